Source: an optimization exercise on an open RTL-to-GDS flow (aim: small area). Production flows keep margins and buffers that such runs may drop.
Where RTL was checked, it was by simulation tests only, not by an equivalence proof against the original.
Order is by start time. A run may have started before the one above it ended, and the first run may already hold edits.
Some runs may be left out. An edit can pass the tests and still lose a function that they never use.
The RTL of runs 5, 6 and 15 was laid out without a check of its function.

===== flow/config.mk =====
export PLATFORM = sky130hd
export DESIGN_NAME = bitw_core
export DESIGN_NICKNAME = bitw_core
export VERILOG_FILES = /design/flow/design.v
export SDC_FILE = /design/flow/constraint.sdc
export NUM_CORES = 4
export LEC_CHECK = 0
export CAP_MARGIN = 20
export CORE_MARGIN = 2
export CORE_UTILIZATION = 40
export SLEW_MARGIN = 20

===== flow/constraint.sdc =====
create_clock -name core_clock -period 8.0 [get_ports {clk}]
set_input_delay 1.6000 -clock core_clock [delete_from_list [all_inputs] [get_ports {clk}]]
set_output_delay 1.6000 -clock core_clock [all_outputs]
set_load 0.01 [all_outputs]

===== flow/design.v =====
module bitw_core (
    input  wire        clk,
    input  wire        rst,           
    input  wire        cmd_valid,
    output wire        cmd_ready,
    input  wire [2:0]  cmd_op,
    input  wire [7:0]  cmd_n,         
    input  wire [31:0] cmd_arg,       
    input  wire [31:0] cmd_num,       
    input  wire [31:0] cmd_den,       
    output reg         rsp_valid,
    output reg  [2:0]  rsp_status,
    output reg  [31:0] rsp_val,
    output reg  [2:0]  rsp_nbytes,
    output reg  [31:0] rsp_bytes
);
    localparam [2:0] OP_INIT    = 3'd0,
                     OP_WRITE   = 3'd1,
                     OP_SIZE    = 3'd2,
                     OP_EXTRACT = 3'd3,
                     OP_CAP     = 3'd4;
    localparam [2:0] ST_OK       = 3'd0,
                     ST_RATE     = 3'd1,
                     ST_BITCOUNT = 3'd3,
                     ST_CAPACITY = 3'd4,
                     ST_ILLEGAL  = 3'd5;
    localparam [31:0] MAX_BYTES = 32'h1000_0000;    
    localparam [3:0] S_IDLE  = 4'd0,
                     S_WRITE = 4'd1,    
                     S_FLUSH = 4'd2,    
                     S_MUL   = 4'd3,    
                     S_DIV   = 4'd4,    
                     S_GROWN = 4'd5,    
                     S_DONE  = 4'd6;    
    reg [3:0] state;
    reg [31:0] size_q, cap_q, num_q, den_q;
    reg [7:0]  cb_q;
    reg [2:0]  nb_q;
    reg [2:0]  op_w;
    reg [31:0] data_w;
    reg [5:0]  rem_w;
    reg [31:0] size_w, cap_w, num_w, den_w;
    reg [7:0]  cb_w;
    reg [3:0]  nb_w;
    reg [31:0] obytes_w;
    reg [2:0]  ocnt_w;
    reg [63:0] mcand, prod;
    reg [31:0] mplier;
    reg [5:0]  mcount;
    reg [63:0] dvd;
    reg [32:0] drem;
    reg [63:0] quot;
    reg [6:0]  dcount;
    assign cmd_ready = (state == S_IDLE);
    wire [3:0]  available = 4'd8 - nb_w;
    wire [3:0]  chunk     = ({2'b00, rem_w} < {2'b00, available}) ? rem_w[3:0] : available;
    wire [31:0] shifted   = data_w >> (rem_w - {2'b00, chunk});
    wire [7:0]  chunk_mask = (8'd1 << chunk) - 8'd1;
    wire [7:0]  bits      = shifted[7:0] & chunk_mask;
    wire [7:0]  cb_next   = cb_w | (bits << (available - chunk));
    wire [3:0]  nb_next   = nb_w + chunk;
    wire [32:0] drem_sh  = {drem[31:0], dvd[63]};
    wire        dsub_ok  = drem_sh >= {1'b0, den_w};
    wire [31:0] required = size_w + 32'd1;
    wire [63:0] newcap   = (op_w == OP_INIT) ? quot :
                           (quot > {32'd0, required}) ? quot : {32'd0, required};
    task respond(input [2:0] status, input [31:0] val, input [2:0] nbytes, input [31:0] bytes);
        begin
            rsp_valid  <= 1'b1;
            rsp_status <= status;
            rsp_val    <= val;
            rsp_nbytes <= nbytes;
            rsp_bytes  <= bytes;
        end
    endtask
    always @(posedge clk) begin
        if (rst) begin
            state     <= S_IDLE;
            size_q    <= 32'd0;
            cap_q     <= 32'd0;
            num_q     <= 32'd3;
            den_q     <= 32'd2;
            cb_q      <= 8'd0;
            nb_q      <= 3'd0;
            rsp_valid <= 1'b0;
        end else begin
            rsp_valid <= 1'b0;
            case (state)
            S_IDLE: if (cmd_valid) begin
                op_w     <= cmd_op;
                data_w   <= cmd_arg;
                rem_w    <= cmd_n[5:0];
                size_w   <= size_q;
                cap_w    <= cap_q;
                num_w    <= num_q;
                den_w    <= den_q;
                cb_w     <= cb_q;
                nb_w     <= {1'b0, nb_q};
                obytes_w <= 32'd0;
                ocnt_w   <= 3'd0;
                case (cmd_op)
                OP_INIT: begin
                    if (cmd_den == 32'd0 || cmd_num[31] || cmd_num <= cmd_den)
                        respond(ST_RATE, 32'd0, 3'd0, 32'd0);
                    else if (cmd_arg > MAX_BYTES)
                        respond(ST_CAPACITY, 32'd0, 3'd0, 32'd0);
                    else begin
                        num_w  <= cmd_num;
                        den_w  <= cmd_den;
                        size_w <= cmd_arg;
                        mcand  <= {32'd0, cmd_arg};
                        mplier <= cmd_num;
                        prod   <= 64'd0;
                        mcount <= 6'd0;
                        state  <= S_MUL;
                    end
                end
                OP_WRITE: begin
                    if (cmd_n > 8'd32)
                        respond(ST_BITCOUNT, 32'd0, 3'd0, 32'd0);
                    else
                        state <= S_WRITE;
                end
                OP_SIZE:
                    respond(ST_OK, size_q + {31'd0, (nb_q != 3'd0)}, 3'd0, 32'd0);
                OP_EXTRACT: begin
                    if (nb_q != 3'd0)
                        state <= S_FLUSH;
                    else
                        state <= S_DONE;
                end
                OP_CAP:
                    respond(ST_OK, cap_q, 3'd0, 32'd0);
                default:
                    respond(ST_ILLEGAL, 32'd0, 3'd0, 32'd0);
                endcase
            end
            S_WRITE: begin
                if (rem_w == 6'd0) begin
                    state <= S_DONE;
                end else begin
                    cb_w  <= cb_next;
                    nb_w  <= nb_next;
                    rem_w <= rem_w - {2'b00, chunk};
                    if (nb_next == 4'd8)
                        state <= S_FLUSH;
                end
            end
            S_FLUSH: begin
                if (required > cap_w) begin
                    mcand  <= {32'd0, cap_w};
                    mplier <= num_w;
                    prod   <= 64'd0;
                    mcount <= 6'd0;
                    state  <= S_MUL;
                end else begin
                    obytes_w[ocnt_w*8 +: 8] <= cb_w;
                    ocnt_w <= ocnt_w + 3'd1;
                    size_w <= required;
                    cb_w   <= 8'd0;
                    nb_w   <= 4'd0;
                    state  <= (op_w == OP_WRITE) ? S_WRITE : S_DONE;
                end
            end
            S_MUL: begin
                if (mplier[0])
                    prod <= prod + mcand;
                mcand  <= mcand << 1;
                mplier <= mplier >> 1;
                mcount <= mcount + 6'd1;
                if (mcount == 6'd31) begin
                    state  <= S_DIV;
                    dcount <= 7'd0;
                end
            end
            S_DIV: begin
                if (dcount == 7'd0) begin
                    dvd    <= prod + {32'd0, den_w} - 64'd1;
                    drem   <= 33'd0;
                    quot   <= 64'd0;
                    dcount <= 7'd1;
                end else begin
                    dvd  <= dvd << 1;
                    drem <= dsub_ok ? (drem_sh - {1'b0, den_w}) : drem_sh;
                    quot <= {quot[62:0], dsub_ok};
                    dcount <= dcount + 7'd1;
                    if (dcount == 7'd64)
                        state <= S_GROWN;
                end
            end
            S_GROWN: begin
                if (newcap > {32'd0, MAX_BYTES}) begin
                    respond(ST_CAPACITY, 32'd0, 3'd0, 32'd0);
                    state <= S_IDLE;
                end else if (op_w == OP_INIT) begin
                    cap_w <= newcap[31:0];
                    cb_w  <= 8'd0;
                    nb_w  <= 4'd0;
                    state <= S_DONE;
                end else begin
                    cap_w  <= newcap[31:0];
                    obytes_w[ocnt_w*8 +: 8] <= cb_w;
                    ocnt_w <= ocnt_w + 3'd1;
                    size_w <= required;
                    cb_w   <= 8'd0;
                    nb_w   <= 4'd0;
                    state  <= (op_w == OP_WRITE) ? S_WRITE : S_DONE;
                end
            end
            S_DONE: begin
                size_q <= size_w;
                cb_q   <= cb_w;
                nb_q   <= nb_w[2:0];
                num_q  <= num_w;
                den_q  <= den_w;
                if (op_w == OP_EXTRACT) begin
                    cap_q <= size_w;                        
                    respond(ST_OK, size_w, ocnt_w, obytes_w);
                end else begin
                    cap_q <= cap_w;
                    respond(ST_OK, 32'd0, ocnt_w, obytes_w);
                end
                state <= S_IDLE;
            end
            default: state <= S_IDLE;
            endcase
        end
    end
endmodule

===== flow/run.sh =====
#!/bin/bash
# synth_recipe.tcl (not shown) runs the flow's synth.tcl, then flattens the netlist and writes it again
# the make line also repeats each setting of config.mk as NAME=value (left out here)
make -C /OpenROAD-flow-scripts/flow DESIGN_CONFIG=/design/flow/config.mk WORK_HOME=/design/flow/orfs CLKGATE_MAP_FILE= SYNTH_SCRIPT=/design/flow/synth_recipe.tcl finish

==> qor.yml, run 1 <==
grt:
  gr-total-overflow: 0
  grt_start_max_net_pins: 176
  antenna_found_initial: 8
  track_usage: 0.228
  grt_first_pass_wirelength_mm: 216
  grt_pass1_vias: 36000
sta:
  hold_violations: 0
  rsz0062_at_grt: "no"
  period_share: 0.818
  drv_slew: 0
  fin_crit_ps: 6540
  maxClockFrequency_mhz: 153
  tns_ps: 0
  setup_viol_count_final: 0
  maxSlewHeadroom: 0.251
  fin_skew_ps: 60.9
  worst_slew_pin_slew_ps: 1120
  whs_ps: 457
worst_setup_path:
  worstPathRequired_ps: 8270
  crit_arrival_ps: 6820
  critPathKind: "reg2reg"
  cp_max_fo: 67
  startpoint_type: "flop"
  endpoint_kind: "flop"
logic_synthesis:
  synth.avg_cell_area_sq_um: 9.42
  ys_types: 88
  async_flop_share: 0
  synthSimpleGateAreaFrac: 0.167
  synth_seq_cells: 762
  yosysTopAreaCell: "edfxtp_1"
  synth-compound-area-share: 0.158
  ys.flop_type: "edfxtp_1"
  synth_xor_area_frac: 0.0410
  syn_inst: 4986
  synth_comb_area_leader: "simple AND/OR/NAND/NOR gates"
  ys_seq_area_frac: 0.457
  synth.top_cell.area_share: 0.396
  synthMuxAreaShare: 0.0449
  synthTopCellsByArea: "edfxtp_1 (40%), ha_1 (8.2%), dfxtp_1 (6.1%)"
  yosysWarnings: 1
  synth-edff-count: 619
  synth_area_sq_um: 47000
  synthAdderAreaFrac: 0.0848
die:
  die-area_sq_um: 120000
  num_io_pins: 182
  core_area_sq_um: 116000
  start_util: 0.404
  fp.dieH_um: 347
  die_w_um: 347
  row_count: 125
cells_and_area:
  fin_nets: 5486
  fin_cells: 6663
  drive_above_1_share: 0.0551
  area_growth_pct: 13.5
drt:
  drt_first_pass_iters: 6
  vias: 37500
  wl_mm: 140
  dr.first_iter.drc_count: 3331
  wl_per_cell_um: 20.9
  drc_errors: 0
  viasPerCell: 5.63
  drtAntennaViolNets: 0
clocking:
  clock-sinks: 762
  cts_tree: "done"
  postCtsResizedCells: 0
  cts.reportedPaths.clkPinSlew_ps: 60
  root_buffer: "clkbuf_16"
  cts_buffers: 90
  clockBufferDepth: 3
  htree_levels: 3
  cts_setup_buffers: 0
  postCtsHoldBufs: 0
  clk-insertion-delay-late_ps: 690
run:
  max-cap-violations: 0
hold_path:
  hp-class: "reg2reg"
placed_design:
  place_congestion: 0.910
  placed_cells: 6493
  hpwl_mm: 101
  port_buffers: 181
status:
  status: "timing/DRC/antenna clean"
layout by cell type, fill, tap and decap left out, types with 19 or more instances in the layout:
master and instances:
inv_1 330, ha_1 308, a21o_1 95, clkbuf_16 93, dfxtp_1 142, o21bai_1 36, a21oi_1 384, clkbuf_1 21
nand3_1 85, nor4_1 42, edfxtp_1 619, o21ai_0 304, xor2_1 92, nor2_1 382, nand2_1 747, buf_4 48
xnor2_1 127, a31oi_1 54, nor3_1 59, clkdlybuf4s50_1 180, a211oi_1 70, and3_1 62, nand4_1 66, and2_1 110
mux4_2 19, nand2b_1 24, o21a_1 32, a22oi_1 69, nor2b_1 40, mux2i_1 152, o211ai_1 27
synthesized netlist by cell type, types with 62 or more instances:
cell type and count:
xnor2_1 127, inv_1 330, nor2_1 387, and3_1 62, and2_1 111, o21ai_0 304, xor2_1 93, mux2i_1 152
a211oi_1 71, a22oi_1 69, a21o_1 95, nand3_1 86, nand4_1 66, ha_1 308, a21oi_1 384, clkbuf_1 213
nand2_1 750, edfxtp_1 619, dfxtp_1 143
layer usage:
layer	share of wire	global-route usage	routed length, um	vias to the layer above
met2	0.44	0.351	61200	1213
met3	0.065	0.0327	9030	238
li1	-	-	-	18100
met5	0.00037	0	51	-
met1	0.46	0.323	63900	18000
met4	0.038	0.0894	5360	8
flip-flops by register name, summed over array words and instances, names as in the netlist, 7 cells and up:
| name | flops |
|---|---|
| prod | 64 |
| den_q | 32 |
| dvd | 64 |
| cb_w | 8 |
| data_w | 32 |
| num_w | 32 |
| mplier | 32 |
| den_w | 32 |
| obytes_w | 32 |
| mcand | 64 |
| size_q | 32 |
| dcount | 7 |
| cb_q | 8 |
| drem | 32 |
| num_q | 32 |
| rsp_bytes | 32 |
| cap_w | 32 |
| size_w | 32 |
| rsp_val | 32 |
| cap_q | 32 |
| quot | 64 |
through the flow:
step           area, sq um  utilization  setup slack, ps
2_1_floorplan        47000            -              347
3_5_place_dp         50300        0.432             1270
4_1_cts              53300        0.458             1540
3_3_place_gp         50300        0.432             1350
5_1_grt              53300        0.458              972
6_report             53300        0.458             1460
cell families (layout without fill, tap and decap cells):
family,Yosys count,after routing
XOR/XNOR,220,220
other,0,1
flip-flops,762,762
AO/OA/AOI/OAI,1205,1205
multiplexers,185,185
adder cells (fa/ha/maj),315,315
buffers and inverters,579,731
AND/OR/NAND/NOR,1720,1720
area by class of cell:
class	instances	area (sq um)
Clock inverter	47	478
Timing Repair Buffer	231	2210
Inverter	332	1250
Sequential cell	762	21500
Antenna cell	1	2.50
Tap cell	1524	1910
Multi-Input combinational cell	3645	23500
Fill cell	11200	63000
Clock buffer	121	2500
final timing paths:
path	slack [ps]	start	to	cells past startpoint
worst min register to register	460	num_q[28]	num_q[28]	2
worst min-delay path	460	num_q[28]	num_q[28]	2
worst max register to register	1460	size_w[0]	obytes_w[11]	18
worst max-delay path	1460	size_w[0]	obytes_w[11]	18
worst max-delay path, stage by stage, from the launching register on:
cell and delay, ps:
edfxtp_1 560, ha_1 320, nand2_1 160, or2_2 440, or4_1 590, xnor2_1 470, inv_1 100, ha_1 200
a21o_1 170, a21o_1 170, a21oi_1 150, o21ai_0 120, a2111oi_0 440, o21ai_1 180, o32ai_4 240, nor4b_4 410
o21ai_1 270, o2bb2ai_4 210, buf_4 740
Power of run 1 is not shown: the default activity estimate is doubtful for this run.
==> run 2, diff against run 1 <==
==> flow/design.v (replaced) <==
module bitw_core (
    input  wire        clk,
    input  wire        rst,           
    input  wire        cmd_valid,
    output wire        cmd_ready,
    input  wire [2:0]  cmd_op,
    input  wire [7:0]  cmd_n,         
    input  wire [31:0] cmd_arg,       
    input  wire [31:0] cmd_num,       
    input  wire [31:0] cmd_den,       
    output wire        rsp_valid,
    output wire [2:0]  rsp_status,
    output wire [31:0] rsp_val,
    output wire [2:0]  rsp_nbytes,
    output wire [31:0] rsp_bytes
);
    localparam [3:0] S_ZAP  = 4'd0,    
                     S_IDLE = 4'd1,
                     S_CMP  = 4'd2,    
                     S_MUL  = 4'd3,    
                     S_DIV  = 4'd4,    
                     S_FIN  = 4'd5,    
                     S_ASM  = 4'd6,    
                     S_REST = 4'd7,    
                     S_RATE = 4'd8,    
                     S_PRE  = 4'd9,    
                     S_PCMP = 4'd10,   
                     S_CLR  = 4'd11,   
                     S_MAT  = 4'd12,   
                     S_RESP = 4'd13;
    reg [3:0]  st;
    reg [5:0]  cnt;
    reg [28:0] S, C;
    reg [30:0] NM;          
    reg [30:0] DN;          
    reg [31:0] H;
    reg [7:0]  cb;
    reg [2:0]  nb;
    reg        cinc;        
    reg        dflt;        
    reg        sc;          
    reg        sticky;
    reg        x;
    reg        fail, rate, g;
    reg [1:0]  i0m1;
    reg [2:0]  i;
    wire isI = (cmd_op == 3'd0);
    wire isW = (cmd_op == 3'd1);
    wire isS = (cmd_op == 3'd2);
    wire isX = (cmd_op == 3'd3);
    wire isC = (cmd_op == 3'd4);
    wire isL = cmd_op[2] & (cmd_op[1] | cmd_op[0]);
    wire badn = (cmd_n[7:6] != 2'b00) | (cmd_n[5] & (cmd_n[4:0] != 5'd0));
    wire [5:0] neff = isW ? cmd_n[5:0] : 6'd0;
    wire [5:0] T    = {3'd0, nb} + neff;
    wire       e    = (nb != 3'd0);
    wire [2:0] k    = isW ? T[5:3] : (isX ? {2'b00, e} : 3'd0);
    wire [2:0] nbp  = isW ? T[2:0] : 3'd0;
    wire       ep   = (nbp != 3'd0);
    wire [3:0] delta = isW ? ({1'b0, k} + {3'd0, ep} - {3'd0, e}) : 4'd0;
    wire c0 = (cnt == 6'd0);
    wire [2:0] ln  = cnt[5] ? k : ((cnt[4:3] == 2'd0) ? 3'd3 : {1'b0, cnt[4:3] - 2'd1});
    wire [5:0] J   = {ln, ~cnt[2:0]};
    wire [5:0] idx = T - 6'd1 - J;
    wire [4:0] aidx = (st == S_ASM) ? idx[4:0] : cnt[4:0];
    wire       abit = cmd_arg[aidx];
    wire J_lt_nb = (J[5:3] == 3'd0) && (J[2:0] < nb);
    wire J_lt_T  = (J < T);
    wire sbit    = J_lt_nb ? cb[0] : (J_lt_T ? abit : 1'b0);
    wire inj     = cnt[5] ? H[0] : ((ln < k) ? sbit : 1'b0);
    reg [3:0] K;
    always @(*) begin
        if (st == S_REST) K = {2'b00, i0m1} - {3'd0, e};
        else if (st == S_ASM) K = delta;
        else K = 4'd0;
    end
    wire Kt   = (cnt[4:2] != 3'd0 || cnt[1:0] == 2'd3) ? K[3] : K[cnt[1:0]];
    wire scin = c0 ? 1'b0 : sc;
    wire sadd = S[0] ^ Kt ^ scin;
    wire scout = (S[0] & Kt) | (S[0] & scin) | (Kt & scin);
    wire cinc_mul = C[0] ^ sc;                    
    wire m     = isI ? abit : cinc_mul;           
    reg  useN, useD, agate, cin, divmode, qforce0;
    always @(*) begin
        useN = 1'b0; useD = 1'b0; agate = 1'b1; cin = 1'b0; divmode = 1'b0; qforce0 = 1'b0;
        case (st)
        S_MUL:  begin useN = m; agate = c0; end
        S_PRE:  begin useN = m; agate = c0; end
        S_DIV:  begin useD = 1'b1; agate = 1'b0; cin = 1'b1; divmode = 1'b1; qforce0 = c0; end
        S_PCMP: begin useD = 1'b1; agate = 1'b0; cin = sticky; end
        S_ASM:  begin agate = 1'b0; end
        S_RATE: case (cnt[1:0])
            2'd0: begin useD = 1'b1; cin = 1'b1; end
            2'd1: begin useN = 1'b1; end
            2'd2: begin divmode = 1'b1; qforce0 = 1'b1; agate = 1'b0; end
            default: begin useD = 1'b1; agate = 1'b0; end
            endcase
        default: ;
        endcase
    end
    wire [31:0] NUMSRC = isI ? cmd_num : (dflt ? 32'd3 : {1'b0, NM});
    wire [31:0] DENINV = isI ? ~cmd_den : (dflt ? ~32'd2 : {1'b1, DN});
    wire [31:0] A = agate ? 32'd0 : H;
    wire [31:0] B = useN ? NUMSRC : (useD ? DENINV : 32'd0);
    wire [32:0] ADD = {1'b0, A} + {1'b0, B} + {32'd0, cin};
    wire [31:0] sum  = ADD[31:0];
    wire        cout = ADD[32];
    wire        q    = cout & ~qforce0;
    wire [31:0] R    = q ? sum : H;
    wire        bin  = (st == S_DIV) ? C[28] : sticky;
    wire [2:0]  o    = i - 3'd1 - {2'b00, e} - {2'b00, cinc};
    wire [30:0] cmpv = {2'b00, S} + {{28{o[2]}}, o} - {2'b00, C};
    wire        grow = ~cmpv[30];
    wire        czero = (C == 29'd0) & ~cinc;
    wire ovf28 = C[28] & ((C[27:0] != 28'd0) | cinc);
    always @(posedge clk) begin
        if (divmode) H <= {R[30:0], bin};
        else         H <= {(st == S_ASM) ? inj : cout, sum[31:1]};
        if (rst) begin
            st   <= S_ZAP;
            cnt  <= 6'd0;
            nb   <= 3'd0;
            cinc <= 1'b0;
            dflt <= 1'b1;
        end else begin
            cnt <= cnt + 6'd1;
            sc  <= scout;
            case (st)
            S_ZAP: begin
                if (cnt < 6'd29) begin
                    S <= {1'b0, S[28:1]};
                    C <= {1'b0, C[28:1]};
                end
                if (cnt < 6'd8) cb <= {1'b0, cb[7:1]};
                if (cnt == 6'd28) st <= S_IDLE;
            end
            S_IDLE: begin
                cnt <= 6'd0;
                if (cmd_valid) begin
                    fail <= 1'b0; rate <= 1'b0; g <= 1'b0; i <= 3'd1;
                    if (isL || (isW && badn) || isS || (isC && !cinc))
                        st <= S_RESP;
                    else if (isC) begin
                        st <= S_MAT; sc <= 1'b1;
                    end else if (isW)
                        st <= (k == 3'd0) ? S_ASM : S_CMP;
                    else if (isX)
                        st <= e ? S_CMP : S_ASM;
                    else
                        st <= S_RATE;
                end
            end
            S_CMP: begin
                cnt <= 6'd0;
                if (grow && !g) begin g <= 1'b1; i0m1 <= i[1:0] - 2'd1; end
                if (grow && !czero) begin
                    st <= S_MUL; sc <= cinc;
                end else begin
                    if (grow) cinc <= 1'b1;      
                    if (i < k) i <= i + 3'd1;
                    else st <= S_ASM;
                end
            end
            S_MUL: begin
                sc <= C[0] & sc;
                C  <= {sum[0], C[28:1]};
                if (cnt == 6'd28) begin st <= S_DIV; cnt <= 6'd0; end
            end
            S_DIV: begin
                C <= {C[27:0], q};
                if (isI) begin
                    if (cnt < 6'd29) S <= {abit, S[28:1]};
                    if (cnt < 6'd8) cb <= {1'b0, cb[7:1]};
                end
                if (c0 && cout) begin
                    fail <= 1'b1; st <= S_REST; cnt <= 6'd0;
                end else if (cnt == 6'd29) begin
                    cinc <= (R != 32'd0);
                    st <= S_FIN;
                end
            end
            S_FIN: begin
                cnt <= 6'd0;
                if (!isI && ovf28) begin
                    fail <= 1'b1; st <= S_REST;
                end else if (isI) begin
                    NM <= cmd_num[30:0]; DN <= ~cmd_den[30:0]; dflt <= 1'b0;
                    st <= S_RESP;
                end else if (isW && i < k) begin
                    i <= i + 3'd1; st <= S_CMP;
                end else
                    st <= S_ASM;
            end
            S_ASM: begin
                if (cnt < 6'd29) begin
                    S <= {sadd, S[28:1]};
                    if (isX) C <= {sadd, C[28:1]};
                end
                if (cnt[5])
                    cb <= {sbit, cb[7:1]};
                else if (cnt[4:3] == 2'd1)
                    cb <= {cb[0], cb[7:1]};
                if (isX) cinc <= 1'b0;
                if (cnt == 6'd39) st <= S_RESP;
            end
            S_REST: begin
                S <= {S[0], S[28:1]};
                C <= {sadd, C[28:1]};
                cinc <= 1'b0;
                if (cnt == 6'd28) st <= S_RESP;
            end
            S_RATE: begin
                if (cnt[1:0] == 2'd0) x <= cout;           
                if (cnt[1:0] == 2'd1) sticky <= sum[0];    
                if (cnt[1:0] == 2'd3) begin
                    cnt <= 6'd0;
                    if (cmd_num[31] || !cout || x) begin rate <= 1'b1; st <= S_CLR; end
                    else if (cmd_arg[31:28] != 4'd0) begin fail <= 1'b1; st <= S_CLR; end
                    else st <= S_PRE;
                end
            end
            S_PRE: begin
                sticky <= (c0 ? 1'b0 : sticky) | sum[0];
                if (cnt == 6'd27) begin st <= S_PCMP; cnt <= 6'd0; end
            end
            S_PCMP: begin
                cnt <= 6'd0;
                if (cout) begin fail <= 1'b1; st <= S_CLR; end
                else st <= S_MUL;
            end
            S_CLR: st <= S_RESP;
            S_MAT: begin
                sc <= C[0] & sc;
                C  <= {C[0] ^ sc, C[28:1]};
                if (cnt == 6'd28) begin cinc <= 1'b0; st <= S_RESP; end
            end
            S_RESP: begin
                st <= S_IDLE;
                if (!fail && !rate && (isW || isX || isI) && !(isW && badn))
                    nb <= nbp;
            end
            default: st <= S_IDLE;
            endcase
        end
    end
    wire resp = (st == S_RESP);
    wire ok   = !isL && !(isW && badn) && !rate && !fail;
    wire selS = ok & (isS | isX);
    wire selC = ok & isC;
    assign cmd_ready  = resp;
    assign rsp_valid  = resp & cmd_valid;
    assign rsp_status = isL ? 3'd5 : (isW && badn) ? 3'd3 : rate ? 3'd1 : fail ? 3'd4 : 3'd0;
    assign rsp_val    = {3'd0, ({29{selS}} & S) | ({29{selC}} & C)};
    assign rsp_nbytes = ok ? k : 3'd0;
    assign rsp_bytes  = H;
endmodule
==> run 2 against run 1 <==
Cell area down 65%. Hold slack got worse by 30 ps. Synthesized cell count decreased by 68%. Sequential cell count fell by 576. Global-route usage up 1.6 points. Count of clock-buffer cells in the layout is 103 lower. Via count shrank 65%.
==> qor.yml, run 2 <==
worst_setup_path:
  endpoint_kind: "flop"
  worst_path_max_delay_cell: "fa_2"
  startpoint_type: "primary input"
  critPathKind: "in2reg"
  worstPathRequired_ps: 8310
  crit_family: "compound AO/OA/AOI/OAI gates"
  critPathMaxStageDelay_ps: 600
  path_buf_inv: 4
  crit_arrival_ps: 8160
  cp_max_fo: 4
sta:
  rsz0062_at_grt: "yes"
  period_share: 0.981
  tns_ps: 0
  fin_skew_ps: 15.3
  hold_violations: 0
  fin_crit_ps: 7850
  maxClockFrequency_mhz: 127
  drv_slew: 0
  maxSlewHeadroom: 0.277
  setup_viol_count_final: 0
  worst_slew_pin_slew_ps: 1080
grt:
  grt.busiest_layer: "met2"
  track_usage: 0.244
  gr-total-overflow: 0
  grt_util_met3: 0.0367
  use_met1: 0.324
  grt_use_met2: 0.406
  grt_start_max_net_pins: 76
  grt_first_pass_wirelength_mm: 69.9
  grt_pass1_vias: 12900
  antenna_found_initial: 0
placed_design:
  place_congestion: 0.902
  placed_area_sq_um: 17700
  port_buffers: 178
  hpwl_mm: 34.5
die:
  die_w_um: 193
  row_count: 69
  start_util: 0.403
  core_area_sq_um: 35300
  die-area_sq_um: 37100
  fp.dieH_um: 193
  num_io_pins: 182
drt:
  wl_per_cell_um: 19.2
  drtAntennaViolNets: 0
  wl_mm: 45.2
  dr.first_iter.drc_count: 1022
  viasPerCell: 5.65
  vias: 13300
  drt_first_pass_iters: 5
  drc_errors: 0
cells_and_area:
  reg_top3: "H (32), DN (31), NM (31)"
  largest_register_ffs: 32
  final_common_cell: "buf_4"
  area_growth_pct: 30.2
  top_register: "H"
  antenna_cells: 0
  fin_area_sq_um: 18500
  fin_nets: 2122
  drive_above_1_share: 0.153
  layout_common_cells: "buf_4 (187), nand2_1 (176), clkdlybuf4s50_1 (175), edfxtp_1 (139), a21oi_1 (127)"
logic_synthesis:
  yosysWarnings: 1
  ys_types: 80
  synth_commonest_cells: "nand2_1 (176), edfxtp_1 (139), a21oi_1 (135)"
  ys.flop_type: "edfxtp_1"
  synth.avg_cell_area_sq_um: 8.95
  yosysTopAreaCell: "edfxtp_1"
  syn_inst: 1588
  synthTopCellsByArea: "edfxtp_1 (29%), ha_1 (8.5%), dfxtp_1 (6.6%)"
  yosys.cell_count.top_type: "nand2_1"
  synth_seq_cells: 186
  async_flop_share: 0
  synth.top_cell.area_share: 0.294
  synth-edff-count: 139
  ys_seq_area_frac: 0.360
  synth_area_sq_um: 14200
clocking:
  cts_buffers: 17
  clk-insertion-delay-late_ps: 450
  htree_levels: 4
  cts_tree: "done"
  root_buffer: "clkbuf_16"
  clock-sinks: 186
  clockBufferDepth: 2
  cts.reportedPaths.clkPinSlew_ps: 70
run:
  max-cap-violations: 0
status:
  status: "timing/DRC/antenna clean"
hold_path:
  hp-class: "reg2reg"
==> run 2: cell count changes in the layout (fill, tap and decap cells not counted), sizes merged, moves of 77 or more <==
cell    previous run  this run
nand2            751       176
edfxtp           619       139
nor2             387        95
a21oi            384       136
inv              334       111
ha               308        97
o21ai            308       126
buf               51       192
mux2i            152        26
xnor2            127        24
and2             111         9
clkbuf           121        21
dfxtp            143        47
xor2              93        16
==> run 2: worst paths after layout <==
path                  from    end  slack (ps)  cells after the start
setup / recovery  cmd_n[1]   cinc         150                     28
hold / removal       cb[1]  cb[0]         430                      0
setup reg to reg     st[1]   cinc        1520                     23
hold reg to reg      cb[1]  cb[0]         430                      0
==> run 2: worst register-to-register path: cells and delay by family, from the launching register on <==
family	cells	cell delay [ps]
AO/OA/AOI/OAI	11	2080
AND/OR/NAND/NOR	3	1480
multiplexers	4	1010
adder cells (fa/ha/maj)	2	770
buffers and inverters	2	520
flip-flops	1	310
XOR/XNOR	1	170
==> run 2: per-layer routing <==
metal  routed length (um)  part of all wire
met1                19900              0.44
met2                21700              0.48
met3                 2390             0.053
met4                 1100             0.024
met5                    0                 0
==> run 2: area by class of cell <==
cell class	instances	area, sq um
inverter	107	402
clock inverter	14	141
sequential	186	5120
fill	3271	16800
timing repair buffer	370	3250
tap	461	577
multi-input combinational	1198	8590
clock buffer	18	429
==> run 2: what timing repair did <==
item,4_1_cts,5_1_grt
setup buffers,5,4
pin swaps,10,13
hold buffers,0,0
endpoints found under the setup margin,18,42
resized for setup,8,32
==> run 2: stage by stage <==
step                       util  instances  setup slack [ps]  hold WS, ps
after floorplan               -       1590              -334          400
after global placement    0.502       2313              -605          407
after detailed placement  0.502       2313              -767          406
after CTS                 0.520       2350              33.3          434
after global routing      0.524       2354              -169          439
final                     0.524       2354               154          427
==> run 2: cell families (layout without fill, tap and decap cells) <==
family,count (synthesis),in the layout,share of synthesized area
AND/OR/NAND/NOR,509,509,0.178
AO/OA/AOI/OAI,482,482,0.219
buffers and inverters,206,509,0.0569
flip-flops,186,186,0.360
adder cells (fa/ha/maj),132,132,0.135
XOR/XNOR,40,40,0.0246
multiplexers,32,32,0.0265
other,1,3,0.000264
Power of run 2 is not shown: the default activity estimate is doubtful for this run.
==> run 3, diff against run 2 <==
--- a/flow/design.v
+++ b/flow/design.v
@@ -42,6 +42,8 @@
     reg        sticky;
     reg        x;
     reg        fail, rate, g;
+    reg        ini;         
+    reg        mreg;        
     reg [1:0]  i0m1;
     reg [2:0]  i;
     wire isI = (cmd_op == 3'd0);
@@ -62,7 +64,13 @@
     wire [2:0] ln  = cnt[5] ? k : ((cnt[4:3] == 2'd0) ? 3'd3 : {1'b0, cnt[4:3] - 2'd1});
     wire [5:0] J   = {ln, ~cnt[2:0]};
     wire [5:0] idx = T - 6'd1 - J;
-    wire [4:0] aidx = (st == S_ASM) ? idx[4:0] : cnt[4:0];
+    reg  [4:0] aidx;
+    always @(*) begin
+        if (st == S_ASM) aidx = idx[4:0];
+        else if (st == S_PRE || st == S_MUL) aidx = cnt[4:0] + 5'd1;
+        else if (st == S_DIV) aidx = cnt[4:0];
+        else aidx = 5'd0;
+    end
     wire       abit = cmd_arg[aidx];
     wire J_lt_nb = (J[5:3] == 3'd0) && (J[2:0] < nb);
     wire J_lt_T  = (J < T);
@@ -79,7 +87,7 @@
     wire sadd = S[0] ^ Kt ^ scin;
     wire scout = (S[0] & Kt) | (S[0] & scin) | (Kt & scin);
     wire cinc_mul = C[0] ^ sc;                    
-    wire m     = isI ? abit : cinc_mul;           
+    wire m     = ini ? mreg : cinc_mul;           
     reg  useN, useD, agate, cin, divmode, qforce0;
     always @(*) begin
         useN = 1'b0; useD = 1'b0; agate = 1'b1; cin = 1'b0; divmode = 1'b0; qforce0 = 1'b0;
@@ -98,8 +106,8 @@
         default: ;
         endcase
     end
-    wire [31:0] NUMSRC = isI ? cmd_num : (dflt ? 32'd3 : {1'b0, NM});
-    wire [31:0] DENINV = isI ? ~cmd_den : (dflt ? ~32'd2 : {1'b1, DN});
+    wire [31:0] NUMSRC = ini ? cmd_num : (dflt ? 32'd3 : {1'b0, NM});
+    wire [31:0] DENINV = ini ? ~cmd_den : (dflt ? ~32'd2 : {1'b1, DN});
     wire [31:0] A = agate ? 32'd0 : H;
     wire [31:0] B = useN ? NUMSRC : (useD ? DENINV : 32'd0);
     wire [32:0] ADD = {1'b0, A} + {1'b0, B} + {32'd0, cin};
@@ -112,7 +120,8 @@
     wire [30:0] cmpv = {2'b00, S} + {{28{o[2]}}, o} - {2'b00, C};
     wire        grow = ~cmpv[30];
     wire        czero = (C == 29'd0) & ~cinc;
-    wire ovf28 = C[28] & ((C[27:0] != 28'd0) | cinc);
+    wire remnz = (H[31:1] != 31'd0);      
+    wire ovf28 = C[28] & ((C[27:0] != 28'd0) | remnz);
     always @(posedge clk) begin
         if (divmode) H <= {R[30:0], bin};
         else         H <= {(st == S_ASM) ? inj : cout, sum[31:1]};
@@ -125,6 +134,7 @@
         end else begin
             cnt <= cnt + 6'd1;
             sc  <= scout;
+            mreg <= abit;
             case (st)
             S_ZAP: begin
                 if (cnt < 6'd29) begin
@@ -137,7 +147,7 @@
             S_IDLE: begin
                 cnt <= 6'd0;
                 if (cmd_valid) begin
-                    fail <= 1'b0; rate <= 1'b0; g <= 1'b0; i <= 3'd1;
+                    fail <= 1'b0; rate <= 1'b0; g <= 1'b0; i <= 3'd1; ini <= isI;
                     if (isL || (isW && badn) || isS || (isC && !cinc))
                         st <= S_RESP;
                     else if (isC) begin
@@ -168,22 +178,21 @@
             end
             S_DIV: begin
                 C <= {C[27:0], q};
-                if (isI) begin
+                if (ini) begin
                     if (cnt < 6'd29) S <= {abit, S[28:1]};
                     if (cnt < 6'd8) cb <= {1'b0, cb[7:1]};
                 end
                 if (c0 && cout) begin
                     fail <= 1'b1; st <= S_REST; cnt <= 6'd0;
-                end else if (cnt == 6'd29) begin
-                    cinc <= (R != 32'd0);
+                end else if (cnt == 6'd29)
                     st <= S_FIN;
-                end
             end
             S_FIN: begin
                 cnt <= 6'd0;
-                if (!isI && ovf28) begin
+                cinc <= remnz;
+                if (!ini && ovf28) begin
                     fail <= 1'b1; st <= S_REST;
-                end else if (isI) begin
+                end else if (ini) begin
                     NM <= cmd_num[30:0]; DN <= ~cmd_den[30:0]; dflt <= 1'b0;
                     st <= S_RESP;
                 end else if (isW && i < k) begin
==> run 3 against run 2 <==
Still clean. Utilization down 3.5 points. Setup slack better by 890 ps. First-iteration DRC count decreased by 18%. Hold slack got worse by 1.9 ps. Sequential cell count increased by 2. Critical endpoint is now S[28].
==> qor.yml, run 3 <==
status:
  status: "timing/DRC/antenna clean"
grt:
  grt_pass1_vias: 11900
  track_usage: 0.224
  gr-total-overflow: 0
  antenna_found_initial: 1
  grt_first_pass_wirelength_mm: 64.5
  grt_start_max_net_pins: 63
worst_setup_path:
  critPathKind: "in2reg"
  startpoint_type: "primary input"
  worstPathRequired_ps: 8270
  crit_arrival_ps: 7220
  critPathMaxStageDelay_ps: 580
  worst_path_max_delay_cell: "clkdlybuf4s50_1"
  endpoint_kind: "flop"
  path_cells: "clkdlybuf4s50_1, nor2b_1, nor2b_1, buf_4, and2_1, ha_1, a21o_1, a2111oi_0, a221oi_1, o22ai_1, inv_1, ha_1, and2_1, mux2_2, nor2_1, mux2_1, o211ai_1, o21ai_1, mux2i_1, nand2_1, a221oi_1"
  cp_max_fo: 9
  r2r_slack_ps: 1590
  path_buf_inv: 3
  crit_family: "compound AO/OA/AOI/OAI gates"
drt:
  drt_first_pass_iters: 5
  dr.first_iter.drc_count: 838
  wl_per_cell_um: 19.0
  viasPerCell: 5.61
  vias: 12100
  drtAntennaViolNets: 0
  drc_errors: 0
  wl_mm: 41.0
clocking:
  postCtsHoldBufs: 0
  clock-sinks: 188
  cts.reportedPaths.clkPinSlew_ps: 80
  postCtsResizedCells: 0
  cts_buffers: 17
  root_buffer: "clkbuf_16"
  cts_setup_buffers: 0
  clockBufferDepth: 2
  clk-insertion-delay-late_ps: 450
  cts_tree: "done"
  htree_levels: 4
die:
  num_io_pins: 182
  core_area_sq_um: 34500
  die-area_sq_um: 36600
  row_count: 68
  start_util: 0.407
  die_w_um: 191
  fp.dieH_um: 191
cells_and_area:
  fin_nets: 1927
  reg_top3: "H (32), DN (31), NM (31)"
  layout_common_cells: "nand2_1 (182), clkdlybuf4s50_1 (178), inv_1 (163), edfxtp_1 (141), ha_1 (97)"
  top_register: "H"
  final_common_cell: "nand2_1"
  drive_above_1_share: 0.0530
  area_growth_pct: 20.2
  fin_util: 0.489
  largest_register_ffs: 32
logic_synthesis:
  yosysTopAreaCell: "edfxtp_1"
  yosys.cell_count.top_type: "nand2_1"
  synth.avg_cell_area_sq_um: 9.14
  synthTopCellsByArea: "edfxtp_1 (30%), ha_1 (8.6%), dfxtp_1 (6.7%)"
  yosysWarnings: 1
  syn_inst: 1538
  synth_area_sq_um: 14100
  synth.top_cell.area_share: 0.301
  ys.flop_type: "edfxtp_1"
  synth_seq_cells: 188
  async_flop_share: 0
  ys_seq_area_frac: 0.368
  synth_commonest_cells: "nand2_1 (182), inv_1 (163), edfxtp_1 (141)"
  synth-edff-count: 141
  ys_types: 90
sta:
  worst_slew_pin_slew_ps: 1020
  maxClockFrequency_mhz: 144
  rsz0062_at_grt: "no"
  fin_crit_ps: 6960
  maxSlewHeadroom: 0.317
  hold_violations: 0
  fin_skew_ps: 17.1
  drv_slew: 0
  tns_ps: 0
  period_share: 0.870
  setup_viol_count_final: 0
placed_design:
  port_buffers: 178
  hpwl_mm: 30.3
  place_congestion: 0.872
run:
  max-cap-violations: 0
hold_path:
  hp-class: "reg2reg"
## run 3: cells by family after synthesis
group | after synthesis | synth area share
AO/OA/AOI/OAI | 435 | 0.209
other | 1 | 0.000267
multiplexers | 59 | 0.0434
adder cells (fa/ha/maj) | 132 | 0.136
flip-flops | 188 | 0.368
AND/OR/NAND/NOR | 439 | 0.149
XOR/XNOR | 39 | 0.0243
buffers and inverters | 245 | 0.0690
## run 3: layout make-up
class                      count  area, sq um
antenna                        1         2.50
clock buffer                  19          433
clock inverter                13          119
fill                        3355        17700
inverter                     165          619
multi-input combinational   1107         7980
sequential                   188         5170
tap                          455          569
timing repair buffer         206         1990
## run 3: routing by layer
layer	vias to the layer above	global-route usage	share of wire
met1	5820	0.300	0.45
met4	0	0.0574	0.016
met5	-	0	0
li1	5861	-	-
met2	363	0.370	0.47
met3	40	0.0459	0.066
## run 3: path summary, 6_finish.rpt
check / startpoint / cells past startpoint / endpoint
min: cb[6] / 0 / cb[5]
max reg2reg: cnt[0] / 21 / H[20]
max: cmd_op[0] / 21 / S[28]
min reg2reg: cb[6] / 0 / cb[5]
## run 3: through the flow
step / hold WS, ps / std cells / cell area (sq um) / setup WS, ps
4_1_cts: 426 / 2153 / 16900 / 1070
3_3_place_gp: 406 / 2121 / 16300 / 876
3_5_place_dp: 412 / 2121 / 16300 / 619
5_1_grt: 432 / 2153 / 16900 / 489
2_1_floorplan: 400 / 1540 / 14100 / 1280
6_report: 425 / 2154 / 16900 / 1040
Power of run 3 is not shown: the default activity estimate is doubtful for this run.
==> run 4, diff against run 3 <==
==> flow/flow/run.sh (new file) <==
#!/bin/bash
# The standard layout (standard.sh) with two changes that only affect how
# the cells are chosen:
#  * synthesis is the standard flow's own synthesis script, with Yosys's abc pass given an
#    area-oriented ABC script (abc_area.script) instead of ORFS's speed script;
#  * the port buffers that buffer_ports inserts are buf_1 cells.
# Each tool's output goes to a log file in this folder (and ORFS's own logs).
set -euo pipefail
work=$(pwd)
fl=$work/flow

# synth_recipe.tcl with the abc pass redirected to our ABC script
{
  head -n 1 synth_recipe.tcl
  cat <<TCL
proc abc {args} {
  set i [lsearch -exact \$args -script]
  if {\$i >= 0} { lset args [expr {\$i + 1}] {$fl/abc_area.script} }
  yosys abc {*}\$args
}
TCL
  tail -n +2 synth_recipe.tcl
} > synth_area.tcl

# the standard command, synthesis only, with our synthesis script
sed -E "s#SYNTH_SCRIPT=[^ ]+#SYNTH_SCRIPT=$work/synth_area.tcl#" standard.sh > standard_area.sh
bash standard_area.sh synth > synth.log 2>&1

# the rest of the standard flow; synthesis is up to date and not rerun
bash standard.sh BUFFER_PORTS_ARGS="-buffer_cell sky130_fd_sc_hd__buf_1" finish > layout.log 2>&1
==> flow/flow/abc_area.script (new file) <==
strash
&get -n
&fraig -x
&put
scorr
dc2
strash
&get -n
&dch -f
&nf -R 1000
&put
strash
&get -n
&dch -f
&nf -R 1000
&put
topo
stime -c
==> flow/standard.sh (new file) <==
#!/bin/bash
# synth_recipe.tcl (not shown) runs the flow's synth.tcl, then flattens the netlist and writes it again
# the make line also repeats each setting of config.mk as NAME=value (left out here)
make -C /OpenROAD-flow-scripts/flow DESIGN_CONFIG=/design/flow/config.mk WORK_HOME=/design/flow/orfs CLKGATE_MAP_FILE= SYNTH_SCRIPT=/design/flow/synth_recipe.tcl "${@:-finish}"
removed: flow/run.sh
==> run 4 against run 3 <==
Largest cell class unchanged. Cell area is 12% lower. Highest routed layer unchanged. Routed wire length down 13%. Utilization decreased by 1.5 points. Die area fell by 9.3%. Global-route usage decreased by 0.44 points.
==> qor.yml, run 4 <==
logic_synthesis:
  yosys.cell_count.top_type: "nor2_1"
  synth_xor_area_frac: 0.0303
  async_flop_share: 0
  synth_commonest_cells: "nor2_1 (202), clkinv_1 (160), edfxtp_1 (141)"
  syn_inst: 1391
  synth_area_sq_um: 12700
  synthMuxAreaShare: 0.00157
  yosysWarnings: 1
  synth_comb_area_leader: "compound AO/OA/AOI/OAI gates"
  ys.flop_type: "edfxtp_1"
  ys_types: 50
  synthTopCellsByArea: "edfxtp_1 (33%), ha_1 (9.5%), dfxtp_1 (7.4%)"
  synth-compound-area-share: 0.197
  synth_seq_cells: 188
  synth-edff-count: 141
  synthSimpleGateAreaFrac: 0.164
  synthAdderAreaFrac: 0.151
  synth.top_cell.area_share: 0.333
  yosysTopAreaCell: "edfxtp_1"
  synth.avg_cell_area_sq_um: 9.14
  ys_seq_area_frac: 0.407
placed_design:
  place_congestion: 0.917
  port_buffers: 178
  placed_cells: 2007
  hpwl_mm: 26.6
cells_and_area:
  layout_common_cells: "nor2_1 (196), buf_1 (178), clkinv_1 (160), edfxtp_1 (141), nand2_1 (102)"
  fin_cells: 2040
  reg_top3: "H (32), DN (31), NM (31)"
  antenna_cells: 0
  final_common_cell: "nor2_1"
  largest_register_ffs: 32
  final-seq-area_sq_um: 5170
  fin_util: 0.474
  nFillCells: 3072
  area_growth_pct: 17.0
  fin_nets: 1867
  multi_input_area_sq_um: 6990
  drive_above_1_share: 0.0507
  top_register: "H"
worst_setup_path:
  worstPathRequired_ps: 8310
  crit_arrival_ps: 7580
  startpoint_type: "flop"
  cp_max_fo: 9
  critPathKind: "reg2reg"
  worst_path_max_delay_cell: "dfxtp_1"
  endpoint_kind: "flop"
  critPathMaxStageDelay_ps: 470
  critPathMostFrequentCell: "nand2_1"
hold_path:
  hp-class: "reg2reg"
grt:
  grt_first_pass_wirelength_mm: 58.3
  track_usage: 0.220
  gr-total-overflow: 0
  antenna_found_initial: 0
  grt_start_max_net_pins: 63
  grt_pass1_vias: 11200
clocking:
  htree_levels: 4
  cts_buffers: 17
  clock-sinks: 188
  cts_tree: "done"
  cts.reportedPaths.clkPinSlew_ps: 80
  postCtsHoldBufs: 0
  clk-insertion-delay-late_ps: 450
  cts_setup_buffers: 0
  root_buffer: "clkbuf_16"
  clockBufferDepth: 2
  postCtsResizedCells: 0
die:
  start_util: 0.405
  row_count: 65
  die-area_sq_um: 33200
  num_io_pins: 182
  fp.dieH_um: 182
  die_w_um: 182
  core_area_sq_um: 31400
drt:
  drc_errors: 0
  viasPerCell: 5.57
  wl_mm: 35.7
  drt_first_pass_iters: 5
  drtAntennaViolNets: 0
  wl_per_cell_um: 17.5
  vias: 11400
  dr.first_iter.drc_count: 943
sta:
  hold_violations: 0
  maxSlewHeadroom: 0.432
  fin_skew_ps: 15.6
  worst_slew_pin_slew_ps: 853
  maxClockFrequency_mhz: 138
  tns_ps: 0
  rsz0062_at_grt: "no"
  period_share: 0.909
  setup_viol_count_final: 0
  fin_crit_ps: 7270
  whs_ps: 425
  drv_slew: 0
run:
  max-cap-violations: 0
status:
  status: "timing/DRC/antenna clean"
==> run 4: cell count changes after synthesis, moves of 9 or more <==
cell / previous run / this run
a21oi_1: 72 / 88
mux2i_1: 52 / 2
o211ai_1: 13 / 4
o21ai_1: 34 / 0
nor2b_1: 43 / 12
xor2_1: 13 / 22
inv_1: 163 / 0
o21ai_0: 48 / 89
clkinv_1: 1 / 160
clkbuf_1: 61 / 0
and2_0: 0 / 35
nand2_1: 182 / 102
nor2_1: 65 / 202
o21a_1: 16 / 7
==> run 4: layer usage <==
| metal | GRT usage | vias up | part of all wire | wire, um |
|---|---|---|---|---|
| met4 | 0.0568 | 0 | 0.016 | 560 |
| li1 | - | 5515 | - | - |
| met3 | 0.0443 | 39 | 0.057 | 2020 |
| met2 | 0.360 | 347 | 0.47 | 16800 |
| met5 | 0 | - | 0 | 0 |
| met1 | 0.299 | 5459 | 0.46 | 16400 |
==> run 4: layout make-up <==
type | count | area share
Clock inverter | 13 | 0.0108
Multi-Input combinational cell | 1042 | 0.470
Sequential cell | 188 | 0.348
Clock buffer | 19 | 0.0320
Timing Repair Buffer | 216 | 0.0651
Tap cell | 402 | 0.0338
Inverter | 160 | 0.0404
==> run 4: critical path: cells and delay by family, from the launching register on <==
| kind | cells | cell delay, ps |
|---|---|---|
| and+or+nand+nor | 26 | 2780 |
| buffers and inverters | 2 | 370 |
| AOI/OAI and AO/OA | 15 | 2620 |
| adders and majority gates | 2 | 880 |
| DFF | 1 | 470 |
==> run 4: stage by stage <==
stage | cell area [sq um] | setup WS, ps
2_1_floorplan | 12700 | 96.2
3_3_place_gp | 14200 | 488
3_5_place_dp | 14200 | 404
4_1_cts | 14900 | 694
5_1_grt | 14900 | 30.8
6_report | 14900 | 727
==> run 4: logic make-up (layout without fill, tap and decap cells) <==
| group | after synthesis | in the layout |
|---|---|---|
| buffers and inverters | 163 | 408 |
| DFF | 188 | 188 |
| AOI/OAI and AO/OA | 397 | 397 |
| adders and majority gates | 132 | 132 |
| muxes | 2 | 2 |
| other | 1 | 3 |
| xor gates and xnor gates | 44 | 44 |
| and+or+nand+nor | 464 | 464 |
==> run 4: final timing paths <==
check	startpoint	slack [ps]	to	cells after the start
worst min register to register	cb[3]	430	cb[2]	0
worst min-delay path	cb[3]	430	cb[2]	0
worst max-delay path	st[3]	730	st[0]	45
worst max register to register	st[3]	730	st[0]	45
Power of run 4 is not shown: the default activity estimate is doubtful for this run.
==> run 5, diff against run 4 <==
==> flow/design.v (replaced) <==
module bitw_core (
    input  wire        clk,
    input  wire        rst,           
    input  wire        cmd_valid,
    output wire        cmd_ready,
    input  wire [2:0]  cmd_op,
    input  wire [7:0]  cmd_n,         
    input  wire [31:0] cmd_arg,       
    input  wire [31:0] cmd_num,       
    input  wire [31:0] cmd_den,       
    output wire        rsp_valid,
    output wire [2:0]  rsp_status,
    output wire [31:0] rsp_val,
    output wire [2:0]  rsp_nbytes,
    output wire [31:0] rsp_bytes
);
    localparam [3:0] S_ZAP   = 4'd0,    
                     S_IDLE  = 4'd1,
                     S_CMP   = 4'd2,    
                     S_MUL   = 4'd3,    
                     S_DIV   = 4'd4,    
                     S_FIN   = 4'd5,    
                     S_ASM   = 4'd6,    
                     S_REST  = 4'd7,    
                     S_RATE  = 4'd8,    
                     S_PRE   = 4'd9,    
                     S_PCMP  = 4'd10,   
                     S_CLR   = 4'd11,   
                     S_MAT   = 4'd12,   
                     S_RESP  = 4'd13,
                     S_UNMAT = 4'd14,   
                     S_CONV  = 4'd15;   
    reg [3:0]  st;
    reg [5:0]  cnt;
    reg [28:0] S, G;
    reg [2:0]  goff;        
    reg [30:0] NM;          
    reg [30:0] DN;          
    reg [31:0] H;
    reg [7:0]  cb;
    reg [2:0]  nb;
    reg        dflt;        
    reg        cs, cg, cv;  
    reg        cmpf;        
    reg        ck;          
    reg        asmd;        
    reg        post;        
    reg        sticky;
    reg        x;
    reg        fail, rate, g;
    reg        ini;         
    reg        mreg;        
    reg [1:0]  i0m1;
    reg [2:0]  i;
    wire isI = (cmd_op == 3'd0);
    wire isW = (cmd_op == 3'd1);
    wire isS = (cmd_op == 3'd2);
    wire isX = (cmd_op == 3'd3);
    wire isC = (cmd_op == 3'd4);
    wire isL = cmd_op[2] & (cmd_op[1] | cmd_op[0]);
    wire badn = (cmd_n[7:6] != 2'b00) | (cmd_n[5] & (cmd_n[4:0] != 5'd0));
    wire [5:0] neff = isW ? cmd_n[5:0] : 6'd0;
    wire [5:0] T    = {3'd0, nb} + neff;
    wire       e    = (nb != 3'd0);
    wire [2:0] k    = isW ? T[5:3] : (isX ? {2'b00, e} : 3'd0);
    wire [2:0] nbp  = isW ? T[2:0] : 3'd0;
    wire       ep   = (nbp != 3'd0);
    wire [3:0] delta = isW ? ({1'b0, k} + {3'd0, ep} - {3'd0, e}) : 4'd0;
    wire c0 = (cnt == 6'd0);
    wire serial = (cnt < 6'd29);
    wire [2:0] ln  = cnt[5] ? k : ((cnt[4:3] == 2'd0) ? 3'd3 : {1'b0, cnt[4:3] - 2'd1});
    wire [5:0] J   = {ln, ~cnt[2:0]};
    wire [5:0] idx = T - 6'd1 - J;
    reg  [4:0] aidx;
    always @(*) begin
        if (st == S_ASM) aidx = idx[4:0];
        else if (st == S_PRE || st == S_MUL) aidx = cnt[4:0] + 5'd1;
        else if (st == S_CONV) aidx = cnt[4:0];
        else aidx = 5'd0;
    end
    wire       abit = cmd_arg[aidx];
    wire J_lt_nb = (J[5:3] == 3'd0) && (J[2:0] < nb);
    wire J_lt_T  = (J < T);
    wire sbit    = J_lt_nb ? cb[0] : (J_lt_T ? abit : 1'b0);
    wire inj     = cnt[5] ? H[0] : ((ln < k) ? sbit : 1'b0);
    reg [3:0] Ks;
    always @(*) begin
        case (st)
        S_MUL:   Ks = {1'b0, i} - 4'd1 - {3'd0, e};
        S_ASM:   Ks = delta;
        S_REST:  Ks = asmd ? (4'd0 - delta) : 4'd0;
        S_MAT:   Ks = {1'b0, goff} - {3'd0, e};
        S_UNMAT: Ks = 4'd0 - {3'd0, e};
        default: Ks = 4'd0;
        endcase
    end
    wire [3:0] Kg = {1'b0, goff} - {1'b0, k};
    wire hi3  = cnt[5] | (cnt[4:2] != 3'd0) | (cnt[1:0] == 2'd3);
    wire Kst  = hi3 ? Ks[3] : Ks[cnt[1:0]];
    wire Kgt  = hi3 ? Kg[3] : Kg[cnt[1:0]];
    wire csin = c0 ? 1'b0 : cs;
    wire sadd = S[0] ^ Kst ^ csin;
    wire scout = (S[0] & Kst) | (S[0] & csin) | (Kst & csin);
    wire cgin = c0 ? 1'b0 : cg;
    wire gadd = G[0] ^ Kgt ^ cgin;
    wire gcout = (G[0] & Kgt) | (G[0] & cgin) | (Kgt & cgin);
    wire vx   = (st == S_UNMAT) ? ~sadd : ((st == S_CONV) ? ~abit : sadd);
    wire vy   = (st == S_ASM) ? gadd : G[0];
    wire cvin = c0 ? ((st == S_UNMAT) || (st == S_CONV)) : cv;
    wire vadd = vx ^ vy ^ cvin;
    wire vcout = (vx & vy) | (vx & cvin) | (vy & cvin);
    wire kb    = (cnt == 6'd28) | (c0 & ep);
    wire cmpin = c0 ? 1'b0 : cmpf;
    wire cmpn  = (~kb & vadd) | (~(kb ^ vadd) & cmpin);
    wire m = ini ? mreg : sadd;                   
    reg  useN, useD, agate, cin, divmode, qforce0;
    always @(*) begin
        useN = 1'b0; useD = 1'b0; agate = 1'b1; cin = 1'b0; divmode = 1'b0; qforce0 = 1'b0;
        case (st)
        S_MUL:  begin useN = m; agate = c0; end
        S_PRE:  begin useN = m; agate = c0; end
        S_DIV:  begin useD = 1'b1; agate = 1'b0; cin = 1'b1; divmode = 1'b1; qforce0 = c0; end
        S_PCMP: begin useD = 1'b1; agate = 1'b0; cin = sticky; end
        S_ASM:  begin agate = 1'b0; end
        S_RATE: case (cnt[2:0])
            3'd0: begin useD = 1'b1; cin = 1'b1; end
            3'd1: begin useN = 1'b1; end
            3'd2: begin divmode = 1'b1; qforce0 = 1'b1; agate = 1'b0; end
            3'd3: begin useD = 1'b1; agate = 1'b0; cin = post; end
            default: ;
            endcase
        default: ;
        endcase
    end
    wire [31:0] NUMSRC = ini ? cmd_num : (dflt ? 32'd1 : {1'b0, NM});
    wire [31:0] DENINV = ini ? ~cmd_den : (dflt ? ~32'd2 : {1'b1, DN});
    wire [31:0] A = agate ? 32'd0 : H;
    wire [31:0] B = useN ? NUMSRC : (useD ? DENINV : 32'd0);
    wire [32:0] ADD = {1'b0, A} + {1'b0, B} + {32'd0, cin};
    wire [31:0] sum  = ADD[31:0];
    wire        cout = ADD[32];
    wire        q    = cout & ~qforce0;
    wire [31:0] R    = q ? sum : H;
    wire        bin  = (st == S_DIV) ? G[28] : sticky;
    wire [4:0] gsm  = {2'b00, G[2:0]} + {2'b00, goff};
    wire       grow = (G[28:3] == 26'd0) && (gsm < {2'b00, i});
    wire       czero = (i == 3'd1) && (S[28:1] == 28'd0) && (S[0] == e);    
    wire       remnz = (H[31:1] != 31'd0);      
    always @(posedge clk) begin
        if (divmode) H <= {R[30:0], bin};
        else         H <= {(st == S_ASM) ? inj : cout, sum[31:1]};
        if (rst) begin
            st   <= S_ZAP;
            cnt  <= 6'd0;
            nb   <= 3'd0;
            goff <= 3'd0;
            dflt <= 1'b1;
        end else begin
            cnt  <= cnt + 6'd1;
            cs   <= scout;
            cg   <= gcout;
            cv   <= vcout;
            cmpf <= cmpn;
            mreg <= abit;
            case (st)
            S_ZAP: begin
                if (serial) begin
                    S <= {1'b0, S[28:1]};
                    G <= {1'b0, G[28:1]};
                end
                if (cnt < 6'd8) cb <= {1'b0, cb[7:1]};
                if (cnt == 6'd28) st <= S_IDLE;
            end
            S_IDLE: begin
                cnt <= 6'd0;
                if (cmd_valid) begin
                    fail <= 1'b0; rate <= 1'b0; g <= 1'b0; i <= 3'd1; ini <= isI;
                    asmd <= 1'b0; post <= 1'b0;
                    if (isL || (isW && badn) || isS)
                        st <= S_RESP;
                    else if (isC)
                        st <= S_MAT;
                    else if (isW)
                        st <= (k == 3'd0) ? S_ASM : S_CMP;
                    else if (isX)
                        st <= e ? S_CMP : S_ASM;
                    else
                        st <= S_RATE;
                end
            end
            S_CMP: begin
                cnt <= 6'd0;
                if (grow && !g) begin g <= 1'b1; i0m1 <= i[1:0] - 2'd1; end
                if (grow && !czero)
                    st <= S_MUL;
                else begin
                    if (grow) goff <= 3'd1;      
                    if (i < k) i <= i + 3'd1;
                    else st <= S_ASM;
                end
            end
            S_MUL: begin
                S <= {S[0], S[28:1]};
                G <= {sum[0], G[28:1]};
                if (cnt == 6'd28) begin st <= S_DIV; cnt <= 6'd0; end
            end
            S_DIV: begin
                G <= {G[27:0], q};
                if (c0 && cout) begin
                    fail <= 1'b1; st <= S_REST; cnt <= 6'd0;
                end else if (cnt == 6'd29)
                    st <= S_FIN;
            end
            S_FIN: begin
                cnt <= 6'd0;
                goff <= {1'b0, i[1:0] - 2'd1} + {2'b00, remnz};
                if (ini)
                    st <= S_CONV;
                else if (isW && i < k) begin
                    i <= i + 3'd1; st <= S_CMP;
                end else
                    st <= S_ASM;
            end
            S_ASM: begin
                if (serial) begin
                    S <= {sadd, S[28:1]};
                    G <= {isX ? 1'b0 : gadd, G[28:1]};
                end
                if (cnt == 6'd28) ck <= cmpn | vcout;
                if (cnt[5] && !ck)
                    cb <= {sbit, cb[7:1]};
                else if (cnt[5:3] == 3'd1)
                    cb <= {cb[0], cb[7:1]};
                if (cnt == 6'd39) begin
                    goff <= 3'd0;
                    cnt <= 6'd0;
                    if (ck) begin fail <= 1'b1; asmd <= 1'b1; st <= S_REST; end
                    else st <= S_RESP;
                end
            end
            S_REST: begin
                if (serial) begin
                    S <= {sadd, S[28:1]};
                    G <= {(c0 & i0m1[0]) | ((cnt == 6'd1) & i0m1[1]), G[28:1]};
                end
                goff <= 3'd0;
                if (cnt == 6'd28) st <= S_RESP;
            end
            S_RATE: begin
                if (cnt[2:0] == 3'd0) x <= cout;           
                if (cnt[2:0] == 3'd1) sticky <= sum[0];    
                if (cnt[2:0] == 3'd3) begin
                    if (post) begin
                        NM <= sum[30:0]; DN <= ~cmd_den[30:0]; dflt <= 1'b0;
                    end else
                        x <= x | ~cout | cmd_num[31];      
                end
                if (cnt[2:0] == 3'd4) begin
                    cnt <= 6'd0;
                    if (post) st <= S_RESP;
                    else if (x) begin rate <= 1'b1; st <= S_RESP; end
                    else if (cmd_arg[31:28] != 4'd0) begin fail <= 1'b1; st <= S_RESP; end
                    else st <= S_PRE;
                end
            end
            S_PRE: begin
                sticky <= (c0 ? 1'b0 : sticky) | sum[0];
                if (cnt == 6'd27) begin st <= S_PCMP; cnt <= 6'd0; end
            end
            S_PCMP: begin
                cnt <= 6'd0;
                if (cout) begin fail <= 1'b1; st <= S_CLR; end
                else st <= S_MUL;
            end
            S_CLR: st <= S_RESP;
            S_MAT: begin
                if (serial) begin
                    S <= {S[0], S[28:1]};
                    G <= {vadd, G[28:1]};
                end
                if (cnt == 6'd28) begin goff <= 3'd0; st <= S_RESP; end
            end
            S_UNMAT: begin
                if (serial) begin
                    S <= {S[0], S[28:1]};
                    G <= {vadd, G[28:1]};
                end
                if (cnt == 6'd28) st <= S_IDLE;
            end
            S_CONV: begin
                if (serial) begin
                    S <= {abit, S[28:1]};
                    G <= {vadd, G[28:1]};
                end
                if (cnt < 6'd8) cb <= {1'b0, cb[7:1]};
                if (cnt == 6'd28) begin st <= S_RATE; post <= 1'b1; cnt <= 6'd0; end
            end
            S_RESP: begin
                cnt <= 6'd0;
                st <= (isC && !rate && !fail) ? S_UNMAT : S_IDLE;
                if (!fail && !rate && (isW || isX || isI) && !(isW && badn))
                    nb <= nbp;
            end
            default: st <= S_IDLE;
            endcase
        end
    end
    wire resp = (st == S_RESP);
    wire ok   = !isL && !(isW && badn) && !rate && !fail;
    wire selS = ok & (isS | isX);
    wire selG = ok & isC;
    assign cmd_ready  = resp;
    assign rsp_valid  = resp & cmd_valid;
    assign rsp_status = isL ? 3'd5 : (isW && badn) ? 3'd3 : rate ? 3'd1 : fail ? 3'd4 : 3'd0;
    assign rsp_val    = {3'd0, ({29{selS}} & S) | ({29{selG}} & G)};
    assign rsp_nbytes = ok ? k : 3'd0;
    assign rsp_bytes  = H;
endmodule
--- a/flow/config.mk
+++ b/flow/config.mk
@@ -7,5 +7,6 @@
 export LEC_CHECK = 0
 export CAP_MARGIN = 20
 export CORE_MARGIN = 2
-export CORE_UTILIZATION = 40
+export CORE_UTILIZATION = 70
+export CTS_BUF_LIST = sky130_fd_sc_hd__clkbuf_4 sky130_fd_sc_hd__clkbuf_8
 export SLEW_MARGIN = 20
==> run 5 against run 4 <==
The flow now stops in clock tree synthesis (4_1_cts). Synthesized cell count decreased by 7.5%. Area after synthesis decreased by 5.1%.
==> qor.yml, run 5 <==
logic_synthesis:
  yosys.cell_count.top_type: "nor2_1"
  synth_seq_cells: 196
  ys_seq_area_frac: 0.447
  async_flop_share: 0
  synth_area_sq_um: 12100
  synthTopCellsByArea: "edfxtp_1 (37%), ha_1 (8.2%), dfxtp_1 (8.1%)"
  synth.top_cell.area_share: 0.366
  ys_types: 56
  ys.flop_type: "edfxtp_1"
  synth-edff-count: 147
  yosysWarnings: 1
  synth_commonest_cells: "nor2_1 (202), edfxtp_1 (147), nand2_1 (98)"
  yosysTopAreaCell: "edfxtp_1"
  syn_inst: 1286
  synth.avg_cell_area_sq_um: 9.38
clocking:
  clock-sinks: 196
  postCtsHoldBufs: 0
  cts_setup_buffers: 134
  postCtsResizedCells: 178
  clockBufferDepth: 2
  htree_levels: 4
  root_buffer: "clkbuf_8"
  cts_buffers: 17
placed_design:
  hpwl_mm: 30.8
  place_congestion: 1.03
  dpl_worst_slack_ps: -3450
  placed_cells: 1838
  port_buffers: 178
status:
  error: "[ERROR DPL-0033] detailed placement checks failed during check placement."
  status: "aborted with a tool error"
  lastStage: "clock tree synthesis (4_1_cts)"
die:
  num_io_pins: 182
  start_util: 0.722
  row_count: 47
  die_w_um: 135
  fp.dieH_um: 135
-- run 5: changes by cell type after synthesis, moves of 7 or more --
| cell | previous run | this run |
|---|---|---|
| fa_1 | 35 | 10 |
| nand4_1 | 12 | 5 |
| clkinv_1 | 160 | 73 |
| nor4_1 | 16 | 28 |
| o21ai_0 | 89 | 72 |
| ha_1 | 97 | 79 |
| a21oi_1 | 88 | 96 |
-- run 5: cell families after synthesis --
family | share of synthesized area
buffers and inverters | 0.0246
adder cells (fa/ha/maj) | 0.0985
AND/OR/NAND/NOR | 0.184
AO/OA/AOI/OAI | 0.211
multiplexers | 0.00166
XOR/XNOR | 0.0327
other | 0.000311
flip-flops | 0.447
-- run 5: worst min-delay path by stage --
stage	to	start	cells after the start	slack (ps)
2_1_floorplan	cb[0]	cb[1]	0	400
3_3_place_gp	cb[1]	cb[2]	0	400
3_5_place_dp	cb[6]	cb[7]	0	410
-- run 5: stage by stage --
step | util | instance area (sq um)
2_1_floorplan | - | 12200
3_3_place_gp | 0.861 | 14400
3_5_place_dp | 0.861 | 14400
==> run 6, diff against run 5 <==
--- a/flow/config.mk
+++ b/flow/config.mk
@@ -7,6 +7,5 @@
 export LEC_CHECK = 0
 export CAP_MARGIN = 20
 export CORE_MARGIN = 2
-export CORE_UTILIZATION = 70
-export CTS_BUF_LIST = sky130_fd_sc_hd__clkbuf_4 sky130_fd_sc_hd__clkbuf_8
+export CORE_UTILIZATION = 40
 export SLEW_MARGIN = 20
==> run 6 against run 5 <==
Synthesized cell count unchanged. Area after synthesis unchanged. Now fails the layout checks on negative setup slack.
==> qor.yml, run 6 <==
status:
  status: "finished with violations"
  so.violations: "negative setup slack"
logic_synthesis:
  async_flop_share: 0
  synth_seq_cells: 196
  yosysWarnings: 1
  yosys.cell_count.top_type: "nor2_1"
  synth_commonest_cells: "nor2_1 (202), edfxtp_1 (147), nand2_1 (98)"
  syn_inst: 1286
  ys_seq_area_frac: 0.447
  synth.avg_cell_area_sq_um: 9.38
  yosysTopAreaCell: "edfxtp_1"
  synth-edff-count: 147
  ys.flop_type: "edfxtp_1"
  synth.top_cell.area_share: 0.366
  synthTopCellsByArea: "edfxtp_1 (37%), ha_1 (8.2%), dfxtp_1 (8.1%)"
  synth_area_sq_um: 12100
  ys_types: 56
die:
  die-area_sq_um: 31600
  die_w_um: 178
  fp.dieH_um: 178
  num_io_pins: 182
  start_util: 0.407
  row_count: 63
  core_area_sq_um: 29600
clocking:
  clock-sinks: 196
  cts_buffers: 17
  htree_levels: 4
  cts_tree: "done"
  cts.reportedPaths.clkPinSlew_ps: 70
  root_buffer: "clkbuf_16"
  clk-insertion-delay-late_ps: 450
  clockBufferDepth: 2
placed_design:
  port_buffers: 178
  hpwl_mm: 28.8
  place_congestion: 0.939
cells_and_area:
  drive_above_1_share: 0.244
  fin_nets: 1929
  top_register: "H"
  largest_register_ffs: 32
  antenna_cells: 0
  reg_top3: "H (32), DN (31), NM (31)"
  layout_common_cells: "buf_4 (209), nor2_1 (193), buf_1 (176), edfxtp_1 (147), nand2_1 (75)"
  final_common_cell: "buf_4"
  area_growth_pct: 40.0
sta:
  hold_violations: 0
  period_share: 1.32
  fin_skew_ps: 13.8
  rsz0062_at_grt: "yes"
  timing.final.ws_setup_ps: -2530
  maxClockFrequency_mhz: 95.0
  setup_viol_count_final: 61
  maxSlewHeadroom: 0.369
  tns_ps: -126380
  fin_crit_ps: 10530
  drv_slew: 0
  worst_slew_pin_slew_ps: 941
worst_setup_path:
  endpoint_kind: "flop"
  crit_arrival_ps: 10860
  worst_path_max_delay_cell: "fa_2"
  worstPathRequired_ps: 8340
  cp_max_fo: 8
  startpoint_type: "primary input"
  critPathKind: "in2reg"
  critPathMaxStageDelay_ps: 610
drt:
  vias: 12300
  wl_mm: 42.4
  drtAntennaViolNets: 0
  wl_per_cell_um: 19.9
  wl_met2_mm: 20.1
  dr.first_iter.drc_count: 1062
  drc_errors: 0
  drt_first_pass_iters: 5
  wl_met1_mm: 17.8
  viasPerCell: 5.76
  wl_met3_mm: 3.20
  highest_layer: "met4"
run:
  max-cap-violations: 0
grt:
  gr-total-overflow: 0
  antenna_found_initial: 0
  grt_pass1_vias: 12000
  grt_first_pass_wirelength_mm: 65.1
  track_usage: 0.267
  grt_start_max_net_pins: 39
hold_path:
  hp-class: "reg2reg"
==> run 6: cell counts after synthesis <==
Identical to the previous run, type by type.
==> run 6: what timing repair did <==
item,4_1_cts,5_1_grt
pin swaps,45,79
endpoints found under the hold margin,0,0
endpoints found under the setup margin,62,65
resized for setup,96,103
hold buffers,0,0
gates cloned,2,1
setup buffers,125,28
==> run 6: final timing paths <==
path	start	end	slack (ps)	cells past startpoint
max	cmd_op[2]	st[1]	-2530	59
max reg2reg	nb[0]	st[1]	-1340	55
min	cb[3]	cb[2]	420	0
min reg2reg	cb[3]	cb[2]	420	0
==> run 6: layout make-up <==
type | count | area, sq um
fill | 2680 | 12700
timing repair buffer | 426 | 2760
clock inverter | 12 | 181
multi-input combinational | 1016 | 7350
sequential | 196 | 5400
tap | 390 | 488
inverter | 73 | 285
clock buffer | 20 | 437
==> run 6: logic make-up after synthesis <==
kind of cell	synth area share
xor gates and xnor gates	0.0327
and+or+nand+nor	0.184
other	0.000311
buffers and inverters	0.0246
AOI/OAI and AO/OA	0.211
adders and majority gates	0.0985
DFF	0.447
muxes	0.00166
==> run 6: critical path: cells and delay by family <==
kind / cells / cell delay [ps]
simple gates: 21 / 2450
compound gates: 23 / 3400
fa+ha+maj: 9 / 2920
buf+inv: 5 / 410
mux: 1 / 90
==> run 6: per-stage QoR <==
step                hold slack, ps  worst slack (ps)  area [sq um]  utilization  std cells
finish                         423             -2530         16900        0.570       2133
global route                   443             -2940         16900        0.570       2133
CTS                            426             -2430         16700        0.562       2164
detailed placement             405             -3070         14700        0.494       2015
global placement               404             -3110         14600        0.494       2014
floorplan                      400             -2740         12200            -       1288
==> run 6: routing by layer <==
| layer | vias up | track usage |
|---|---|---|
| met1 | 5882 | 0.350 |
| li1 | 5725 | - |
| met5 | - | 0 |
| met2 | 582 | 0.445 |
| met4 | 0 | 0.0980 |
| met3 | 101 | 0.0424 |
Power of run 6 is not shown: the default activity estimate is doubtful for this run.
==> run 7, diff against run 6 <==
--- a/flow/design.v
+++ b/flow/design.v
@@ -74,8 +74,7 @@
     reg  [4:0] aidx;
     always @(*) begin
         if (st == S_ASM) aidx = idx[4:0];
-        else if (st == S_PRE || st == S_MUL) aidx = cnt[4:0] + 5'd1;
-        else if (st == S_CONV) aidx = cnt[4:0];
+        else if (st == S_PRE || st == S_MUL || st == S_CONV) aidx = cnt[4:0];
         else aidx = 5'd0;
     end
     wire       abit = cmd_arg[aidx];
@@ -112,13 +111,12 @@
     wire kb    = (cnt == 6'd28) | (c0 & ep);
     wire cmpin = c0 ? 1'b0 : cmpf;
     wire cmpn  = (~kb & vadd) | (~(kb ^ vadd) & cmpin);
-    wire m = ini ? mreg : sadd;                   
     reg  useN, useD, agate, cin, divmode, qforce0;
     always @(*) begin
         useN = 1'b0; useD = 1'b0; agate = 1'b1; cin = 1'b0; divmode = 1'b0; qforce0 = 1'b0;
         case (st)
-        S_MUL:  begin useN = m; agate = c0; end
-        S_PRE:  begin useN = m; agate = c0; end
+        S_MUL:  begin useN = mreg & ~c0; agate = c0; end
+        S_PRE:  begin useN = mreg & ~c0; agate = c0; end
         S_DIV:  begin useD = 1'b1; agate = 1'b0; cin = 1'b1; divmode = 1'b1; qforce0 = c0; end
         S_PCMP: begin useD = 1'b1; agate = 1'b0; cin = sticky; end
         S_ASM:  begin agate = 1'b0; end
@@ -161,7 +159,7 @@
             cg   <= gcout;
             cv   <= vcout;
             cmpf <= cmpn;
-            mreg <= abit;
+            mreg <= ini ? abit : sadd;    
             case (st)
             S_ZAP: begin
                 if (serial) begin
@@ -200,9 +198,9 @@
                 end
             end
             S_MUL: begin
-                S <= {S[0], S[28:1]};
-                G <= {sum[0], G[28:1]};
-                if (cnt == 6'd28) begin st <= S_DIV; cnt <= 6'd0; end
+                if (serial) S <= {S[0], S[28:1]};
+                if (!c0) G <= {sum[0], G[28:1]};
+                if (cnt == 6'd29) begin st <= S_DIV; cnt <= 6'd0; end
             end
             S_DIV: begin
                 G <= {G[27:0], q};
@@ -264,8 +262,8 @@
                 end
             end
             S_PRE: begin
-                sticky <= (c0 ? 1'b0 : sticky) | sum[0];
-                if (cnt == 6'd27) begin st <= S_PCMP; cnt <= 6'd0; end
+                sticky <= ((cnt == 6'd1) ? 1'b0 : sticky) | sum[0];
+                if (cnt == 6'd28) begin st <= S_PCMP; cnt <= 6'd0; end
             end
             S_PCMP: begin
                 cnt <= 6'd0;
--- a/flow/config.mk
+++ b/flow/config.mk
@@ -7,5 +7,5 @@
 export LEC_CHECK = 0
 export CAP_MARGIN = 20
 export CORE_MARGIN = 2
-export CORE_UTILIZATION = 40
+export CORE_UTILIZATION = 55
 export SLEW_MARGIN = 20
==> run 7 against run 6 <==
Now clean on timing, DRC and antenna. Final cell count down 15%. Hold slack gained 1.1 ps. Global-route usage rose by 3.7 points. Critical endpoint is now ck. Highest routed layer unchanged. Die area decreased by 27%. First-iteration DRC count is 14% lower.
==> qor.yml, run 7 <==
cells_and_area:
  reg_top3: "H (32), DN (31), NM (31)"
  fin_nets: 1724
  final_common_cell: "nor2_1"
  antenna_cells: 0
  layout_common_cells: "nor2_1 (179), buf_1 (178), edfxtp_1 (147), nand2_1 (111), o21ai_0 (108)"
  drive_above_1_share: 0.0761
  top_register: "H"
  area_growth_pct: 18.0
  largest_register_ffs: 32
run:
  max-cap-violations: 0
worst_setup_path:
  worstPathRequired_ps: 8190
  crit_arrival_ps: 7810
  critPathKind: "in2reg"
  critical_path.reg2reg.startpoint: "st[0]"
  r2r-end: "H[14]"
  endpoint_kind: "flop"
  cp_max_fo: 8
  r2r_slack_ps: 660
  startpoint_type: "primary input"
  rr_worst_depth: 41
logic_synthesis:
  synth.top_cell.area_share: 0.368
  ys_types: 52
  synthSimpleGateAreaFrac: 0.178
  synthAdderAreaFrac: 0.0991
  synth_area_sq_um: 12000
  synth.avg_cell_area_sq_um: 9.47
  synthTopCellsByArea: "edfxtp_1 (37%), ha_1 (8.2%), dfxtp_1 (8.2%)"
  async_flop_share: 0
  synth-edff-count: 147
  synthMuxAreaShare: 0.0167
  yosys.cell_count.top_type: "nor2_1"
  ys.flop_type: "edfxtp_1"
  synth_seq_cells: 196
  ys_seq_area_frac: 0.450
  synth-compound-area-share: 0.196
  synth_xor_area_frac: 0.0336
  yosysTopAreaCell: "edfxtp_1"
  yosysWarnings: 1
  synth_commonest_cells: "nor2_1 (185), edfxtp_1 (147), nand2_1 (111), o21ai_0 (111), a21oi_1 (86)"
  syn_inst: 1267
  synth_comb_area_leader: "compound AO/OA/AOI/OAI gates"
clocking:
  clock-sinks: 196
  root_buffer: "clkbuf_16"
  htree_levels: 4
  cts_setup_buffers: 0
  cts.reportedPaths.clkPinSlew_ps: 70
  cts_buffers: 17
  cts_tree: "done"
  clockBufferDepth: 2
  clk-insertion-delay-late_ps: 440
die:
  row_count: 54
  core_area_sq_um: 21600
  fp.dieH_um: 152
  die-area_sq_um: 23000
  num_io_pins: 182
  start_util: 0.555
  die_w_um: 152
hold_path:
  min_path_cells: 0
  hp-class: "reg2reg"
  hold_path_end: "cb[0]"
  hp-start: "cb[1]"
placed_design:
  hpwl_mm: 26.1
  port_buffers: 178
  dpl_worst_slack_ps: -22.1
  place_congestion: 0.947
sta:
  worst_slew_pin_slew_ps: 1110
  timing.final.ws_setup_ps: 382
  period_share: 0.952
  hold_violations: 0
  fin_skew_ps: 13.1
  maxClockFrequency_mhz: 131
  drv_slew: 0
  setup_viol_count_final: 0
  fin_crit_ps: 7620
  maxSlewHeadroom: 0.261
drt:
  drt_first_pass_iters: 5
  drtAntennaViolNets: 0
  viasPerCell: 5.98
  wl_mm: 34.9
  vias: 10900
  dr.first_iter.drc_count: 917
  wl_per_cell_um: 19.2
  drc_errors: 0
grt:
  antenna_found_initial: 0
  track_usage: 0.304
  gr-total-overflow: 0
  grt_pass1_vias: 10300
  grt_start_max_net_pins: 64
  grt_first_pass_wirelength_mm: 54.3
status:
  status: "timing/DRC/antenna clean"
[run 7: cells by family (layout without fill, tap and decap cells)]
logic type                 after synthesis  in the layout
adders and majority gates               89             89
AOI/OAI and AO/OA                      378            378
xor gates and xnor gates                46             46
DFF                                    196            196
other                                    1              3
muxes                                   10             10
and+or+nand+nor                        466            466
buffers and inverters                   81            350
[run 7: routing by layer]
| metal | GRT usage | part of all wire | vias to the layer above |
|---|---|---|---|
| met2 | 0.478 | 0.45 | 420 |
| li1 | - | - | 5234 |
| met3 | 0.0518 | 0.073 | 58 |
| met1 | 0.429 | 0.45 | 5165 |
| met5 | 0 | 0 | - |
| met4 | 0.0972 | 0.027 | 0 |
[run 7: critical path: stages]
cell      delay, ps
buf_1           150
nand2b_1        130
nor2_1          240
buf_4           210
and2_0          150
ha_1            260
and2_0          190
nor2_1          150
nand2_1          80
and3_1          200
ha_1            290
clkinv_1         60
ha_1            220
fa_1            490
nand2_1          80
ha_1            280
a311oi_1        250
a21oi_1         110
o31ai_1         240
a22oi_1         130
fa_1            650
a21oi_1          70
a311oi_1        350
fa_1            490
ha_1            320
a31o_1          220
or2_0           190
[run 7: worst max-delay path by stage]
stage	from	slack, ps	cells past startpoint	to
3_5_place_dp	cmd_op[0]	-20	27	ck
6_report	cmd_op[0]	380	27	ck
3_3_place_gp	cmd_den[0]	140	38	H[5]
2_1_floorplan	cnt[1]	40	36	H[17]
5_1_grt	cnt[2]	-50	40	H[15]
4_1_cts	cnt[3]	290	42	st[1]
[run 7: cell type report]
cell class	instances	area, sq um
inverters	78	293
clock buffers	19	454
flip-flops and latches	196	5400
well taps	280	350
repair buffers	240	1160
fillers	1864	7470
clock inverters	13	150
multi-input cells	992	6350
[run 7: through the flow]
stage / TNS, ps / area (sq um) / cells / utilization / hold slack [ps]
2_1_floorplan: 0 / 12000 / 1269 / - / 400
3_3_place_gp: 0 / 13500 / 1786 / 0.626 / 403
3_5_place_dp: -22.1 / 13500 / 1786 / 0.626 / 408
4_1_cts: 0 / 14100 / 1818 / 0.654 / 427
5_1_grt: -199 / 14100 / 1818 / 0.654 / 443
6_report: 0 / 14100 / 1818 / 0.654 / 424
[run 7: timing repair]
item | in CTS | in global routing
setup endpoints to repair | 0 | 41
resized for setup | 0 | 8
endpoints found under the hold margin | 0 | 0
hold buffers | 0 | 0
Power of run 7 is not shown: the default activity estimate is doubtful for this run.
==> run 8, diff against run 7 <==
--- a/flow/config.mk
+++ b/flow/config.mk
@@ -7,5 +7,5 @@
 export LEC_CHECK = 0
 export CAP_MARGIN = 20
 export CORE_MARGIN = 2
-export CORE_UTILIZATION = 55
+export CORE_UTILIZATION = 40
 export SLEW_MARGIN = 20
==> run 8 against run 7 <==
First-iteration DRC count is 9.9% higher. Critical path depth stayed put. Highest routed layer unchanged. Largest cell class unchanged. Utilization is 17 points lower. Sequential cell count stayed put. Setup slack better by 140 ps. Via count is 0.89% lower. Maximum frequency is 1.8% higher. Hold slack better by 3.8 ps. Clock skew is 3.4 ps higher. Area after synthesis stayed put. Routed wire length is 4.7% higher. Synthesized cell count stayed put.
==> qor.yml, run 8 <==
worst_setup_path:
  cp_max_fo: 6
  worstPathRequired_ps: 8210
  startpoint_type: "primary input"
  crit_arrival_ps: 7690
  endpoint_kind: "flop"
  critPathKind: "in2reg"
clocking:
  root_buffer: "clkbuf_16"
  clock-sinks: 196
  postCtsHoldBufs: 0
  htree_levels: 4
  cts_buffers: 17
  cts_setup_buffers: 0
  cts_tree: "done"
  clk-insertion-delay-late_ps: 450
  cts.reportedPaths.clkPinSlew_ps: 80
  postCtsResizedCells: 0
  clockBufferDepth: 2
sta:
  hold_violations: 0
  fin_crit_ps: 7480
  period_share: 0.935
  timing.final.ws_setup_ps: 518
  maxSlewHeadroom: 0.465
  tns_ps: 0
  drv_slew: 0
  fin_skew_ps: 16.5
  setup_viol_count_final: 0
  rsz0062_at_grt: "no"
  maxClockFrequency_mhz: 134
  worst_slew_pin_slew_ps: 796
logic_synthesis:
  async_flop_share: 0
  yosys.cell_count.top_type: "nor2_1"
  synth.avg_cell_area_sq_um: 9.47
  synth.top_cell.area_share: 0.368
  syn_inst: 1267
  ys_seq_area_frac: 0.450
  synth_commonest_cells: "nor2_1 (185), edfxtp_1 (147), nand2_1 (111), o21ai_0 (111), a21oi_1 (86)"
  ys_types: 52
  yosysWarnings: 1
  synth_seq_cells: 196
  synth-edff-count: 147
  synth_area_sq_um: 12000
  yosysTopAreaCell: "edfxtp_1"
  ys.flop_type: "edfxtp_1"
  synthTopCellsByArea: "edfxtp_1 (37%), ha_1 (8.2%), dfxtp_1 (8.2%)"
grt:
  antenna_found_initial: 0
  grt_first_pass_wirelength_mm: 57.6
  track_usage: 0.235
  grt_start_max_net_pins: 50
  grt_pass1_vias: 10200
  gr-total-overflow: 0
die:
  die-area_sq_um: 31400
  row_count: 63
  fp.dieH_um: 177
  core_area_sq_um: 29600
  start_util: 0.406
  die_w_um: 177
  num_io_pins: 182
drt:
  drtAntennaViolNets: 0
  wl_per_cell_um: 19.0
  wl_mm: 36.6
  dr.first_iter.drc_count: 1008
  vias: 10800
  drt_first_pass_iters: 5
  viasPerCell: 5.59
  drc_errors: 0
cells_and_area:
  nFillCells: 2860
  fin_nets: 1725
  layout_common_cells: "nor2_1 (178), buf_1 (178), edfxtp_1 (147), nand2_1 (111), o21ai_0 (108)"
  largest_register_ffs: 32
  drive_above_1_share: 0.0786
  area_growth_pct: 19.3
  reg_top3: "H (32), DN (31), NM (31)"
  antenna_cells: 0
  top_register: "H"
  fin_cells: 1929
placed_design:
  placed_cells: 1897
  hpwl_mm: 27.5
  place_congestion: 0.966
  dpl_worst_slack_ps: -103
  port_buffers: 178
status:
  status: "timing/DRC/antenna clean"
run:
  max-cap-violations: 0
hold_path:
  hp-class: "reg2reg"
## run 8: area by class of cell
type | count | area, sq um | area share
inverter | 78 | 293 | 0.0205
clock buffer | 18 | 429 | 0.0300
sequential | 196 | 5400 | 0.377
tap | 390 | 488 | 0.0341
multi-input combinational | 992 | 6390 | 0.446
clock inverter | 14 | 130 | 0.00909
timing repair buffer | 241 | 1190 | 0.0829
## run 8: logic make-up (layout without fill, tap and decap cells)
group	after synthesis	count (layout)	share of synthesized area
AOI/OAI and AO/OA	378	378	0.196
xor gates and xnor gates	46	46	0.0336
adders and majority gates	89	89	0.0991
buffers and inverters	81	351	0.0263
DFF	196	196	0.450
muxes	10	10	0.0167
other	1	3	0.000313
and+or+nand+nor	466	466	0.178
## run 8: worst max-delay path: stages
cell	delay [ps]
buf_1	120
nand2b_1	170
nor2_1	120
and2_0	180
ha_1	210
fa_1	380
and2_0	160
nor2_1	150
nand2_1	90
and3_1	190
ha_1	280
clkinv_1	50
ha_1	220
fa_1	490
nand2_1	90
ha_1	290
a311oi_1	290
a21oi_1	120
o31ai_1	210
a22oi_1	120
fa_1	650
a21oi_1	70
a311oi_2	240
fa_1	480
ha_1	310
a31o_1	220
or2_0	190
## run 8: stage by stage
stage          cell area [sq um]  hold WS (ps)   util
3_5_place_dp               13700           407  0.463
2_1_floorplan              12000           400      -
3_3_place_gp               13700           405  0.463
5_1_grt                    14300           432  0.484
4_1_cts                    14300           434  0.482
6_report                   14300           428  0.484
## run 8: final timing paths
path | endpoint | slack (ps) | depth (start not counted) | startpoint
max reg2reg | H[2] | 680 | 43 | cnt[1]
max | ck | 520 | 27 | cmd_op[0]
min reg2reg | cb[2] | 430 | 0 | cb[3]
min | cb[2] | 430 | 0 | cb[3]
## run 8: per-layer routing
metal	share of wire	GRT usage	vias to the layer above
met3	0.054	0.0337	48
met1	0.47	0.338	5139
met4	0.021	0.0720	0
met2	0.46	0.366	369
li1	-	-	5224
met5	0	0	-
Power of run 8 is not shown: the default activity estimate is doubtful for this run.
==> run 9, diff against run 8 <==
--- a/flow/config.mk
+++ b/flow/config.mk
@@ -5,7 +5,7 @@
 export SDC_FILE = /design/flow/constraint.sdc
 export NUM_CORES = 4
 export LEC_CHECK = 0
-export CAP_MARGIN = 20
+export CAP_MARGIN = 0
 export CORE_MARGIN = 2
 export CORE_UTILIZATION = 40
-export SLEW_MARGIN = 20
+export SLEW_MARGIN = 0
==> run 9 against run 8 <==
Synthesized cell count unchanged. Final cell count unchanged. Hold slack got worse by 1.8 ps. Count of clock-buffer cells in the layout unchanged. Area after synthesis unchanged. Non-clock buffer count unchanged. Critical path type unchanged.
==> qor.yml, run 9 <==
status:
  status: "timing/DRC/antenna clean"
logic_synthesis:
  syn_inst: 1267
  synth_seq_cells: 196
  ys_seq_area_frac: 0.450
  yosysWarnings: 1
  yosysTopAreaCell: "edfxtp_1"
  synth.top_cell.area_share: 0.368
  ys.flop_type: "edfxtp_1"
  ys_types: 52
  synth.avg_cell_area_sq_um: 9.47
  yosys.cell_count.top_type: "nor2_1"
  synth_commonest_cells: "nor2_1 (185), edfxtp_1 (147), nand2_1 (111), o21ai_0 (111), a21oi_1 (86)"
  synth-edff-count: 147
  synth_area_sq_um: 12000
  async_flop_share: 0
  synthTopCellsByArea: "edfxtp_1 (37%), ha_1 (8.2%), dfxtp_1 (8.2%)"
run:
  max-cap-violations: 0
worst_setup_path:
  critPathMaxStageDelay_ps: 630
  critPathMostFrequentCell: "ha_1"
  r2r_slack_ps: 650
  critical_path.reg2reg.startpoint: "cnt[1]"
  endpoint: "ck"
  r2r-end: "H[2]"
  crit_family: "adder cells"
  cp-startpoint: "cmd_op[0]"
  critPathKind: "in2reg"
  cp_num_cells: 27
  worstPathRequired_ps: 8210
  path_buf_inv: 2
  startpoint_type: "primary input"
  endpoint_kind: "flop"
  cp_max_fo: 6
  worst_path_max_delay_cell: "fa_1"
  rr_worst_depth: 42
  crit_arrival_ps: 7810
hold_path:
  hp-class: "reg2reg"
  hp-start: "cb[3]"
clocking:
  cts.reportedPaths.clkPinSlew_ps: 80
  root_buffer: "clkbuf_16"
  cts_tree: "done"
  cts_buffers: 17
  clk-insertion-delay-late_ps: 450
  htree_levels: 4
  clockBufferDepth: 2
  clock-sinks: 196
die:
  start_util: 0.406
  die-area_sq_um: 31400
  fp.dieH_um: 177
  num_io_pins: 182
  core_area_sq_um: 29600
  row_count: 63
  die_w_um: 177
cells_and_area:
  final-seq-area_sq_um: 5400
  area_growth_pct: 19.2
  multi_input_area_sq_um: 6370
  fin_nets: 1725
  drive_above_1_share: 0.0786
  antenna_cells: 0
  layout_common_cells: "nor2_1 (178), buf_1 (178), edfxtp_1 (147), nand2_1 (111), o21ai_0 (108)"
  largest_register_ffs: 32
  nFillCells: 2855
  reg_top3: "H (32), DN (31), NM (31)"
  top_register: "H"
sta:
  period_share: 0.951
  maxSlewHeadroom: 0.202
  maxClockFrequency_mhz: 131
  setup_viol_count_final: 0
  rsz0062_at_grt: "no"
  fin_crit_ps: 7610
  drv_slew: 0
  worst_slew_pin_slew_ps: 1190
  fin_skew_ps: 15.8
  timing.final.ws_setup_ps: 392
  hold_violations: 0
drt:
  drc_errors: 0
  dr.first_iter.drc_count: 1090
  vias: 10900
  wl_mm: 36.6
  drtAntennaViolNets: 0
  wl_per_cell_um: 19.0
  viasPerCell: 5.64
  drt_first_pass_iters: 8
placed_design:
  hpwl_mm: 27.4
  dpl_worst_slack_ps: -53.5
  port_buffers: 178
  place_congestion: 0.966
grt:
  grt_first_pass_wirelength_mm: 56.9
  gr-total-overflow: 0
  track_usage: 0.233
  antenna_found_initial: 0
  grt_start_max_net_pins: 50
  grt_pass1_vias: 10000
run 9: cell counts after synthesis:
Identical to the previous run, type by type.
run 9: area by class of cell:
cell class / count / share of cell area
Clock buffer: 18 / 0.0307
Clock inverter: 14 / 0.00919
Inverter: 78 / 0.0205
Multi-Input combinational cell: 992 / 0.446
Sequential cell: 196 / 0.377
Tap cell: 390 / 0.0341
Timing Repair Buffer: 241 / 0.0824
run 9: timing repair:
item	4_1_cts	5_1_grt
setup buffers	0	1
resized for setup	0	11
setup endpoints to repair	0	40
hold buffers	0	0
run 9: routing by layer:
layer	up-vias	wire length [um]	track usage
met5	-	0	0
met4	0	723	0.0661
met3	47	2260	0.0352
met2	412	16600	0.364
met1	5188	17100	0.336
li1	5226	-	-
run 9: worst min path at each step:
stage	cells past startpoint	end	slack, ps
finish	0	cb[2]	430
global route	0	cb[2]	430
CTS	0	cb[2]	430
detailed placement	0	cb[4]	410
global placement	0	cb[3]	410
floorplan	0	cb[0]	400
run 9: kinds of logic (layout without fill, tap and decap cells):
family | count (synthesis) | in the layout | synth area share
multiplexers | 10 | 10 | 0.0167
other | 1 | 3 | 0.000313
adder cells (fa/ha/maj) | 89 | 89 | 0.0991
XOR/XNOR | 46 | 46 | 0.0336
buffers and inverters | 81 | 351 | 0.0263
flip-flops | 196 | 196 | 0.450
AO/OA/AOI/OAI | 378 | 378 | 0.196
AND/OR/NAND/NOR | 466 | 466 | 0.178
run 9: metrics by stage:
stage	area (sq um)	instances	hold slack (ps)	util	TNS, ps
after floorplan	12000	1269	400	-	0
after global placement	13700	1896	405	0.463	0
after global routing	14300	1929	432	0.484	0
after detailed placement	13700	1896	407	0.463	-55.1
final	14300	1929	426	0.484	0
after CTS	14200	1928	431	0.482	0
Power of run 9 is not shown: the default activity estimate is doubtful for this run.
==> run 10, diff against run 9 <==
--- a/flow/flow/run.sh
+++ b/flow/flow/run.sh
@@ -27,4 +27,7 @@
 bash standard_area.sh synth > synth.log 2>&1
 
 # the rest of the standard flow; synthesis is up to date and not rerun
-bash standard.sh BUFFER_PORTS_ARGS="-buffer_cell sky130_fd_sc_hd__buf_1" finish > layout.log 2>&1
+# clock tree options, if the version gives them (flow/cts_args)
+cts=()
+if [[ -f $fl/cts_args ]]; then cts=("CTS_ARGS=$(cat "$fl/cts_args")"); fi
+bash standard.sh BUFFER_PORTS_ARGS="-buffer_cell sky130_fd_sc_hd__buf_1" "${cts[@]}" finish > layout.log 2>&1
==> flow/flow/cts_args (new file) <==
-sink_clustering_enable -repair_clock_nets -buf_list sky130_fd_sc_hd__clkbuf_16 -dont_use_dummy_load
--- a/flow/config.mk
+++ b/flow/config.mk
@@ -5,7 +5,7 @@
 export SDC_FILE = /design/flow/constraint.sdc
 export NUM_CORES = 4
 export LEC_CHECK = 0
-export CAP_MARGIN = 0
+export CAP_MARGIN = 20
 export CORE_MARGIN = 2
 export CORE_UTILIZATION = 40
-export SLEW_MARGIN = 0
+export SLEW_MARGIN = 20
==> run 10 against run 9 <==
Sequential cell count unchanged. Count of clock-buffer cells in the layout down 1. Routed wire length hardly changed. Critical path type unchanged. Cell area down 0.87%. Largest cell class unchanged. Maximum frequency grew 1.5%. Non-clock buffer count stayed put. Still clean on timing, DRC and antenna.
==> qor.yml, run 10 <==
cells_and_area:
  nFillCells: 2864
  top_register: "H"
  drive_above_1_share: 0.0702
  fin_area_sq_um: 14200
  antenna_cells: 0
  layout_common_cells: "nor2_1 (178), buf_1 (178), edfxtp_1 (147), nand2_1 (111), o21ai_0 (108)"
  reg_top3: "H (32), DN (31), NM (31)"
  area_growth_pct: 18.2
  fin_nets: 1725
  largest_register_ffs: 32
die:
  num_io_pins: 182
  die-area_sq_um: 31400
  row_count: 63
  core_area_sq_um: 29600
  fp.dieH_um: 177
  die_w_um: 177
  start_util: 0.406
placed_design:
  place_congestion: 0.966
  port_buffers: 178
  hpwl_mm: 27.5
  placed_area_sq_um: 13700
drt:
  wl_per_cell_um: 19.1
  drtAntennaViolNets: 0
  drc_errors: 0
  dr.first_iter.drc_count: 974
  drt_first_pass_iters: 5
  viasPerCell: 5.59
  wl_mm: 36.6
  vias: 10700
worst_setup_path:
  endpoint_kind: "flop"
  critPathKind: "in2reg"
  cp_max_fo: 6
  startpoint_type: "primary input"
  worstPathRequired_ps: 8190
  r2r_slack_ps: 710
  crit_arrival_ps: 7690
grt:
  grt_pass1_vias: 10300
  grt_start_max_net_pins: 50
  gr-total-overflow: 0
  track_usage: 0.235
  grt_first_pass_wirelength_mm: 57.4
  antenna_found_initial: 0
logic_synthesis:
  yosysWarnings: 1
  synthAdderAreaFrac: 0.0991
  synth_xor_area_frac: 0.0336
  yosysTopAreaCell: "edfxtp_1"
  yosys.cell_count.top_type: "nor2_1"
  synth_seq_cells: 196
  synth_area_sq_um: 12000
  synth_comb_area_leader: "compound AO/OA/AOI/OAI gates"
  ys_types: 52
  synthSimpleGateAreaFrac: 0.178
  synth-edff-count: 147
  synth-compound-area-share: 0.196
  synthTopCellsByArea: "edfxtp_1 (37%), ha_1 (8.2%), dfxtp_1 (8.2%)"
  synth.avg_cell_area_sq_um: 9.47
  synth.top_cell.area_share: 0.368
  syn_inst: 1267
  synth_commonest_cells: "nor2_1 (185), edfxtp_1 (147), nand2_1 (111), o21ai_0 (111), a21oi_1 (86)"
  ys_seq_area_frac: 0.450
  ys.flop_type: "edfxtp_1"
  synthMuxAreaShare: 0.0167
  async_flop_share: 0
clocking:
  cts.reportedPaths.clkPinSlew_ps: 80
  clk-insertion-delay-late_ps: 450
  root_buffer: "clkbuf_16"
  cts_setup_buffers: 0
  cts_buffers: 17
  clock-sinks: 196
  clockBufferDepth: 2
  htree_levels: 4
  cts_tree: "done"
sta:
  maxSlewHeadroom: 0.470
  rsz0062_at_grt: "no"
  drv_slew: 0
  worst_slew_pin_slew_ps: 788
  hold_violations: 0
  fin_crit_ps: 7490
  period_share: 0.937
  maxClockFrequency_mhz: 133
  fin_skew_ps: 26.9
  setup_viol_count_final: 0
hold_path:
  hp-class: "reg2reg"
status:
  status: "timing/DRC/antenna clean"
run:
  max-cap-violations: 0
==> run 10: final timing paths <==
kind,from,to,depth (start not counted)
max,cmd_op[0],ck,27
min,cb[3],cb[2],0
max reg2reg,cnt[1],H[2],43
min reg2reg,cb[3],cb[2],0
==> run 10: critical path, stage by stage <==
cell and delay [ps]:
buf_1 120, nand2b_1 160, nor2_1 110, and2_0 180
ha_1 210, fa_1 380, and2_0 160, nor2_1 150
nand2_1 90, and3_1 190, ha_1 280, clkinv_1 50
ha_1 220, fa_1 490, nand2_1 80, ha_1 290
a311oi_1 290, a21oi_1 130, o31ai_1 220, a22oi_1 120
fa_1 640, a21oi_1 70, a311oi_2 250, fa_1 480
ha_1 310, a31o_1 220, or2_0 190
==> run 10: area by class of cell <==
cell class              count  area, sq um  share of cell area
multi-input cells         992         6390               0.451
clock buffers              17          425              0.0300
repair buffers            241         1190              0.0837
inverters                  78          293              0.0207
well taps                 390          488              0.0344
flip-flops and latches    196         5400               0.381
==> run 10: kinds of logic (layout without fill, tap and decap cells) <==
| kind of cell | Yosys count | count (layout) |
|---|---|---|
| AO/OA/AOI/OAI | 378 | 378 |
| XOR/XNOR | 46 | 46 |
| adder cells (fa/ha/maj) | 89 | 89 |
| buffers and inverters | 81 | 336 |
| flip-flops | 196 | 196 |
| multiplexers | 10 | 10 |
| other | 1 | 3 |
| AND/OR/NAND/NOR | 466 | 466 |
==> run 10: metal layers <==
layer  GRT usage  vias to the layer above  wire, um
li1            -                     5199         -
met1       0.331                     5076     16900
met2       0.360                      374     16400
met3      0.0442                       58      2320
met4      0.0795                        0      1010
met5           0                        -         0
==> run 10: stage by stage <==
step | setup TNS [ps] | utilization | hold WS [ps] | std cells | worst slack (ps)
detailed placement | -189 | 0.463 | 407 | 1897 | -103
global route | 0 | 0.479 | 410 | 1914 | 11.3
CTS | 0 | 0.478 | 413 | 1914 | 54.1
floorplan | 0 | - | 400 | 1269 | 37.9
global placement | 0 | 0.463 | 405 | 1896 | 0.967
finish | 0 | 0.479 | 405 | 1914 | 505
==> run 10: what timing repair did <==
action,in CTS,in global routing
endpoints found under the setup margin,0,42
gates resized for setup,0,12
hold buffers,0,0
Power of run 10 is not shown: the default activity estimate is doubtful for this run.
==> run 11, diff against run 10 <==
--- a/flow/config.mk
+++ b/flow/config.mk
@@ -8,4 +8,5 @@
 export CAP_MARGIN = 20
 export CORE_MARGIN = 2
 export CORE_UTILIZATION = 40
+export GPL_TIMING_DRIVEN = 0
 export SLEW_MARGIN = 20
==> run 11 against run 10 <==
Via count increased by 1.1%. Global-route usage decreased by 0.12 points. Clock skew decreased by 2.5 ps. Critical path type unchanged. Highest routed layer is now met5.
==> qor.yml, run 11 <==
worst_setup_path:
  worstPathRequired_ps: 8180
  critPathKind: "in2reg"
  endpoint_kind: "flop"
  crit_arrival_ps: 7920
  cp-startpoint: "cmd_op[0]"
  startpoint_type: "primary input"
  critical_path.reg2reg.startpoint: "st[0]"
  cp_max_fo: 5
drt:
  wl_per_cell_um: 19.7
  drt_first_pass_iters: 5
  wl_mm: 37.4
  drtAntennaViolNets: 0
  dr.first_iter.drc_count: 933
  vias: 10800
  viasPerCell: 5.71
  drc_errors: 0
logic_synthesis:
  ys.flop_type: "edfxtp_1"
  synth-compound-area-share: 0.196
  yosysWarnings: 1
  synth.top_cell.area_share: 0.368
  synthMuxAreaShare: 0.0167
  synth.avg_cell_area_sq_um: 9.47
  synthAdderAreaFrac: 0.0991
  synthSimpleGateAreaFrac: 0.178
  syn_inst: 1267
  synth_area_sq_um: 12000
  synth_comb_area_leader: "compound AO/OA/AOI/OAI gates"
  synthTopCellsByArea: "edfxtp_1 (37%), ha_1 (8.2%), dfxtp_1 (8.2%)"
  yosysTopAreaCell: "edfxtp_1"
  yosys.cell_count.top_type: "nor2_1"
  synth-edff-count: 147
  synth_xor_area_frac: 0.0336
  async_flop_share: 0
  synth_seq_cells: 196
  synth_commonest_cells: "nor2_1 (185), edfxtp_1 (147), nand2_1 (111), o21ai_0 (111), a21oi_1 (86)"
  ys_types: 52
  ys_seq_area_frac: 0.450
grt:
  gr-total-overflow: 0
  grt_first_pass_wirelength_mm: 56.6
  grt_start_max_net_pins: 49
  track_usage: 0.233
  antenna_found_initial: 1
  grt_pass1_vias: 10100
run:
  max-cap-violations: 0
cells_and_area:
  reg_top3: "H (32), DN (31), NM (31)"
  top_register: "H"
  final-seq-area_sq_um: 5410
  nFillCells: 2860
  fin_cells: 1898
  layout_common_cells: "buf_1 (176), nor2_1 (174), edfxtp_1 (147), o21ai_0 (108), nand2_1 (106)"
  final_common_cell: "buf_1"
  fin_nets: 1709
  largest_register_ffs: 32
  drive_above_1_share: 0.0875
  antenna_cells: 0
  multi_input_area_sq_um: 6620
  area_growth_pct: 19.5
sta:
  hold_violations: 0
  drv_slew: 0
  fin_crit_ps: 7740
  fin_skew_ps: 24.4
  maxClockFrequency_mhz: 129
  period_share: 0.967
  setup_viol_count_final: 0
  worst_slew_pin_slew_ps: 982
  maxSlewHeadroom: 0.341
hold_path:
  hp-start: "cb[4]"
  hp-class: "reg2reg"
placed_design:
  port_buffers: 178
  place_congestion: 0.958
  hpwl_mm: 26.6
  placed_cells: 1857
clocking:
  cts_buffers: 17
  clk-insertion-delay-late_ps: 450
  root_buffer: "clkbuf_16"
  htree_levels: 4
  clock-sinks: 196
  clockBufferDepth: 2
  cts.reportedPaths.clkPinSlew_ps: 60
  cts_tree: "done"
status:
  status: "timing/DRC/antenna clean"
die:
  die-area_sq_um: 31400
  num_io_pins: 182
  row_count: 63
  start_util: 0.406
  die_w_um: 177
  fp.dieH_um: 177
  core_area_sq_um: 29600
==> run 11: critical path, cell delays in order <==
cell and delay [ps]:
buf_1 230, nand2b_2 150, nor2_4 160, and2_0 230, ha_1 270, a21o_1 190, a21oi_1 270, xor2_2 170
nor2_1 150, a211o_1 310, clkinv_1 150, ha_1 230, fa_1 480, nand2_1 90, ha_1 290, a311oi_1 260
a21oi_1 110, o31ai_1 200, a22oi_1 180, fa_2 650, a21oi_1 60, a311oi_2 250, fa_1 480, ha_1 320
a31o_1 210, or2_0 200
==> run 11: cells by family after synthesis <==
logic type               Yosys count
AO/OA/AOI/OAI                    378
XOR/XNOR                          46
adder cells (fa/ha/maj)           89
buffers and inverters             81
flip-flops                       196
multiplexers                      10
other                              1
AND/OR/NAND/NOR                  466
==> run 11: timing repair <==
action	in CTS	in global routing
gates resized for setup	31	32
endpoints found under the setup margin	47	44
hold buffers	0	0
pin swaps	5	7
setup buffers	5	13
cloned	4	2
==> run 11: worst paths after layout <==
check | endpoint | slack (ps) | cells past startpoint
max | ck | 260 | 26
min | cb[3] | 420 | 0
max reg2reg | st[1] | 500 | 39
min reg2reg | cb[3] | 420 | 0
==> run 11: area by class of cell <==
type,count,share of cell area
Sequential cell,196,0.378
Multi-Input combinational cell,998,0.462
Clock buffer,17,0.0297
Buffer,3,0.00157
Inverter,78,0.0216
Tap cell,390,0.0340
Timing Repair Buffer,216,0.0739
==> run 11: per-layer routing <==
metal,GRT usage,wire length [um]
met2,0.364,16700
met1,0.333,17500
met5,0,13
met3,0.0372,2350
met4,0.0699,795
==> run 11: stage by stage <==
step           cell area (sq um)  utilization  TNS [ps]  hold slack, ps  setup WS (ps)
2_1_floorplan              12000            -         0             400           37.9
3_3_place_gp               13200        0.445   -188170             406          -3360
3_5_place_dp               13500        0.456    -64340             405          -1630
4_1_cts                    14100        0.477         0             420           2.74
5_1_grt                    14300        0.485     -25.4             445          -25.4
6_report                   14300        0.485         0             421            262
Power of run 11 is not shown: the default activity estimate is doubtful for this run.
==> run 12, diff against run 11 <==
--- a/flow/config.mk
+++ b/flow/config.mk
@@ -7,6 +7,5 @@
 export LEC_CHECK = 0
 export CAP_MARGIN = 20
 export CORE_MARGIN = 2
-export CORE_UTILIZATION = 40
-export GPL_TIMING_DRIVEN = 0
+export CORE_UTILIZATION = 60
 export SLEW_MARGIN = 20
==> run 12 against run 11 <==
Via count increased by 0.84%. Synthesized cell count unchanged. Sequential share of layout area increased by 1.2 points. Global-route usage increased by 8.8 points. Clock skew increased by 11 ps. Critical path type unchanged. Critical path depth increased by 1. Highest routed layer is now met4. Hold slack improved by 2.1 ps. Maximum frequency increased by 2.4%. Utilization increased by 22 points.
==> qor.yml, run 12 <==
drt:
  wl_met3_mm: 2.65
  viasPerCell: 6.15
  wl_per_cell_um: 19.2
  highest_layer: "met4"
  wl_met1_mm: 14.8
  vias: 10900
  drc_errors: 0
  dr.first_iter.drc_count: 920
  drtAntennaViolNets: 0
  drt_first_pass_iters: 8
  wl_mm: 34.1
  wl_met2_mm: 15.7
die:
  die-area_sq_um: 21100
  die_w_um: 145
  fp.dieH_um: 145
  start_util: 0.614
  core_area_sq_um: 19500
  num_io_pins: 182
  row_count: 51
hold_path:
  hp-class: "reg2reg"
logic_synthesis:
  synth.avg_cell_area_sq_um: 9.47
  synth_xor_area_frac: 0.0336
  synth-compound-area-share: 0.196
  ys.flop_type: "edfxtp_1"
  synth_seq_cells: 196
  synthMuxAreaShare: 0.0167
  synth_comb_area_leader: "compound AO/OA/AOI/OAI gates"
  synth-edff-count: 147
  async_flop_share: 0
  synth_area_sq_um: 12000
  yosysTopAreaCell: "edfxtp_1"
  yosys.cell_count.top_type: "nor2_1"
  syn_inst: 1267
  synth_commonest_cells: "nor2_1 (185), edfxtp_1 (147), nand2_1 (111), o21ai_0 (111), a21oi_1 (86)"
  ys_types: 52
  synth.top_cell.area_share: 0.368
  synthSimpleGateAreaFrac: 0.178
  synthAdderAreaFrac: 0.0991
  synthTopCellsByArea: "edfxtp_1 (37%), ha_1 (8.2%), dfxtp_1 (8.2%)"
  ys_seq_area_frac: 0.450
  yosysWarnings: 1
clocking:
  cts.reportedPaths.clkPinSlew_ps: 60
  cts_setup_buffers: 0
  clock-sinks: 196
  clk-insertion-delay-late_ps: 440
  clockBufferDepth: 2
  cts_buffers: 17
  htree_levels: 4
  cts_tree: "done"
  root_buffer: "clkbuf_16"
sta:
  worst_slew_pin_slew_ps: 911
  fin_crit_ps: 7560
  period_share: 0.945
  hold_violations: 0
  rsz0062_at_grt: "no"
  drv_slew: 0
  tns_ps: 0
  fin_skew_ps: 35.1
  setup_viol_count_final: 0
  maxClockFrequency_mhz: 132
  maxSlewHeadroom: 0.387
grt:
  gr-total-overflow: 0
  grt_start_max_net_pins: 64
  grt_first_pass_wirelength_mm: 54.6
  antenna_found_initial: 0
  track_usage: 0.321
  grt_pass1_vias: 10600
cells_and_area:
  top_register: "H"
  drive_above_1_share: 0.0589
  fin_nets: 1711
  nFillCells: 1542
  reg_top3: "H (32), DN (31), NM (31)"
  final_common_cell: "nor2_1"
  antenna_cells: 0
  area_growth_pct: 15.4
  largest_register_ffs: 32
  layout_common_cells: "nor2_1 (179), buf_1 (178), edfxtp_1 (147), nand2_1 (110), o21ai_0 (108)"
worst_setup_path:
  cp_max_fo: 5
  worstPathRequired_ps: 8180
  startpoint_type: "primary input"
  crit_arrival_ps: 7740
  critPathKind: "in2reg"
  endpoint_kind: "flop"
placed_design:
  port_buffers: 178
  hpwl_mm: 25.2
  place_congestion: 1.01
run:
  max-cap-violations: 0
status:
  status: "timing/DRC/antenna clean"
==> run 12: through the flow <==
stage	setup WS (ps)	utilization	hold WS, ps	std cells	instance area [sq um]
after global routing	4.89	0.709	438	1775	13800
after CTS	341	0.708	426	1775	13800
after global placement	255	0.686	408	1758	13400
final	441	0.709	423	1775	13800
after floorplan	37.9	-	400	1269	12000
after detailed placement	63.3	0.686	408	1758	13400
==> run 12: cell type report <==
type | count | area (sq um) | share of cell area
tap | 265 | 332 | 0.0239
clock buffer | 17 | 425 | 0.0307
sequential | 196 | 5400 | 0.390
multi-input combinational | 992 | 6350 | 0.459
timing repair buffer | 227 | 1050 | 0.0757
inverter | 78 | 293 | 0.0211
==> run 12: worst paths after layout <==
path | to | depth (start not counted) | slack, ps | startpoint
worst min-delay path | cb[2] | 0 | 420 | cb[3]
worst min register to register | cb[2] | 0 | 420 | cb[3]
worst max-delay path | ck | 27 | 440 | cmd_op[0]
worst max register to register | H[2] | 40 | 670 | cnt[4]
==> run 12: what timing repair did <==
action | 4_1_cts | 5_1_grt
endpoints found under the setup margin | 0 | 41
hold buffers | 0 | 0
gates resized for setup | 0 | 5
==> run 12: layer usage <==
layer	vias to the layer above	track usage
li1	5205	-
met1	5147	0.448
met2	503	0.517
met3	66	0.0561
met4	0	0.0995
met5	-	0
==> run 12: cell families (layout without fill, tap and decap cells) <==
group                      after synthesis  after routing
other                                    1              3
muxes                                   10             10
AOI/OAI and AO/OA                      378            378
adders and majority gates               89             89
DFF                                    196            196
and+or+nand+nor                        466            466
xor gates and xnor gates                46             46
buffers and inverters                   81            322
==> run 12: critical path: stages <==
cell and delay [ps]:
buf_1 160, nand2b_1 130, nor2_1 260, buf_4 180, and2_0 130, ha_1 250
and2_0 180, nor2_1 200, nand2_1 110, and3_1 200, ha_1 290, clkinv_1 60
ha_1 220, fa_1 480, nand2_1 80, ha_1 280, a311oi_1 280, a21oi_1 100
o31ai_1 220, a22oi_1 130, fa_1 630, a21oi_1 60, a311oi_1 310, fa_1 490
ha_1 310, a31o_1 210, or2_0 190
Power of run 12 is not shown: the default activity estimate is doubtful for this run.
==> run 13, diff against run 12 <==
==> flow/flow/cts_args (replaced) <==
-sink_clustering_enable -repair_clock_nets -buf_list sky130_fd_sc_hd__clkbuf_8 -dont_use_dummy_load
==> run 13 against run 12 <==
Count of clock-buffer cells in the layout unchanged. Critical path depth unchanged. Largest cell class unchanged. Critical path type unchanged. Setup slack improved by 37 ps. Sequential share of layout area increased by 0.50 points. Sequential cell count unchanged. Still clean. Maximum frequency increased by 0.50%. Hold slack improved by 5.1 ps. Via count unchanged. First-iteration DRC count increased by 0.22%.
==> qor.yml, run 13 <==
status:
  status: "timing/DRC/antenna clean"
logic_synthesis:
  ys_types: 52
  synth.avg_cell_area_sq_um: 9.47
  async_flop_share: 0
  ys.flop_type: "edfxtp_1"
  synth-edff-count: 147
  synth.top_cell.area_share: 0.368
  synth_seq_cells: 196
  yosysTopAreaCell: "edfxtp_1"
  yosys.cell_count.top_type: "nor2_1"
  synth_commonest_cells: "nor2_1 (185), edfxtp_1 (147), nand2_1 (111), o21ai_0 (111), a21oi_1 (86)"
  synth_area_sq_um: 12000
  ys_seq_area_frac: 0.450
  syn_inst: 1267
  synthTopCellsByArea: "edfxtp_1 (37%), ha_1 (8.2%), dfxtp_1 (8.2%)"
  yosysWarnings: 1
sta:
  fin_crit_ps: 7520
  maxClockFrequency_mhz: 133
  fin_skew_ps: 48.3
  period_share: 0.940
  setup_viol_count_final: 0
  tns_ps: 0
  worst_slew_pin_slew_ps: 914
  drv_slew: 0
  hold_violations: 0
  maxSlewHeadroom: 0.385
  rsz0062_at_grt: "no"
clocking:
  cts_setup_buffers: 0
  postCtsResizedCells: 0
  cts_tree: "done"
  clockBufferDepth: 2
  clock-sinks: 196
  cts.reportedPaths.clkPinSlew_ps: 80
  postCtsHoldBufs: 0
  clk-insertion-delay-late_ps: 480
  root_buffer: "clkbuf_8"
  htree_levels: 4
  cts_buffers: 17
drt:
  viasPerCell: 6.15
  dr.first_iter.drc_count: 922
  vias: 10900
  wl_mm: 34.0
  drtAntennaViolNets: 0
  drc_errors: 0
  wl_per_cell_um: 19.2
  drt_first_pass_iters: 7
cells_and_area:
  largest_register_ffs: 32
  fin_nets: 1711
  top_register: "H"
  fin_area_sq_um: 13700
  nFillCells: 1572
  final_common_cell: "nor2_1"
  multi_input_area_sq_um: 6370
  antenna_cells: 0
  reg_top3: "H (32), DN (31), NM (31)"
  layout_common_cells: "nor2_1 (179), buf_1 (178), edfxtp_1 (147), nand2_1 (110), o21ai_0 (108)"
  drive_above_1_share: 0.0596
  area_growth_pct: 14.0
  final-seq-area_sq_um: 5400
placed_design:
  place_congestion: 1.01
  port_buffers: 178
  hpwl_mm: 25.2
  placed_area_sq_um: 13400
grt:
  grt_start_max_net_pins: 64
  grt_first_pass_wirelength_mm: 54.2
  grt_use_met2: 0.512
  gr-total-overflow: 0
  grt.busiest_layer: "met2"
  track_usage: 0.319
  grt_pass1_vias: 10600
  use_met1: 0.447
  antenna_found_initial: 0
  grt_util_met3: 0.0536
worst_setup_path:
  cp_max_fo: 5
  critPathKind: "in2reg"
  startpoint_type: "primary input"
  worstPathRequired_ps: 8210
  endpoint_kind: "flop"
  crit_arrival_ps: 7730
die:
  start_util: 0.614
  die-area_sq_um: 21100
  fp.dieH_um: 145
  num_io_pins: 182
  row_count: 51
  die_w_um: 145
  core_area_sq_um: 19500
run:
  max-cap-violations: 0
hold_path:
  hp-class: "reg2reg"
-- run 13: area by class of cell --
class	count	area share
tap	265	0.0243
sequential	196	0.395
timing repair buffer	227	0.0767
inverter	78	0.0214
multi-input combinational	992	0.466
clock buffer	17	0.0171
-- run 13: stage by stage --
step,instances,util,hold WS (ps),setup WS [ps]
after global routing,1775,0.700,445,62.5
after CTS,1775,0.698,432,333
after detailed placement,1758,0.686,408,63.3
after floorplan,1269,-,400,37.9
final,1775,0.700,428,478
after global placement,1758,0.686,408,255
-- run 13: path summary, 6_finish.rpt --
kind / from / to / slack, ps / cells past startpoint
worst max-delay path: cmd_op[0] / ck / 480 / 27
worst min-delay path: cb[3] / cb[2] / 430 / 0
worst max register to register: cnt[4] / st[3] / 690 / 40
worst min register to register: cb[3] / cb[2] / 430 / 0
-- run 13: layer usage --
| layer | routed length (um) | part of all wire |
|---|---|---|
| met4 | 947 | 0.028 |
| met1 | 14600 | 0.43 |
| met3 | 2950 | 0.087 |
| met2 | 15500 | 0.46 |
| met5 | 0 | 0 |
-- run 13: cell families after synthesis --
family | Yosys count | share of synthesized area
simple gates | 466 | 0.178
fa+ha+maj | 89 | 0.0991
compound gates | 378 | 0.196
other cells | 1 | 0.000313
mux | 10 | 0.0167
buf+inv | 81 | 0.0263
flops | 196 | 0.450
xor+xnor | 46 | 0.0336
-- run 13: worst max-delay path, stage by stage --
cell and delay, ps:
buf_1 170, nand2b_1 130, nor2_1 260, buf_4 180
and2_0 130, ha_1 250, and2_0 180, nor2_1 200
nand2_1 110, and3_1 210, ha_1 290, clkinv_1 60
ha_1 220, fa_1 480, nand2_1 80, ha_1 280
a311oi_1 280, a21oi_1 100, o31ai_1 220, a22oi_1 130
fa_1 630, a21oi_1 60, a311oi_1 310, fa_1 490
ha_1 310, a31o_1 210, or2_0 190
Power of run 13 is not shown: the default activity estimate is doubtful for this run.
==> run 14, diff against run 13 <==
--- a/flow/config.mk
+++ b/flow/config.mk
@@ -7,5 +7,5 @@
 export LEC_CHECK = 0
 export CAP_MARGIN = 20
 export CORE_MARGIN = 2
-export CORE_UTILIZATION = 60
+export CORE_UTILIZATION = 75
 export SLEW_MARGIN = 20
==> run 14 against run 13 <==
Area after synthesis stayed put. Still clean. Maximum frequency is 1.7% lower. Critical path type is now reg2reg. Setup slack got worse by 130 ps. Critical path depth is 14 higher. Largest cell class unchanged. Sequential share of layout area increased by 0.12 points. Global-route usage grew 9.4 points. Hold slack about the same.
==> qor.yml, run 14 <==
clocking:
  clockBufferDepth: 2
  cts.reportedPaths.clkPinSlew_ps: 90
  cts_tree: "done"
  clock-sinks: 196
  clk-insertion-delay-late_ps: 500
  root_buffer: "clkbuf_8"
  cts_buffers: 17
  htree_levels: 4
worst_setup_path:
  r2r_slack_ps: 340
  path_buf_inv: 6
  worstPathRequired_ps: 8380
  cp_max_fo: 28
  worst_path_max_delay_cell: "a2111oi_1"
  crit_arrival_ps: 8030
  critPathKind: "reg2reg"
  critical_path.reg2reg.startpoint: "cnt[1]"
  startpoint_type: "flop"
  rr_worst_depth: 41
  crit_family: "compound AO/OA/AOI/OAI gates"
  critPathMaxStageDelay_ps: 420
  r2r-end: "H[2]"
  endpoint_kind: "flop"
placed_design:
  hpwl_mm: 25.8
  port_buffers: 178
  dpl_worst_slack_ps: -112
  place_congestion: 1.13
logic_synthesis:
  synth_commonest_cells: "nor2_1 (185), edfxtp_1 (147), nand2_1 (111), o21ai_0 (111), a21oi_1 (86)"
  yosys.cell_count.top_type: "nor2_1"
  synth_seq_cells: 196
  yosysTopAreaCell: "edfxtp_1"
  ys.flop_type: "edfxtp_1"
  syn_inst: 1267
  yosysWarnings: 1
  synthTopCellsByArea: "edfxtp_1 (37%), ha_1 (8.2%), dfxtp_1 (8.2%)"
  synth-edff-count: 147
  synth.top_cell.area_share: 0.368
  synth_area_sq_um: 12000
  ys_seq_area_frac: 0.450
  async_flop_share: 0
  ys_types: 52
  synth.avg_cell_area_sq_um: 9.47
cells_and_area:
  top_register: "H"
  largest_register_ffs: 32
  reg_top3: "H (32), DN (31), NM (31)"
  layout_common_cells: "buf_1 (178), nor2_1 (176), edfxtp_1 (147), nand2_1 (110), o21ai_0 (108)"
  drive_above_1_share: 0.0630
  fin_nets: 1708
  fin_util: 0.865
  antenna_cells: 0
  area_growth_pct: 13.7
  final_common_cell: "buf_1"
grt:
  grt_first_pass_wirelength_mm: 54.4
  grt_start_max_net_pins: 64
  grt_pass1_vias: 11000
  gr-total-overflow: 0
  antenna_found_initial: 0
  track_usage: 0.413
die:
  fp.dieH_um: 130
  num_io_pins: 182
  start_util: 0.761
  row_count: 46
  die-area_sq_um: 17000
  die_w_um: 130
  core_area_sq_um: 15800
run:
  max-cap-violations: 0
sta:
  period_share: 0.957
  fin_skew_ps: 48.3
  maxSlewHeadroom: 0.256
  fin_crit_ps: 7660
  worst_slew_pin_slew_ps: 1120
  maxClockFrequency_mhz: 131
  drv_slew: 0
  timing.final.ws_setup_ps: 344
  hold_violations: 0
  tns_ps: 0
  whs_ps: 429
  setup_viol_count_final: 0
status:
  status: "timing/DRC/antenna clean"
drt:
  viasPerCell: 6.85
  drc_errors: 0
  drt_first_pass_iters: 8
  dr.first_iter.drc_count: 1789
  wl_mm: 36.8
  wl_per_cell_um: 21.4
  drtAntennaViolNets: 0
  vias: 11800
hold_path:
  hp-start: "cb[2]"
  hold_path_end: "cb[1]"
  hp-class: "reg2reg"
  min_path_cells: 0
[run 14: worst max path at each step]
stage	startpoint	endpoint	slack, ps	cells past startpoint
2_1_floorplan	cnt[1]	H[17]	40	36
3_3_place_gp	cmd_den[0]	st[0]	250	36
3_5_place_dp	cmd_den[0]	st[0]	-110	36
4_1_cts	cnt[3]	st[0]	120	40
5_1_grt	cnt[1]	H[22]	-40	41
6_report	cnt[1]	H[2]	340	41
[run 14: cell families after synthesis]
kind of cell	synth area share
AO/OA/AOI/OAI	0.196
other	0.000313
AND/OR/NAND/NOR	0.178
adder cells (fa/ha/maj)	0.0991
multiplexers	0.0167
buffers and inverters	0.0263
XOR/XNOR	0.0336
flip-flops	0.450
[run 14: cell type report]
type                       count  area (sq um)
timing repair buffer         224          1040
tap                          216           270
fill                         846          2130
sequential                   196          5400
inverter                      78           293
clock buffer                  17           234
multi-input combinational    992          6400
[run 14: metal layers]
metal | vias to the layer above | routed length [um] | GRT usage
met5 | - | 0 | 0
met4 | 0 | 1910 | 0.186
met3 | 207 | 4600 | 0.0745
met2 | 1013 | 17000 | 0.671
met1 | 5404 | 13300 | 0.549
li1 | 5184 | - | -
[run 14: repair_timing]
item / in CTS / in global routing
resized for setup: 2 / 18
endpoints found under the setup margin: 5 / 42
pin swaps: 0 / 2
hold buffers: 0 / 0
setup buffers: 0 / 2
[run 14: through the flow]
stage               cells  area [sq um]
floorplan            1269         12000
global placement     1704         13300
detailed placement   1704         13300
CTS                  1721         13500
global route         1723         13600
finish               1723         13600
[run 14: worst register-to-register path, delay by kind of cell (launching register included)]
kind / cells / cell delay, ps
DFF: 1 / 360
and+or+nand+nor: 13 / 1530
buffers and inverters: 6 / 1060
adders and majority gates: 2 / 640
AOI/OAI and AO/OA: 20 / 3950
Power of run 14 is not shown: the default activity estimate is doubtful for this run.
==> run 15, diff against run 14 <==
--- a/flow/design.v
+++ b/flow/design.v
@@ -115,8 +115,8 @@
     always @(*) begin
         useN = 1'b0; useD = 1'b0; agate = 1'b1; cin = 1'b0; divmode = 1'b0; qforce0 = 1'b0;
         case (st)
-        S_MUL:  begin useN = mreg & ~c0; agate = c0; end
-        S_PRE:  begin useN = mreg & ~c0; agate = c0; end
+        S_MUL:  begin useN = mreg; agate = 1'b0; end      
+        S_PRE:  begin useN = mreg; agate = 1'b0; end
         S_DIV:  begin useD = 1'b1; agate = 1'b0; cin = 1'b1; divmode = 1'b1; qforce0 = c0; end
         S_PCMP: begin useD = 1'b1; agate = 1'b0; cin = sticky; end
         S_ASM:  begin agate = 1'b0; end
@@ -159,7 +159,7 @@
             cg   <= gcout;
             cv   <= vcout;
             cmpf <= cmpn;
-            mreg <= ini ? abit : sadd;    
+            mreg <= (st == S_MUL || st == S_PRE) && (ini ? abit : sadd);
             case (st)
             S_ZAP: begin
                 if (serial) begin
@@ -267,10 +267,10 @@
             end
             S_PCMP: begin
                 cnt <= 6'd0;
-                if (cout) begin fail <= 1'b1; st <= S_CLR; end
-                else st <= S_MUL;
+                if (cout) fail <= 1'b1;
+                st <= S_CLR;                 
             end
-            S_CLR: st <= S_RESP;
+            S_CLR: begin cnt <= 6'd0; st <= fail ? S_RESP : S_MUL; end
             S_MAT: begin
                 if (serial) begin
                     S <= {S[0], S[28:1]};
--- a/flow/config.mk
+++ b/flow/config.mk
@@ -7,5 +7,5 @@
 export LEC_CHECK = 0
 export CAP_MARGIN = 20
 export CORE_MARGIN = 2
-export CORE_UTILIZATION = 75
+export CORE_UTILIZATION = 60
 export SLEW_MARGIN = 20
==> run 15 against run 14 <==
Count of clock-buffer cells in the layout did not move. Sequential cell count did not move. Area after synthesis rose by 0.55%. Clock skew fell by 3.1 ps. First-iteration DRC count fell by 41%. Largest cell class unchanged.
==> qor.yml, run 15 <==
status:
  status: "timing/DRC/antenna clean"
worst_setup_path:
  crit_arrival_ps: 7590
  startpoint_type: "primary input"
  critPathMostFrequentCell: "ha_1"
  worstPathRequired_ps: 8200
  worst_path_max_delay_cell: "fa_1"
  cp_num_cells: 25
  critPathMaxStageDelay_ps: 540
  rr_worst_depth: 39
  critPathKind: "in2reg"
  endpoint_kind: "flop"
  path_buf_inv: 2
  cp_max_fo: 6
  crit_family: "adder cells"
sta:
  period_share: 0.923
  worst_slew_pin_slew_ps: 1110
  setup_viol_count_final: 0
  fin_skew_ps: 45.2
  drv_slew: 0
  fin_crit_ps: 7390
  maxClockFrequency_mhz: 135
  tns_ps: 0
  maxSlewHeadroom: 0.260
  hold_violations: 0
  whs_ps: 425
  rsz0062_at_grt: "no"
logic_synthesis:
  yosysWarnings: 1
  syn_inst: 1289
  synth-edff-count: 147
  synth_area_sq_um: 12100
  synth_commonest_cells: "nor2_1 (185), edfxtp_1 (147), nand2_1 (112)"
  async_flop_share: 0
  ys_seq_area_frac: 0.447
  yosys.cell_count.top_type: "nor2_1"
  synth.avg_cell_area_sq_um: 9.36
  synth.top_cell.area_share: 0.366
  ys_types: 53
  synth_seq_cells: 196
  ys.flop_type: "edfxtp_1"
  synthTopCellsByArea: "edfxtp_1 (37%), ha_1 (8.2%), dfxtp_1 (8.1%)"
  yosysTopAreaCell: "edfxtp_1"
clocking:
  cts_setup_buffers: 0
  cts_tree: "done"
  postCtsHoldBufs: 0
  clock-sinks: 196
  postCtsResizedCells: 0
  clk-insertion-delay-late_ps: 490
  root_buffer: "clkbuf_8"
  cts_buffers: 17
  cts.reportedPaths.clkPinSlew_ps: 80
  htree_levels: 4
  clockBufferDepth: 2
cells_and_area:
  drive_above_1_share: 0.0486
  antenna_cells: 0
  top_register: "H"
  fin_cells: 1788
  area_growth_pct: 13.4
  fin_nets: 1724
  largest_register_ffs: 32
  fin_util: 0.698
  reg_top3: "H (32), DN (31), NM (31)"
  layout_common_cells: "nor2_1 (181), buf_1 (178), edfxtp_1 (147), nand2_1 (112), o21ai_0 (100)"
  final_common_cell: "nor2_1"
drt:
  viasPerCell: 6.29
  vias: 11300
  wl_mm: 34.7
  dr.first_iter.drc_count: 1054
  drtAntennaViolNets: 0
  wl_per_cell_um: 19.4
  drt_first_pass_iters: 6
  drc_errors: 0
die:
  die_w_um: 146
  start_util: 0.616
  num_io_pins: 182
  fp.dieH_um: 146
  row_count: 51
  core_area_sq_um: 19600
  die-area_sq_um: 21300
placed_design:
  hpwl_mm: 25.3
  place_congestion: 0.993
  placed_cells: 1770
  port_buffers: 178
hold_path:
  min_path_cells: 0
  hp-class: "reg2reg"
grt:
  grt_start_max_net_pins: 64
  track_usage: 0.321
  grt_first_pass_wirelength_mm: 55.0
  antenna_found_initial: 0
  grt_pass1_vias: 10400
  gr-total-overflow: 0
run:
  max-cap-violations: 0
-- run 15: cells by family after synthesis --
kind of cell / share of synthesized area
adders and majority gates: 0.0986
DFF: 0.447
buffers and inverters: 0.0249
other: 0.000311
xor gates and xnor gates: 0.0327
AOI/OAI and AO/OA: 0.210
muxes: 0.00809
and+or+nand+nor: 0.178
-- run 15: area by class of cell --
class | instances | area, sq um
clock buffers | 17 | 234
flip-flops and latches | 196 | 5400
fillers | 1631 | 5910
multi-input cells | 1018 | 6460
well taps | 265 | 332
inverters | 74 | 278
repair buffers | 218 | 981
-- run 15: stage by stage --
step / worst slack (ps) / area, sq um
2_1_floorplan: -88.5 / 12100
3_3_place_gp: 380 / 13400
3_5_place_dp: 203 / 13400
4_1_cts: 649 / 13700
5_1_grt: 28.7 / 13700
6_report: 613 / 13700
-- run 15: final timing paths --
check	endpoint	from	slack, ps
hold / removal	cb[0]	cb[1]	420
hold reg to reg	cb[0]	cb[1]	420
setup / recovery	ck	cmd_op[0]	610
setup reg to reg	st[0]	st[2]	670
-- run 15: worst reg2reg max path: cells and delay by family (launching register included) --
kind,cells,cell delay [ps]
compound gates,19,3180
flops,1,330
buf+inv,5,880
fa+ha+maj,1,450
simple gates,14,2400
-- run 15: layer usage --
| metal | vias to the layer above | track usage | wire length [um] |
|---|---|---|---|
| met5 | - | 0 | 0 |
| met4 | 0 | 0.0873 | 641 |
| met3 | 64 | 0.0571 | 3210 |
| met2 | 575 | 0.486 | 15500 |
| met1 | 5326 | 0.478 | 15400 |
| li1 | 5287 | - | - |
Power of run 15 is not shown: the default activity estimate is doubtful for this run.
==> run 16, diff against run 15 <==
--- a/flow/design.v
+++ b/flow/design.v
@@ -115,8 +115,8 @@
     always @(*) begin
         useN = 1'b0; useD = 1'b0; agate = 1'b1; cin = 1'b0; divmode = 1'b0; qforce0 = 1'b0;
         case (st)
-        S_MUL:  begin useN = mreg; agate = 1'b0; end      
-        S_PRE:  begin useN = mreg; agate = 1'b0; end
+        S_MUL:  begin useN = mreg & ~c0; agate = c0; end
+        S_PRE:  begin useN = mreg & ~c0; agate = c0; end
         S_DIV:  begin useD = 1'b1; agate = 1'b0; cin = 1'b1; divmode = 1'b1; qforce0 = c0; end
         S_PCMP: begin useD = 1'b1; agate = 1'b0; cin = sticky; end
         S_ASM:  begin agate = 1'b0; end
@@ -159,7 +159,7 @@
             cg   <= gcout;
             cv   <= vcout;
             cmpf <= cmpn;
-            mreg <= (st == S_MUL || st == S_PRE) && (ini ? abit : sadd);
+            mreg <= ini ? abit : sadd;    
             case (st)
             S_ZAP: begin
                 if (serial) begin
@@ -267,10 +267,10 @@
             end
             S_PCMP: begin
                 cnt <= 6'd0;
-                if (cout) fail <= 1'b1;
-                st <= S_CLR;                 
+                if (cout) begin fail <= 1'b1; st <= S_CLR; end
+                else st <= S_MUL;
             end
-            S_CLR: begin cnt <= 6'd0; st <= fail ? S_RESP : S_MUL; end
+            S_CLR: st <= S_RESP;
             S_MAT: begin
                 if (serial) begin
                     S <= {S[0], S[28:1]};
--- a/flow/config.mk
+++ b/flow/config.mk
@@ -7,5 +7,5 @@
 export LEC_CHECK = 0
 export CAP_MARGIN = 20
 export CORE_MARGIN = 2
-export CORE_UTILIZATION = 60
+export CORE_UTILIZATION = 65
 export SLEW_MARGIN = 20
==> run 16 against run 15 <==
Still clean. Global-route usage up 2.4 points. Utilization up 6.4 points. Setup slack worse by 170 ps. Critical path depth up 2. Cell area up 0.41%. Final cell count down 2.3%. Sequential cell count unchanged. Hold slack better by 3.5 ps.
==> qor.yml, run 16 <==
cells_and_area:
  reg_top3: "H (32), DN (31), NM (31)"
  fin_cells: 1747
  nFillCells: 1325
  fin_nets: 1719
  layout_common_cells: "nor2_1 (179), buf_1 (178), edfxtp_1 (147), nand2_1 (111), o21ai_0 (108)"
  area_growth_pct: 14.5
  drive_above_1_share: 0.0665
  fin_util: 0.762
  largest_register_ffs: 32
  multi_input_area_sq_um: 6380
  antenna_cells: 0
  top_register: "H"
  final_common_cell: "nor2_1"
  final-seq-area_sq_um: 5400
worst_setup_path:
  crit_arrival_ps: 7770
  path_buf_inv: 2
  cp_max_fo: 5
  worst_path_max_delay_cell: "fa_1"
  worstPathRequired_ps: 8210
  crit_family: "adder cells"
  startpoint_type: "primary input"
  critPathKind: "in2reg"
  endpoint_kind: "flop"
  critPathMaxStageDelay_ps: 640
  critPathMostFrequentCell: "ha_1"
die:
  num_io_pins: 182
  row_count: 49
  start_util: 0.665
  fp.dieH_um: 140
  die-area_sq_um: 19600
  core_area_sq_um: 18000
  die_w_um: 140
sta:
  whs_ps: 428
  worst_slew_pin_slew_ps: 848
  hold_violations: 0
  tns_ps: 0
  rsz0062_at_grt: "no"
  maxClockFrequency_mhz: 132
  fin_crit_ps: 7560
  period_share: 0.945
  maxSlewHeadroom: 0.435
  fin_skew_ps: 44.0
  drv_slew: 0
  setup_viol_count_final: 0
clocking:
  cts_buffers: 17
  htree_levels: 4
  cts_tree: "done"
  cts.reportedPaths.clkPinSlew_ps: 80
  clock-sinks: 196
  clockBufferDepth: 2
  clk-insertion-delay-late_ps: 480
  root_buffer: "clkbuf_8"
logic_synthesis:
  ys_types: 52
  yosysTopAreaCell: "edfxtp_1"
  yosys.cell_count.top_type: "nor2_1"
  synth_area_sq_um: 12000
  synth_commonest_cells: "nor2_1 (185), edfxtp_1 (147), nand2_1 (111), o21ai_0 (111), a21oi_1 (86)"
  syn_inst: 1267
  ys_seq_area_frac: 0.450
  synth.avg_cell_area_sq_um: 9.47
  synthTopCellsByArea: "edfxtp_1 (37%), ha_1 (8.2%), dfxtp_1 (8.2%)"
  synth-edff-count: 147
  synth_seq_cells: 196
  synth.top_cell.area_share: 0.368
  yosysWarnings: 1
  async_flop_share: 0
  ys.flop_type: "edfxtp_1"
placed_design:
  place_congestion: 1.00
  port_buffers: 178
  hpwl_mm: 25.6
  placed_cells: 1725
drt:
  drc_errors: 0
  wl_mm: 34.3
  wl_per_cell_um: 19.6
  dr.first_iter.drc_count: 937
  vias: 11300
  viasPerCell: 6.46
  drtAntennaViolNets: 0
  drt_first_pass_iters: 6
grt:
  gr-total-overflow: 0
  antenna_found_initial: 0
  grt_pass1_vias: 10600
  grt_first_pass_wirelength_mm: 54.4
  grt_start_max_net_pins: 64
  track_usage: 0.345
run:
  max-cap-violations: 0
status:
  status: "timing/DRC/antenna clean"
hold_path:
  hp-class: "reg2reg"
-- run 16: cell count changes in the layout (fill, tap and decap cells not counted), moves of 4 or more --
cell      before  now
and3_1        13    9
a31oi_1        9   14
mux4_2         3    8
buf_4         38   54
a211oi_1       2    7
a21oi_1       89   84
o22ai_1       70   37
nand4_1       10    6
o21ai_0      100  108
-- run 16: worst reg2reg max path, delay by kind of cell, from the launching register on --
| family | cells | cell delay (ps) |
|---|---|---|
| compound gates | 20 | 3670 |
| fa+ha+maj | 2 | 680 |
| buf+inv | 4 | 950 |
| simple gates | 13 | 1570 |
| flops | 1 | 430 |
-- run 16: layout make-up --
class	instances	share of cell area
multi-input cells	992	0.465
flip-flops and latches	196	0.393
repair buffers	235	0.0831
inverters	78	0.0216
well taps	229	0.0209
clock buffers	17	0.0170
-- run 16: per-layer routing --
metal | GRT usage | share of wire | up-vias
met5 | 0 | 0 | -
met4 | 0.118 | 0.029 | 0
met3 | 0.0571 | 0.092 | 87
met2 | 0.542 | 0.46 | 646
met1 | 0.492 | 0.42 | 5352
li1 | - | - | 5195
-- run 16: path summary, 6_finish.rpt --
kind | from | endpoint | slack, ps | cells past startpoint
hold / removal | cb[6] | cb[5] | 430 | 0
setup reg to reg | cnt[0] | H[2] | 600 | 39
setup / recovery | cmd_op[2] | ck | 440 | 27
hold reg to reg | cb[6] | cb[5] | 430 | 0
-- run 16: what timing repair did --
item	in CTS	in global routing
endpoints found under the setup margin	0	42
gates resized for setup	0	13
hold buffers	0	0
setup buffers	0	5
-- run 16: kinds of logic after synthesis --
kind of cell | count (synthesis) | synth area share
AOI/OAI and AO/OA | 378 | 0.196
and+or+nand+nor | 466 | 0.178
xor gates and xnor gates | 46 | 0.0336
adders and majority gates | 89 | 0.0991
muxes | 10 | 0.0167
other | 1 | 0.000313
buffers and inverters | 81 | 0.0263
DFF | 196 | 0.450
-- run 16: metrics by stage --
stage,worst slack (ps),instance area [sq um]
after global routing,12.4,13700
after floorplan,37.9,12000
after detailed placement,-0.425,13400
after CTS,136,13600
after global placement,237,13400
final,442,13700
Power of run 16 is not shown: the default activity estimate is doubtful for this run.
==> run 17, diff against run 16 <==
==> flow/flow/cts_args (replaced) <==
-sink_clustering_enable -repair_clock_nets -buf_list sky130_fd_sc_hd__clkbuf_8 -dont_use_dummy_load -balance_levels
--- a/flow/config.mk
+++ b/flow/config.mk
@@ -7,5 +7,5 @@
 export LEC_CHECK = 0
 export CAP_MARGIN = 20
 export CORE_MARGIN = 2
-export CORE_UTILIZATION = 65
+export CORE_UTILIZATION = 60
 export SLEW_MARGIN = 20
==> run 17 against run 16 <==
Setup slack gained 35 ps. Critical path type unchanged. Hold slack is essentially flat. Cell area shrank 0.48%. Area after synthesis is the same. Final cell count grew 1.6%. Highest routed layer unchanged.
==> qor.yml, run 17 <==
status:
  status: "timing/DRC/antenna clean"
sta:
  maxClockFrequency_mhz: 133
  fin_crit_ps: 7520
  fin_skew_ps: 48.3
  tns_ps: 0
  period_share: 0.940
  worst_slew_pin_slew_ps: 914
  setup_viol_count_final: 0
  hold_violations: 0
  drv_slew: 0
  rsz0062_at_grt: "no"
  maxSlewHeadroom: 0.385
cells_and_area:
  nFillCells: 1572
  area_growth_pct: 14.0
  top_register: "H"
  multi_input_area_sq_um: 6370
  final_common_cell: "nor2_1"
  antenna_cells: 0
  drive_above_1_share: 0.0596
  final-seq-area_sq_um: 5400
  largest_register_ffs: 32
  layout_common_cells: "nor2_1 (179), buf_1 (178), edfxtp_1 (147), nand2_1 (110), o21ai_0 (108)"
  fin_nets: 1711
  reg_top3: "H (32), DN (31), NM (31)"
clocking:
  clk-insertion-delay-late_ps: 480
  clock-sinks: 196
  cts.reportedPaths.clkPinSlew_ps: 80
  postCtsHoldBufs: 0
  clockBufferDepth: 2
  cts_buffers: 17
  cts_setup_buffers: 0
  htree_levels: 4
  postCtsResizedCells: 0
  root_buffer: "clkbuf_8"
  cts_tree: "done"
drt:
  drt_first_pass_iters: 7
  drc_errors: 0
  drtAntennaViolNets: 0
  wl_per_cell_um: 19.2
  vias: 10900
  dr.first_iter.drc_count: 922
  viasPerCell: 6.15
  wl_mm: 34.0
placed_design:
  hpwl_mm: 25.2
  port_buffers: 178
  place_congestion: 1.01
die:
  row_count: 51
  die-area_sq_um: 21100
  core_area_sq_um: 19500
  fp.dieH_um: 145
  die_w_um: 145
  start_util: 0.614
  num_io_pins: 182
logic_synthesis:
  yosys.cell_count.top_type: "nor2_1"
  yosysTopAreaCell: "edfxtp_1"
  synth.avg_cell_area_sq_um: 9.47
  synth_seq_cells: 196
  async_flop_share: 0
  ys.flop_type: "edfxtp_1"
  synth-edff-count: 147
  syn_inst: 1267
  synth.top_cell.area_share: 0.368
  synthTopCellsByArea: "edfxtp_1 (37%), ha_1 (8.2%), dfxtp_1 (8.2%)"
  yosysWarnings: 1
  ys_types: 52
  synth_commonest_cells: "nor2_1 (185), edfxtp_1 (147), nand2_1 (111), o21ai_0 (111), a21oi_1 (86)"
  ys_seq_area_frac: 0.450
  synth_area_sq_um: 12000
worst_setup_path:
  worst_path_max_delay_cell: "fa_1"
  endpoint_kind: "flop"
  rr_worst_depth: 40
  cp_max_fo: 5
  critPathKind: "in2reg"
  critPathMostFrequentCell: "ha_1"
  crit_family: "adder cells"
  critPathMaxStageDelay_ps: 630
  path_buf_inv: 3
  startpoint_type: "primary input"
  worstPathRequired_ps: 8210
  crit_arrival_ps: 7730
  critical_path.reg2reg.startpoint: "cnt[4]"
  r2r_slack_ps: 690
  r2r-end: "st[3]"
grt:
  grt_first_pass_wirelength_mm: 54.2
  track_usage: 0.319
  antenna_found_initial: 0
  gr-total-overflow: 0
  grt_pass1_vias: 10600
  grt_start_max_net_pins: 64
run:
  max-cap-violations: 0
hold_path:
  hold_path_end: "cb[2]"
  hp-class: "reg2reg"
  hp-start: "cb[3]"
  min_path_cells: 0
==> run 17: final cells by class <==
cell class | count | share of cell area
multi-input cells | 992 | 0.466
flip-flops and latches | 196 | 0.395
repair buffers | 227 | 0.0767
well taps | 265 | 0.0243
inverters | 78 | 0.0214
clock buffers | 17 | 0.0171
==> run 17: cells by family (layout without fill, tap and decap cells) <==
group	count (synthesis)	count (layout)	share of synthesized area
buffers and inverters	81	322	0.0263
AO/OA/AOI/OAI	378	378	0.196
flip-flops	196	196	0.450
XOR/XNOR	46	46	0.0336
other	1	3	0.000313
multiplexers	10	10	0.0167
AND/OR/NAND/NOR	466	466	0.178
adder cells (fa/ha/maj)	89	89	0.0991
==> run 17: per-stage QoR <==
stage	utilization	instances	instance area, sq um	worst slack [ps]	hold slack (ps)
6_report	0.700	1775	13700	478	428
4_1_cts	0.698	1775	13600	333	432
3_3_place_gp	0.686	1758	13400	255	408
5_1_grt	0.700	1775	13700	62.5	445
2_1_floorplan	-	1269	12000	37.9	400
3_5_place_dp	0.686	1758	13400	63.3	408
==> run 17: worst max-delay path by stage <==
| stage | from | to | cells after the start |
|---|---|---|---|
| 6_report | cmd_op[0] | ck | 27 |
| 5_1_grt | cmd_op[0] | ck | 27 |
| 4_1_cts | cnt[4] | st[2] | 40 |
| 3_5_place_dp | cmd_op[0] | ck | 27 |
| 3_3_place_gp | cmd_op[2] | ck | 27 |
| 2_1_floorplan | cnt[1] | H[17] | 36 |
==> run 17: per-layer routing <==
layer | GRT usage | wire, um | vias up
met3 | 0.0536 | 2950 | 70
met5 | 0 | 0 | -
met1 | 0.447 | 14600 | 5122
met2 | 0.512 | 15500 | 531
li1 | - | - | 5198
met4 | 0.101 | 947 | 0
Power of run 17 is not shown: the default activity estimate is doubtful for this run.
==> run 18, diff against run 17 <==
--- a/flow/flow/run.sh
+++ b/flow/flow/run.sh
@@ -24,7 +24,7 @@
 
 # the standard command, synthesis only, with our synthesis script
 sed -E "s#SYNTH_SCRIPT=[^ ]+#SYNTH_SCRIPT=$work/synth_area.tcl#" standard.sh > standard_area.sh
-bash standard_area.sh synth > synth.log 2>&1
+bash standard_area.sh ADDER_MAP_FILE= synth > synth.log 2>&1
 
 # the rest of the standard flow; synthesis is up to date and not rerun
 # clock tree options, if the version gives them (flow/cts_args)
==> flow/flow/cts_args (replaced) <==
-sink_clustering_enable -repair_clock_nets -buf_list sky130_fd_sc_hd__clkbuf_8 -dont_use_dummy_load
==> run 18 against run 17 <==
First-iteration DRC count rose by 9.8%. Sequential cell count did not move. Routed wire length rose by 3.1%. Maximum frequency rose by 0.18%. Sequential share of layout area rose by 0.67 points. Critical path type unchanged.
==> qor.yml, run 18 <==
die:
  die_w_um: 144
  start_util: 0.607
  row_count: 51
  fp.dieH_um: 144
  num_io_pins: 182
  core_area_sq_um: 19300
  die-area_sq_um: 20700
cells_and_area:
  final-seq-area_sq_um: 5400
  nFillCells: 1612
  antenna_cells: 0
  multi_input_area_sq_um: 6240
  fin_util: 0.695
  reg_top3: "H (32), DN (31), NM (31)"
  drive_above_1_share: 0.0533
  largest_register_ffs: 32
  layout_common_cells: "nor2_1 (237), buf_1 (178), edfxtp_1 (147), nand2_1 (137), a21oi_1 (112)"
  top_register: "H"
  final_common_cell: "nor2_1"
  area_growth_pct: 14.6
  fin_nets: 1689
clocking:
  clock-sinks: 196
  cts.reportedPaths.clkPinSlew_ps: 90
  clockBufferDepth: 2
  cts_buffers: 17
  cts_tree: "done"
  clk-insertion-delay-late_ps: 480
  root_buffer: "clkbuf_8"
  postCtsHoldBufs: 0
  htree_levels: 4
placed_design:
  hpwl_mm: 25.1
  place_congestion: 0.990
  port_buffers: 178
  dpl_worst_slack_ps: -35.7
logic_synthesis:
  ys_seq_area_frac: 0.460
  synth-edff-count: 147
  synth.top_cell.area_share: 0.376
  yosysWarnings: 1
  synth_commonest_cells: "nor2_1 (240), edfxtp_1 (147), nand2_1 (137)"
  yosysTopAreaCell: "edfxtp_1"
  synth.avg_cell_area_sq_um: 8.77
  ys.flop_type: "edfxtp_1"
  synth_seq_cells: 196
  yosys.cell_count.top_type: "nor2_1"
  synth_area_sq_um: 11700
  async_flop_share: 0
  synthTopCellsByArea: "edfxtp_1 (38%), dfxtp_1 (8.4%), nor2_1 (7.7%)"
  syn_inst: 1338
  ys_types: 55
sta:
  fin_skew_ps: 43.7
  setup_viol_count_final: 0
  worst_slew_pin_slew_ps: 915
  maxClockFrequency_mhz: 133
  maxSlewHeadroom: 0.372
  timing.final.ws_setup_ps: 491
  hold_violations: 0
  fin_crit_ps: 7510
  period_share: 0.939
  whs_ps: 410
  drv_slew: 0
drt:
  vias: 11600
  wl_mm: 35.1
  dr.first_iter.drc_count: 1012
  wl_per_cell_um: 19.0
  drt_first_pass_iters: 6
  drc_errors: 0
  drtAntennaViolNets: 0
  viasPerCell: 6.31
grt:
  grt_start_max_net_pins: 60
  grt_pass1_vias: 10300
  grt_first_pass_wirelength_mm: 53.6
  antenna_found_initial: 0
  track_usage: 0.330
  gr-total-overflow: 0
worst_setup_path:
  r2r_slack_ps: 560
  startpoint_type: "primary input"
  worst_path_max_delay_cell: "maj3_1"
  critical_path.reg2reg.startpoint: "st[2]"
  cp_max_fo: 3
  rr_worst_depth: 35
  crit_arrival_ps: 7840
  worstPathRequired_ps: 8330
  cp-startpoint: "cmd_num[0]"
  critPathKind: "in2reg"
  endpoint: "st[1]"
  critPathMostFrequentCell: "nor2_1"
  r2r-end: "st[1]"
  critPathMaxStageDelay_ps: 410
  endpoint_kind: "flop"
status:
  status: "timing/DRC/antenna clean"
run:
  max-cap-violations: 0
hold_path:
  hp-class: "reg2reg"
[run 18: repair_timing]
action	in CTS	in global routing
hold endpoints to repair	0	0
resized for setup	0	15
setup buffers	0	0
setup endpoints to repair	0	42
[run 18: worst min-delay path by stage]
stage          slack [ps]    end   from  cells after the start
3_5_place_dp          400  cb[4]  cb[5]                      0
2_1_floorplan         400  cb[0]  cb[1]                      0
3_3_place_gp          400  cb[4]  cb[5]                      0
4_1_cts               410  cb[4]  cb[5]                      0
5_1_grt               440  cb[4]  cb[5]                      0
6_report              410  cb[4]  cb[5]                      0
[run 18: metrics by stage]
step / setup TNS, ps / area [sq um] / instances
detailed placement: -36.9 / 13100 / 1825
CTS: 0 / 13400 / 1842
floorplan: 0 / 11800 / 1340
global placement: 0 / 13100 / 1825
global route: -103 / 13400 / 1842
finish: 0 / 13400 / 1842
[run 18: layer usage]
layer	wire length, um	up-vias	track usage
met2	16600	513	0.537
met1	15000	5542	0.453
met4	976	0	0.114
met5	0	-	0
li1	-	5494	-
met3	2440	74	0.0470
[run 18: final cells by class]
cell class,count,share of cell area
inverter,57,0.0159
timing repair buffer,223,0.0763
tap,265,0.0247
sequential,196,0.401
multi-input combinational,1084,0.464
clock buffer,17,0.0174
[run 18: critical path, delay by kind of cell]
family                   cells  cell delay [ps]
AO/OA/AOI/OAI               14             2890
XOR/XNOR                     1              200
adder cells (fa/ha/maj)      3             1180
buffers and inverters        1              100
AND/OR/NAND/NOR             15             1860
[run 18: kinds of logic (layout without fill, tap and decap cells)]
group                    after synthesis  count (layout)  share of synthesized area
adder cells (fa/ha/maj)                6               6                    0.00512
AO/OA/AOI/OAI                        420             420                      0.232
AND/OR/NAND/NOR                      575             575                      0.221
flip-flops                           196             196                      0.460
XOR/XNOR                              62              62                     0.0463
multiplexers                          18              18                     0.0161
buffers and inverters                 60             297                     0.0202
other                                  1               3                   0.000320
Power of run 18 is not shown: the default activity estimate is doubtful for this run.
==> run 19, diff against run 18 <==
==> flow/flow/abc_area.script (replaced) <==
strash
dc2
dch -f
amap
topo
stime -c
==> run 19 against run 18 <==
Global-route usage up 0.95 points. Critical path depth increased by 9. Largest cell class unchanged. Sequential cell count unchanged. Area after synthesis is 2.1% lower. Critical endpoint is now H[31].
==> qor.yml, run 19 <==
status:
  status: "timing/DRC/antenna clean"
logic_synthesis:
  synth_commonest_cells: "nor2_1 (242), clkinv_1 (204), o22ai_1 (181)"
  synth_seq_cells: 196
  ys.flop_type: "edfxtp_1"
  yosysWarnings: 1
  yosys.cell_count.top_type: "nor2_1"
  syn_inst: 1393
  yosysTopAreaCell: "edfxtp_1"
  synth.avg_cell_area_sq_um: 8.25
  synth-edff-count: 147
  synth.top_cell.area_share: 0.384
  ys_seq_area_frac: 0.470
  synth_area_sq_um: 11500
  synthTopCellsByArea: "edfxtp_1 (38%), o22ai_1 (9.9%), dfxtp_1 (8.5%)"
  async_flop_share: 0
  ys_types: 43
sta:
  fin_crit_ps: 7340
  worst_slew_pin_slew_ps: 987
  maxSlewHeadroom: 0.325
  period_share: 0.918
  fin_skew_ps: 48.5
  drv_slew: 0
  rsz0062_at_grt: "no"
  hold_violations: 0
  maxClockFrequency_mhz: 136
  setup_viol_count_final: 0
grt:
  grt_util_met3: 0.0633
  track_usage: 0.339
  antenna_found_initial: 0
  grt.busiest_layer: "met2"
  grt_pass1_vias: 10600
  grt_first_pass_wirelength_mm: 54.3
  use_met1: 0.463
  grt_use_met2: 0.560
  gr-total-overflow: 0
  grt_start_max_net_pins: 64
cells_and_area:
  antenna_cells: 0
  final_common_cell: "nor2_1"
  area_growth_pct: 14.8
  largest_register_ffs: 32
  nFillCells: 1557
  reg_top3: "H (32), DN (31), NM (31)"
  fin_nets: 1747
  top_register: "H"
  fin_util: 0.702
  layout_common_cells: "nor2_1 (236), clkinv_1 (201), o22ai_1 (179), buf_1 (178), edfxtp_1 (147)"
  drive_above_1_share: 0.0569
drt:
  drc_errors: 0
  drtAntennaViolNets: 0
  vias: 11700
  wl_per_cell_um: 18.6
  drt_first_pass_iters: 5
  viasPerCell: 6.27
  wl_mm: 34.8
  dr.first_iter.drc_count: 1046
worst_setup_path:
  critPathMaxStageDelay_ps: 360
  startpoint_type: "flop"
  endpoint_kind: "flop"
  crit_family: "compound AO/OA/AOI/OAI gates"
  critPathMostFrequentCell: "nand2_1"
  path_buf_inv: 7
  crit_arrival_ps: 7680
  cp_max_fo: 31
  worstPathRequired_ps: 8340
  worst_path_max_delay_cell: "dfxtp_1"
  critPathKind: "reg2reg"
clocking:
  clock-sinks: 196
  cts_buffers: 17
  root_buffer: "clkbuf_8"
  postCtsHoldBufs: 0
  clockBufferDepth: 2
  clk-insertion-delay-late_ps: 490
  htree_levels: 4
  cts_tree: "done"
  cts.reportedPaths.clkPinSlew_ps: 70
die:
  row_count: 50
  die_w_um: 142
  die-area_sq_um: 20300
  core_area_sq_um: 18800
  start_util: 0.612
  num_io_pins: 182
  fp.dieH_um: 142
run:
  max-cap-violations: 0
placed_design:
  place_congestion: 0.953
  hpwl_mm: 25.7
  port_buffers: 178
hold_path:
  hp-class: "reg2reg"
==> run 19: through the flow <==
step	setup WS, ps	area [sq um]	cells	hold WS (ps)	TNS [ps]
4_1_cts	27.7	13100	1869	423	0
5_1_grt	45.2	13200	1869	430	0
6_report	658	13200	1869	421	0
3_5_place_dp	-250	12900	1852	407	-4720
2_1_floorplan	41.0	11500	1395	400	0
3_3_place_gp	-32.6	12900	1852	404	-63.4
==> run 19: what timing repair did <==
| item | in CTS | in global routing |
|---|---|---|
| cloned | 0 | 0 |
| setup endpoints to repair | 1 | 44 |
| setup buffers | 0 | 0 |
| resized for setup | 1 | 23 |
| pin swaps | 0 | 2 |
==> run 19: worst reg2reg max path, delay by kind of cell, from the launching register on <==
family	cells	cell delay, ps
and+or+nand+nor	15	1560
buffers and inverters	7	1300
AOI/OAI and AO/OA	21	4020
DFF	1	360
==> run 19: path summary, 6_finish.rpt <==
kind | start | to | slack (ps) | depth (start not counted)
worst max-delay path | cnt[1] | H[31] | 660 | 43
worst min-delay path | cb[2] | cb[1] | 420 | 0
worst max register to register | cnt[1] | H[31] | 660 | 43
worst min register to register | cb[2] | cb[1] | 420 | 0
==> run 19: cell families after synthesis <==
logic type,share of synthesized area
and+or+nand+nor,0.189
AOI/OAI and AO/OA,0.272
buffers and inverters,0.0686
DFF,0.470
other,0.000326
==> run 19: final cells by class <==
class                   instances  area (sq um)  share of cell area
multi-input cells             992          5460               0.414
flip-flops and latches        196          5400               0.409
repair buffers                226          1030              0.0783
inverters                     204           771              0.0585
well taps                     234           293              0.0222
clock buffers                  17           234              0.0177
==> run 19: metal layers <==
layer,vias to the layer above,part of all wire
met1,5375,0.41
met5,-,0
met3,71,0.095
li1,5685,-
met4,0,0.023
met2,589,0.47
Power of run 19 is not shown: the default activity estimate is doubtful for this run.
==> run 20, diff against run 19 <==
==> flow/flow/abc_area.script (replaced) <==
strash
ifraig
dc2
dch -f
amap -m
topo
stime -c
==> run 20 against run 19 <==
Sequential share of layout area is 0.30 points higher. Clock skew decreased by 9.6 ps. Final cell count down 0.91%. Sequential cell count unchanged. Area after synthesis is 0.12% higher. Synthesized cell count down 0.29%. First-iteration DRC count increased by 17%. Count of clock-buffer cells in the layout did not move.
==> qor.yml, run 20 <==
worst_setup_path:
  r2r_slack_ps: 570
  endpoint_kind: "flop"
  startpoint_type: "flop"
  critPathKind: "reg2reg"
  worst_path_max_delay_cell: "dfxtp_1"
  critical_path.reg2reg.startpoint: "st[0]"
  rr_worst_depth: 38
  cp_max_fo: 11
  crit_arrival_ps: 7800
  critPathMaxStageDelay_ps: 580
  r2r-end: "st[1]"
  critPathMostFrequentCell: "nand2_1"
  worstPathRequired_ps: 8380
hold_path:
  hp-start: "cb[7]"
  min_path_cells: 0
  hp-class: "reg2reg"
  hold_path_end: "cb[6]"
grt:
  gr-total-overflow: 0
  grt_first_pass_wirelength_mm: 55.4
  grt_start_max_net_pins: 64
  grt_pass1_vias: 10900
  track_usage: 0.345
  antenna_found_initial: 0
status:
  status: "timing/DRC/antenna clean"
clocking:
  clockBufferDepth: 2
  clk-insertion-delay-late_ps: 470
  cts_tree: "done"
  root_buffer: "clkbuf_8"
  cts.reportedPaths.clkPinSlew_ps: 90
  clock-sinks: 196
  cts_setup_buffers: 0
  cts_buffers: 17
  htree_levels: 4
placed_design:
  dpl_worst_slack_ps: 8.63
  port_buffers: 178
  place_congestion: 1.08
  placed_cells: 1835
  hpwl_mm: 25.8
die:
  fp.dieH_um: 142
  die_w_um: 142
  start_util: 0.613
  num_io_pins: 182
  die-area_sq_um: 20300
  row_count: 50
  core_area_sq_um: 18800
drt:
  vias: 12000
  wl_per_cell_um: 19.1
  dr.first_iter.drc_count: 1225
  drt_first_pass_iters: 8
  drc_errors: 0
  viasPerCell: 6.46
  wl_mm: 35.5
  drtAntennaViolNets: 0
logic_synthesis:
  yosys.cell_count.top_type: "nor2_1"
  async_flop_share: 0
  ys_seq_area_frac: 0.469
  synth.avg_cell_area_sq_um: 8.28
  ys.flop_type: "edfxtp_1"
  syn_inst: 1389
  ys_types: 46
  synth_commonest_cells: "nor2_1 (225), clkinv_1 (200), o22ai_1 (149)"
  synthTopCellsByArea: "edfxtp_1 (38%), dfxtp_1 (8.5%), o22ai_1 (8.1%)"
  synth_seq_cells: 196
  yosysTopAreaCell: "edfxtp_1"
  synth.top_cell.area_share: 0.384
  synth_area_sq_um: 11500
  synth-edff-count: 147
  yosysWarnings: 1
sta:
  maxSlewHeadroom: 0.305
  maxClockFrequency_mhz: 135
  hold_violations: 0
  setup_viol_count_final: 0
  fin_skew_ps: 38.8
  fin_crit_ps: 7430
  whs_ps: 429
  timing.final.ws_setup_ps: 572
  worst_slew_pin_slew_ps: 1040
  period_share: 0.928
  drv_slew: 0
cells_and_area:
  antenna_cells: 0
  area_growth_pct: 13.8
  top_register: "H"
  fin_cells: 1852
  final_common_cell: "nor2_1"
  drive_above_1_share: 0.0451
  reg_top3: "H (32), DN (31), NM (31)"
  fin_nets: 1730
  largest_register_ffs: 32
  layout_common_cells: "nor2_1 (220), clkinv_1 (197), buf_1 (178), o22ai_1 (148), edfxtp_1 (147)"
run:
  max-cap-violations: 0
==> run 20: cell types whose count changed after synthesis, sizes merged, moves of 6 or more <==
cell | previous run | this run
o32ai | 6 | 13
nor2 | 242 | 225
nor4 | 21 | 15
o21ai | 89 | 104
nor3 | 38 | 32
o22ai | 181 | 149
nand2 | 108 | 115
o22a | 7 | 13
a21oi | 70 | 86
a31oi | 19 | 32
==> run 20: kinds of logic (layout without fill, tap and decap cells) <==
group,Yosys count,after routing,share of synthesized area
other cells,1,3,0.000326
simple gates,475,475,0.181
xor+xnor,1,1,0.000762
compound gates,513,513,0.282
flops,196,196,0.469
buf+inv,203,430,0.0672
==> run 20: worst max-delay path by stage <==
| stage | start | end | slack, ps | cells after the start |
|---|---|---|---|---|
| final | st[0] | st[1] | 570 | 38 |
| after global routing | cmd_op[2] | ck | -20 | 41 |
| after CTS | st[3] | st[1] | 40 | 37 |
| after detailed placement | cmd_op[2] | ck | 9 | 40 |
| after global placement | cmd_op[2] | ck | 220 | 40 |
| after floorplan | st[1] | H[31] | -20 | 37 |
==> run 20: routing by layer <==
layer / part of all wire / global-route usage
met1: 0.41 / 0.465
met2: 0.47 / 0.565
met3: 0.093 / 0.0656
met4: 0.026 / 0.110
met5: 0 / 0
==> run 20: cell type report <==
cell class	count	area, sq um
tap	234	293
clock buffer	17	234
fill	1585	5680
sequential	196	5400
multi-input combinational	992	5480
inverter	200	753
timing repair buffer	213	935
==> run 20: worst max-delay path, delay by kind of cell (launching register included) <==
family,cells,cell delay [ps]
DFF,1,580
and+or+nand+nor,14,1970
buffers and inverters,5,800
AOI/OAI and AO/OA,19,3970
==> run 20: metrics by stage <==
step / setup TNS [ps] / area [sq um] / util
after CTS: 0 / 13000 / 0.694
after floorplan: -18.1 / 11500 / -
final: 0 / 13100 / 0.697
after global routing: -16.3 / 13100 / 0.697
after global placement: 0 / 12800 / 0.682
after detailed placement: 0 / 12800 / 0.682
==> run 20: what timing repair did <==
item	CTS	global route
resized for setup	0	15
hold buffers	0	0
setup endpoints to repair	0	42
Power of run 20 is not shown: the default activity estimate is doubtful for this run.
==> run 21, diff against run 20 <==
==> flow/flow/run.sh (replaced) <==
#!/bin/bash
# The standard layout (standard.sh), changed only in how cells are chosen.
# The design, constraints, floorplan, power grid, placement and routing steps
# are the standard flow's.
#  * Synthesis runs the standard flow's own synthesis script (synth_recipe.tcl), except
#    that Yosys's abc pass gets an area-oriented ABC script (abc_area.script)
#    instead of ORFS's speed script, and ORFS's full-adder extraction is
#    skipped (ADDER_MAP_FILE empty), so ABC maps the adders too.  The
#    registers are those of the standard synthesis.
#  * buffer_ports buffers every input and output port with a buf_1 cell.
#  * Clock tree synthesis gets the options in cts_args: clkbuf_8 buffers and
#    no dummy loads.
# Each tool's output goes to a log file in this folder (synth.log for the
# synthesis, layout.log for the rest) as well as to ORFS's per-step logs.
set -euo pipefail
work=$(pwd)
fl=$work/flow

# synth_recipe.tcl with the abc pass redirected to our ABC script
{
  head -n 1 synth_recipe.tcl
  cat <<TCL
proc abc {args} {
  set i [lsearch -exact \$args -script]
  if {\$i >= 0} { lset args [expr {\$i + 1}] {$fl/abc_area.script} }
  yosys abc {*}\$args
}
TCL
  tail -n +2 synth_recipe.tcl
} > synth_area.tcl

# the standard command, synthesis only, with that script and no adder extraction
sed -E "s#SYNTH_SCRIPT=[^ ]+#SYNTH_SCRIPT=$work/synth_area.tcl#" standard.sh > standard_area.sh
bash standard_area.sh ADDER_MAP_FILE= synth > synth.log 2>&1

# the rest of the standard flow; synthesis is up to date and is not rerun
cts=()
if [[ -f $fl/cts_args ]]; then cts=("CTS_ARGS=$(cat "$fl/cts_args")"); fi
bash standard.sh BUFFER_PORTS_ARGS="-buffer_cell sky130_fd_sc_hd__buf_1" "${cts[@]}" finish > layout.log 2>&1
==> run 21 against run 20 <==
Global-route usage unchanged. Die area unchanged. First-iteration DRC count unchanged. Sequential share of layout area unchanged. Synthesized cell count unchanged. Area after synthesis unchanged. Routed wire length unchanged.
==> qor.yml, run 21 <==
clocking:
  cts_buffers: 17
  clockBufferDepth: 2
  cts_tree: "done"
  htree_levels: 4
  postCtsHoldBufs: 0
  clk-insertion-delay-late_ps: 470
  cts.reportedPaths.clkPinSlew_ps: 90
  cts_setup_buffers: 0
  clock-sinks: 196
  root_buffer: "clkbuf_8"
cells_and_area:
  top_register: "H"
  layout_common_cells: "nor2_1 (220), clkinv_1 (197), buf_1 (178), o22ai_1 (148), edfxtp_1 (147)"
  drive_above_1_share: 0.0451
  fin_area_sq_um: 13100
  fin_cells: 1852
  final_common_cell: "nor2_1"
  fin_nets: 1730
  area_growth_pct: 13.8
  reg_top3: "H (32), DN (31), NM (31)"
  antenna_cells: 0
  largest_register_ffs: 32
logic_synthesis:
  synth.top_cell.area_share: 0.384
  ys.flop_type: "edfxtp_1"
  ys_types: 46
  yosys.cell_count.top_type: "nor2_1"
  yosysTopAreaCell: "edfxtp_1"
  synth_seq_cells: 196
  synthTopCellsByArea: "edfxtp_1 (38%), dfxtp_1 (8.5%), o22ai_1 (8.1%)"
  synth_commonest_cells: "nor2_1 (225), clkinv_1 (200), o22ai_1 (149)"
  yosysWarnings: 1
  syn_inst: 1389
  synth-edff-count: 147
  ys_seq_area_frac: 0.469
  async_flop_share: 0
  synth.avg_cell_area_sq_um: 8.28
  synth_area_sq_um: 11500
sta:
  period_share: 0.928
  drv_slew: 0
  hold_violations: 0
  maxClockFrequency_mhz: 135
  worst_slew_pin_slew_ps: 1040
  fin_skew_ps: 38.8
  setup_viol_count_final: 0
  tns_ps: 0
  maxSlewHeadroom: 0.305
  fin_crit_ps: 7430
die:
  row_count: 50
  fp.dieH_um: 142
  start_util: 0.613
  core_area_sq_um: 18800
  die-area_sq_um: 20300
  num_io_pins: 182
  die_w_um: 142
placed_design:
  hpwl_mm: 25.8
  port_buffers: 178
  placed_area_sq_um: 12800
  placed_cells: 1835
  place_congestion: 1.08
worst_setup_path:
  critPathMaxStageDelay_ps: 580
  r2r_slack_ps: 570
  crit_arrival_ps: 7800
  critPathMostFrequentCell: "nand2_1"
  critPathKind: "reg2reg"
  worstPathRequired_ps: 8380
  critical_path.reg2reg.startpoint: "st[0]"
  cp_max_fo: 11
  worst_path_max_delay_cell: "dfxtp_1"
  endpoint_kind: "flop"
  startpoint_type: "flop"
  rr_worst_depth: 38
  r2r-end: "st[1]"
hold_path:
  min_path_cells: 0
  hp-class: "reg2reg"
  hp-start: "cb[7]"
  hold_path_end: "cb[6]"
drt:
  dr.first_iter.drc_count: 1225
  drt_first_pass_iters: 8
  drc_errors: 0
  viasPerCell: 6.46
  drtAntennaViolNets: 0
  vias: 12000
  wl_per_cell_um: 19.1
  wl_mm: 35.5
run:
  max-cap-violations: 0
grt:
  antenna_found_initial: 0
  grt_pass1_vias: 10900
  track_usage: 0.345
  gr-total-overflow: 0
  grt_start_max_net_pins: 64
  grt_first_pass_wirelength_mm: 55.4
status:
  status: "timing/DRC/antenna clean"
==> run 21: cell counts after synthesis <==
Identical to the previous run, type by type.
==> run 21: timing repair <==
action                                 in CTS  in global routing
endpoints found under the hold margin       0                  0
setup endpoints to repair                   0                 42
resized for setup                           0                 15
==> run 21: cells by family (layout without fill, tap and decap cells) <==
group           Yosys count  in the layout  synth area share
flops                   196            196             0.469
simple gates            475            475             0.181
other cells               1              3          0.000326
buf+inv                 203            430            0.0672
xor+xnor                  1              1          0.000762
compound gates          513            513             0.282
==> run 21: per-stage QoR <==
stage               worst slack [ps]  hold slack, ps  utilization
floorplan                      -18.1             400            -
global placement                 223             400        0.682
detailed placement              8.63             412        0.682
CTS                             41.5             425        0.694
global route                   -16.3             438        0.697
finish                           572             429        0.697
==> run 21: per-layer routing <==
layer	global-route usage	wire, um	vias up
li1	-	-	5681
met5	0	0	-
met4	0.110	932	0
met2	0.565	16600	653
met1	0.465	14600	5531
met3	0.0656	3310	91
==> run 21: area by class of cell <==
type	instances	area [sq um]
well taps	234	293
repair buffers	213	935
inverters	200	753
multi-input cells	992	5480
flip-flops and latches	196	5400
fillers	1585	5680
clock buffers	17	234
==> run 21: worst max-delay path by stage <==
stage                          from    end  cells after the start
after detailed placement  cmd_op[2]     ck                     40
after global routing      cmd_op[2]     ck                     41
final                         st[0]  st[1]                     38
after floorplan               st[1]  H[31]                     37
after CTS                     st[3]  st[1]                     37
after global placement    cmd_op[2]     ck                     40
==> run 21: worst max-delay path: cells and delay by family, from the launching register on <==
family / cells / cell delay [ps]
compound gates: 19 / 3970
buf+inv: 5 / 800
flops: 1 / 580
simple gates: 14 / 1970
Power of run 21 is not shown: the default activity estimate is doubtful for this run.
==> run 22, diff against run 21 <==
==> flow/flow/abc_area.script (replaced) <==
strash
ifraig
dc2
dch -f
amap -m
strash
dch -f
amap -m
topo
stime -c
==> run 22 against run 21 <==
Still clean on timing, DRC and antenna. Utilization is 1.8 points higher. Maximum frequency is 1.0% lower. First-iteration DRC count is 2.1% lower. Clock skew is 14 ps higher. Critical path depth is 7 higher. Synthesized cell count is 0.58% lower. Via count is 1.3% lower. Critical path type unchanged. Critical endpoint is now st[2]. Highest routed layer unchanged.
==> qor.yml, run 22 <==
status:
  status: "timing/DRC/antenna clean"
logic_synthesis:
  yosys.cell_count.top_type: "nor2_1"
  ys.flop_type: "edfxtp_1"
  async_flop_share: 0
  ys_types: 42
  synth.avg_cell_area_sq_um: 8.30
  synthTopCellsByArea: "edfxtp_1 (38%), o22ai_1 (8.6%), dfxtp_1 (8.6%)"
  synth-edff-count: 147
  yosysWarnings: 1
  ys_seq_area_frac: 0.470
  synth_commonest_cells: "nor2_1 (242), clkinv_1 (190), o22ai_1 (157)"
  synth_seq_cells: 196
  synth_area_sq_um: 11500
  syn_inst: 1381
  synth.top_cell.area_share: 0.385
  yosysTopAreaCell: "edfxtp_1"
worst_setup_path:
  r2r-end: "st[2]"
  cp_max_fo: 31
  crit_arrival_ps: 7860
  endpoint: "st[2]"
  r2r_slack_ps: 500
  critPathKind: "reg2reg"
  startpoint_type: "flop"
  endpoint_kind: "flop"
  critical_path.reg2reg.startpoint: "cnt[0]"
  worstPathRequired_ps: 8350
  cp-startpoint: "cnt[0]"
  critPathMaxStageDelay_ps: 390
  rr_worst_depth: 45
  worst_path_max_delay_cell: "dfxtp_1"
drt:
  drc_errors: 0
  viasPerCell: 6.30
  wl_mm: 34.9
  drt_first_pass_iters: 6
  dr.first_iter.drc_count: 1199
  vias: 11800
  drtAntennaViolNets: 0
  wl_per_cell_um: 18.7
clocking:
  postCtsHoldBufs: 0
  clock-sinks: 196
  cts_buffers: 17
  cts.reportedPaths.clkPinSlew_ps: 60
  clockBufferDepth: 2
  cts_tree: "done"
  htree_levels: 4
  root_buffer: "clkbuf_8"
  clk-insertion-delay-late_ps: 490
cells_and_area:
  top_register: "H"
  reg_top3: "H (32), DN (31), NM (31)"
  fin_util: 0.715
  largest_register_ffs: 32
  area_growth_pct: 16.7
  final_common_cell: "nor2_1"
  layout_common_cells: "nor2_1 (233), clkinv_1 (185), buf_1 (179), o22ai_1 (156), edfxtp_1 (147)"
  fin_nets: 1750
  antenna_cells: 0
  drive_above_1_share: 0.0708
grt:
  grt_start_max_net_pins: 64
  track_usage: 0.336
  grt_pass1_vias: 10400
  gr-total-overflow: 0
  grt_first_pass_wirelength_mm: 53.9
  antenna_found_initial: 0
sta:
  hold_violations: 0
  worst_slew_pin_slew_ps: 1060
  maxClockFrequency_mhz: 133
  drv_slew: 0
  setup_viol_count_final: 0
  tns_ps: 0
  maxSlewHeadroom: 0.291
  fin_skew_ps: 52.8
  fin_crit_ps: 7500
  whs_ps: 433
  period_share: 0.938
placed_design:
  place_congestion: 0.998
  port_buffers: 178
  hpwl_mm: 25.6
die:
  num_io_pins: 182
  core_area_sq_um: 18700
  die-area_sq_um: 20200
  start_util: 0.613
  fp.dieH_um: 142
  row_count: 50
  die_w_um: 142
run:
  max-cap-violations: 0
hold_path:
  hp-start: "cb[2]"
  hp-class: "reg2reg"
run 22: cell count changes after synthesis, sizes merged, moves of 5 or more:
cell | previous run | this run
o221ai | 12 | 4
nand2 | 115 | 101
nor2 | 225 | 242
and2 | 3 | 9
o31ai | 5 | 0
or4 | 6 | 12
a31oi | 32 | 20
nor3 | 32 | 45
clkinv | 200 | 190
o21ai | 104 | 83
o22ai | 149 | 157
run 22: per-layer routing:
layer  global-route usage  part of all wire  vias up
li1                     -                 -     5679
met1                0.466              0.41     5379
met2                0.538              0.46      652
met3               0.0686             0.097       85
met4                0.100             0.027        0
met5                    0                 0        -
run 22: per-stage QoR:
step | cell area (sq um) | setup WS [ps] | cells
floorplan | 11500 | 66.6 | 1383
global placement | 13000 | 95.6 | 1851
detailed placement | 13000 | -104 | 1852
CTS | 13200 | 88.2 | 1869
global route | 13400 | -51.7 | 1872
finish | 13400 | 497 | 1872
run 22: area by class of cell:
| class | instances | area [sq um] |
|---|---|---|
| multi-input combinational | 994 | 5550 |
| fill | 1524 | 5330 |
| timing repair buffer | 241 | 1180 |
| clock buffer | 17 | 234 |
| sequential | 196 | 5400 |
| inverter | 190 | 726 |
| tap | 234 | 293 |
run 22: logic make-up (layout without fill, tap and decap cells):
group,after synthesis,count (layout),share of synthesized area
compound gates,481,481,0.266
buf+inv,193,448,0.0642
flops,196,196,0.470
other cells,1,3,0.000327
simple gates,510,510,0.199
run 22: repair_timing:
| action | 4_1_cts | 5_1_grt |
|---|---|---|
| setup endpoints to repair | 0 | 43 |
| endpoints found under the hold margin | 0 | 0 |
| resized for setup | 0 | 32 |
| setup buffers | 0 | 2 |
run 22: worst max-delay path, delay by kind of cell (launching register included):
family / cells / cell delay [ps]
flops: 1 / 390
buf+inv: 7 / 1010
compound gates: 21 / 3840
simple gates: 17 / 2180
run 22: worst min path at each step:
stage | to | slack [ps] | depth (start not counted)
after global placement | cb[4] | 410 | 0
after global routing | cb[1] | 440 | 0
after floorplan | cb[0] | 400 | 0
after detailed placement | cb[2] | 410 | 0
final | cb[1] | 430 | 0
after CTS | cb[1] | 440 | 0
Power of run 22 is not shown: the default activity estimate is doubtful for this run.
==> run 23, diff against run 22 <==
==> flow/flow/abc_area.script (replaced) <==
strash
ifraig
dc2
dch -f
amap -m
topo
stime -c
--- a/flow/config.mk
+++ b/flow/config.mk
@@ -7,5 +7,5 @@
 export LEC_CHECK = 0
 export CAP_MARGIN = 20
 export CORE_MARGIN = 2
-export CORE_UTILIZATION = 60
+export CORE_UTILIZATION = 65
 export SLEW_MARGIN = 20
==> run 23 against run 22 <==
Clock skew shrank 9.7 ps. Critical path type is now in2reg. Sequential cell count is the same. Setup slack gained 160 ps. Hold slack gained 3.0 ps. Final cell count shrank 1.7%. Register-to-register slack gained 330 ps. Via count grew 3.3%. Non-clock buffer count shrank 30. Sequential share of layout area grew 0.96 points. Still clean on timing, DRC and antenna. Cell area shrank 2.3%. Maximum frequency grew 2.2%.
==> qor.yml, run 23 <==
status:
  status: "timing/DRC/antenna clean"
clocking:
  htree_levels: 4
  cts.reportedPaths.clkPinSlew_ps: 70
  clock-sinks: 196
  postCtsHoldBufs: 0
  clockBufferDepth: 2
  cts_tree: "done"
  cts_setup_buffers: 0
  root_buffer: "clkbuf_8"
  clk-insertion-delay-late_ps: 480
  postCtsResizedCells: 0
  cts_buffers: 17
grt:
  antenna_found_initial: 0
  grt_first_pass_wirelength_mm: 55.9
  track_usage: 0.380
  grt_pass1_vias: 11200
  gr-total-overflow: 0
  grt_start_max_net_pins: 64
drt:
  vias: 12200
  wl_per_cell_um: 19.6
  drt_first_pass_iters: 6
  dr.first_iter.drc_count: 1517
  wl_mm: 36.0
  drc_errors: 0
  drtAntennaViolNets: 0
  viasPerCell: 6.62
sta:
  maxClockFrequency_mhz: 136
  period_share: 0.918
  maxSlewHeadroom: 0.229
  fin_skew_ps: 43.1
  hold_violations: 0
  worst_slew_pin_slew_ps: 1130
  drv_slew: 0
  fin_crit_ps: 7340
  setup_viol_count_final: 0
worst_setup_path:
  worstPathRequired_ps: 8190
  cp_max_fo: 13
  critPathMostFrequentCell: "nor2_1"
  endpoint_kind: "flop"
  crit_arrival_ps: 7540
  startpoint_type: "primary input"
  critPathKind: "in2reg"
  worst_path_max_delay_cell: "a221oi_2"
  critPathMaxStageDelay_ps: 350
cells_and_area:
  largest_register_ffs: 32
  final_common_cell: "nor2_1"
  nFillCells: 1321
  antenna_cells: 0
  fin_cells: 1841
  reg_top3: "H (32), DN (31), NM (31)"
  fin_nets: 1728
  drive_above_1_share: 0.0476
  layout_common_cells: "nor2_1 (220), clkinv_1 (194), buf_1 (178), o22ai_1 (148), edfxtp_1 (147)"
  top_register: "H"
  area_growth_pct: 13.6
logic_synthesis:
  ys_types: 46
  synth_area_sq_um: 11500
  synth.top_cell.area_share: 0.384
  synth_commonest_cells: "nor2_1 (225), clkinv_1 (200), o22ai_1 (149)"
  yosysTopAreaCell: "edfxtp_1"
  synth_seq_cells: 196
  ys_seq_area_frac: 0.469
  yosys.cell_count.top_type: "nor2_1"
  yosysWarnings: 1
  async_flop_share: 0
  ys.flop_type: "edfxtp_1"
  synth.avg_cell_area_sq_um: 8.28
  synth-edff-count: 147
  synthTopCellsByArea: "edfxtp_1 (38%), dfxtp_1 (8.5%), o22ai_1 (8.1%)"
  syn_inst: 1389
placed_design:
  placed_cells: 1824
  hpwl_mm: 26.1
  place_congestion: 1.02
  port_buffers: 178
die:
  die-area_sq_um: 18800
  num_io_pins: 182
  fp.dieH_um: 137
  core_area_sq_um: 17300
  die_w_um: 137
  row_count: 48
  start_util: 0.665
hold_path:
  hp-class: "reg2reg"
run:
  max-cap-violations: 0
[run 23: cell types whose count changed after synthesis, sizes merged, moves of 10 or more]
cell    delta
nand2     +14
nor3      -13
o21ai     +21
nor2      -17
a31oi     +12
clkinv    +10
[run 23: final cells by class]
type / count / area, sq um / area share
Tap cell: 225 / 282 / 0.0215
Sequential cell: 196 / 5400 / 0.413
Timing Repair Buffer: 211 / 920 / 0.0704
Multi-Input combinational cell: 992 / 5480 / 0.419
Inverter: 200 / 757 / 0.0579
Clock buffer: 17 / 234 / 0.0179
[run 23: worst paths after layout]
kind / start / end / slack [ps] / cells past startpoint
worst min-delay path: cb[2] / cb[1] / 440 / 0
worst max register to register: cnt[0] / H[27] / 830 / 38
worst min register to register: cb[2] / cb[1] / 440 / 0
worst max-delay path: cmd_op[2] / ck / 660 / 41
[run 23: worst max-delay path: cells and delay by family]
kind / cells / cell delay [ps]
compound gates: 14 / 2260
simple gates: 20 / 2660
buf+inv: 7 / 980
[run 23: through the flow]
stage          hold slack [ps]   util  setup slack (ps)  setup TNS [ps]  area [sq um]
2_1_floorplan              400      -             -18.1           -18.1         11500
3_3_place_gp               401  0.738               274               0         12800
3_5_place_dp               406  0.738               100               0         12800
4_1_cts                    435  0.752               273               0         13000
5_1_grt                    441  0.755             -68.9           -68.9         13100
6_report                   436  0.755               657               0         13100
[run 23: cell families after synthesis]
family	Yosys count	share of synthesized area
AOI/OAI and AO/OA	513	0.282
DFF	196	0.469
and+or+nand+nor	475	0.181
other	1	0.000326
buffers and inverters	203	0.0672
xor gates and xnor gates	1	0.000762
[run 23: layer usage]
| layer | vias to the layer above | part of all wire | track usage |
|---|---|---|---|
| met3 | 115 | 0.11 | 0.0656 |
| met1 | 5572 | 0.38 | 0.504 |
| met4 | 0 | 0.032 | 0.153 |
| li1 | 5662 | - | - |
| met2 | 836 | 0.48 | 0.619 |
| met5 | - | 0 | 0 |
Power of run 23 is not shown: the default activity estimate is doubtful for this run.
==> run 24, diff against run 23 <==
--- a/flow/config.mk
+++ b/flow/config.mk
@@ -7,5 +7,5 @@
 export LEC_CHECK = 0
 export CAP_MARGIN = 20
 export CORE_MARGIN = 2
-export CORE_UTILIZATION = 65
+export CORE_UTILIZATION = 55
 export SLEW_MARGIN = 20
==> run 24 against run 23 <==
Cell area increased by 0.59%. Clock skew up 6.2 ps. Sequential cell count did not move. Die area is 18% higher. Routed wire length down 1.9%. Maximum frequency up 1.3%. Count of clock-buffer cells in the layout is the same. Largest cell class unchanged.
==> qor.yml, run 24 <==
sta:
  maxClockFrequency_mhz: 138
  period_share: 0.906
  setup_viol_count_final: 0
  timing.final.ws_setup_ps: 754
  rsz0062_at_grt: "no"
  drv_slew: 0
  fin_crit_ps: 7250
  hold_violations: 0
  whs_ps: 424
  maxSlewHeadroom: 0.274
  worst_slew_pin_slew_ps: 1090
  fin_skew_ps: 49.2
drt:
  wl_mm: 35.3
  dr.first_iter.drc_count: 916
  drt_first_pass_iters: 5
  drc_errors: 0
  viasPerCell: 6.16
  vias: 11600
  wl_per_cell_um: 18.7
  drtAntennaViolNets: 0
logic_synthesis:
  yosysTopAreaCell: "edfxtp_1"
  yosysWarnings: 1
  synth_comb_area_leader: "compound AO/OA/AOI/OAI gates"
  synth.avg_cell_area_sq_um: 8.28
  synth.top_cell.area_share: 0.384
  synthAdderAreaFrac: 0
  synth-edff-count: 147
  syn_inst: 1389
  ys_types: 46
  ys_seq_area_frac: 0.469
  synth_area_sq_um: 11500
  synth_xor_area_frac: 0.000762
  synthMuxAreaShare: 0
  synthTopCellsByArea: "edfxtp_1 (38%), dfxtp_1 (8.5%), o22ai_1 (8.1%)"
  async_flop_share: 0
  synth_commonest_cells: "nor2_1 (225), clkinv_1 (200), o22ai_1 (149)"
  yosys.cell_count.top_type: "nor2_1"
  synth_seq_cells: 196
  ys.flop_type: "edfxtp_1"
  synthSimpleGateAreaFrac: 0.181
  synth-compound-area-share: 0.282
worst_setup_path:
  crit_family: "compound AO/OA/AOI/OAI gates"
  critPathMostFrequentCell: "nor2_1"
  worstPathRequired_ps: 8220
  path_buf_inv: 7
  cp_max_fo: 6
  startpoint_type: "primary input"
  critPathMaxStageDelay_ps: 370
  worst_path_max_delay_cell: "a221oi_1"
  crit_arrival_ps: 7470
  critPathKind: "in2reg"
  cp-startpoint: "cmd_op[2]"
  endpoint_kind: "flop"
  critical_path.reg2reg.startpoint: "st[3]"
clocking:
  cts_tree: "done"
  cts.reportedPaths.clkPinSlew_ps: 90
  cts_buffers: 17
  htree_levels: 4
  clock-sinks: 196
  root_buffer: "clkbuf_8"
  clk-insertion-delay-late_ps: 480
  cts_setup_buffers: 0
  clockBufferDepth: 2
grt:
  antenna_found_initial: 0
  grt_pass1_vias: 10800
  track_usage: 0.318
  grt_first_pass_wirelength_mm: 55.9
  grt_start_max_net_pins: 64
  gr-total-overflow: 0
die:
  die-area_sq_um: 22100
  row_count: 52
  die_w_um: 149
  start_util: 0.565
  fp.dieH_um: 149
  num_io_pins: 182
  core_area_sq_um: 20400
cells_and_area:
  largest_register_ffs: 32
  area_growth_pct: 14.3
  drive_above_1_share: 0.0463
  antenna_cells: 0
  final_common_cell: "nor2_1"
  top_register: "H"
  layout_common_cells: "nor2_1 (219), clkinv_1 (197), buf_1 (178), o22ai_1 (149), edfxtp_1 (147)"
  reg_top3: "H (32), DN (31), NM (31)"
  fin_nets: 1732
run:
  max-cap-violations: 0
placed_design:
  hpwl_mm: 26.0
  port_buffers: 178
  dpl_worst_slack_ps: 253
  place_congestion: 0.970
hold_path:
  hp-class: "reg2reg"
  hp-start: "cb[2]"
status:
  status: "timing/DRC/antenna clean"
## run 24: cell count changes in the layout (fill, tap and decap cells not counted), sizes merged
cell	change
clkinv	+3
inv	-3
buf	+4
## run 24: final timing paths
kind                               to  slack, ps  cells past startpoint
worst min register to register  cb[1]        420                      0
worst min-delay path            cb[1]        420                      0
worst max-delay path               ck        750                     40
worst max register to register  st[3]        850                     39
## run 24: layer usage
metal,vias to the layer above,part of all wire,GRT usage
met4,0,0.023,0.100
li1,5691,-,-
met1,5363,0.43,0.444
met5,-,0,0
met2,518,0.46,0.511
met3,62,0.081,0.0531
## run 24: kinds of logic after synthesis
logic type,count (synthesis)
flip-flops,196
AO/OA/AOI/OAI,513
buffers and inverters,203
AND/OR/NAND/NOR,475
XOR/XNOR,1
other,1
## run 24: through the flow
stage                     TNS, ps  instance area [sq um]  std cells   util
after floorplan             -18.1                  11500       1391      -
after global placement          0                  12800       1872  0.631
after detailed placement        0                  12800       1872  0.631
after CTS                       0                  13100       1889  0.642
after global routing            0                  13100       1890  0.645
final                           0                  13100       1890  0.645
## run 24: layout make-up
type | count | area, sq um
Clock buffer | 17 | 234
Inverter | 200 | 757
Sequential cell | 196 | 5400
Timing Repair Buffer | 215 | 966
Fill cell | 1820 | 7220
Tap cell | 270 | 338
Multi-Input combinational cell | 992 | 5450
## run 24: worst register-to-register path: cells and delay by family (launching register included)
kind	cells	cell delay [ps]
DFF	1	380
and+or+nand+nor	10	1550
AOI/OAI and AO/OA	20	3700
buffers and inverters	9	1460
## run 24: repair_timing
action	4_1_cts	5_1_grt
hold buffers	0	0
hold endpoints to repair	0	0
setup endpoints to repair	0	40
resized for setup	0	13
Power of run 24 is not shown: the default activity estimate is doubtful for this run.

==> re-timing with driven ports <==
No port has a modelled driver above. Below, the same layouts with a new extraction and two added sets of constraints.
Step 1, drivers: a clkbuf_16 drives clk and a buf_2 each remaining input, both assumed.
Step 2 adds t to the input delays and takes it off the output delays; t is the mean of the earliest and latest rising clock arrival at the registers after step 1. Input paths then give back, and output paths get back, about the clock's delay inside the block.
a / b / c = ideal ports / drivers / drivers and shift; a / b = the first two.
run | shift t [ns] | slack for setup (ns) | worst setup path after step 2 | pins driven straight from the clock port
run 1 | 0.737 | 1.456 / 1.456 / 1.217 | input to register | 1
run 2 | 0.501 | 0.154 / 0.182 / -0.319 | input to register | 1
run 3 | 0.486 | 1.042 / 1.058 / 0.572 | input to register | 1
run 4 | 0.487 | 0.727 / 0.727 / 0.416 | input to register | 1
run 6 | 0.495 | -2.527 / -2.520 / -3.015 | input to register | 1
run 7 | 0.484 | 0.382 / 0.408 / -0.076 | input to register | 1
run 8 | 0.494 | 0.518 / 0.548 / 0.054 | input to register | 1
run 9 | 0.494 | 0.392 / 0.419 / -0.075 | input to register | 1
run 10 | 0.482 | 0.505 / 0.532 / 0.050 | input to register | 1
run 11 | 0.481 | 0.262 / 0.289 / -0.192 | input to register | 1
run 12 | 0.480 | 0.441 / 0.469 / -0.010 | input to register | 1
run 13 | 0.504 | 0.478 / 0.502 / -0.003 | input to register | 1
run 14 | 0.522 | 0.344 / 0.344 / -0.091 | input to register | 1
run 15 | 0.520 | 0.613 / 0.635 / 0.115 | input to register | 1
run 16 | 0.507 | 0.442 / 0.458 / -0.049 | input to register | 1
run 17 | 0.504 | 0.478 / 0.502 / -0.003 | input to register | 1
run 18 | 0.503 | 0.491 / 0.513 / 0.010 | input to register | 1
run 19 | 0.506 | 0.658 / 0.658 / 0.209 | input to register | 1
run 20 | 0.499 | 0.572 / 0.572 / 0.262 | input to register | 1
run 21 | 0.499 | 0.572 / 0.572 / 0.262 | input to register | 1
run 22 | 0.505 | 0.497 / 0.497 / 0.084 | input to register | 1
run 23 | 0.501 | 0.657 / 0.666 / 0.165 | input to register | 1
run 24 | 0.505 | 0.754 / 0.777 / 0.272 | input to register | 1
With both steps, setup timing fails in 9 of these runs, where it was met with ideal ports. The setup slack of run 15, which loses most, moves by +0.022 ns with the drivers and by -0.498 ns with both steps.
